This is an optimization exercise on Yosys and OpenROAD, whose aim is small area, a short achievable clock period and few clock cycles per item, not a production implementation. The RTL was checked by simulation tests, not by an equivalence proof against the original design. Runs are listed by start time; runs that overlapped did not see each other's results, and the first one shown may already differ from the original design. Some runs may be left out. An edit can pass the tests and still lose a function that they never use. Power and IR drop assume default switching activity.

### run.sh
#!/bin/bash
# synth_recipe.tcl (not shown) runs the flow's synth.tcl, then flattens the netlist and writes it again
# the make line also repeats each setting of config.mk as NAME=value (left out here)
make -C /OpenROAD-flow-scripts/flow DESIGN_CONFIG=/design/flow/config.mk WORK_HOME=/design/flow/orfs CLKGATE_MAP_FILE= SYNTH_SCRIPT=/design/flow/synth_recipe.tcl finish
### config.mk
export PLATFORM = sky130hd
export DESIGN_NAME = pma_engine
export DESIGN_NICKNAME = pma_engine
export VERILOG_FILES = /design/flow/design.v
export SDC_FILE = /design/flow/constraint.sdc
export NUM_CORES = 4
export LEC_CHECK = 0
export CAP_MARGIN = 20
export CORE_MARGIN = 2
export CORE_UTILIZATION = 40
export SLEW_MARGIN = 20
### constraint.sdc
create_clock -name core_clock -period 10.0 [get_ports {clk}]
set_input_delay 2.0000 -clock core_clock [delete_from_list [all_inputs] [get_ports {clk}]]
set_output_delay 2.0000 -clock core_clock [all_outputs]
set_load 0.01 [all_outputs]
### design.v
module pma_engine (
    input  wire        clk,
    input  wire        rst,
    input  wire        cmd_valid,
    output wire        cmd_ready,
    input  wire [31:0] cmd_word,
    input  wire [7:0]  cmd_len,
    input  wire        in_valid,
    output wire        in_ready,
    input  wire [7:0]  in_data,
    output wire        out_valid,
    input  wire        out_ready,
    output wire [7:0]  out_data,
    output wire        res_valid,
    input  wire        res_ready,
    output wire [3:0]  res_status,
    output wire [31:0] res_value
);
    localparam NCH     = 4;
    localparam ACC_CAP = 16;
    localparam QDEPTH  = 2;
    localparam MAXJ    = 16;
    localparam OBUF    = 2 * MAXJ + 4;    
    localparam [7:0] SOP = 8'h7E, EOP = 8'h7F, ESC = 8'h7D;
    localparam [7:0] C_SOP = 8'h5E, C_EOP = 8'h5F, C_ESC = 8'h5D;
    localparam [7:0] OP_STUFF = 8'h01, OP_UNSTUFF = 8'h02, OP_CSUM = 8'h03,
                     OP_VERIFY = 8'h04, OP_WRAP = 8'h05, OP_UNWRAP = 8'h06,
                     OP_SEAL = 8'h07, OP_PUSH = 8'h10, OP_POP = 8'h11,
                     OP_CLOSE = 8'h12, OP_STAT = 8'h13;
    localparam [3:0] ST_OK = 4'h0, ST_FRAMING = 4'h1, ST_ESC_END = 4'h2,
                     ST_INV_ESC = 4'h3, ST_CSUM = 4'h4, ST_ILLEGAL = 4'h5,
                     ST_LENGTH = 4'h6, ST_FULL = 4'h7, ST_EMPTY = 4'h8,
                     ST_OVERFLOW = 4'h9;
    localparam [2:0] S_IDLE = 3'd0, S_LOAD = 3'd1, S_EXEC = 3'd2,
                     S_OUT = 3'd3, S_RES = 3'd4,
                     S_CHK = 3'd5;
    localparam [2:0] P_PRE = 3'd0, P_BODY = 3'd1, P_CK = 3'd2,
                     P_EOP = 3'd3, P_FIN = 3'd4;
    reg [2:0]  state;
    reg [2:0]  phase;
    reg [31:0] cmd;
    reg [7:0]  len;
    reg [7:0]  cnt;
    reg [7:0]  job  [0:MAXJ-1];
    reg [7:0]  obuf [0:OBUF-1];
    reg [5:0]  olen;
    reg [5:0]  rd;
    reg [3:0]  r_status;
    reg [31:0] r_value;
    reg [7:0]  idx;
    reg [7:0]  idx_end;
    reg [5:0]  o;
    reg [7:0]  sum;
    reg        esc;
    reg                 ch_state [0:NCH-1];
    reg [4:0]           ch_alen  [0:NCH-1];
    reg [7:0]           ch_acc   [0:NCH-1][0:ACC_CAP-1];
    reg [1:0]           ch_qcnt  [0:NCH-1];
    reg                 ch_qhead [0:NCH-1];
    reg [4:0]           ch_qlen  [0:NCH-1][0:QDEPTH-1];
    reg [7:0]           ch_qdata [0:NCH-1][0:QDEPTH-1][0:ACC_CAP-1];
    wire [7:0] op   = cmd[7:0];
    wire [7:0] imm8 = cmd[15:8];
    wire [7:0] chn  = cmd[23:16];
    wire [7:0] rsvd = cmd[31:24];
    wire [1:0] c    = chn[1:0];
    wire is_codec = (op >= OP_STUFF) && (op <= OP_SEAL);
    wire is_rsm   = (op >= OP_PUSH) && (op <= OP_STAT);
    reg illegal;
    always @(*) begin
        illegal = 1'b0;
        if (rsvd != 8'd0)
            illegal = 1'b1;
        else if (is_codec)
            illegal = (imm8 != 8'd0) || (chn != 8'd0);
        else if (is_rsm)
            illegal = (chn >= NCH) || (len != 8'd0) ||
                      ((op != OP_PUSH) && (imm8 != 8'd0));
        else
            illegal = 1'b1;
    end
    wire [7:0] jb       = job[idx[3:0]];
    wire [7:0] jb_last  = job[len[3:0] - 4'd1];
    wire       reserved = (jb == SOP) || (jb == EOP) || (jb == ESC);
    wire [7:0] neg_sum  = 8'd0 - sum;
    wire       ck_res   = (neg_sum == SOP) || (neg_sum == EOP) || (neg_sum == ESC);
    function [7:0] stuff_code(input [7:0] b);
        case (b)
            SOP:     stuff_code = C_SOP;
            EOP:     stuff_code = C_EOP;
            default: stuff_code = C_ESC;
        endcase
    endfunction
    wire pops_now  = (state == S_OUT) && out_ready;
    wire res_done  = (state == S_RES) && res_ready;
    assign cmd_ready  = (state == S_IDLE);
    assign in_ready   = (state == S_LOAD);
    assign out_valid  = (state == S_OUT);
    assign out_data   = obuf[rd];
    assign res_valid  = (state == S_RES);
    assign res_status = r_status;
    assign res_value  = r_value;
    integer k, q;
    always @(posedge clk) begin
        if (rst) begin
            state <= S_IDLE;
            phase <= P_PRE;
            for (k = 0; k < NCH; k = k + 1) begin
                ch_state[k] <= 1'b0;
                ch_alen[k]  <= 5'd0;
                ch_qcnt[k]  <= 2'd0;
                ch_qhead[k] <= 1'b0;
            end
        end else begin
            case (state)
            S_IDLE: begin
                if (cmd_valid) begin
                    cmd   <= cmd_word;
                    len   <= cmd_len;
                    cnt   <= 8'd0;
                    phase <= P_PRE;
                    state <= (cmd_len == 8'd0) ? S_EXEC : S_LOAD;
                end
            end
            S_LOAD: begin
                if (in_valid) begin
                    if (cnt < MAXJ)
                        job[cnt[3:0]] <= in_data;
                    cnt <= cnt + 8'd1;
                    if (cnt == len - 8'd1)
                        state <= S_EXEC;
                end
            end
            S_EXEC: begin
                case (phase)
                P_PRE: begin
                    o   <= 6'd0;
                    sum <= 8'd0;
                    esc <= 1'b0;
                    idx <= 8'd0;
                    idx_end <= len;
                    if (illegal) begin
                        r_status <= ST_ILLEGAL; r_value <= 32'd0; olen <= 6'd0;
                        state <= S_CHK;
                    end else if (is_codec && len > MAXJ) begin
                        r_status <= ST_LENGTH; r_value <= 32'd0; olen <= 6'd0;
                        state <= S_CHK;
                    end else begin
                        case (op)
                        OP_WRAP, OP_SEAL: begin
                            obuf[0] <= SOP;
                            o <= 6'd1;
                            phase <= P_BODY;
                        end
                        OP_UNWRAP: begin
                            if (len < 8'd2 || job[0] != SOP || jb_last != EOP) begin
                                r_status <= ST_FRAMING; r_value <= 32'd0; olen <= 6'd0;
                                state <= S_CHK;
                            end else begin
                                idx <= 8'd1;
                                idx_end <= len - 8'd1;
                                phase <= P_BODY;
                            end
                        end
                        OP_PUSH: begin
                            r_value <= 32'd0;
                            olen    <= 6'd0;
                            state   <= S_RES;
                            r_status <= ST_OK;
                            if (ch_qcnt[c] == QDEPTH) begin
                                r_status <= ST_FULL;
                            end else if (!ch_state[c]) begin
                                if (imm8 == SOP) begin
                                    ch_acc[c][0] <= imm8;
                                    ch_alen[c]   <= 5'd1;
                                    ch_state[c]  <= 1'b1;
                                end
                            end else if (ch_alen[c] == ACC_CAP) begin
                                ch_alen[c]  <= 5'd0;
                                ch_state[c] <= 1'b0;
                                r_status    <= ST_OVERFLOW;
                            end else begin
                                ch_acc[c][ch_alen[c][3:0]] <= imm8;
                                ch_alen[c] <= ch_alen[c] + 5'd1;
                                if (imm8 == EOP) begin
                                    for (q = 0; q < ACC_CAP; q = q + 1)
                                        ch_qdata[c][ch_qhead[c] ^ ch_qcnt[c][0]][q] <=
                                            (q == ch_alen[c]) ? imm8 : ch_acc[c][q];
                                    ch_qlen[c][ch_qhead[c] ^ ch_qcnt[c][0]] <= ch_alen[c] + 5'd1;
                                    ch_qcnt[c]  <= ch_qcnt[c] + 2'd1;
                                    ch_alen[c]  <= 5'd0;
                                    ch_state[c] <= 1'b0;
                                    r_value     <= 32'd1;
                                end
                            end
                        end
                        OP_POP: begin
                            state <= S_CHK;
                            if (ch_qcnt[c] == 2'd0) begin
                                r_status <= ST_EMPTY; r_value <= 32'd0; olen <= 6'd0;
                            end else begin
                                for (q = 0; q < ACC_CAP; q = q + 1)
                                    obuf[q] <= ch_qdata[c][ch_qhead[c]][q];
                                r_status <= ST_OK;
                                r_value  <= {27'd0, ch_qlen[c][ch_qhead[c]]};
                                olen     <= {1'b0, ch_qlen[c][ch_qhead[c]]};
                                ch_qhead[c] <= ~ch_qhead[c];
                                ch_qcnt[c]  <= ch_qcnt[c] - 2'd1;
                            end
                        end
                        OP_CLOSE: begin
                            ch_state[c] <= 1'b0;
                            ch_alen[c]  <= 5'd0;
                            ch_qcnt[c]  <= 2'd0;
                            r_status <= ST_OK; r_value <= 32'd0; olen <= 6'd0;
                            state <= S_CHK;
                        end
                        OP_STAT: begin
                            r_status <= ST_OK;
                            r_value  <= {11'd0, ch_alen[c], 6'd0, ch_qcnt[c],
                                         5'd0, ch_qcnt[c] == QDEPTH,
                                         ch_qcnt[c] != 2'd0, ch_state[c]};
                            olen  <= 6'd0;
                            state <= S_CHK;
                        end
                        default: phase <= P_BODY;    
                        endcase
                    end
                end
                P_BODY: begin
                    if (idx == idx_end) begin
                        case (op)
                        OP_WRAP: phase <= P_EOP;
                        OP_SEAL: phase <= P_CK;
                        OP_STUFF: begin
                            r_status <= ST_OK; r_value <= {26'd0, o}; olen <= o;
                            state <= S_CHK;
                        end
                        OP_CSUM: begin
                            r_status <= ST_OK; r_value <= {24'd0, neg_sum}; olen <= 6'd0;
                            state <= S_CHK;
                        end
                        OP_VERIFY: begin
                            r_status <= (neg_sum == 8'd0) ? ST_OK : ST_CSUM;
                            r_value <= {24'd0, neg_sum}; olen <= 6'd0;
                            state <= S_CHK;
                        end
                        default: begin   
                            if (esc) begin
                                r_status <= ST_ESC_END; r_value <= {24'd0, idx - 8'd1};
                                olen <= 6'd0;
                            end else if (op == OP_UNWRAP && neg_sum != 8'd0) begin
                                r_status <= ST_CSUM; r_value <= {24'd0, neg_sum};
                                olen <= 6'd0;
                            end else begin
                                r_status <= ST_OK; r_value <= {26'd0, o}; olen <= o;
                            end
                            state <= S_CHK;
                        end
                        endcase
                    end else begin
                        idx <= idx + 8'd1;
                        case (op)
                        OP_STUFF, OP_WRAP, OP_SEAL: begin
                            sum <= sum + jb;
                            if (reserved) begin
                                obuf[o]        <= ESC;
                                obuf[o + 6'd1] <= stuff_code(jb);
                                o <= o + 6'd2;
                            end else begin
                                obuf[o] <= jb;
                                o <= o + 6'd1;
                            end
                        end
                        OP_CSUM, OP_VERIFY: sum <= sum + jb;
                        default: begin   
                            if (esc) begin
                                esc <= 1'b0;
                                case (jb)
                                C_SOP: begin obuf[o] <= SOP; sum <= sum + SOP; o <= o + 6'd1; end
                                C_EOP: begin obuf[o] <= EOP; sum <= sum + EOP; o <= o + 6'd1; end
                                C_ESC: begin obuf[o] <= ESC; sum <= sum + ESC; o <= o + 6'd1; end
                                default: begin
                                    r_status <= ST_INV_ESC; r_value <= {24'd0, idx - 8'd1};
                                    olen <= 6'd0;
                                    state <= S_CHK;
                                end
                                endcase
                            end else if (jb == ESC) begin
                                esc <= 1'b1;
                            end else begin
                                obuf[o] <= jb;
                                sum <= sum + jb;
                                o <= o + 6'd1;
                            end
                        end
                        endcase
                    end
                end
                P_CK: begin
                    if (ck_res) begin
                        obuf[o]        <= ESC;
                        obuf[o + 6'd1] <= stuff_code(neg_sum);
                        o <= o + 6'd2;
                    end else begin
                        obuf[o] <= neg_sum;
                        o <= o + 6'd1;
                    end
                    phase <= P_EOP;
                end
                P_EOP: begin
                    obuf[o] <= EOP;
                    o <= o + 6'd1;
                    phase <= P_FIN;
                end
                default: begin   
                    r_status <= ST_OK; r_value <= {26'd0, o}; olen <= o;
                    state <= S_CHK;
                end
                endcase
            end
            S_OUT: begin
                if (pops_now) begin
                    rd <= rd + 6'd1;
                    if (rd == olen - 6'd1)
                        state <= S_RES;
                end
            end
            S_CHK: begin
                rd    <= 6'd0;
                state <= (olen != 6'd0) ? S_OUT : S_RES;
            end
            default: begin   
                if (res_done)
                    state <= S_IDLE;
            end
            endcase
        end
    end
endmodule
==> results of run 1 <==
==> tightest hold or removal path: stages, from the launching register on <==
cell	delay [ns]
dfxtp_1	0.31
nand3_1	0.06
o21ai_1	0.05
==> Yosys cell counts (38+ instances only) <==
| master | count | area share |
|---|---|---|
| xnor2_1 | 45 | 0.0041 |
| o22a_1 | 39 | 0.0036 |
| inv_1 | 51 | 0.0020 |
| and2_1 | 50 | 0.0033 |
| edfxtp_1 | 1914 | 0.60 |
| nor2b_1 | 118 | 0.0077 |
| buf_1 | 75 | 0.0029 |
| nand2_1 | 723 | 0.028 |
| o21ai_0 | 248 | 0.013 |
| nand3_1 | 174 | 0.0091 |
| clkbuf_1 | 309 | 0.012 |
| dfxtp_1 | 338 | 0.071 |
| mux2_2 | 154 | 0.018 |
| nor2_1 | 415 | 0.016 |
| o21ai_1 | 51 | 0.0027 |
| o211ai_1 | 38 | 0.0030 |
| mux2i_1 | 190 | 0.020 |
| or3_1 | 38 | 0.0025 |
| mux4_2 | 287 | 0.068 |
| a311oi_1 | 61 | 0.0056 |
| o22ai_1 | 95 | 0.0062 |
| buf_2 | 55 | 0.0029 |
| nor3_1 | 156 | 0.0082 |
| a211oi_1 | 147 | 0.012 |
| a21oi_1 | 378 | 0.020 |
==> flip-flops by register name (all words and copies together), names as in the netlist, named ones only <==
| signal | count |
|---|---|
| ch_acc | 512 |
| phase | 3 |
| o | 6 |
| ch_qcnt | 8 |
| r_status | 4 |
| ch_qhead | 4 |
| obuf | 384 |
| state | 3 |
| esc | 1 |
| cnt | 8 |
| rd | 6 |
| cmd | 32 |
| r_value | 15 |
| olen | 6 |
| ch_state | 4 |
| ch_qlen | 40 |
| idx | 8 |
| ch_qdata | 1024 |
| sum | 8 |
| idx_end | 8 |
| len | 8 |
| ch_alen | 20 |
| job | 128 |
==> where the power goes <==
group          switching, uW  internal (uW)
logic                   1210            606
clock network           3720           4860
registers                159          10400
==> cells by family after synthesis <==
| group | Yosys count | synth area share |
|---|---|---|
| xor gates and xnor gates | 73 | 0.006690 |
| AOI/OAI and AO/OA | 1309 | 0.08838 |
| other | 1 | 0.00003924 |
| muxes | 651 | 0.1080 |
| and+or+nand+nor | 1918 | 0.09692 |
| buffers and inverters | 525 | 0.02283 |
| DFF | 2252 | 0.6722 |
| adders and majority gates | 36 | 0.004870 |
==> worst paths after layout <==
check                   start         endpoint  slack, ns
setup / recovery     register      out_data[5]       3.15
hold / removal    obuf[22][7]      obuf[22][7]       0.47
setup reg to reg      cmd[10]  ch_qdata[30][0]       3.91
hold reg to reg   obuf[22][7]      obuf[22][7]       0.47
==> area by class of cell <==
| cell class | instances | share of cell area |
|---|---|---|
| Sequential cell | 2252 | 0.5987 |
| Clock inverter | 135 | 0.01546 |
| Tap cell | 3167 | 0.03692 |
| Clock buffer | 279 | 0.05431 |
| Inverter | 53 | 0.001853 |
| Multi-Input combinational cell | 4004 | 0.2752 |
| Timing Repair Buffer | 202 | 0.01736 |
| Antenna cell | 11 | 0.0002565 |
==> metal layers <==
layer | wire (um) | GRT usage
met5 | 27 | 0
met4 | 7099 | 0.05977
met3 | 21780 | 0.03634
met2 | 124000 | 0.3367
met1 | 118900 | 0.3241
==> per-stage QoR <==
stage               hold slack, ns  utilization  cell area [um^2]  instances  setup WS [ns]
floorplan                   0.4330            -             95630       6781         0.3664
global placement            0.4493       0.4198             99760       9678          3.305
detailed placement          0.4510       0.4199             99770       9678          3.218
CTS                         0.4639       0.4514            107300      10090          3.009
global route                0.4864       0.4516            107300      10090          2.850
finish                      0.4650       0.4517            107300      10100          3.152
==> reports/results.txt, run 1 <==
Yosys reg bits: 2252
Max-slew violation total from the final report: 0
Worst-Margin Slew: 1.317 ns
RSZ-0062 raised after global routing: false
Largest fanout on the critical path: 54
Core footprint: 0.2376 mm^2
CP Launch Type: register
CP max stage delay: 0.90 ns
Peak supply drop: 0.1686 mV
Initial antenna violation count: 11
Tmin final: 6.848 ns
Sequential Area: 0.06426 mm^2
TritonCTS clock tree: built
P&R area growth vs syn: 12.31%
Largest net degree at the start of global routing: 140
WP data arrival: 4.85 ns
CP max-delay cell: dfxtp_4
Worst slew margin: 0.09913
Routed wire per std cell: 26.90 um
Critical Path RT: 8.00 ns
Filler cells: 20680
Clock root buffer: clkbuf_16
Clock sinks: 2252
Post-synthesis area per instance: 14.13 um^2
Hold Path Class: register to register
Number of max-cap violations: 0
Critical path type: register to output port
Worst path most repeated cell: mux4_2
Status: no timing/DRC/antenna violations
Final hold vios: 0
Post-layout nets: 6824
Fmax: 146.0 MHz
IO Port Bufs: 84
Setup TNS: 0 ns
Worst path top cell family by delay: buffers and inverters
Htree depth: 4
CP Buf/Inv Count: 2
Synth warn: 4
WHS Path Cells: 2
TritonCTS buffer count: 221
Later-pin clock latency in the skew report: 0.92 ns
Final setup fails: 0
Commonest non-fill, non-tap cell in the layout: edfxtp_1
DRT Pass-1 Iters: 7
Setup Skew: 0.1171 ns
Async set or reset register ratio after synthesis: 0
Reg clk slew, reported paths: 0.06 ns
Number of global-route vias before repair: 57350
Num rows: 179
Final Cycle Share: 0.6848
Post-synth top flop: edfxtp_1
Pwr dens: 195.0 mW/mm^2
Tot GR Track Use: 0.2198
Gpl congestion: 0.8839
Vias post-DR: 59610
Post-DP HPWL: 170100 um
Setup bufs post-CTS: 0
Die Wd: 492.8 um
Share of layout cells above drive strength 1: 0.1453
Synthesized area: 0.09557 mm^2
Pwr Total: 20930 uW
Multi-input logic area: 0.02953 mm^2
Deepest clock path buffer count: 3
Total global routing overflow: 0
Number of flops mapped to enable cells by yosys: 1914
# DRC: 0
CP cell instances: buf_4 -> mux4_2 -> mux4_2 -> mux2i_1 -> o21ai_0 -> clkdlybuf4s50_1
Post-synthesis sequential area ratio: 0.6722
WP depth: 6
Total Die Area: 0.2428 mm^2
Gate Count Post-Synth: 6765
Die height: 492.8 um
Via/cell ratio: 5.900
Leak: 0.03536 uW
Starting Density: 0.4022
WL final: 271800 um
CTS hold repair buffers: 0
Crit end category: output port
Most frequent cells in the layout: 1914 x edfxtp_1, 722 x nand2_1, 401 x nor2_1, 375 x a21oi_1, 333 x dfxtp_1
IO Pins: 102
Cts repair resizes: 0
Post-route ant nets: 0
Cells on worst reg2reg path: 10
First-pass GRT wire length: 397400 um
Post-synth cell types: 107
DR iter-0 viols: 6935
Testbench counts, summed over its fixed seeds: cycles 57,336, items 5,121.
==> run 2: changes to the inputs <==
==> design.v (replaced) <==
module pma_engine (
    input  wire        clk,
    input  wire        rst,
    input  wire        cmd_valid,
    output wire        cmd_ready,
    input  wire [31:0] cmd_word,
    input  wire [7:0]  cmd_len,
    input  wire        in_valid,
    output wire        in_ready,
    input  wire [7:0]  in_data,
    output wire        out_valid,
    input  wire        out_ready,
    output wire [7:0]  out_data,
    output wire        res_valid,
    input  wire        res_ready,
    output wire [3:0]  res_status,
    output wire [31:0] res_value
);
    localparam [7:0] SOP = 8'h7E, EOP = 8'h7F, ESC = 8'h7D;
    localparam [3:0] K_STUFF = 4'd1, K_UNSTUFF = 4'd2, K_CSUM = 4'd3,
                     K_VERIFY = 4'd4, K_WRAP = 4'd5, K_UNWRAP = 4'd6,
                     K_SEAL = 4'd7, K_PUSH = 4'd8, K_POP = 4'd9,
                     K_CLOSE = 4'd10, K_STAT = 4'd11, K_ILL = 4'd12,
                     K_LEN = 4'd13;
    localparam [3:0] ST_OK = 4'h0, ST_FRAMING = 4'h1, ST_ESC_END = 4'h2,
                     ST_INV_ESC = 4'h3, ST_CSUM = 4'h4, ST_ILLEGAL = 4'h5,
                     ST_LENGTH = 4'h6, ST_FULL = 4'h7, ST_EMPTY = 4'h8,
                     ST_OVERFLOW = 4'h9;
    localparam [1:0] M_PLAIN = 2'd0, M_STUFF = 2'd1, M_WRAP = 2'd2, M_SEAL = 2'd3;
    localparam [1:0] S_NONE = 2'd0, S_SLOT = 2'd1, S_JOB = 2'd2;
    localparam RQD = 8;      
    localparam RQW = 3;
    function is_res(input [7:0] b);
        is_res = (b == SOP) || (b == EOP) || (b == ESC);
    endfunction
    wire [7:0] d_op  = cmd_word[7:0];
    wire [7:0] d_imm = cmd_word[15:8];
    wire [7:0] d_ch  = cmd_word[23:16];
    wire [7:0] d_rsv = cmd_word[31:24];
    wire d_codec = (d_op >= 8'h01) && (d_op <= 8'h07);
    wire d_rsm   = (d_op >= 8'h10) && (d_op <= 8'h13);
    wire d_ill   = (d_rsv != 8'd0) || !(d_codec || d_rsm) ||
                   (d_codec && ((d_imm != 8'd0) || (d_ch != 8'd0))) ||
                   (d_rsm && ((d_ch >= 8'd4) || (cmd_len != 8'd0) ||
                              ((d_op != 8'h10) && (d_imm != 8'd0))));
    reg [3:0] d_k;
    reg [7:0] d_x;
    always @(*) begin
        if (d_ill) begin
            d_k = K_ILL; d_x = cmd_len;
        end else if (d_codec && (cmd_len > 8'd16)) begin
            d_k = K_LEN; d_x = cmd_len;
        end else if (d_codec) begin
            d_k = d_op[3:0]; d_x = cmd_len;
        end else begin
            d_k = {2'b10, d_op[1:0]}; d_x = d_imm;
        end
    end
    wire [17:0] c_in = {d_k, d_ch[1:0], d_x, d_x == 8'd0, d_x == 8'd1,
                        d_x == SOP, d_x == EOP};
    reg [17:0] cq0, cq1;
    reg [1:0]  ccnt;
    reg        c_rdy;
    wire       c_push = cmd_valid & c_rdy;
    wire       c_pop;
    always @(posedge clk) begin
        if (rst) begin
            ccnt  <= 2'd0;
            c_rdy <= 1'b1;
        end else begin
            ccnt  <= ccnt + {1'b0, c_push} - {1'b0, c_pop};
            c_rdy <= !((ccnt == 2'd2 && !c_pop) || (ccnt == 2'd1 && c_push && !c_pop));
            if ((ccnt == 2'd0 && c_push) || (ccnt == 2'd1 && c_push && c_pop))
                cq0 <= c_in;
            else if (ccnt == 2'd2 && c_pop)
                cq0 <= cq1;
            if (ccnt == 2'd1 && c_push && !c_pop)
                cq1 <= c_in;
        end
    end
    assign cmd_ready = c_rdy;
    wire [11:0] b_in = {in_data, in_data == SOP, in_data == EOP, in_data == ESC,
                        (in_data == 8'h5E) || (in_data == 8'h5F) || (in_data == 8'h5D)};
    reg [11:0] bq0, bq1;
    reg [1:0]  bcnt;
    reg        b_rdy;
    wire       b_push = in_valid & b_rdy;
    wire       b_pop;
    always @(posedge clk) begin
        if (rst) begin
            bcnt  <= 2'd0;
            b_rdy <= 1'b1;
        end else begin
            bcnt  <= bcnt + {1'b0, b_push} - {1'b0, b_pop};
            b_rdy <= !((bcnt == 2'd2 && !b_pop) || (bcnt == 2'd1 && b_push && !b_pop));
            if ((bcnt == 2'd0 && b_push) || (bcnt == 2'd1 && b_push && b_pop))
                bq0 <= b_in;
            else if (bcnt == 2'd2 && b_pop)
                bq0 <= bq1;
            if (bcnt == 2'd1 && b_push && !b_pop)
                bq1 <= b_in;
        end
    end
    assign in_ready = b_rdy;
    reg [7:0] mem [0:7][0:13];           
    reg [7:0] jb  [0:1][0:15];           
    reg [4:0] j_len  [0:1];
    reg [1:0] j_mode [0:1];
    reg [7:0] j_ck   [0:1];
    reg [1:0] busy;                      
    reg [1:0] j_done;                    
    reg        ch_acc  [0:3];
    reg [4:0]  ch_alen [0:3];
    reg [1:0]  ch_qcnt [0:3];
    reg        ch_head [0:3];
    reg [3:0]  s_len   [0:7];            
    reg [7:0]  pinned;                   
    reg        w_en;
    reg [2:0]  w_slot;
    reg [3:0]  w_idx;
    reg [7:0]  w_dat;
    reg [RQW:0] occ;
    reg         occ_full;
    wire        x1_rec;                  
    wire        rq_pop;
    wire       hv  = (ccnt != 2'd0);
    wire [3:0] hk  = cq0[17:14];
    wire [1:0] hc  = cq0[13:12];
    wire [7:0] hx  = cq0[11:4];
    wire       hx0 = cq0[3];
    wire       hx1 = cq0[2];
    wire       hxs = cq0[1];
    wire       hxe = cq0[0];
    wire       bv    = (bcnt != 2'd0);
    wire [7:0] bd    = bq0[11:4];
    wire       b_sop = bq0[3];
    wire       b_eop = bq0[2];
    wire       b_esc = bq0[1];
    wire       b_code = bq0[0];
    wire       b_res = b_sop | b_eop | b_esc;
    wire h_rsm  = (hk[3:2] == 2'b10);
    wire h_stf  = (hk == K_STUFF) || (hk == K_WRAP) || (hk == K_SEAL);
    wire h_unst = (hk == K_UNSTUFF) || (hk == K_UNWRAP);
    wire h_buf  = h_stf || h_unst;
    reg       walk;      
    reg [7:0] en;        
    reg [7:0] rem;       
    reg       rem1;      
    reg [7:0] sum;
    reg [5:0] ol;        
    reg       esc, ierr, fbad;
    reg [3:0] epos;
    reg       ex_st;     
    reg       ex_b;      
    wire r0 = walk ? 1'b0 : hx0;
    wire r1 = walk ? rem1 : hx1;
    wire buf_free = !(busy[0] & busy[1]);
    wire nb = busy[0];                   
    wire cb = ex_st ? ex_b : nb;         
    wire go       = !h_buf || ex_st || (buf_free && (!h_stf || !occ_full));
    wire j_ok     = hv && !h_rsm && go;
    wire take     = j_ok && bv && !r0 && (h_stf || !r1 || !occ_full);
    wire fin_ct   = j_ok && h_stf && (r0 || (bv && r1));
    wire fin_job  = j_ok && !h_stf && !occ_full && (r0 || (bv && r1));
    wire push_ct  = j_ok && h_stf && !ex_st;
    wire alloc    = j_ok && h_buf && !ex_st;
    wire ct_alloc = !((hk == K_STUFF) && hx0);
    wire       c_acc  = ch_acc[hc];
    wire [4:0] c_alen = ch_alen[hc];
    wire [1:0] c_qcnt = ch_qcnt[hc];
    wire       c_head = ch_head[hc];
    wire       c_as   = c_head ^ c_qcnt[0];       
    wire       c_full = c_qcnt[1];
    wire       c_emp  = (c_qcnt == 2'd0);
    wire       stall_pin = (hk == K_PUSH) && pinned[{hc, c_as}];
    wire       fin_rsm = hv && h_rsm && !occ_full && !stall_pin;
    assign c_pop  = fin_job || fin_rsm || fin_ct;
    assign b_pop  = take;
    assign x1_rec = fin_job || fin_rsm || push_ct;
    reg [7:0] n_sum;
    reg [5:0] n_ol;
    reg       n_esc, n_ierr, n_fbad;
    reg [3:0] n_epos;
    reg       wr_en;
    reg [3:0] wr_idx;
    reg [7:0] wr_dat;
    reg       body;
    always @(*) begin
        n_sum = sum; n_ol = ol; n_esc = esc; n_ierr = ierr; n_fbad = fbad; n_epos = epos;
        wr_en = 1'b0; wr_idx = en[3:0]; wr_dat = bd;
        body = (hk == K_UNSTUFF) || (walk && !r1);
        if (h_stf) begin
            n_sum = sum + bd;
            n_ol  = ol + (b_res ? 6'd2 : 6'd1);
            wr_en = 1'b1;
        end else if (h_unst) begin
            if (hk == K_UNWRAP) begin
                if (!walk && !b_sop) n_fbad = 1'b1;
                if (r1 && !b_eop)    n_fbad = 1'b1;
            end
            wr_idx = ol[3:0];
            wr_dat = {bd[7:6], bd[5] ^ esc, bd[4:0]};
            if (body && !ierr) begin
                if (esc) begin
                    n_esc = 1'b0;
                    if (b_code) begin
                        wr_en = 1'b1;
                        n_ol  = ol + 6'd1;
                        n_sum = sum + {bd[7:6], ~bd[5], bd[4:0]};
                    end else begin
                        n_ierr = 1'b1;
                        n_epos = en[3:0] - 4'd1;
                    end
                end else if (b_esc) begin
                    n_esc = 1'b1;
                end else begin
                    wr_en = 1'b1;
                    n_ol  = ol + 6'd1;
                    n_sum = sum + bd;
                end
            end
        end else begin
            n_sum = sum + bd;
        end
        if (!take) begin
            n_sum = sum; n_ol = ol; n_esc = esc; n_ierr = ierr; n_fbad = fbad; n_epos = epos;
            wr_en = 1'b0;
        end
    end
    wire [7:0] rem_cur = walk ? rem : hx;
    reg        x2_v;
    reg        x2_job;       
    reg [3:0]  x2_st;
    reg [7:0]  x2_val;       
    reg        x2_stat;
    reg [1:0]  x2_src;
    reg [2:0]  x2_sid;
    reg [3:0]  x2_k;
    reg [5:0]  x2_ol;
    reg        x2_esc, x2_ierr, x2_fbad, x2_lt2;
    reg [3:0]  x2_epos, x2_pos;
    reg        x2_b;
    reg [3:0] p_st;
    reg [7:0] p_v;
    reg       p_stat;
    reg [1:0] p_src;
    reg [2:0] p_sid;
    always @(*) begin
        p_st = ST_OK; p_v = 8'd0; p_stat = 1'b0; p_src = S_NONE; p_sid = {2'b00, cb};
        case (hk)
        K_PUSH: begin
            if (c_full)
                p_st = ST_FULL;
            else if (c_acc && c_alen[4])
                p_st = ST_OVERFLOW;
            else if (c_acc && hxe)
                p_v = 8'd1;
        end
        K_POP: begin
            if (c_emp) begin
                p_st = ST_EMPTY;
            end else begin
                p_v   = {4'd0, s_len[{hc, c_head}]};
                p_src = S_SLOT;
                p_sid = {hc, c_head};
            end
        end
        K_STAT: begin
            p_stat = 1'b1;
            p_v    = {c_alen, c_qcnt, c_acc};
        end
        default: begin       
            if (h_stf && ct_alloc) p_src = S_JOB;
        end
        endcase
    end
    reg [3:0] f_st;
    reg [7:0] f_v;
    reg       f_stat;
    reg [1:0] f_src;
    reg [2:0] f_sid;
    wire [7:0] x2_ck = 8'd0 - x2_val;
    always @(*) begin
        f_st = x2_st; f_v = x2_val; f_stat = x2_stat; f_src = x2_src; f_sid = x2_sid;
        if (x2_job) begin
            f_st = ST_OK; f_v = 8'd0; f_stat = 1'b0; f_src = S_NONE; f_sid = {2'b00, x2_b};
            case (x2_k)
            K_CSUM: f_v = x2_ck;
            K_VERIFY: begin
                f_v = x2_ck;
                if (x2_val != 8'd0) f_st = ST_CSUM;
            end
            K_UNSTUFF: begin
                if (x2_ierr) begin
                    f_st = ST_INV_ESC; f_v = {4'd0, x2_epos};
                end else if (x2_esc) begin
                    f_st = ST_ESC_END; f_v = {4'd0, x2_pos};
                end else if (x2_ol != 6'd0) begin
                    f_src = S_JOB;
                end
            end
            K_UNWRAP: begin
                if (x2_lt2 || x2_fbad) begin
                    f_st = ST_FRAMING;
                end else if (x2_ierr) begin
                    f_st = ST_INV_ESC; f_v = {4'd0, x2_epos};
                end else if (x2_esc) begin
                    f_st = ST_ESC_END; f_v = {4'd0, x2_pos - 4'd1};
                end else if (x2_val != 8'd0) begin
                    f_st = ST_CSUM; f_v = x2_ck;
                end else if (x2_ol != 6'd0) begin
                    f_src = S_JOB;
                end
            end
            K_ILL: f_st = ST_ILLEGAL;
            default: f_st = ST_LENGTH;
            endcase
        end
    end
    reg [3:0] rq_st   [0:RQD-1];
    reg [7:0] rq_v    [0:RQD-1];
    reg       rq_stat [0:RQD-1];
    reg [1:0] rq_src  [0:RQD-1];
    reg [2:0] rq_sid  [0:RQD-1];
    reg [RQW-1:0] rq_wr, rq_rd;
    reg [RQW:0]   rq_cnt;
    wire       e_rel;                     
    reg  [1:0] e_src;
    reg  [2:0] e_sid;
    wire       x2_rel = x2_v && x2_job && (x2_k == K_UNSTUFF || x2_k == K_UNWRAP) &&
                        (f_src == S_NONE);
    integer i, j;
    always @(posedge clk) begin
        if (rst) begin
            walk <= 1'b0; en <= 8'd0; sum <= 8'd0; ol <= 6'd0;
            esc <= 1'b0; ierr <= 1'b0; fbad <= 1'b0; epos <= 4'd0;
            ex_st <= 1'b0; ex_b <= 1'b0;
            busy <= 2'b00; j_done <= 2'b00; pinned <= 8'd0;
            w_en <= 1'b0;
            x2_v <= 1'b0;
            occ <= {(RQW+1){1'b0}}; occ_full <= 1'b0;
            rq_wr <= {RQW{1'b0}}; rq_rd <= {RQW{1'b0}}; rq_cnt <= {(RQW+1){1'b0}};
            for (i = 0; i < 4; i = i + 1) begin
                ch_acc[i] <= 1'b0; ch_alen[i] <= 5'd0;
                ch_qcnt[i] <= 2'd0; ch_head[i] <= 1'b0;
            end
        end else begin
            if (fin_job || fin_ct) begin
                walk <= 1'b0; en <= 8'd0; sum <= 8'd0; ol <= 6'd0;
                esc <= 1'b0; ierr <= 1'b0; fbad <= 1'b0;
            end else if (take) begin
                walk <= 1'b1; en <= en + 8'd1;
                rem  <= rem_cur - 8'd1;
                rem1 <= (rem_cur == 8'd2);
                sum <= n_sum; ol <= n_ol;
                esc <= n_esc; ierr <= n_ierr; fbad <= n_fbad; epos <= n_epos;
            end
            if (wr_en)
                jb[cb][wr_idx] <= wr_dat;
            if (alloc) begin
                ex_b <= nb;
                j_done[nb] <= 1'b0;
                j_mode[nb] <= (hk == K_STUFF) ? M_STUFF : (hk == K_WRAP) ? M_WRAP :
                              (hk == K_SEAL) ? M_SEAL : M_PLAIN;
                j_len[nb]  <= hx[4:0];
            end
            if (fin_ct || fin_job)
                ex_st <= 1'b0;
            else if (alloc)
                ex_st <= 1'b1;
            if ((fin_ct || fin_job) && h_buf) begin
                j_done[cb] <= 1'b1;
                j_ck[cb]   <= 8'd0 - n_sum;
                if (h_unst) j_len[cb] <= n_ol[4:0];
            end
            for (j = 0; j < 2; j = j + 1) begin
                if (alloc && nb == j && !(h_stf && !ct_alloc))
                    busy[j] <= 1'b1;
                else if ((e_rel && e_src == S_JOB && e_sid[0] == j) ||
                         (x2_rel && x2_b == j) ||
                         (alloc && nb == j))
                    busy[j] <= 1'b0;
            end
            w_en <= 1'b0;
            if (fin_rsm) begin
                case (hk)
                K_PUSH: begin
                    if (!c_full) begin
                        if (!c_acc) begin
                            if (hxs) begin
                                ch_acc[hc]  <= 1'b1;
                                ch_alen[hc] <= 5'd1;
                            end
                        end else if (c_alen[4]) begin
                            ch_acc[hc]  <= 1'b0;
                            ch_alen[hc] <= 5'd0;
                        end else if (hxe) begin
                            s_len[{hc, c_as}] <= c_alen[3:0] - 4'd1;
                            ch_qcnt[hc] <= c_qcnt + 2'd1;
                            ch_acc[hc]  <= 1'b0;
                            ch_alen[hc] <= 5'd0;
                        end else begin
                            ch_alen[hc] <= c_alen + 5'd1;
                            w_en <= (c_alen[3:0] != 4'd15);
                        end
                    end
                end
                K_POP: begin
                    if (!c_emp) begin
                        ch_head[hc] <= ~c_head;
                        ch_qcnt[hc] <= c_qcnt - 2'd1;
                    end
                end
                K_CLOSE: begin
                    ch_acc[hc]  <= 1'b0;
                    ch_alen[hc] <= 5'd0;
                    ch_qcnt[hc] <= 2'd0;
                end
                default: ;
                endcase
            end
            w_slot <= {hc, c_as};
            w_idx  <= c_alen[3:0] - 4'd1;
            w_dat  <= hx;
            if (w_en)
                mem[w_slot][w_idx] <= w_dat;
            for (j = 0; j < 8; j = j + 1)
                if ((fin_rsm && p_src == S_SLOT && p_sid == j) ||
                    (e_rel && e_src == S_SLOT && e_sid == j))
                    pinned[j] <= fin_rsm && p_src == S_SLOT && p_sid == j;
            x2_v <= x1_rec;
            if (x1_rec) begin
                x2_job  <= fin_job;
                x2_st   <= p_st;
                x2_val  <= fin_job ? n_sum : p_v;
                x2_stat <= p_stat;
                x2_src  <= p_src;
                x2_sid  <= p_sid;
                x2_k    <= hk;
                x2_ol   <= n_ol;
                x2_esc  <= n_esc;
                x2_ierr <= n_ierr;
                x2_fbad <= n_fbad;
                x2_lt2  <= !walk;
                x2_epos <= n_epos;
                x2_pos  <= en[3:0];
                x2_b    <= cb;
            end
            if (x2_v) begin
                rq_st[rq_wr]   <= f_st;
                rq_v[rq_wr]    <= f_v;
                rq_stat[rq_wr] <= f_stat;
                rq_src[rq_wr]  <= f_src;
                rq_sid[rq_wr]  <= f_sid;
                rq_wr <= rq_wr + 1'b1;
            end
            if (rq_pop)
                rq_rd <= rq_rd + 1'b1;
            rq_cnt <= rq_cnt + {{RQW{1'b0}}, x2_v} - {{RQW{1'b0}}, rq_pop};
            occ <= occ + {{RQW{1'b0}}, x1_rec} - {{RQW{1'b0}}, rq_pop};
            occ_full <= (occ + {{RQW{1'b0}}, x1_rec} - {{RQW{1'b0}}, rq_pop}) == RQD;
        end
    end
    localparam [2:0] PH_INIT = 3'd0, PH_SOP = 3'd1, PH_BODY = 3'd2, PH_BESC = 3'd3,
                     PH_CK = 3'd4, PH_CESC = 3'd5, PH_EOP = 3'd6, PH_DONE = 3'd7;
    reg       e_v;
    reg [3:0] e_st;
    reg [7:0] e_val;
    reg       e_stat;
    reg       e_sop, e_stf, e_ckp;
    reg [4:0] e_blen;
    reg [2:0] ph;
    reg [5:0] e_cnt;
    reg [4:0] rp;
    reg [7:0] rb;
    reg       rb_v;
    reg       o_valid;
    reg [7:0] o_data;
    reg       r_valid;
    reg [3:0] r_st;
    reg [7:0] r_lo;
    reg [1:0] r_q;
    reg [4:0] r_al;
    wire       e_slot = (e_src == S_SLOT);
    wire       e_jid  = e_sid[0];
    wire       e_data = (e_src != S_NONE);
    wire [7:0] e_ck   = j_ck[e_jid];
    wire       e_jd   = j_done[e_jid];
    wire o_free = !o_valid || out_ready;
    wire r_free = !r_valid || res_ready;
    wire [2:0] eph = (ph == PH_INIT) ? (e_sop ? PH_SOP : PH_BODY) : ph;
    wire       e_last = (rp == e_blen);
    wire [2:0] after_body = e_ckp ? PH_CK : (e_sop ? PH_EOP : PH_DONE);
    wire       ck_res = is_res(e_ck);
    wire       rb_res = is_res(rb);
    reg [7:0] g_byte;
    reg [2:0] g_ph;
    reg       g_inc;
    reg       g_wait;
    always @(*) begin
        g_byte = 8'd0; g_ph = eph; g_inc = 1'b0; g_wait = 1'b0;
        case (eph)
        PH_SOP: begin
            g_byte = SOP;
            g_ph   = (e_blen == 5'd0) ? (e_ckp ? PH_CK : PH_EOP) : PH_BODY;
        end
        PH_BODY: begin
            g_wait = !rb_v;
            if (e_stf && rb_res) begin
                g_byte = ESC; g_ph = PH_BESC;
            end else begin
                g_byte = rb; g_inc = 1'b1;
                g_ph = e_last ? after_body : PH_BODY;
            end
        end
        PH_BESC: begin
            g_byte = rb ^ 8'h20; g_inc = 1'b1;
            g_ph = e_last ? after_body : PH_BODY;
        end
        PH_CK: begin
            g_wait = !e_jd;
            if (ck_res) begin
                g_byte = ESC; g_ph = PH_CESC;
            end else begin
                g_byte = e_ck; g_ph = PH_EOP;
            end
        end
        PH_CESC: begin
            g_byte = e_ck ^ 8'h20; g_ph = PH_EOP;
        end
        PH_EOP: begin
            g_byte = EOP; g_ph = PH_DONE;
        end
        default: g_wait = 1'b1;
        endcase
    end
    wire e_emit = e_v && e_data && !g_wait && o_free && r_free;
    assign e_rel = e_v && r_free && (!e_data || (eph == PH_DONE && o_free));
    wire   e_load = (!e_v || e_rel) && (rq_cnt != {(RQW+1){1'b0}});
    assign rq_pop = e_load;
    wire [1:0] n_src  = rq_src[rq_rd];
    wire [2:0] n_sid  = rq_sid[rq_rd];
    wire [7:0] n_val  = rq_v[rq_rd];
    wire [1:0] n_mode = j_mode[n_sid[0]];
    wire       n_slot = (n_src == S_SLOT);
    wire [4:0] avail   = (e_slot || e_jd) ? e_blen : en[4:0];
    wire       rd_go   = e_v && e_data && (!rb_v || (e_emit && g_inc)) && (rp < avail);
    wire [7:0] rd_byte = e_slot ? mem[e_sid][rp[3:0]] : jb[e_jid][rp[3:0]];
    always @(posedge clk) begin
        if (rst) begin
            e_v <= 1'b0; ph <= PH_INIT; e_cnt <= 6'd0;
            rb_v <= 1'b0; rp <= 5'd0;
            o_valid <= 1'b0; r_valid <= 1'b0;
        end else begin
            if (e_emit) begin
                o_data <= g_byte;
                ph <= g_ph;
                e_cnt <= e_cnt + 6'd1;
            end
            if (o_free)
                o_valid <= e_emit;
            if (rd_go) begin
                rb   <= rd_byte;
                rb_v <= 1'b1;
                rp   <= rp + 5'd1;
            end else if (e_emit && g_inc) begin
                rb_v <= 1'b0;
            end
            if (e_rel) begin
                r_st <= e_st;
                r_lo <= e_stat ? {5'd0, e_val[2:1] == 2'd2, e_val[2:1] != 2'd0, e_val[0]} :
                        e_data ? {2'b00, e_cnt} : e_val;
                r_q  <= e_stat ? e_val[2:1] : 2'd0;
                r_al <= e_stat ? e_val[7:3] : 5'd0;
            end
            if (r_free)
                r_valid <= e_rel;
            if (e_rel && !e_load)
                e_v <= 1'b0;
            if (e_load) begin
                e_v    <= 1'b1;
                e_st   <= rq_st[rq_rd];
                e_val  <= n_val;
                e_stat <= rq_stat[rq_rd];
                e_src  <= n_src;
                e_sid  <= n_sid;
                e_sop  <= n_slot || (n_mode == M_WRAP) || (n_mode == M_SEAL);
                e_stf  <= !n_slot && (n_mode != M_PLAIN);
                e_ckp  <= !n_slot && (n_mode == M_SEAL);
                e_blen <= n_slot ? n_val[4:0] : j_len[n_sid[0]];
                ph     <= PH_INIT;
                e_cnt  <= 6'd0;
                rb     <= jb[n_sid[0]][0];
                rb_v   <= (n_src == S_JOB) && (j_done[n_sid[0]] || (en != 8'd0));
                rp     <= ((n_src == S_JOB) && (j_done[n_sid[0]] || (en != 8'd0))) ? 5'd1 : 5'd0;
            end
        end
    end
    assign out_valid  = o_valid;
    assign out_data   = o_data;
    assign res_valid  = r_valid;
    assign res_status = r_st;
    assign res_value  = {11'd0, r_al, 6'd0, r_q, r_lo};
endmodule
==> run 2 against run 1 <==
  * Maximum frequency grew 17%
  * Largest power group unchanged
  * Clock skew shrank 0.083 ns
  * Sequential cell count fell by 581
  * Clock power shrank 29%
  * Via count decreased by 40%
  * Synthesized cell count shrank 43%
  * Still clean
  * Critical path depth up 4
  * Critical path type is now register to register
  * Largest cell class unchanged
  * Total power is 4.7% lower
  * Highest routed layer unchanged
==> reports/results.txt, run 2 <==
Clock sinks: 1671 (-26%)
TritonCTS buffer count: 164 (-26%)
Core footprint: 0.1715 mm^2 (-28%)
Num rows: 152 (-15%)
Hold Path Class: register to register
Pwr Total: 19940 uW (-4.7%)
Die Wd: 419.5 um (-15%)
Post-synth top flop: edfxtp_1
Later-pin clock latency in the skew report: 0.80 ns (-0.12 ns)
Largest net degree at the start of global routing: 109 (-22%)
WL final: 167200 um (-38%)
Max-slew violation total from the final report: 0 (unchanged)
Critical Path RT: 10.55 ns (+2.55 ns)
Commonest non-fill, non-tap cell in the layout: edfxtp_1
Final hold vios: 0 (unchanged)
Total Die Area: 0.1760 mm^2 (-28%)
Share of layout cells above drive strength 1: 0.2069 (+0.06159)
Worst path most repeated cell: mux4_2
Initial antenna violation count: 4 (-7)
First-pass GRT wire length: 244700 um (-38%)
CP max stage delay: 1.35 ns (+0.45 ns)
Multi-input logic area: 0.01885 mm^2 (-36%)
Setup Skew: 0.03387 ns (-0.08318 ns)
Sequential Area: 0.04928 mm^2 (-23%)
Number of global-route vias before repair: 35620 (-38%)
Synth warn: 1 (-3)
Total global routing overflow: 0 (unchanged)
P&R area growth vs syn: 13.21%
Final setup fails: 0 (unchanged)
Htree depth: 4 (unchanged)
DRT Pass-1 Iters: 5 (-2)
Async set or reset register ratio after synthesis: 0 (unchanged)
Die height: 419.5 um (-15%)
Most frequent cells in the layout: 1580 x edfxtp_1, 400 x mux4_2, 348 x nor2_1, 170 x nand2_1, 169 x clkbuf_16
Setup bufs post-CTS: 0 (unchanged)
DR iter-0 viols: 3390 (-51%)
Final Cycle Share: 0.5856 (-0.09919)
Filler cells: 14720 (-29%)
Post-synth cell types: 89 (-17%)
Worst slew margin: 0.2257 (+0.1266)
RSZ-0062 raised after global routing: false
Peak supply drop: 0.2067 mV (+23%)
Post-route ant nets: 0 (unchanged)
CP Launch Type: register
CP cell instances: inv_1 -> ha_1 -> inv_1 -> fa_4 -> buf_4 -> mux4_2 -> mux4_2 -> mux4_2 -> nor2b_1 -> or3_1
Post-layout nets: 4129 (-39%)
Synthesized area: 0.06905 mm^2 (-28%)
Status: no timing/DRC/antenna violations
IO Port Bufs: 84 (unchanged)
Share of the synthesized area in the top cell type: 0.6871 (+0.08565)
Routed wire per std cell: 25.92 um (-3.7%)
CTS hold repair buffers: 0 (unchanged)
Clock root buffer: clkbuf_16
Crit end category: register
Deepest clock path buffer count: 3 (unchanged)
Top-count cell post-synth: edfxtp_1
Fmax: 170.8 MHz (+17%)
Post-synth top cells: 1580 x edfxtp_1, 400 x mux4_2, 354 x nor2_1
Number of flops mapped to enable cells by yosys: 1580 (-17%)
Via/cell ratio: 5.546 (-6.0%)
Cts repair resizes: 0 (unchanged)
IO Pins: 102 (unchanged)
Tot GR Track Use: 0.1903 (-0.02950)
CP max-delay cell: fa_4
Largest fanout on the critical path: 53 (-1.9%)
Post-DP HPWL: 107100 um (-37%)
# DRC: 0 (unchanged)
Setup TNS: 0 ns (unchanged)
Leak: 0.02462 uW (-30%)
Worst-Margin Slew: 1.156 ns (-0.1612 ns)
Synth area leaders: edfxtp_1 69%, mux4_2 13%, dfxtp_1 2.6%
Number of max-cap violations: 0 (unchanged)
Reg clk slew, reported paths: 0.06 ns (about the same)
Yosys reg bits: 1671 (-26%)
Pwr dens: 255.0 mW/mm^2 (+31%)
Post-synthesis sequential area ratio: 0.7134 (+0.04122)
Gpl congestion: 0.8584 (-2.9%)
Largest register FFs: 896 (-13%)
Final core occ: 0.4557 (+0.004034)
WP data arrival: 6.40 ns (+1.55 ns)
TritonCTS clock tree: built
Post-synthesis area per instance: 17.95 um^2 (+27%)
Leading area contributor after synthesis: edfxtp_1
Critical path type: register to register
Starting Density: 0.4025 (about the same)
Vias post-DR: 35770 (-40%)
Tmin final: 5.856 ns (-0.9919 ns)
Gate Count Post-Synth: 3848 (-43%)
## run 2: metrics by stage
stage          setup WS (ns)  instances  cell area, um^2  hold slack, ns
2_1_floorplan          4.950       3864            69120          0.4003
3_3_place_gp           4.185       6137            72750          0.4069
3_5_place_dp           4.140       6137            72750          0.4059
4_1_cts                4.132       6441            78040          0.4337
5_1_grt                3.958       6450            78180          0.4470
6_report               4.144       6450            78180          0.4300
## run 2: worst paths after layout
check / from / to / slack (ns) / depth (start not counted)
worst max-delay path: e_sid[0] / rb[3] / 4.14 / 10
worst min-delay path: e_st[2] / r_st[2] / 0.43 / 0
worst max register to register: e_sid[0] / rb[3] / 4.14 / 10
worst min register to register: e_st[2] / r_st[2] / 0.43 / 0
## run 2: critical path, delay by kind of cell, from the launching register on
kind	cells	cell delay, ns
DFF	1	0.60
buffers and inverters	3	1.20
muxes	3	1.45
and+or+nand+nor	2	0.46
adders and majority gates	2	1.79
## run 2: cell type report
type / instances / share of cell area
clock inverters: 95 / 0.01077
inverters: 91 / 0.004369
flip-flops and latches: 1671 / 0.6303
repair buffers: 166 / 0.01951
clock buffers: 209 / 0.05691
diodes: 2 / 0.00006402
multi-input cells: 1906 / 0.2411
well taps: 2310 / 0.03697
## run 2: logic make-up (layout without fill, tap and decap cells)
| kind of cell | Yosys count | count (layout) | share of synthesized area |
|---|---|---|---|
| muxes | 547 | 547 | 0.1530 |
| buffers and inverters | 287 | 561 | 0.01748 |
| other | 1 | 19 | 0.00005430 |
| xor gates and xnor gates | 74 | 74 | 0.009603 |
| AOI/OAI and AO/OA | 349 | 349 | 0.03434 |
| adders and majority gates | 75 | 75 | 0.01489 |
| and+or+nand+nor | 844 | 844 | 0.05720 |
| DFF | 1671 | 1671 | 0.7134 |
## run 2: power by group
group / total [uW] / switching (uW) / internal [uW]
Sequential: 8520 / 314 / 8200
Clock: 6100 / 2660 / 3450
Combinational: 5320 / 3190 / 2130
## run 2: routing by layer
metal	track usage	vias up	wire length, um
met1	0.2626	18800	71600
li1	-	15670	-
met2	0.3122	1085	82390
met5	0	-	13
met3	0.02912	214	8948
met4	0.05761	2	4218
Testbench counts for the RTL of run 2, summed over its fixed seeds: cycles 19,455, items 5,121.
==> run 3: changes to the inputs <==
--- a/design.v
+++ b/design.v
@@ -58,5 +58,8 @@
     end
-    wire [17:0] c_in = {d_k, d_ch[1:0], d_x, d_x == 8'd0, d_x == 8'd1,
+    wire d_stf  = (d_k == K_STUFF) || (d_k == K_WRAP) || (d_k == K_SEAL);
+    wire d_unst = (d_k == K_UNSTUFF) || (d_k == K_UNWRAP);
+    wire [20:0] c_in = {d_k[3:2] == 2'b10, d_stf, d_unst,
+                        d_k, d_ch[1:0], d_x, d_x == 8'd0, d_x == 8'd1,
                         d_x == SOP, d_x == EOP};
-    reg [17:0] cq0, cq1;
+    reg [20:0] cq0, cq1;
     reg [1:0]  ccnt;
@@ -104,3 +107,2 @@
     assign in_ready = b_rdy;
-    reg [7:0] mem [0:7][0:13];           
     reg [7:0] jb  [0:1][0:15];           
@@ -140,5 +142,5 @@
     wire       b_res = b_sop | b_eop | b_esc;
-    wire h_rsm  = (hk[3:2] == 2'b10);
-    wire h_stf  = (hk == K_STUFF) || (hk == K_WRAP) || (hk == K_SEAL);
-    wire h_unst = (hk == K_UNSTUFF) || (hk == K_UNWRAP);
+    wire h_rsm  = cq0[20];
+    wire h_stf  = cq0[19];
+    wire h_unst = cq0[18];
     wire h_buf  = h_stf || h_unst;
@@ -154,2 +156,6 @@
     reg       ex_b;      
+    reg       jw_en, jw_b, jd_set;
+    reg [3:0] jw_idx;
+    reg [7:0] jw_dat;
+    reg [7:0] en_d;      
     wire r0 = walk ? 1'b0 : hx0;
@@ -326,2 +332,5 @@
     reg [RQW:0]   rq_cnt;
+    reg           rq_ne;
+    wire [RQW:0]  rq_cnt_a = rq_cnt + {{RQW{1'b0}}, x2_v};
+    wire [RQW:0]  occ_a    = occ + {{RQW{1'b0}}, x1_rec};
     wire       e_rel;                     
@@ -337,2 +346,3 @@
             ex_st <= 1'b0; ex_b <= 1'b0;
+            jw_en <= 1'b0; jd_set <= 1'b0; en_d <= 8'd0;
             busy <= 2'b00; j_done <= 2'b00; pinned <= 8'd0;
@@ -342,2 +352,3 @@
             rq_wr <= {RQW{1'b0}}; rq_rd <= {RQW{1'b0}}; rq_cnt <= {(RQW+1){1'b0}};
+            rq_ne <= 1'b0;
             for (i = 0; i < 4; i = i + 1) begin
@@ -357,4 +368,12 @@
             end
-            if (wr_en)
-                jb[cb][wr_idx] <= wr_dat;
+            jw_en  <= wr_en;
+            jw_b   <= cb;
+            jw_idx <= wr_idx;
+            jw_dat <= wr_dat;
+            if (jw_en)
+                jb[jw_b][jw_idx] <= jw_dat;
+            en_d <= en;
+            jd_set <= (fin_ct || fin_job) && h_buf;
+            if (jd_set)
+                j_done[jw_b] <= 1'b1;
             if (alloc) begin
@@ -371,3 +390,2 @@
             if ((fin_ct || fin_job) && h_buf) begin
-                j_done[cb] <= 1'b1;
                 j_ck[cb]   <= 8'd0 - n_sum;
@@ -424,4 +442,2 @@
             w_dat  <= hx;
-            if (w_en)
-                mem[w_slot][w_idx] <= w_dat;
             for (j = 0; j < 8; j = j + 1)
@@ -458,5 +474,6 @@
                 rq_rd <= rq_rd + 1'b1;
-            rq_cnt <= rq_cnt + {{RQW{1'b0}}, x2_v} - {{RQW{1'b0}}, rq_pop};
-            occ <= occ + {{RQW{1'b0}}, x1_rec} - {{RQW{1'b0}}, rq_pop};
-            occ_full <= (occ + {{RQW{1'b0}}, x1_rec} - {{RQW{1'b0}}, rq_pop}) == RQD;
+            rq_cnt <= rq_pop ? rq_cnt_a - 1'b1 : rq_cnt_a;
+            rq_ne  <= rq_pop ? (rq_cnt_a > 1) : (rq_cnt_a != 0);
+            occ <= rq_pop ? occ_a - 1'b1 : occ_a;
+            occ_full <= !rq_pop && ((occ == RQD) || ((occ == RQD - 1) && x1_rec));
         end
@@ -473,3 +490,6 @@
     reg [5:0] e_cnt;
+    reg       e_nd;      
+    reg       e_pd;      
     reg [4:0] rp;
+    reg [3:0] rpa, rpb, rpj;     
     reg [7:0] rb;
@@ -537,4 +557,4 @@
     wire e_emit = e_v && e_data && !g_wait && o_free && r_free;
-    assign e_rel = e_v && r_free && (!e_data || (eph == PH_DONE && o_free));
-    wire   e_load = (!e_v || e_rel) && (rq_cnt != {(RQW+1){1'b0}});
+    assign e_rel = r_free && (e_nd || (e_pd && o_free));
+    wire   e_load = (!e_v || e_rel) && rq_ne;
     assign rq_pop = e_load;
@@ -545,5 +565,17 @@
     wire       n_slot = (n_src == S_SLOT);
-    wire [4:0] avail   = (e_slot || e_jd) ? e_blen : en[4:0];
+    wire       n_prime = (n_src == S_JOB) && (j_done[n_sid[0]] || (en_d != 8'd0));
+    wire [4:0] avail   = (e_slot || e_jd) ? e_blen : en_d[4:0];
     wire       rd_go   = e_v && e_data && (!rb_v || (e_emit && g_inc)) && (rp < avail);
-    wire [7:0] rd_byte = e_slot ? mem[e_sid][rp[3:0]] : jb[e_jid][rp[3:0]];
+    wire [7:0] s_byte [0:7];
+    genvar gs;
+    generate
+        for (gs = 0; gs < 8; gs = gs + 1) begin : SLOT
+            reg [7:0] m [0:13];
+            always @(posedge clk)
+                if (w_en && w_slot == gs)
+                    m[w_idx] <= w_dat;
+            assign s_byte[gs] = m[(gs < 4) ? rpa : rpb];
+        end
+    endgenerate
+    wire [7:0] rd_byte = e_slot ? s_byte[e_sid] : jb[e_jid][rpj];
     always @(posedge clk) begin
@@ -551,3 +583,4 @@
             e_v <= 1'b0; ph <= PH_INIT; e_cnt <= 6'd0;
-            rb_v <= 1'b0; rp <= 5'd0;
+            e_nd <= 1'b0; e_pd <= 1'b0;
+            rb_v <= 1'b0; rp <= 5'd0; rpa <= 4'd0; rpb <= 4'd0; rpj <= 4'd0;
             o_valid <= 1'b0; r_valid <= 1'b0;
@@ -557,2 +590,3 @@
                 ph <= g_ph;
+                e_pd <= (g_ph == PH_DONE);
                 e_cnt <= e_cnt + 6'd1;
@@ -565,2 +599,5 @@
                 rp   <= rp + 5'd1;
+                rpa  <= rpa + 4'd1;
+                rpb  <= rpb + 4'd1;
+                rpj  <= rpj + 4'd1;
             end else if (e_emit && g_inc) begin
@@ -577,6 +614,11 @@
                 r_valid <= e_rel;
-            if (e_rel && !e_load)
-                e_v <= 1'b0;
+            if (e_rel && !e_load) begin
+                e_v  <= 1'b0;
+                e_nd <= 1'b0;
+                e_pd <= 1'b0;
+            end
             if (e_load) begin
                 e_v    <= 1'b1;
+                e_nd   <= (n_src == S_NONE);
+                e_pd   <= 1'b0;
                 e_st   <= rq_st[rq_rd];
@@ -593,4 +635,7 @@
                 rb     <= jb[n_sid[0]][0];
-                rb_v   <= (n_src == S_JOB) && (j_done[n_sid[0]] || (en != 8'd0));
-                rp     <= ((n_src == S_JOB) && (j_done[n_sid[0]] || (en != 8'd0))) ? 5'd1 : 5'd0;
+                rb_v   <= n_prime;
+                rp     <= {4'd0, n_prime};
+                rpa    <= {3'd0, n_prime};
+                rpb    <= {3'd0, n_prime};
+                rpj    <= {3'd0, n_prime};
             end
==> run 3 against run 2 <==
  * Setup slack improved by 1.3 ns
  * Via count is 1.2% higher
  * Worst hold slack improved by 0.0083 ns
  * Count of clock-buffer cells in the layout increased by 12
  * Largest cell class unchanged
  * Highest routed layer unchanged
==> reports/results.txt, run 3 <==
Worst-Margin Slew: 1.193 ns (+0.03649 ns)
Clock root buffer: clkbuf_16
CTS hold repair buffers: 0 (unchanged)
WP data arrival: 5.03 ns (-1.37 ns)
TritonCTS buffer count: 171 (+4.3%)
CP Launch Type: register
Cells on worst reg2reg path: 9 (-1)
Async set or reset register ratio after synthesis: 0 (unchanged)
Die height: 422.4 um (+0.70%)
Synth area leaders: edfxtp_1 69%, mux4_2 13%, dfxtp_1 3.3%
Final setup fails: 0 (unchanged)
Worst path top cell family by delay: buffers and inverters
Cts repair resizes: 0 (unchanged)
Critical Path RT: 10.52 ns (-0.03 ns)
FF-to-FF Start: rpb[0]
Setup bufs post-CTS: 0 (unchanged)
WL final: 168400 um (+0.77%)
Hold Path Class: register to register
P&R area growth vs syn: 13.23% (about the same)
Htree depth: 4 (unchanged)
Post-synth top cells: 1599 x edfxtp_1, 391 x mux4_2, 337 x nor2_1
TritonCTS clock tree: built
Vias post-DR: 36190 (+1.2%)
Total Die Area: 0.1785 mm^2 (+1.4%)
Status: no timing/DRC/antenna violations
Tmin final: 4.508 ns (-1.348 ns)
Share of the synthesized area in the top cell type: 0.6856 (-0.001465)
Later-pin clock latency in the skew report: 0.81 ns (about the same)
Gate Count Post-Synth: 3931 (+2.2%)
Critical path type: register to register
Total global routing overflow: 0 (unchanged)
Reg clk slew, reported paths: 0.06 ns (about the same)
Yosys reg bits: 1715 (+2.6%)
Largest net degree at the start of global routing: 112 (+2.8%)
Clock sinks: 1715 (+2.6%)
Initial antenna violation count: 2 (-2)
Core footprint: 0.1738 mm^2 (+1.3%)
RSZ-0062 raised after global routing: false
Post-route ant nets: 0 (unchanged)
Post-synth cell types: 91 (+2.2%)
Worst Hold Launch: e_st[3]
DR iter-0 viols: 3524 (+4.0%)
Die Wd: 422.4 um (+0.70%)
Final hold vios: 0 (unchanged)
Commonest non-fill, non-tap cell in the layout: edfxtp_1
CP max-delay cell: a221oi_1
Post-synth top flop: edfxtp_1
Worst slew margin: 0.2027 (-0.02296)
Num rows: 153 (+0.66%)
Post-layout nets: 4167 (+0.92%)
Leading area contributor after synthesis: edfxtp_1
Leak: 0.02465 uW (+0.11%)
Hold endpoint: r_st[3]
Final core occ: 0.4562 (+0.0004860)
Tot GR Track Use: 0.1867 (-0.003561)
Setup TNS: 0 ns (unchanged)
Setup Skew: 0.02342 ns (-0.01046 ns)
Max-slew violation total from the final report: 0 (unchanged)
Crit end category: register
Largest fanout on the critical path: 79 (+49%)
Deepest clock path buffer count: 3 (unchanged)
# DRC: 0 (unchanged)
Number of flops mapped to enable cells by yosys: 1599 (+1.2%)
WHS Path Cells: 0 (unchanged)
Placed Area: 0.07353 mm^2 (+1.1%)
Finished Layout Cells: 6534 (+1.3%)
Top-count cell post-synth: edfxtp_1
Fmax: 221.8 MHz (+30%)
Design area: 0.07930 mm^2 (+1.4%)
Routed wire per std cell: 25.78 um (-0.53%)
Post-synthesis sequential area ratio: 0.7188 (+0.005313)
Share of layout cells above drive strength 1: 0.2115 (+0.004588)
Most frequent cells in the layout: 1599 x edfxtp_1, 391 x mux4_2, 330 x nor2_1, 216 x nand2_1, 174 x clkbuf_16
Reg2Reg Setup Slack: 5.49 ns (+1.35 ns)
Number of max-cap violations: 0 (unchanged)
Worst flop-to-flop path endpoint: rb[1]
Synth warn: 1 (unchanged)
DRT Pass-1 Iters: 6 (+1)
Via/cell ratio: 5.538 (-0.14%)
WP depth: 9 (-1)
CP cell instances: buf_12 -> buf_4 -> mux4_2 -> mux4_2 -> nand3_1 -> a21oi_1 -> a2bb2oi_1 -> a221oi_1 -> o21ai_1
Post-DP HPWL: 106900 um (-0.15%)
Peak supply drop: 0.1943 mV (-6.0%)
Final Cycle Share: 0.4508 (-0.1348)
Worst path most repeated cell: mux4_2
Pwr Total: 17350 uW (-13%)
CP Buf/Inv Count: 2 (-1)
Placed instance count: 6213 (+1.2%)
Synthesized area: 0.07003 mm^2 (+1.4%)
Number of global-route vias before repair: 35930 (+0.87%)
Largest register FFs: 896 (unchanged)
IO Port Bufs: 84 (unchanged)
IO Pins: 102 (unchanged)
Starting Density: 0.4029 (about the same)
CP max stage delay: 0.65 ns (-0.70 ns)
Post-synthesis area per instance: 17.82 um^2 (-0.72%)
Pwr dens: 218.8 mW/mm^2 (-14%)
First-pass GRT wire length: 246200 um (+0.62%)
Antenna diode count: 0 (-2)
Gpl congestion: 0.8327 (-3.0%)
==> run 3: cell types whose count changed after synthesis, sizes merged, moves of 19 or more <==
cell,previous run,this run
a21oi,84,110
buf,81,101
dfxtp,91,116
edfxtp,1580,1599
ha,63,43
mux2,67,118
nand2,170,216
o21ai,68,91
==> run 3: kinds of logic after synthesis <==
family | Yosys count | share of synthesized area
flip-flops | 1715 | 0.7188
AND/OR/NAND/NOR | 886 | 0.05935
multiplexers | 572 | 0.1538
AO/OA/AOI/OAI | 354 | 0.03294
buffers and inverters | 287 | 0.01788
XOR/XNOR | 71 | 0.008986
adder cells (fa/ha/maj) | 45 | 0.008254
other | 1 | 0.00005354
==> run 3: layout make-up <==
type	count	area, um^2
clock buffers	221	4631
clock inverters	93	1013
fillers	14960	94520
inverters	78	292.8
multi-input cells	1945	18590
flip-flops and latches	1715	50370
well taps	2325	2909
repair buffers	157	1500
==> run 3: worst max-delay path by stage <==
stage | slack [ns] | endpoint | start
6_report | 5.49 | rb[1] | rpb[0]
5_1_grt | 5.20 | rb[5] | rpb[0]
4_1_cts | 5.48 | rb[5] | rpb[0]
3_5_place_dp | 4.82 | rb[6] | out_ready
3_3_place_gp | 4.91 | rb[4] | out_ready
2_1_floorplan | 5.36 | rq_sid[0][0] | rst
==> run 3: worst register-to-register path: stages (launching register included) <==
cell and delay (ns):
dfxtp_4 0.63, buf_12 0.57, buf_4 0.70, mux4_2 0.66, mux4_2 0.49, nand3_1 0.10
a21oi_1 0.15, a2bb2oi_1 0.18, a221oi_1 0.65, o21ai_1 0.11
==> run 3: report_power, final <==
group	leakage (uW)	switching (uW)	internal, uW
logic	0.00646	1400	872
registers	0.0154	290	8310
clock network	0.00275	2730	3750
==> run 3: metrics by stage <==
step | hold slack (ns) | setup WS, ns
after global routing | 0.4464 | 5.199
after detailed placement | 0.4285 | 4.821
final | 0.4383 | 5.492
after CTS | 0.4449 | 5.482
after floorplan | 0.4003 | 5.358
after global placement | 0.4224 | 4.911
==> run 3: metal layers <==
layer	global-route usage	vias up	wire (um)
met5	0	-	13
met4	0.05411	2	4235
met3	0.03197	222	10330
met2	0.3075	1130	83520
met1	0.2555	18950	70350
li1	-	15880	-
Testbench counts for the RTL of run 3, summed over its fixed seeds: cycles 19,455, items 5,121.
==> run 4: changes to the inputs <==
--- a/design.v
+++ b/design.v
@@ -147,3 +147,3 @@
     reg       walk;      
-    reg [7:0] en;        
+    reg [4:0] en;        
     reg [7:0] rem;       
@@ -159,3 +159,3 @@
     reg [7:0] jw_dat;
-    reg [7:0] en_d;      
+    reg [4:0] en_d;      
     wire r0 = walk ? 1'b0 : hx0;
@@ -325,7 +325,6 @@
     end
-    reg [3:0] rq_st   [0:RQD-1];
-    reg [7:0] rq_v    [0:RQD-1];
-    reg       rq_stat [0:RQD-1];
-    reg [1:0] rq_src  [0:RQD-1];
-    reg [2:0] rq_sid  [0:RQD-1];
+    reg [13:0] rq_e [0:RQD-1];
+    wire [13:0] f_enc = (f_src == S_JOB)  ? {2'd2, 11'd0, f_sid[0]} :
+                        (f_src == S_SLOT) ? {2'd3, 5'd0, f_sid, f_v[3:0]} :
+                        f_stat            ? {2'd1, 4'd0, f_v} : {2'd0, f_st, f_v};
     reg [RQW-1:0] rq_wr, rq_rd;
@@ -336,2 +335,3 @@
     wire       e_rel;                     
+    wire       e_fr;                      
     reg  [1:0] e_src;
@@ -343,6 +343,6 @@
         if (rst) begin
-            walk <= 1'b0; en <= 8'd0; sum <= 8'd0; ol <= 6'd0;
+            walk <= 1'b0; en <= 5'd0; sum <= 8'd0; ol <= 6'd0;
             esc <= 1'b0; ierr <= 1'b0; fbad <= 1'b0; epos <= 4'd0;
             ex_st <= 1'b0; ex_b <= 1'b0;
-            jw_en <= 1'b0; jd_set <= 1'b0; en_d <= 8'd0;
+            jw_en <= 1'b0; jd_set <= 1'b0; en_d <= 5'd0;
             busy <= 2'b00; j_done <= 2'b00; pinned <= 8'd0;
@@ -359,6 +359,6 @@
             if (fin_job || fin_ct) begin
-                walk <= 1'b0; en <= 8'd0; sum <= 8'd0; ol <= 6'd0;
+                walk <= 1'b0; en <= 5'd0; sum <= 8'd0; ol <= 6'd0;
                 esc <= 1'b0; ierr <= 1'b0; fbad <= 1'b0;
             end else if (take) begin
-                walk <= 1'b1; en <= en + 8'd1;
+                walk <= 1'b1; en <= en + 5'd1;
                 rem  <= rem_cur - 8'd1;
@@ -396,3 +396,3 @@
                     busy[j] <= 1'b1;
-                else if ((e_rel && e_src == S_JOB && e_sid[0] == j) ||
+                else if ((e_fr && e_src == S_JOB && e_sid[0] == j) ||
                          (x2_rel && x2_b == j) ||
@@ -444,3 +444,3 @@
                 if ((fin_rsm && p_src == S_SLOT && p_sid == j) ||
-                    (e_rel && e_src == S_SLOT && e_sid == j))
+                    (e_fr && e_src == S_SLOT && e_sid == j))
                     pinned[j] <= fin_rsm && p_src == S_SLOT && p_sid == j;
@@ -465,7 +465,3 @@
             if (x2_v) begin
-                rq_st[rq_wr]   <= f_st;
-                rq_v[rq_wr]    <= f_v;
-                rq_stat[rq_wr] <= f_stat;
-                rq_src[rq_wr]  <= f_src;
-                rq_sid[rq_wr]  <= f_sid;
+                rq_e[rq_wr] <= f_enc;
                 rq_wr <= rq_wr + 1'b1;
@@ -492,2 +488,3 @@
     reg       e_pd;      
+    reg       e_frd;     
     reg [4:0] rp;
@@ -557,2 +554,3 @@
     wire e_emit = e_v && e_data && !g_wait && o_free && r_free;
+    assign e_fr = e_emit && (g_ph == PH_EOP || g_ph == PH_DONE) && !e_frd;
     assign e_rel = r_free && (e_nd || (e_pd && o_free));
@@ -560,9 +558,10 @@
     assign rq_pop = e_load;
-    wire [1:0] n_src  = rq_src[rq_rd];
-    wire [2:0] n_sid  = rq_sid[rq_rd];
-    wire [7:0] n_val  = rq_v[rq_rd];
+    wire [13:0] n_e   = rq_e[rq_rd];
+    wire [1:0] n_src  = (n_e[13:12] == 2'd2) ? S_JOB : (n_e[13:12] == 2'd3) ? S_SLOT : S_NONE;
+    wire [2:0] n_sid  = (n_e[13:12] == 2'd3) ? n_e[6:4] : {2'b00, n_e[0]};
+    wire [7:0] n_val  = (n_e[13:12] == 2'd3) ? {4'd0, n_e[3:0]} : n_e[7:0];
     wire [1:0] n_mode = j_mode[n_sid[0]];
     wire       n_slot = (n_src == S_SLOT);
-    wire       n_prime = (n_src == S_JOB) && (j_done[n_sid[0]] || (en_d != 8'd0));
-    wire [4:0] avail   = (e_slot || e_jd) ? e_blen : en_d[4:0];
+    wire       n_prime = (n_src == S_JOB) && (j_done[n_sid[0]] || (en_d != 5'd0));
+    wire [4:0] avail   = (e_slot || e_jd) ? e_blen : en_d;
     wire       rd_go   = e_v && e_data && (!rb_v || (e_emit && g_inc)) && (rp < avail);
@@ -587,2 +586,4 @@
         end else begin
+            if (e_fr)
+                e_frd <= 1'b1;
             if (e_emit) begin
@@ -623,5 +624,6 @@
                 e_pd   <= 1'b0;
-                e_st   <= rq_st[rq_rd];
+                e_frd  <= 1'b0;
+                e_st   <= (n_e[13:12] == 2'd0) ? n_e[11:8] : ST_OK;
                 e_val  <= n_val;
-                e_stat <= rq_stat[rq_rd];
+                e_stat <= (n_e[13:12] == 2'd1);
                 e_src  <= n_src;
--- a/config.mk
+++ b/config.mk
@@ -9,3 +9,3 @@
 export CORE_MARGIN = 2
-export CORE_UTILIZATION = 40
+export CORE_UTILIZATION = 60
 export SLEW_MARGIN = 20
==> run 4 against run 3 <==
  * Total power down 2.1%
  * Sequential share of layout area increased by 0.69 points
  * Synthesized cell count up 0.99%
  * Synthesized area is 1.8% lower
  * Via count up 2.6%
  * Count of clock-buffer cells in the layout fell by 12
  * Register-to-register slack got worse by 0.12 ns
  * Combinational power about the same
  * Core utilization increased by 22 points
  * Routed wire length is 1.9% lower
  * Sequential power fell by 1%
  * Critical path depth fell by 1
==> reports/results.txt, run 4 <==
Setup bufs post-CTS: 0 (unchanged)
WP data arrival: 5.57 ns (+0.54 ns)
Critical Path RT: 10.60 ns (+0.08 ns)
Top-count cell post-synth: edfxtp_1
Combinational power share: 0.136 (+0.005)
CP max-delay cell: nand2_1
Worst slew margin: 0.1823 (-0.02043)
Die Wd: 342.6 um (-19%)
Starting Density: 0.6033 (+0.2004)
Synth area leaders: edfxtp_1 68%, mux4_2 11%, dfxtp_1 3.2%
Pwr dens: 221.1 mW/mm^2 (+1.1%)
TritonCTS buffer count: 168 (-1.8%)
Largest fanout on the critical path: 29 (-63%)
Via/cell ratio: 6.465 (+17%)
Synthesized area: 0.06880 mm^2 (-1.8%)
Die height: 342.6 um (-19%)
Number of flops mapped to enable cells by yosys: 1568 (-1.9%)
IO Pins: 102 (unchanged)
Part of the power in the clock network: 0.363 (-0.010)
# DRC: 0 (unchanged)
Cts repair resizes: 0 (unchanged)
Sw frac: 0.2572 (+0.002507)
Gate Count Post-Synth: 3970 (+0.99%)
Post-route ant nets: 0 (unchanged)
Post-synth top cells: 1568 x edfxtp_1, 365 x nor2_1, 328 x mux4_2
Fmax: 201.0 MHz (-9.4%)
Total global routing overflow: 0 (unchanged)
Share of layout cells above drive strength 1: 0.1850 (-0.02643)
Post-layout nets: 4202 (+0.84%)
Tot GR Track Use: 0.2857 (+0.09894)
Gpl congestion: 0.8960 (+7.6%)
Htree depth: 4 (unchanged)
CP cell instances: clkdlybuf4s50_1 -> nand2b_1 -> a21oi_1 -> o21ai_0 -> and2_1 -> inv_1 -> nand2_1 -> o21ai_0
Reg clk slew, reported paths: 0.06 ns (about the same)
Reg power frac: 0.501 (+0.005)
Post-synth top flop: edfxtp_1
P&R area growth vs syn: 11.65%
Synth warn: 1 (unchanged)
Largest register FFs: 896 (unchanged)
Largest net degree at the start of global routing: 90 (-20%)
Final setup fails: 0 (unchanged)
DRT Pass-1 Iters: 12 (+6)
Clock root buffer: clkbuf_16
CP max stage delay: 0.93 ns (+0.28 ns)
Post-synthesis sequential area ratio: 0.7164 (-0.002349)
Routed wire per std cell: 28.76 um (+12%)
Post-synthesis area per instance: 17.33 um^2 (-2.7%)
Leak: 0.02414 uW (-2.1%)
Cell-internal power: 12620 uW (-2.4%)
TritonCTS clock tree: built
IO Port Bufs: 84 (unchanged)
Async set or reset register ratio after synthesis: 0 (unchanged)
First-pass GRT wire length: 243700 um (-1.0%)
Status: no timing/DRC/antenna violations
Core footprint: 0.1140 mm^2 (-34%)
Max-slew violation total from the final report: 0 (unchanged)
Number of global-route vias before repair: 36650 (+2.0%)
WL final: 165200 um (-1.9%)
Initial antenna violation count: 6 (+4)
RSZ-0062 raised after global routing: false
Worst path most repeated cell: o21ai_0
Critical path type: input port to register
Filler cells: 7585 (-49%)
Total Die Area: 0.1174 mm^2 (-34%)
Crit end category: register
Hold Path Class: register to register
CTS hold repair buffers: 0 (unchanged)
Setup Skew: 0.02784 ns (+0.004423 ns)
Commonest non-fill, non-tap cell in the layout: edfxtp_1
DR iter-0 viols: 4720 (+34%)
Finished Layout Cells: 5745 (-12%)
Most frequent cells in the layout: 1568 x edfxtp_1, 364 x nor2_1, 328 x mux4_2, 187 x nand2_1, 172 x clkbuf_16
Tmin final: 4.974 ns (+0.4661 ns)
Clock sinks: 1678 (-2.2%)
Final hold vios: 0 (unchanged)
Peak supply drop: 0.1813 mV (-6.7%)
Post-DP HPWL: 108900 um (+1.8%)
Worst-Margin Slew: 1.224 ns (+0.03103 ns)
Final Cycle Share: 0.4974 (+0.04661)
Vias post-DR: 37140 (+2.6%)
Yosys reg bits: 1678 (-2.2%)
Leading area contributor after synthesis: edfxtp_1
Post-synth cell types: 94 (+3.3%)
Number of max-cap violations: 0 (unchanged)
Setup TNS: 0 ns (unchanged)
Share of the synthesized area in the top cell type: 0.6844 (-0.001199)
Deepest clock path buffer count: 3 (unchanged)
Later-pin clock latency in the skew report: 0.77 ns (-0.04 ns)
Switching pwr: 4368 uW (-1.1%)
Placed instance count: 5436 (-13%)
Num rows: 124 (-19%)
CP Launch Type: input port
run 4: cell types whose count changed after synthesis, moves of 28 or more:
cell and change:
mux2i_1 +94, mux2_2 -31, nand2_1 -28, nor2_1 +28, edfxtp_1 -31, o21ai_0 +35
mux4_2 -63
run 4: cell families after synthesis:
family,count (synthesis),synth area share
xor+xnor,83,0.01068
mux,576,0.1469
compound gates,399,0.03767
flops,1678,0.7164
other cells,1,0.00005451
buf+inv,283,0.01740
fa+ha+maj,49,0.009112
simple gates,901,0.06176
run 4: per-layer routing:
layer  GRT usage  vias to the layer above  part of all wire
met5           0                        -           0.00011
met1      0.4381                    19260              0.43
met4     0.07977                        2             0.025
li1            -                    15950                 -
met3     0.04953                      250             0.088
met2      0.4296                     1685              0.46
run 4: critical path: cells and delay by family:
family	cells	cell delay, ns
buffers and inverters	2	1.16
AND/OR/NAND/NOR	3	1.85
AO/OA/AOI/OAI	3	0.56
run 4: area by class of cell:
class	count	area, um^2	area share
well taps	1512	1892	0.02463
clock buffers	209	4463	0.05810
inverters	75	281.5	0.003665
multi-input cells	2025	18480	0.2406
diodes	1	2.502	0.00003258
repair buffers	152	1431	0.01863
flip-flops and latches	1678	49320	0.6421
clock inverters	93	940.9	0.01225
run 4: metrics by stage:
step / area (um^2) / worst slack [ns] / hold slack, ns / util / total power (uW)
finish: 76810 / 5.026 / 0.4487 / 0.6736 / 16990
detailed placement: 71290 / 4.309 / 0.4339 / 0.6252 / 10940
CTS: 76690 / 5.132 / 0.4499 / 0.6726 / 17050
floorplan: 68860 / 5.198 / 0.4003 / - / 10070
global route: 76810 / 4.683 / 0.4783 / 0.6736 / 17540
global placement: 71260 / 4.437 / 0.4452 / 0.6249 / 10850
run 4: worst paths after layout:
kind | to | cells past startpoint | slack [ns] | startpoint
worst max-delay path | rp[0] | 8 | 5.03 | out_ready
worst max register to register | j_ck[1][6] | 9 | 5.37 | cq0[19]
worst min register to register | e_v | 2 | 0.45 | rq_ne
worst min-delay path | e_v | 2 | 0.45 | rq_ne
run 4: power by group through the flow:
stage	clock network [uW]	logic (uW)	registers, uW
after floorplan	0	1520	8560
after global placement	0	2180	8660
after detailed placement	0	2260	8670
after CTS	6250	2270	8530
after global routing	6520	2470	8540
final	6170	2300	8510
Testbench counts for the RTL of run 4, summed over its fixed seeds: cycles 19,320, items 5,121.
==> run 5: changes to the inputs <==
--- a/design.v
+++ b/design.v
@@ -60,6 +60,6 @@
     wire d_unst = (d_k == K_UNSTUFF) || (d_k == K_UNWRAP);
-    wire [20:0] c_in = {d_k[3:2] == 2'b10, d_stf, d_unst,
+    wire [21:0] c_in = {d_k == K_PUSH, d_k[3:2] == 2'b10, d_stf, d_unst,
                         d_k, d_ch[1:0], d_x, d_x == 8'd0, d_x == 8'd1,
                         d_x == SOP, d_x == EOP};
-    reg [20:0] cq0, cq1;
+    reg [21:0] cq0, cq1;
     reg [1:0]  ccnt;
@@ -145,2 +145,3 @@
     wire h_unst = cq0[18];
+    wire h_push = cq0[21];
     wire h_buf  = h_stf || h_unst;
@@ -156,3 +157,3 @@
     reg       ex_b;      
-    reg       jw_en, jw_b, jd_set;
+    reg       jw_en, jw_b, jd_set, jd_z;
     reg [3:0] jw_idx;
@@ -180,3 +181,10 @@
     wire       c_emp  = (c_qcnt == 2'd0);
-    wire       stall_pin = (hk == K_PUSH) && pinned[{hc, c_as}];
+    wire [3:0] cp;                       
+    genvar gc;
+    generate
+        for (gc = 0; gc < 4; gc = gc + 1) begin : CPIN
+            assign cp[gc] = (ch_head[gc] ^ ch_qcnt[gc][0]) ? pinned[2*gc+1] : pinned[2*gc];
+        end
+    endgenerate
+    wire       stall_pin = h_push && cp[hc];
     wire       fin_rsm = hv && h_rsm && !occ_full && !stall_pin;
@@ -193,4 +201,9 @@
     reg       body;
+    wire [7:0] c_sum  = walk ? sum : 8'd0;
+    wire [5:0] c_ol   = walk ? ol : 6'd0;
+    wire       c_esc  = walk & esc;
+    wire       c_ierr = walk & ierr;
+    wire       c_fbad = walk & fbad;
     always @(*) begin
-        n_sum = sum; n_ol = ol; n_esc = esc; n_ierr = ierr; n_fbad = fbad; n_epos = epos;
+        n_sum = c_sum; n_ol = c_ol; n_esc = c_esc; n_ierr = c_ierr; n_fbad = c_fbad; n_epos = epos;
         wr_en = 1'b0; wr_idx = en[3:0]; wr_dat = bd;
@@ -198,4 +211,4 @@
         if (h_stf) begin
-            n_sum = sum + bd;
-            n_ol  = ol + (b_res ? 6'd2 : 6'd1);
+            n_sum = c_sum + bd;
+            n_ol  = c_ol + (b_res ? 6'd2 : 6'd1);
             wr_en = 1'b1;
@@ -206,6 +219,6 @@
             end
-            wr_idx = ol[3:0];
-            wr_dat = {bd[7:6], bd[5] ^ esc, bd[4:0]};
-            if (body && !ierr) begin
-                if (esc) begin
+            wr_idx = c_ol[3:0];
+            wr_dat = {bd[7:6], bd[5] ^ c_esc, bd[4:0]};
+            if (body && !c_ierr) begin
+                if (c_esc) begin
                     n_esc = 1'b0;
@@ -213,4 +226,4 @@
                         wr_en = 1'b1;
-                        n_ol  = ol + 6'd1;
-                        n_sum = sum + {bd[7:6], ~bd[5], bd[4:0]};
+                        n_ol  = c_ol + 6'd1;
+                        n_sum = c_sum + {bd[7:6], ~bd[5], bd[4:0]};
                     end else begin
@@ -223,4 +236,4 @@
                     wr_en = 1'b1;
-                    n_ol  = ol + 6'd1;
-                    n_sum = sum + bd;
+                    n_ol  = c_ol + 6'd1;
+                    n_sum = c_sum + bd;
                 end
@@ -228,6 +241,6 @@
         end else begin
-            n_sum = sum + bd;
+            n_sum = c_sum + bd;
         end
         if (!take) begin
-            n_sum = sum; n_ol = ol; n_esc = esc; n_ierr = ierr; n_fbad = fbad; n_epos = epos;
+            n_sum = c_sum; n_ol = c_ol; n_esc = c_esc; n_ierr = c_ierr; n_fbad = c_fbad; n_epos = epos;
             wr_en = 1'b0;
@@ -343,4 +356,3 @@
         if (rst) begin
-            walk <= 1'b0; en <= 5'd0; sum <= 8'd0; ol <= 6'd0;
-            esc <= 1'b0; ierr <= 1'b0; fbad <= 1'b0; epos <= 4'd0;
+            walk <= 1'b0; en <= 5'd0;
             ex_st <= 1'b0; ex_b <= 1'b0;
@@ -359,6 +371,7 @@
             if (fin_job || fin_ct) begin
-                walk <= 1'b0; en <= 5'd0; sum <= 8'd0; ol <= 6'd0;
-                esc <= 1'b0; ierr <= 1'b0; fbad <= 1'b0;
+                walk <= 1'b0; en <= 5'd0;
             end else if (take) begin
                 walk <= 1'b1; en <= en + 5'd1;
+            end
+            if (take) begin
                 rem  <= rem_cur - 8'd1;
@@ -376,4 +389,7 @@
             jd_set <= (fin_ct || fin_job) && h_buf;
-            if (jd_set)
+            jd_z   <= !(walk || take);
+            if (jd_set) begin
                 j_done[jw_b] <= 1'b1;
+                j_ck[jw_b]   <= jd_z ? 8'd0 : 8'd0 - sum;
+            end
             if (alloc) begin
@@ -389,6 +405,4 @@
                 ex_st <= 1'b1;
-            if ((fin_ct || fin_job) && h_buf) begin
-                j_ck[cb]   <= 8'd0 - n_sum;
-                if (h_unst) j_len[cb] <= n_ol[4:0];
-            end
+            if ((fin_ct || fin_job) && h_unst)
+                j_len[cb] <= n_ol[4:0];
             for (j = 0; j < 2; j = j + 1) begin
@@ -447,6 +461,6 @@
             x2_v <= x1_rec;
-            if (x1_rec) begin
-                x2_job  <= fin_job;
+            begin
+                x2_job  <= !h_rsm && !h_stf;
                 x2_st   <= p_st;
-                x2_val  <= fin_job ? n_sum : p_v;
+                x2_val  <= h_rsm ? p_v : n_sum;
                 x2_stat <= p_stat;
@@ -490,12 +504,14 @@
     reg [4:0] rp;
-    reg [3:0] rpa, rpb, rpj;     
-    reg [7:0] rb;
+    reg [3:0] rp0, rp1, rp2, rp3, rpj;   
+    reg [7:0] rbs, rbj;                  
     reg       rb_v;
-    reg       o_valid;
-    reg [7:0] o_data;
-    reg       r_valid;
-    reg [3:0] r_st;
-    reg [7:0] r_lo;
-    reg [1:0] r_q;
-    reg [4:0] r_al;
+    reg [8:0]  ob0, ob1;
+    reg [1:0]  ocnt;
+    reg        ob_sp;
+    reg [19:0] rr0, rr1;
+    reg [1:0]  rcnt;
+    reg        rr_sp;
+    reg        need_rec;     
+    reg        o_valid;
+    reg        r_valid;
     wire       e_slot = (e_src == S_SLOT);
@@ -505,4 +521,2 @@
     wire       e_jd   = j_done[e_jid];
-    wire o_free = !o_valid || out_ready;
-    wire r_free = !r_valid || res_ready;
     wire [2:0] eph = (ph == PH_INIT) ? (e_sop ? PH_SOP : PH_BODY) : ph;
@@ -511,2 +525,3 @@
     wire       ck_res = is_res(e_ck);
+    wire [7:0] rb     = e_slot ? rbs : rbj;
     wire       rb_res = is_res(rb);
@@ -553,5 +568,5 @@
     end
-    wire e_emit = e_v && e_data && !g_wait && o_free && r_free;
+    wire e_emit = e_v && e_data && !g_wait && ob_sp;
     assign e_fr = e_emit && (g_ph == PH_EOP || g_ph == PH_DONE) && !e_frd;
-    assign e_rel = r_free && (e_nd || (e_pd && o_free));
+    assign e_rel = rr_sp && (e_nd || e_pd);
     wire   e_load = (!e_v || e_rel) && rq_ne;
@@ -575,6 +590,7 @@
                     m[w_idx] <= w_dat;
-            assign s_byte[gs] = m[(gs < 4) ? rpa : rpb];
+            assign s_byte[gs] = m[(gs < 2) ? rp0 : (gs < 4) ? rp1 : (gs < 6) ? rp2 : rp3];
         end
     endgenerate
-    wire [7:0] rd_byte = e_slot ? s_byte[e_sid] : jb[e_jid][rpj];
+    wire [7:0] rd_sbyte = s_byte[e_sid];
+    wire [7:0] rd_jbyte = jb[e_jid][rpj];
     always @(posedge clk) begin
@@ -583,4 +599,4 @@
             e_nd <= 1'b0; e_pd <= 1'b0;
-            rb_v <= 1'b0; rp <= 5'd0; rpa <= 4'd0; rpb <= 4'd0; rpj <= 4'd0;
-            o_valid <= 1'b0; r_valid <= 1'b0;
+            rb_v <= 1'b0; rp <= 5'd0;
+            rp0 <= 4'd0; rp1 <= 4'd0; rp2 <= 4'd0; rp3 <= 4'd0; rpj <= 4'd0;
         end else begin
@@ -589,3 +605,2 @@
             if (e_emit) begin
-                o_data <= g_byte;
                 ph <= g_ph;
@@ -594,10 +609,11 @@
             end
-            if (o_free)
-                o_valid <= e_emit;
             if (rd_go) begin
-                rb   <= rd_byte;
+                rbs  <= rd_sbyte;
+                rbj  <= rd_jbyte;
                 rb_v <= 1'b1;
                 rp   <= rp + 5'd1;
-                rpa  <= rpa + 4'd1;
-                rpb  <= rpb + 4'd1;
+                rp0  <= rp0 + 4'd1;
+                rp1  <= rp1 + 4'd1;
+                rp2  <= rp2 + 4'd1;
+                rp3  <= rp3 + 4'd1;
                 rpj  <= rpj + 4'd1;
@@ -606,11 +622,2 @@
             end
-            if (e_rel) begin
-                r_st <= e_st;
-                r_lo <= e_stat ? {5'd0, e_val[2:1] == 2'd2, e_val[2:1] != 2'd0, e_val[0]} :
-                        e_data ? {2'b00, e_cnt} : e_val;
-                r_q  <= e_stat ? e_val[2:1] : 2'd0;
-                r_al <= e_stat ? e_val[7:3] : 5'd0;
-            end
-            if (r_free)
-                r_valid <= e_rel;
             if (e_rel && !e_load) begin
@@ -636,7 +643,9 @@
                 e_cnt  <= 6'd0;
-                rb     <= jb[n_sid[0]][0];
+                rbj    <= jb[n_sid[0]][0];
                 rb_v   <= n_prime;
                 rp     <= {4'd0, n_prime};
-                rpa    <= {3'd0, n_prime};
-                rpb    <= {3'd0, n_prime};
+                rp0    <= {3'd0, n_prime};
+                rp1    <= {3'd0, n_prime};
+                rp2    <= {3'd0, n_prime};
+                rp3    <= {3'd0, n_prime};
                 rpj    <= {3'd0, n_prime};
@@ -645,7 +654,60 @@
     end
+    wire [8:0]  ob_in = {g_ph == PH_DONE, g_byte};
+    wire [19:0] rr_in = {e_data, e_st,
+                         e_stat ? {5'd0, e_val[2:1] == 2'd2, e_val[2:1] != 2'd0, e_val[0]} :
+                         e_data ? {2'b00, e_cnt} : e_val,
+                         e_stat ? e_val[2:1] : 2'd0,
+                         e_stat ? e_val[7:3] : 5'd0};
+    wire o_pop  = o_valid && out_ready;
+    wire r_pop  = r_valid && res_ready;
+    wire o_push = e_emit;
+    wire r_push = e_rel;
+    reg [1:0]  ocnt_n, rcnt_n;
+    reg [8:0]  ob0_n;
+    reg [19:0] rr0_n;
+    reg        nr_n;
+    always @(*) begin
+        ocnt_n = ocnt + {1'b0, o_push} - {1'b0, o_pop};
+        rcnt_n = rcnt + {1'b0, r_push} - {1'b0, r_pop};
+        ob0_n = ob0;
+        if (o_pop)
+            ob0_n = (ocnt == 2'd2) ? ob1 : ob_in;
+        else if (ocnt == 2'd0)
+            ob0_n = ob_in;
+        rr0_n = rr0;
+        if (r_pop)
+            rr0_n = (rcnt == 2'd2) ? rr1 : rr_in;
+        else if (rcnt == 2'd0)
+            rr0_n = rr_in;
+        nr_n = need_rec;
+        if (o_pop && ob0[8])
+            nr_n = 1'b1;
+        else if (r_pop && rr0[19])
+            nr_n = 1'b0;
+    end
+    always @(posedge clk) begin
+        if (rst) begin
+            ocnt <= 2'd0; rcnt <= 2'd0; ob_sp <= 1'b1; rr_sp <= 1'b1;
+            need_rec <= 1'b0; o_valid <= 1'b0; r_valid <= 1'b0;
+        end else begin
+            ocnt  <= ocnt_n;
+            rcnt  <= rcnt_n;
+            ob_sp <= (ocnt_n != 2'd2);
+            rr_sp <= (rcnt_n != 2'd2);
+            ob0   <= ob0_n;
+            rr0   <= rr0_n;
+            if ((o_push && ocnt == 2'd1 && !o_pop) || (o_push && ocnt == 2'd2 && o_pop))
+                ob1 <= ob_in;
+            if ((r_push && rcnt == 2'd1 && !r_pop) || (r_push && rcnt == 2'd2 && r_pop))
+                rr1 <= rr_in;
+            need_rec <= nr_n;
+            o_valid <= (ocnt_n != 2'd0) && !nr_n && !((rcnt_n != 2'd0) && !rr0_n[19]);
+            r_valid <= (rcnt_n != 2'd0) && (!rr0_n[19] || nr_n);
+        end
+    end
     assign out_valid  = o_valid;
-    assign out_data   = o_data;
+    assign out_data   = ob0[7:0];
     assign res_valid  = r_valid;
-    assign res_status = r_st;
-    assign res_value  = {11'd0, r_al, 6'd0, r_q, r_lo};
+    assign res_status = rr0[18:15];
+    assign res_value  = {11'd0, rr0[4:0], 6'd0, rr0[6:5], rr0[14:7]};
 endmodule
==> run 5 against run 4 <==
  * Worst hold slack got worse by 0.0017 ns
  * Largest cell class unchanged
  * Critical endpoint is now cq0[1]
  * Register-to-register slack better by 0.67 ns
  * Highest routed layer is now met4
  * Maximum frequency rose by 20%
  * Synthesized area up 3.7%
  * Sequential cell count is 56 higher
==> reports/results.txt, run 5 <==
Status: no timing/DRC/antenna violations
Leading area contributor after synthesis: edfxtp_1
Deepest clock path buffer count: 3 (unchanged)
Htree depth: 4 (unchanged)
WP data arrival: 4.76 ns (-0.81 ns)
CTS hold repair buffers: 0 (unchanged)
Die Wd: 348.8 um (+1.8%)
Via/cell ratio: 6.304 (-2.5%)
Gpl congestion: 0.8884 (-0.85%)
CP Buf/Inv Count: 1 (-1)
Worst hold margin: 0.4470 ns (-0.001731 ns)
DR iter-0 viols: 4288 (-9.2%)
Post-synth cell types: 87 (-7.4%)
Num rows: 126 (+1.6%)
First-pass GRT wire length: 244100 um (+0.14%)
IO Pins: 102 (unchanged)
Setup bufs post-CTS: 0 (unchanged)
Worst slew margin: 0.2300 (+0.04768)
Post-synth top cells: 1630 x edfxtp_1, 408 x nor2_1, 361 x mux4_2
Core footprint: 0.1179 mm^2 (+3.4%)
Final hold vios: 0 (unchanged)
Gate Count Post-Synth: 4167 (+5.0%)
Tmin final: 4.148 ns (-0.8264 ns)
TritonCTS buffer count: 171 (+1.8%)
Worst-Margin Slew: 1.152 ns (-0.07135 ns)
Clock root buffer: clkbuf_16
Share of layout cells above drive strength 1: 0.1925 (+0.007436)
Largest register FFs: 896 (unchanged)
Initial antenna violation count: 5 (-1)
Leak: 0.02536 uW (+5.0%)
Reg clk slew, reported paths: 0.06 ns (about the same)
Post-synth top flop: edfxtp_1
Xor/xnor cell area share of the yosys netlist: 0.01154 (+0.0008672)
Commonest non-fill, non-tap cell in the layout: edfxtp_1
Placed Area: 0.07364 mm^2 (+3.3%)
Worst path top cell family by delay: simple AND/OR/NAND/NOR gates
Largest family of logic cells by synthesized area: multiplexers
Combinational power share: 0.147 (+0.011)
IO Port Bufs: 84 (unchanged)
Part of the power in the clock network: 0.364 (about the same)
Pre-CTS WS: 5.037 ns (+0.7281 ns)
Final setup fails: 0 (unchanged)
Later-pin clock latency in the skew report: 0.80 ns (+0.03 ns)
Simple-Gate Fraction of Synth Area: 0.06391 (+0.002144)
Max-slew violation total from the final report: 0 (unchanged)
Synth area leaders: edfxtp_1 69%, mux4_2 11%, dfxtp_1 2.9%
Placed instance count: 5640 (+3.8%)
Pwr dens: 227.1 mW/mm^2 (+2.7%)
Cells on worst reg2reg path: 8 (-1)
Number of global-route vias before repair: 36590 (-0.17%)
Switching pwr: 4666 uW (+6.8%)
Post-synthesis sequential area ratio: 0.7154 (-0.0009676)
Post-layout nets: 4389 (+4.5%)
CP max-delay cell: nor4_1
Setup slack after layout: 5.852 ns (+0.8264 ns)
CP Launch Type: input port
Reg power frac: 0.489 (-0.012)
Cts repair resizes: 0 (unchanged)
CP max stage delay: 0.55 ns (-0.38 ns)
WHS Path Cells: 0 (-2)
Die height: 348.8 um (+1.8%)
Compound-Gate Fraction of Synth Area: 0.03551 (-0.002159)
CP cell instances: clkdlybuf4s50_1 -> nor4_1 -> nand4_1 -> a2111oi_4 -> and2_4 -> a21oi_1 -> nor4_2 -> nand2_2 -> o31ai_2
TritonCTS clock tree: built
Critical Path RT: 10.61 ns (about the same)
Largest net degree at the start of global routing: 108 (+20%)
Adder-cell area share of the yosys netlist: 0.009999 (+0.0008875)
Starting Density: 0.6048 (+0.001538)
Crit end category: register
Top-count cell post-synth: edfxtp_1
Antenna diode count: 0 (-1)
Setup TNS: 0 ns (unchanged)
P&R area growth vs syn: 11.40%
Largest fanout on the critical path: 12 (-59%)
Hold Path Class: register to register
Final Cycle Share: 0.4148 (-0.08264)
Routed wire per std cell: 27.49 um (-4.4%)
Number of max-cap violations: 0 (unchanged)
Post-synthesis area per instance: 17.12 um^2 (-1.2%)
Critical path type: input port to register
Mux cell area share after synthesis: 0.1431 (-0.003785)
Tot GR Track Use: 0.2736 (-0.01209)
Fmax: 241.1 MHz (+20%)
WL final: 163900 um (-0.77%)
RSZ-0062 raised after global routing: false
# DRC: 0 (unchanged)
Clock sinks: 1734 (+3.3%)
Total Die Area: 0.1216 mm^2 (+3.6%)
Setup Skew: 0.02278 ns (-0.005059 ns)
Most frequent cells in the layout: 1630 x edfxtp_1, 405 x nor2_1, 361 x mux4_2, 273 x nand2_1, 180 x clkbuf_16
Number of flops mapped to enable cells by yosys: 1630 (+4.0%)
Post-route ant nets: 0 (unchanged)
WP depth: 9 (+1)
Finished Layout Cells: 5963 (+3.8%)
Share of the synthesized area in the top cell type: 0.6863 (+0.001851)
Yosys reg bits: 1734 (+3.3%)
Cell-internal power: 13380 uW (+6.0%)
Synth warn: 1 (unchanged)
Async set or reset register ratio after synthesis: 0 (unchanged)
Synthesized area: 0.07132 mm^2 (+3.7%)
Post-DP HPWL: 106400 um (-2.3%)
Peak supply drop: 0.2003 mV (+10%)
DRT Pass-1 Iters: 7 (-5)
Vias post-DR: 37590 (+1.2%)
Total global routing overflow: 0 (unchanged)
Design area: 0.07946 mm^2 (+3.4%)
Sw frac: 0.2586 (+0.001417)
-- run 5: cell types whose count changed after synthesis, sizes merged, moves of 10 or more --
cell	previous run	this run
nand2	188	275
edfxtp	1568	1630
mux2i	157	95
nor2	365	408
a21oi	85	116
buf	86	117
mux4	335	361
mux2	84	99
a211oi	29	15
inv	72	84
o211ai	18	7
xor2	41	52
a22o	3	13
-- run 5: cells by family (layout without fill, tap and decap cells) --
group / count (synthesis) / count (layout)
flip-flops: 1734 / 1734
AND/OR/NAND/NOR: 1007 / 1007
multiplexers: 555 / 555
AO/OA/AOI/OAI: 399 / 399
buffers and inverters: 321 / 565
XOR/XNOR: 94 / 94
adder cells (fa/ha/maj): 56 / 56
other: 1 / 17
-- run 5: metal layers --
metal / up-vias / track usage / wire, um
met5: - / 0 / 0
met4: 0 / 0.06844 / 3432
met3: 228 / 0.04652 / 12530
met2: 1511 / 0.4067 / 75200
met1: 19360 / 0.4278 / 72780
li1: 16490 / - / -
-- run 5: area by class of cell --
type                            instances  area, um^2
Clock buffer                          225        4763
Clock inverter                         95        1002
Fill cell                            7930       38470
Inverter                               88       332.8
Multi-Input combinational cell       2128       18970
Sequential cell                      1734       51060
Tap cell                             1536        1922
Timing Repair Buffer                  157        1408
-- run 5: path summary, 6_finish.rpt --
check,start,endpoint,slack [ns]
worst max register to register,rp1[0],rbs[6],6.04
worst min register to register,cq0[11],w_dat[7],0.45
worst min-delay path,cq0[11],w_dat[7],0.45
worst max-delay path,cmd_word[12],cq0[1],5.85
-- run 5: metrics by stage --
stage / util / power, uW
floorplan: - / 10650
global placement: 0.6244 / 11600
detailed placement: 0.6244 / 11630
CTS: 0.6733 / 18150
global route: 0.6738 / 18670
finish: 0.6738 / 18040
-- run 5: power groups by stage --
stage	clock network (uW)	registers (uW)	logic (uW)
6_report	6570	8830	2650
5_1_grt	6940	8860	2860
4_1_cts	6660	8840	2650
3_5_place_dp	0	8990	2640
3_3_place_gp	0	8980	2610
2_1_floorplan	0	8840	1800
Testbench counts for the RTL of run 5, summed over its fixed seeds: cycles 19,320, items 5,121.
==> run 6: changes to the inputs <==
--- a/design.v
+++ b/design.v
@@ -45,20 +45,14 @@
                               ((d_op != 8'h10) && (d_imm != 8'd0))));
-    reg [3:0] d_k;
-    reg [7:0] d_x;
-    always @(*) begin
-        if (d_ill) begin
-            d_k = K_ILL; d_x = cmd_len;
-        end else if (d_codec && (cmd_len > 8'd16)) begin
-            d_k = K_LEN; d_x = cmd_len;
-        end else if (d_codec) begin
-            d_k = d_op[3:0]; d_x = cmd_len;
-        end else begin
-            d_k = {2'b10, d_op[1:0]}; d_x = d_imm;
-        end
-    end
-    wire d_stf  = (d_k == K_STUFF) || (d_k == K_WRAP) || (d_k == K_SEAL);
-    wire d_unst = (d_k == K_UNSTUFF) || (d_k == K_UNWRAP);
-    wire [21:0] c_in = {d_k == K_PUSH, d_k[3:2] == 2'b10, d_stf, d_unst,
-                        d_k, d_ch[1:0], d_x, d_x == 8'd0, d_x == 8'd1,
-                        d_x == SOP, d_x == EOP};
+    wire d_len0  = (cmd_len == 8'd0);
+    wire d_big   = (cmd_len > 8'd16);
+    wire d_okc   = !d_ill && d_codec && !d_big;
+    wire d_okr   = !d_ill && d_rsm;
+    wire [3:0] d_k = d_ill ? K_ILL : d_codec ? (d_big ? K_LEN : d_op[3:0]) :
+                     {2'b10, d_op[1:0]};
+    wire [7:0] d_x = ((d_op == 8'h10) && d_len0) ? d_imm : cmd_len;
+    wire d_stf  = d_okc && ((d_op[2:0] == 3'd1) || (d_op[2:0] == 3'd5) || (d_op[2:0] == 3'd7));
+    wire d_unst = d_okc && ((d_op[2:0] == 3'd2) || (d_op[2:0] == 3'd6));
+    wire [21:0] c_in = {d_okr && (d_op[1:0] == 2'd0), d_okr, d_stf, d_unst,
+                        d_k, d_ch[1:0], d_x, d_len0, cmd_len == 8'd1,
+                        d_imm == SOP, d_imm == EOP};
     reg [21:0] cq0, cq1;
@@ -526,3 +520,4 @@
     wire [7:0] rb     = e_slot ? rbs : rbj;
-    wire       rb_res = is_res(rb);
+    reg        rbj_res;                  
+    wire       rb_res = rbj_res;         
     reg [7:0] g_byte;
@@ -579,5 +574,8 @@
     wire       n_slot = (n_src == S_SLOT);
+    wire [4:0] n_blen  = n_slot ? n_val[4:0] : j_len[n_sid[0]];
     wire       n_prime = (n_src == S_JOB) && (j_done[n_sid[0]] || (en_d != 5'd0));
-    wire [4:0] avail   = (e_slot || e_jd) ? e_blen : en_d;
-    wire       rd_go   = e_v && e_data && (!rb_v || (e_emit && g_inc)) && (rp < avail);
+    reg        rlt_b, rlt_e;
+    wire       rd_ok   = e_v && e_data && rlt_b && (e_slot || e_jd || rlt_e);
+    wire       rd_go   = rd_ok && (!rb_v || (e_emit && g_inc));
+    wire [4:0] rp_1    = rp + 5'd1;
     wire [7:0] s_byte [0:7];
@@ -599,3 +597,3 @@
             e_nd <= 1'b0; e_pd <= 1'b0;
-            rb_v <= 1'b0; rp <= 5'd0;
+            rb_v <= 1'b0; rp <= 5'd0; rlt_b <= 1'b0; rlt_e <= 1'b0;
             rp0 <= 4'd0; rp1 <= 4'd0; rp2 <= 4'd0; rp3 <= 4'd0; rpj <= 4'd0;
@@ -609,2 +607,5 @@
             end
+            rlt_e <= rd_go ? (rp_1 < en) : (rp < en);
+            if (rd_go)
+                rlt_b <= (rp_1 < e_blen);
             if (rd_go) begin
@@ -612,2 +613,3 @@
                 rbj  <= rd_jbyte;
+                rbj_res <= is_res(rd_jbyte);
                 rb_v <= 1'b1;
@@ -640,3 +642,5 @@
                 e_ckp  <= !n_slot && (n_mode == M_SEAL);
-                e_blen <= n_slot ? n_val[4:0] : j_len[n_sid[0]];
+                e_blen <= n_blen;
+                rlt_b  <= ({4'd0, n_prime} < n_blen);
+                rlt_e  <= ({4'd0, n_prime} < en);
                 ph     <= PH_INIT;
@@ -644,2 +648,3 @@
                 rbj    <= jb[n_sid[0]][0];
+                rbj_res <= is_res(jb[n_sid[0]][0]);
                 rb_v   <= n_prime;
==> run 6 against run 5 <==
  * Synthesized area up 0.40%
  * Core utilization down 0.088 points
  * Final cell count down 0.89%
  * Synthesized cell count decreased by 1.1%
  * Sequential share of layout area is essentially flat
  * Non-clock buffer count decreased by 8
  * Clock power down 2%
  * Critical path type unchanged
  * Largest power group unchanged
==> reports/results.txt, run 6 <==
Number of global-route vias before repair: 38320 (+4.7%)
Post-synthesis area per instance: 17.38 um^2 (+1.5%)
Max-slew violation total from the final report: 0 (unchanged)
Reg clk slew, reported paths: 0.06 ns (about the same)
Worst hold margin: 0.4650 ns (+0.01799 ns)
Commonest non-fill, non-tap cell in the layout: edfxtp_1
Metal-1 WL: 67960 um (-6.6%)
Share of layout cells above drive strength 1: 0.1877 (-0.004755)
WP data arrival: 4.63 ns (-0.13 ns)
Critical Path RT: 10.54 ns (-0.07 ns)
Status: no timing/DRC/antenna violations
Share of the synthesized area in the top cell type: 0.6839 (-0.002326)
Largest net degree at the start of global routing: 111 (+2.8%)
Number of max-cap violations: 0 (unchanged)
Top-count cell post-synth: edfxtp_1
Post-synth cell types: 91 (+4.6%)
P&R area growth vs syn: 11.11%
Largest register FFs: 896 (unchanged)
Gate Count Post-Synth: 4121 (-1.1%)
Placed instance count: 5589 (-0.90%)
Leading area contributor after synthesis: edfxtp_1
Htree depth: 4 (unchanged)
DR WL met2: 82020 um (+9.1%)
CTS hold repair buffers: 0 (unchanged)
IO Pins: 102 (unchanged)
Setup TNS: 0 ns (unchanged)
Tot GR Track Use: 0.2759 (+0.002320)
Clock sinks: 1737 (+0.17%)
DRT Pass-1 Iters: 6 (-1)
Synth warn: 1 (unchanged)
Via/cell ratio: 6.449 (+2.3%)
Routed wire per std cell: 28.12 um (+2.3%)
Setup Skew: 0.01985 ns (-0.002929 ns)
Post-synth top flop: edfxtp_1
IO Port Bufs: 84 (unchanged)
CP max stage delay: 0.57 ns (+0.02 ns)
Setup bufs post-CTS: 0 (unchanged)
Gpl congestion: 0.9287 (+4.5%)
Worst-Margin Slew: 1.083 ns (-0.06874 ns)
Final core occ: 0.6729 (-0.0008760)
Total Die Area: 0.1221 mm^2 (+0.40%)
CP max-delay cell: buf_4
Async set or reset register ratio after synthesis: 0 (unchanged)
Total global routing overflow: 0 (unchanged)
WHS Path Cells: 0 (unchanged)
Post-synth top cells: 1631 x edfxtp_1, 365 x nor2_1, 356 x mux4_2
Filler cells: 7750 (-2.3%)
Later-pin clock latency in the skew report: 0.80 ns (about the same)
Vias post-DR: 38120 (+1.4%)
Critical path type: input port to register
Worst path most repeated cell: buf_4
TritonCTS clock tree: built
Post-DP HPWL: 108100 um (+1.6%)
RSZ-0062 raised after global routing: false
Worst slew margin: 0.2634 (+0.03340)
# DRC: 0 (unchanged)
CP cell instances: buf_4 -> inv_4 -> buf_4 -> buf_4 -> and2_1 -> nand3_1 -> mux2_2
Yosys reg bits: 1737 (+0.17%)
Finished Layout Cells: 5910 (-0.89%)
TritonCTS buffer count: 175 (+2.3%)
Tmin final: 4.095 ns (-0.05248 ns)
Hold Path Class: register to register
Cells on worst reg2reg path: 6 (-2)
Starting Density: 0.6057 (+0.0008104)
Final hold vios: 0 (unchanged)
Die Wd: 349.5 um (+0.20%)
Top sig layer: met4
Synthesized area: 0.07161 mm^2 (+0.40%)
Cts repair resizes: 0 (unchanged)
Most frequent cells in the layout: 1631 x edfxtp_1, 361 x nor2_1, 356 x mux4_2, 180 x nand2_1, 179 x clkbuf_16
Clock root buffer: clkbuf_16
Fmax: 244.2 MHz (+1.3%)
Core footprint: 0.1182 mm^2 (+0.27%)
Post-route ant nets: 0 (unchanged)
Synth area leaders: edfxtp_1 68%, mux4_2 11%, dfxtp_1 3.0%
Number of flops mapped to enable cells by yosys: 1631 (+0.061%)
DR iter-0 viols: 4220 (-1.6%)
Peak supply drop: 0.1741 mV (-13%)
Initial antenna violation count: 0 (-5)
Deepest clock path buffer count: 3 (unchanged)
Largest fanout on the critical path: 44 (+32)
Leak: 0.02531 uW (-0.20%)
Num rows: 126 (unchanged)
Final setup fails: 0 (unchanged)
Pwr dens: 216.9 mW/mm^2 (-4.5%)
WL final: 166200 um (+1.4%)
Post-layout nets: 4348 (-0.93%)
First-pass GRT wire length: 247000 um (+1.2%)
Post-synthesis sequential area ratio: 0.7136 (-0.001884)
Final Cycle Share: 0.4095 (-0.005248)
CP Launch Type: input port
Met3 routed WL: 10820 um (-14%)
Crit end category: register
Die height: 349.5 um (+0.20%)
Antenna diode count: 0 (unchanged)
[run 6: cell types whose count changed after synthesis, sizes merged, moves of 12 or more]
cell and change:
o21ai -28, a21oi -21, nand2 -94, nor3 -12
nor2 -42, a22oi +29, mux2 +24
[run 6: routing by layer]
| layer | vias up | GRT usage |
|---|---|---|
| li1 | 16530 | - |
| met1 | 19790 | 0.3855 |
| met2 | 1501 | 0.4505 |
| met3 | 298 | 0.04162 |
| met4 | 0 | 0.09553 |
| met5 | - | 0 |
[run 6: cells by family after synthesis]
kind of cell               share of synthesized area
buffers and inverters                        0.02041
DFF                                           0.7136
AOI/OAI and AO/OA                            0.04076
other                                     0.00005237
xor gates and xnor gates                     0.01137
adders and majority gates                    0.01139
muxes                                         0.1437
and+or+nand+nor                              0.05878
[run 6: worst max-delay path: cells and delay by family]
family / cells / cell delay, ns
AND/OR/NAND/NOR: 2 / 0.49
multiplexers: 1 / 0.39
buffers and inverters: 4 / 1.69
[run 6: path summary, 6_finish.rpt]
path	from	end	slack, ns
min reg2reg	e_st[1]	rr1[16]	0.46
max reg2reg	cq0[12]	ch_alen[1][3]	5.99
min	e_st[1]	rr1[16]	0.46
max	rst	j_len[1][1]	5.90
[run 6: stage by stage]
step                power [uW]  instance area [um^2]  setup WS (ns)
detailed placement       11000                 73910          5.109
finish                   17260                 79570          5.905
global route             17830                 79570          5.628
floorplan                10170                 71670          4.801
CTS                      17360                 79540          5.948
global placement         10910                 73890          5.215
[run 6: report_power, final]
part / leakage [uW] / internal (uW) / switching, uW
combinational: 0.00686 / 719 / 1340
clock: 0.00275 / 3700 / 2720
sequential: 0.0157 / 8480 / 312
total: 0.0253 / 12900 / 4360
[run 6: area by class of cell]
cell class / instances / area, um^2 / area share
Clock buffer: 221 / 4667 / 0.05866
Clock inverter: 100 / 958.4 / 0.01205
Inverter: 97 / 366.6 / 0.004608
Multi-Input combinational cell: 2070 / 19190 / 0.2411
Sequential cell: 1737 / 51130 / 0.6426
Tap cell: 1536 / 1922 / 0.02415
Timing Repair Buffer: 149 / 1338 / 0.01681
Testbench counts for the RTL of run 6, summed over its fixed seeds: cycles 19,320, items 5,121.
==> run 7: changes to the inputs <==
--- a/design.v
+++ b/design.v
@@ -69,10 +69,12 @@
             c_rdy <= !((ccnt == 2'd2 && !c_pop) || (ccnt == 2'd1 && c_push && !c_pop));
-            if ((ccnt == 2'd0 && c_push) || (ccnt == 2'd1 && c_push && c_pop))
-                cq0 <= c_in;
-            else if (ccnt == 2'd2 && c_pop)
-                cq0 <= cq1;
-            if (ccnt == 2'd1 && c_push && !c_pop)
-                cq1 <= c_in;
         end
     end
+    always @(posedge clk) begin
+        if ((ccnt == 2'd0 && c_push) || (ccnt == 2'd1 && c_push && c_pop))
+            cq0 <= c_in;
+        else if (ccnt == 2'd2 && c_pop)
+            cq0 <= cq1;
+        if (ccnt == 2'd1 && c_push && !c_pop)
+            cq1 <= c_in;
+    end
     assign cmd_ready = c_rdy;
@@ -92,10 +94,12 @@
             b_rdy <= !((bcnt == 2'd2 && !b_pop) || (bcnt == 2'd1 && b_push && !b_pop));
-            if ((bcnt == 2'd0 && b_push) || (bcnt == 2'd1 && b_push && b_pop))
-                bq0 <= b_in;
-            else if (bcnt == 2'd2 && b_pop)
-                bq0 <= bq1;
-            if (bcnt == 2'd1 && b_push && !b_pop)
-                bq1 <= b_in;
         end
     end
+    always @(posedge clk) begin
+        if ((bcnt == 2'd0 && b_push) || (bcnt == 2'd1 && b_push && b_pop))
+            bq0 <= b_in;
+        else if (bcnt == 2'd2 && b_pop)
+            bq0 <= bq1;
+        if (bcnt == 2'd1 && b_push && !b_pop)
+            bq1 <= b_in;
+    end
     assign in_ready = b_rdy;
@@ -351,3 +355,3 @@
             walk <= 1'b0; en <= 5'd0;
-            ex_st <= 1'b0; ex_b <= 1'b0;
+            ex_st <= 1'b0;
             jw_en <= 1'b0; jd_set <= 1'b0; en_d <= 5'd0;
@@ -369,28 +373,9 @@
             end
-            if (take) begin
-                rem  <= rem_cur - 8'd1;
-                rem1 <= (rem_cur == 8'd2);
-                sum <= n_sum; ol <= n_ol;
-                esc <= n_esc; ierr <= n_ierr; fbad <= n_fbad; epos <= n_epos;
-            end
             jw_en  <= wr_en;
-            jw_b   <= cb;
-            jw_idx <= wr_idx;
-            jw_dat <= wr_dat;
-            if (jw_en)
-                jb[jw_b][jw_idx] <= jw_dat;
             en_d <= en;
             jd_set <= (fin_ct || fin_job) && h_buf;
-            jd_z   <= !(walk || take);
-            if (jd_set) begin
+            if (jd_set)
                 j_done[jw_b] <= 1'b1;
-                j_ck[jw_b]   <= jd_z ? 8'd0 : 8'd0 - sum;
-            end
-            if (alloc) begin
-                ex_b <= nb;
+            if (alloc)
                 j_done[nb] <= 1'b0;
-                j_mode[nb] <= (hk == K_STUFF) ? M_STUFF : (hk == K_WRAP) ? M_WRAP :
-                              (hk == K_SEAL) ? M_SEAL : M_PLAIN;
-                j_len[nb]  <= hx[4:0];
-            end
             if (fin_ct || fin_job)
@@ -399,4 +384,2 @@
                 ex_st <= 1'b1;
-            if ((fin_ct || fin_job) && h_unst)
-                j_len[cb] <= n_ol[4:0];
             for (j = 0; j < 2; j = j + 1) begin
@@ -423,3 +406,2 @@
                         end else if (hxe) begin
-                            s_len[{hc, c_as}] <= c_alen[3:0] - 4'd1;
                             ch_qcnt[hc] <= c_qcnt + 2'd1;
@@ -447,5 +429,2 @@
             end
-            w_slot <= {hc, c_as};
-            w_idx  <= c_alen[3:0] - 4'd1;
-            w_dat  <= hx;
             for (j = 0; j < 8; j = j + 1)
@@ -455,23 +434,4 @@
             x2_v <= x1_rec;
-            begin
-                x2_job  <= !h_rsm && !h_stf;
-                x2_st   <= p_st;
-                x2_val  <= h_rsm ? p_v : n_sum;
-                x2_stat <= p_stat;
-                x2_src  <= p_src;
-                x2_sid  <= p_sid;
-                x2_k    <= hk;
-                x2_ol   <= n_ol;
-                x2_esc  <= n_esc;
-                x2_ierr <= n_ierr;
-                x2_fbad <= n_fbad;
-                x2_lt2  <= !walk;
-                x2_epos <= n_epos;
-                x2_pos  <= en[3:0];
-                x2_b    <= cb;
-            end
-            if (x2_v) begin
-                rq_e[rq_wr] <= f_enc;
+            if (x2_v)
                 rq_wr <= rq_wr + 1'b1;
-            end
             if (rq_pop)
@@ -484,2 +444,48 @@
     end
+    always @(posedge clk) begin
+        if (take) begin
+            rem  <= rem_cur - 8'd1;
+            rem1 <= (rem_cur == 8'd2);
+            sum <= n_sum; ol <= n_ol;
+            esc <= n_esc; ierr <= n_ierr; fbad <= n_fbad; epos <= n_epos;
+        end
+        jw_b   <= cb;
+        jw_idx <= wr_idx;
+        jw_dat <= wr_dat;
+        if (jw_en)
+            jb[jw_b][jw_idx] <= jw_dat;
+        jd_z   <= !(walk || take);
+        if (jd_set)
+            j_ck[jw_b] <= jd_z ? 8'd0 : 8'd0 - sum;
+        if (alloc) begin
+            ex_b <= nb;
+            j_mode[nb] <= (hk == K_STUFF) ? M_STUFF : (hk == K_WRAP) ? M_WRAP :
+                          (hk == K_SEAL) ? M_SEAL : M_PLAIN;
+            j_len[nb]  <= hx[4:0];
+        end
+        if ((fin_ct || fin_job) && h_unst)
+            j_len[cb] <= n_ol[4:0];
+        if (fin_rsm && h_push && !c_full && c_acc && !c_alen[4] && hxe)
+            s_len[{hc, c_as}] <= c_alen[3:0] - 4'd1;
+        w_slot <= {hc, c_as};
+        w_idx  <= c_alen[3:0] - 4'd1;
+        w_dat  <= hx;
+        x2_job  <= !h_rsm && !h_stf;
+        x2_st   <= p_st;
+        x2_val  <= h_rsm ? p_v : n_sum;
+        x2_stat <= p_stat;
+        x2_src  <= p_src;
+        x2_sid  <= p_sid;
+        x2_k    <= hk;
+        x2_ol   <= n_ol;
+        x2_esc  <= n_esc;
+        x2_ierr <= n_ierr;
+        x2_fbad <= n_fbad;
+        x2_lt2  <= !walk;
+        x2_epos <= n_epos;
+        x2_pos  <= en[3:0];
+        x2_b    <= cb;
+        if (x2_v)
+            rq_e[rq_wr] <= f_enc;
+    end
     localparam [2:0] PH_INIT = 3'd0, PH_SOP = 3'd1, PH_BODY = 3'd2, PH_BESC = 3'd3,
@@ -611,5 +617,2 @@
             if (rd_go) begin
-                rbs  <= rd_sbyte;
-                rbj  <= rd_jbyte;
-                rbj_res <= is_res(rd_jbyte);
                 rb_v <= 1'b1;
@@ -634,11 +637,2 @@
                 e_frd  <= 1'b0;
-                e_st   <= (n_e[13:12] == 2'd0) ? n_e[11:8] : ST_OK;
-                e_val  <= n_val;
-                e_stat <= (n_e[13:12] == 2'd1);
-                e_src  <= n_src;
-                e_sid  <= n_sid;
-                e_sop  <= n_slot || (n_mode == M_WRAP) || (n_mode == M_SEAL);
-                e_stf  <= !n_slot && (n_mode != M_PLAIN);
-                e_ckp  <= !n_slot && (n_mode == M_SEAL);
-                e_blen <= n_blen;
                 rlt_b  <= ({4'd0, n_prime} < n_blen);
@@ -647,4 +641,2 @@
                 e_cnt  <= 6'd0;
-                rbj    <= jb[n_sid[0]][0];
-                rbj_res <= is_res(jb[n_sid[0]][0]);
                 rb_v   <= n_prime;
@@ -659,2 +651,22 @@
     end
+    always @(posedge clk) begin
+        if (e_load) begin
+            e_st   <= (n_e[13:12] == 2'd0) ? n_e[11:8] : ST_OK;
+            e_val  <= n_val;
+            e_stat <= (n_e[13:12] == 2'd1);
+            e_src  <= n_src;
+            e_sid  <= n_sid;
+            e_sop  <= n_slot || (n_mode == M_WRAP) || (n_mode == M_SEAL);
+            e_stf  <= !n_slot && (n_mode != M_PLAIN);
+            e_ckp  <= !n_slot && (n_mode == M_SEAL);
+            e_blen <= n_blen;
+            rbj    <= jb[n_sid[0]][0];
+            rbj_res <= is_res(jb[n_sid[0]][0]);
+        end else if (rd_go) begin
+            rbj    <= rd_jbyte;
+            rbj_res <= is_res(rd_jbyte);
+        end
+        if (rd_go)
+            rbs <= rd_sbyte;
+    end
     wire [8:0]  ob_in = {g_ph == PH_DONE, g_byte};
@@ -701,8 +713,2 @@
             rr_sp <= (rcnt_n != 2'd2);
-            ob0   <= ob0_n;
-            rr0   <= rr0_n;
-            if ((o_push && ocnt == 2'd1 && !o_pop) || (o_push && ocnt == 2'd2 && o_pop))
-                ob1 <= ob_in;
-            if ((r_push && rcnt == 2'd1 && !r_pop) || (r_push && rcnt == 2'd2 && r_pop))
-                rr1 <= rr_in;
             need_rec <= nr_n;
@@ -712,2 +718,10 @@
     end
+    always @(posedge clk) begin
+        ob0 <= ob0_n;
+        rr0 <= rr0_n;
+        if ((o_push && ocnt == 2'd1 && !o_pop) || (o_push && ocnt == 2'd2 && o_pop))
+            ob1 <= ob_in;
+        if ((r_push && rcnt == 2'd1 && !r_pop) || (r_push && rcnt == 2'd2 && r_pop))
+            rr1 <= rr_in;
+    end
     assign out_valid  = o_valid;
==> run 7 against run 6 <==
  * Synthesized area down 0.86%
  * Final cell count up 2.1%
  * Global-route usage up 0.22 points
  * Register-to-register slack worse by 0.16 ns
  * Clock power down 1%
  * Maximum frequency down 3.7%
  * Clock skew up 0.00097 ns
==> reports/results.txt, run 7 <==
Synth warn: 1 (unchanged)
Post-synth cell types: 87 (-4.4%)
Cell-internal power: 13930 uW (+8.0%)
Filler cells: 8024 (+3.5%)
Gpl congestion: 0.9050 (-2.6%)
Worst-Margin Slew: 1.153 ns (+0.06910 ns)
Switching pwr: 5478 uW (+26%)
Post-route ant nets: 0 (unchanged)
Most frequent cells in the layout: 1562 x edfxtp_1, 423 x nor2_1, 337 x mux4_2, 256 x nand2_1, 181 x clkbuf_16
First-pass GRT wire length: 246100 um (-0.35%)
Via/cell ratio: 6.222 (-3.5%)
Routed wire per std cell: 27.41 um (-2.5%)
CP cell instances: clkdlybuf4s50_1 -> or4_1 -> nor3_1 -> nand4_1 -> nor2_1 -> o21ai_1 -> a21o_1 -> mux2_2
Peak supply drop: 0.2040 mV (+17%)
Finished Layout Cells: 6035 (+2.1%)
Part of the power in the clock network: 0.326 (-0.046)
Reg clk slew, reported paths: 0.06 ns (about the same)
Critical path type: input port to register
Number of max-cap violations: 0 (unchanged)
Post-synth top cells: 1562 x edfxtp_1, 427 x nor2_1, 337 x mux4_2
Commonest non-fill, non-tap cell in the layout: edfxtp_1
Die height: 348.0 um (-0.43%)
WL final: 165400 um (-0.46%)
Setup bufs post-CTS: 0 (unchanged)
Hold Path Class: register to register
Htree depth: 4 (unchanged)
Critical Path RT: 10.54 ns (about the same)
Final hold vios: 0 (unchanged)
P&R area growth vs syn: 10.87%
Synth area leaders: edfxtp_1 66%, mux4_2 11%, dfxtp_1 4.9%
CP max-delay cell: nor3_1
Leading area contributor after synthesis: edfxtp_1
Crit end category: register
Pwr dens: 246.5 mW/mm^2 (+14%)
Share of the synthesized area in the top cell type: 0.6607 (-0.02325)
Clock root buffer: clkbuf_16
Yosys reg bits: 1737 (unchanged)
Sw frac: 0.2823 (+0.02949)
Post-synthesis sequential area ratio: 0.7100 (-0.003541)
TritonCTS buffer count: 172 (-1.7%)
Top-count cell post-synth: edfxtp_1
TritonCTS clock tree: built
Worst slew margin: 0.2270 (-0.03642)
Core footprint: 0.1178 mm^2 (-0.40%)
Max-slew violation total from the final report: 0 (unchanged)
CTS hold repair buffers: 0 (unchanged)
Cts repair resizes: 0 (unchanged)
Async set or reset register ratio after synthesis: 0 (unchanged)
DR iter-0 viols: 3791 (-10%)
Share of layout cells above drive strength 1: 0.1772 (-0.01051)
Tmin final: 4.252 ns (+0.1568 ns)
Largest fanout on the critical path: 4 (-91%)
CP max stage delay: 0.73 ns (+0.16 ns)
Later-pin clock latency in the skew report: 0.79 ns (about the same)
Setup Skew: 0.02082 ns (+0.0009709 ns)
Number of flops mapped to enable cells by yosys: 1562 (-4.2%)
Combinational power share: 0.159 (+0.040)
DRT Pass-1 Iters: 5 (-1)
Final Cycle Share: 0.4252 (+0.01568)
Total global routing overflow: 0 (unchanged)
IO Port Bufs: 84 (unchanged)
Leak: 0.02524 uW (-0.29%)
Post-DP HPWL: 106700 um (-1.3%)
Synthesized area: 0.07100 mm^2 (-0.86%)
Post-synth top flop: edfxtp_1
Num rows: 126 (unchanged)
Largest register FFs: 896 (unchanged)
Post-synthesis area per instance: 16.65 um^2 (-4.2%)
Initial antenna violation count: 8 (+8)
RSZ-0062 raised after global routing: false
Fmax: 235.2 MHz (-3.7%)
Post-layout nets: 4477 (+3.0%)
Clock sinks: 1737 (unchanged)
Gate Count Post-Synth: 4265 (+3.5%)
Die Wd: 348.0 um (-0.43%)
Number of global-route vias before repair: 37440 (-2.3%)
Setup TNS: 0 ns (unchanged)
CP Launch Type: input port
Placed instance count: 5721 (+2.4%)
Total Die Area: 0.1211 mm^2 (-0.85%)
# DRC: 0 (unchanged)
Final setup fails: 0 (unchanged)
Vias post-DR: 37550 (-1.5%)
WP data arrival: 4.79 ns (+0.16 ns)
Status: no timing/DRC/antenna violations
Starting Density: 0.6029 (-0.002795)
Reg power frac: 0.515 (+0.006)
IO Pins: 102 (unchanged)
Tot GR Track Use: 0.2781 (+0.002199)
Deepest clock path buffer count: 3 (unchanged)
Largest net degree at the start of global routing: 91 (-18%)
## run 7: changes by cell type in the layout (fill, tap and decap cells not counted), sizes merged, moves of 10 or more
cell	change
nand2	+77
dfxtp	+69
edfxtp	-69
nor2	+62
a21oi	+36
o21ai	+33
a22oi	-32
mux2i	+29
clkbuf	+22
clkinv	-22
mux2	-19
mux4	-19
nor3	+19
xor2	-10
## run 7: path summary, 6_finish.rpt
check,to,cells past startpoint,slack (ns),startpoint
worst min-delay path,w_dat[7],0,0.41,cq0[11]
worst min register to register,w_dat[7],0,0.41,cq0[11]
worst max-delay path,cq0[16],8,5.75,cmd_word[29]
worst max register to register,rbs[6],8,5.83,rp1[0]
## run 7: metal layers
metal | global-route usage | part of all wire | vias to the layer above
li1 | - | - | 16720
met1 | 0.3861 | 0.41 | 19390
met4 | 0.09798 | 0.033 | 4
met3 | 0.03858 | 0.055 | 268
met2 | 0.4584 | 0.50 | 1162
met5 | 0 | 0.00016 | -
## run 7: kinds of logic after synthesis
kind of cell,count (synthesis),share of synthesized area
simple gates,1044,0.06701
fa+ha+maj,66,0.01177
compound gates,439,0.03844
other cells,1,0.00005282
xor+xnor,92,0.01135
flops,1737,0.7100
buf+inv,332,0.02145
mux,554,0.1399
## run 7: power groups by stage
| stage | Sequential (uW) | Combinational, uW | Clock, uW |
|---|---|---|---|
| floorplan | 9930 | 1880 | 0 |
| global placement | 10100 | 3030 | 0 |
| detailed placement | 10200 | 3090 | 0 |
| CTS | 10000 | 3100 | 6420 |
| global route | 10100 | 3350 | 6690 |
| finish | 10000 | 3080 | 6330 |
## run 7: final cells by class
class                   count  area, um^2  area share
clock inverters            70       640.6    0.008139
diodes                      1       2.502  0.00003179
multi-input cells        2212       19180      0.2437
flip-flops and latches   1737       50470      0.6413
inverters                  95       356.6    0.004530
well taps                1536        1922     0.02442
clock buffers             243        4862     0.06177
repair buffers            141        1271     0.01615
## run 7: metrics by stage
step | worst slack (ns) | total power [uW] | area (um^2) | hold WS, ns | util
global placement | 4.920 | 13170 | 73160 | 0.4021 | 0.6212
detailed placement | 4.967 | 13250 | 73190 | 0.3972 | 0.6215
floorplan | 5.899 | 11820 | 71060 | 0.3290 | -
global route | 5.616 | 20110 | 78710 | 0.4354 | 0.6684
CTS | 5.809 | 19530 | 78700 | 0.4158 | 0.6682
finish | 5.748 | 19400 | 78710 | 0.4130 | 0.6684
## run 7: critical path, delay by kind of cell
family          cells  cell delay (ns)
simple gates        4             1.76
mux                 1             0.26
compound gates      2             0.38
buf+inv             1             0.39
Testbench counts for the RTL of run 7, summed over its fixed seeds: cycles 19,320, items 5,121.
==> run 8: changes to the inputs <==
--- a/config.mk
+++ b/config.mk
@@ -10,2 +10,3 @@
 export CORE_UTILIZATION = 60
+export CTS_BUF_LIST = sky130_fd_sc_hd__clkbuf_8
 export SLEW_MARGIN = 20
==> run 8 against run 7 <==
  * Total power shrank 3.0%
  * First-iteration DRC count down 6.5%
  * Routed wire length grew 1.0%
  * Core utilization decreased by 0.26 points
  * Clock skew increased by 0.017 ns
  * Non-clock buffer count stayed put
  * Synthesized area stayed put
  * Via count rose by 1.5%
  * Still clean
  * Final cell count rose by 3.1%
  * Critical path type is now register to register
  * Count of clock-buffer cells in the layout grew 72
==> reports/results.txt, run 8 <==
Status: no timing/DRC/antenna violations
Post-synth top cells: 1562 x edfxtp_1, 427 x nor2_1, 337 x mux4_2
Part of the power in the clock network: 0.305 (-0.021)
Crit path launch: rp1[0]
Synthesized area: 0.07100 mm^2 (unchanged)
Tmin final: 4.225 ns (-0.02692 ns)
First-pass GRT wire length: 248300 um (+0.88%)
Number of flops mapped to enable cells by yosys: 1562 (unchanged)
Share of layout cells above drive strength 1: 0.1950 (+0.01786)
Die height: 348.0 um (unchanged)
Commonest non-fill, non-tap cell in the layout: edfxtp_1
Post-layout nets: 4603 (+2.8%)
Pwr dens: 240.1 mW/mm^2 (-2.6%)
CP Launch Type: register
Placed Area: 0.07319 mm^2 (unchanged)
Cts repair resizes: 0 (unchanged)
Final Cycle Share: 0.4225 (-0.002692)
Peak supply drop: 0.1704 mV (-16%)
Post-route ant nets: 0 (unchanged)
IO Port Bufs: 84 (unchanged)
Leak: 0.02565 uW (+1.6%)
Post-synthesis area per instance: 16.65 um^2 (unchanged)
Via/cell ratio: 6.125 (-1.6%)
Async set or reset register ratio after synthesis: 0 (unchanged)
Later-pin clock latency in the skew report: 0.99 ns (+0.20 ns)
Final setup fails: 0 (unchanged)
Leading area contributor after synthesis: edfxtp_1
Filler cells: 8211 (+2.3%)
Switching pwr: 5565 uW (+1.6%)
Hold Path Class: register to register
Tot GR Track Use: 0.2808 (+0.002690)
Post-synthesis sequential area ratio: 0.7100 (unchanged)
Cells on worst reg2reg path: 8 (unchanged)
Critical path type: register to register
Cell-internal power: 13260 uW (-4.8%)
FF-to-FF Start: rp1[0]
Core footprint: 0.1178 mm^2 (unchanged)
Clock sinks: 1737 (unchanged)
DR iter-0 viols: 3546 (-6.5%)
Setup TNS: 0 ns (unchanged)
Number of global-route vias before repair: 38330 (+2.4%)
TritonCTS clock tree: built
WL final: 167100 um (+1.0%)
Max-slew violation total from the final report: 0 (unchanged)
Reg clk slew, reported paths: 0.06 ns (about the same)
Final hold vios: 0 (unchanged)
Largest net degree at the start of global routing: 91 (unchanged)
Clock root buffer: clkbuf_8
Die Wd: 348.0 um (unchanged)
Deepest clock path buffer count: 4 (+1)
Fmax: 236.7 MHz (+0.64%)
RSZ-0062 raised after global routing: false
Post-DP HPWL: 106700 um (unchanged)
Worst flop-to-flop path endpoint: rbs[6]
Placed instance count: 5721 (unchanged)
Num rows: 126 (unchanged)
Total global routing overflow: 0 (unchanged)
DRT Pass-1 Iters: 5 (unchanged)
Synth area leaders: edfxtp_1 66%, mux4_2 11%, dfxtp_1 4.9%
Sw frac: 0.2957 (+0.01334)
Setup bufs post-CTS: 0 (unchanged)
WP data arrival: 4.91 ns (+0.12 ns)
Largest fanout on the critical path: 40 (+36)
# DRC: 0 (unchanged)
Reg power frac: 0.532 (+0.017)
Critical Path RT: 10.69 ns (+0.15 ns)
Initial antenna violation count: 6 (-2)
Design area: 0.07840 mm^2 (-0.39%)
CTS hold repair buffers: 0 (unchanged)
Gpl congestion: 0.9050 (unchanged)
Yosys reg bits: 1737 (unchanged)
Most frequent cells in the layout: 1562 x edfxtp_1, 423 x nor2_1, 337 x mux4_2, 315 x clkbuf_8, 256 x nand2_1
Reg2Reg Setup Slack: 5.77 ns (-0.06 ns)
Number of max-cap violations: 0 (unchanged)
TritonCTS buffer count: 298 (+73%)
Worst slew margin: 0.2248 (-0.002146)
Htree depth: 5 (+1)
Starting Density: 0.6029 (unchanged)
Combinational power share: 0.164 (+0.005)
Post-synth top flop: edfxtp_1
Top-count cell post-synth: edfxtp_1
Routed wire per std cell: 26.85 um (-2.0%)
CP Capture Point: rbs[6]
Synth warn: 1 (unchanged)
IO Pins: 102 (unchanged)
Pwr Total: 18820 uW (-3.0%)
Finished Layout Cells: 6224 (+3.1%)
P&R area growth vs syn: 10.43%
Worst-Margin Slew: 1.160 ns (+0.007362 ns)
Largest register FFs: 896 (unchanged)
Vias post-DR: 38120 (+1.5%)
Gate Count Post-Synth: 4265 (unchanged)
Crit end category: register
Setup Skew: 0.03808 ns (+0.01726 ns)
Total Die Area: 0.1211 mm^2 (unchanged)
Share of the synthesized area in the top cell type: 0.6607 (unchanged)
Post-synth cell types: 87 (unchanged)
## run 8: cell counts after synthesis
No cell type changed its count.
## run 8: worst min path at each step
stage | from | slack [ns] | cells past startpoint | to
after floorplan | en[2] | 0.33 | 0 | x2_pos[2]
after global placement | cq0[11] | 0.40 | 0 | w_dat[7]
after detailed placement | cq0[11] | 0.40 | 0 | w_dat[7]
after CTS | cq0[11] | 0.40 | 0 | w_dat[7]
after global routing | cq0[11] | 0.41 | 0 | w_dat[7]
final | cq0[11] | 0.40 | 0 | w_dat[7]
## run 8: kinds of logic after synthesis
kind of cell | Yosys count | synth area share
AOI/OAI and AO/OA | 439 | 0.03844
xor gates and xnor gates | 92 | 0.01135
adders and majority gates | 66 | 0.01177
buffers and inverters | 332 | 0.02145
DFF | 1737 | 0.7100
muxes | 554 | 0.1399
other | 1 | 0.00005282
and+or+nand+nor | 1044 | 0.06701
## run 8: cell type report
cell class / count / area, um^2 / share of cell area
Sequential cell: 1737 / 50470 / 0.6438
Multi-Input combinational cell: 2212 / 19180 / 0.2447
Clock buffer: 315 / 4335 / 0.05530
Tap cell: 1536 / 1922 / 0.02451
Timing Repair Buffer: 141 / 1271 / 0.01621
Clock inverter: 186 / 855.8 / 0.01092
Inverter: 95 / 356.6 / 0.004548
Antenna cell: 2 / 5.005 / 0.00006383
## run 8: worst max-delay path, cell delays in order (launching register included)
cell and delay (ns):
dfxtp_4 0.68, buf_4 0.70, mux4_2 0.62, nor2_1 0.21, a21oi_1 0.07, a21oi_1 0.37, o21ai_0 0.14, a2111oi_0 0.95
a21oi_1 0.11
## run 8: power groups by stage
stage | combinational, uW | clock [uW] | sequential (uW)
final | 3080 | 5730 | 10000
after global routing | 3350 | 6160 | 10100
after CTS | 3100 | 5850 | 10000
after detailed placement | 3090 | 0 | 10200
after global placement | 3030 | 0 | 10100
after floorplan | 1880 | 0 | 9930
## run 8: metal layers
layer	global-route usage	part of all wire	wire length [um]
met4	0.1019	0.032	5423
met2	0.4579	0.50	82740
met1	0.3850	0.41	67910
met5	0	0	0
met3	0.05026	0.066	11070
## run 8: through the flow
stage               setup WS, ns  hold slack [ns]    util
detailed placement         4.967           0.3972  0.6215
global placement           4.920           0.4021  0.6212
finish                     5.775           0.3971  0.6658
CTS                        5.830           0.4028  0.6656
global route               5.629           0.4107  0.6658
floorplan                  5.899           0.3290       -
==> run 9: changes to the inputs <==
--- a/design.v
+++ b/design.v
@@ -41,3 +41,3 @@
     wire d_rsm   = (d_op >= 8'h10) && (d_op <= 8'h13);
-    wire d_ill   = (d_rsv != 8'd0) || !(d_codec || d_rsm) ||
+    wire d_ill   = !(d_codec || d_rsm) ||
                    (d_codec && ((d_imm != 8'd0) || (d_ch != 8'd0))) ||
@@ -54,6 +54,6 @@
     wire d_unst = d_okc && ((d_op[2:0] == 3'd2) || (d_op[2:0] == 3'd6));
-    wire [21:0] c_in = {d_okr && (d_op[1:0] == 2'd0), d_okr, d_stf, d_unst,
+    wire [22:0] c_in = {d_rsv != 8'd0, d_okr && (d_op[1:0] == 2'd0), d_okr, d_stf, d_unst,
                         d_k, d_ch[1:0], d_x, d_len0, cmd_len == 8'd1,
                         d_imm == SOP, d_imm == EOP};
-    reg [21:0] cq0, cq1;
+    reg [22:0] cq0, cq1;
     reg [1:0]  ccnt;
@@ -126,3 +126,4 @@
     wire       hv  = (ccnt != 2'd0);
-    wire [3:0] hk  = cq0[17:14];
+    wire       h_rsv = cq0[22];
+    wire [3:0] hk  = h_rsv ? K_ILL : cq0[17:14];
     wire [1:0] hc  = cq0[13:12];
@@ -140,6 +141,6 @@
     wire       b_res = b_sop | b_eop | b_esc;
-    wire h_rsm  = cq0[20];
-    wire h_stf  = cq0[19];
-    wire h_unst = cq0[18];
-    wire h_push = cq0[21];
+    wire h_rsm  = cq0[20] && !h_rsv;
+    wire h_stf  = cq0[19] && !h_rsv;
+    wire h_unst = cq0[18] && !h_rsv;
+    wire h_push = cq0[21] && !h_rsv;
     wire h_buf  = h_stf || h_unst;
@@ -351,3 +352,3 @@
                         (f_src == S_NONE);
-    integer i, j;
+    integer i, j, k;
     always @(posedge clk) begin
@@ -504,3 +505,4 @@
     reg [4:0] rp;
-    reg [3:0] rp0, rp1, rp2, rp3, rpj;   
+    reg [3:0] rps [0:7];                 
+    reg [3:0] rpj;                       
     reg [7:0] rbs, rbj;                  
@@ -594,3 +596,3 @@
                     m[w_idx] <= w_dat;
-            assign s_byte[gs] = m[(gs < 2) ? rp0 : (gs < 4) ? rp1 : (gs < 6) ? rp2 : rp3];
+            assign s_byte[gs] = m[rps[gs]];
         end
@@ -604,3 +606,4 @@
             rb_v <= 1'b0; rp <= 5'd0; rlt_b <= 1'b0; rlt_e <= 1'b0;
-            rp0 <= 4'd0; rp1 <= 4'd0; rp2 <= 4'd0; rp3 <= 4'd0; rpj <= 4'd0;
+            for (k = 0; k < 8; k = k + 1) rps[k] <= 4'd0;
+            rpj <= 4'd0;
         end else begin
@@ -619,6 +622,3 @@
                 rp   <= rp + 5'd1;
-                rp0  <= rp0 + 4'd1;
-                rp1  <= rp1 + 4'd1;
-                rp2  <= rp2 + 4'd1;
-                rp3  <= rp3 + 4'd1;
+                for (k = 0; k < 8; k = k + 1) rps[k] <= rps[k] + 4'd1;
                 rpj  <= rpj + 4'd1;
@@ -643,6 +643,3 @@
                 rp     <= {4'd0, n_prime};
-                rp0    <= {3'd0, n_prime};
-                rp1    <= {3'd0, n_prime};
-                rp2    <= {3'd0, n_prime};
-                rp3    <= {3'd0, n_prime};
+                for (k = 0; k < 8; k = k + 1) rps[k] <= {3'd0, n_prime};
                 rpj    <= {3'd0, n_prime};
==> run 9 against run 8 <==
  * Non-clock buffer count grew 11
  * Setup slack gained 0.069 ns
  * Via count grew 0.85%
  * Sequential power is essentially flat
==> reports/results.txt, run 9 <==
Post-layout nets: 4623 (+0.43%)
Worst slew margin: 0.2821 (+0.05727)
Max-slew violation total from the final report: 0 (unchanged)
Filler cells: 8122 (-1.1%)
Synth warn: 2 (+1)
Tmin final: 4.156 ns (-0.06899 ns)
Post-DP HPWL: 105700 um (-0.94%)
Starting Density: 0.6064 (+0.003574)
Fmax: 240.6 MHz (+1.7%)
Worst Hold Launch: bq0[7]
Setup bufs post-CTS: 0 (unchanged)
Async set or reset register ratio after synthesis: 0 (unchanged)
WHS Path Cells: 0 (unchanged)
Share of the synthesized area in the top cell type: 0.6541 (-0.006555)
Clock sinks: 1755 (+1.0%)
Multi-input logic area: 0.01961 mm^2 (+2.2%)
Peak supply drop: 0.1638 mV (-3.9%)
Clock root buffer: clkbuf_8
Worst flop-to-flop path endpoint: x2_val[2]
Commonest non-fill, non-tap cell in the layout: edfxtp_1
Number of max-cap violations: 0 (unchanged)
FF-to-FF Start: cq0[22]
IO Pins: 102 (unchanged)
DRT Pass-1 Iters: 6 (+1)
Setup TNS: 0 ns (unchanged)
Critical path type: register to output port
CP max-delay cell: clkdlybuf4s50_1
Hold endpoint: jw_dat[3]
Leading area contributor after synthesis: edfxtp_1
CP cell instances: clkdlybuf4s50_1
Core footprint: 0.1184 mm^2 (+0.54%)
Crit end category: output port
Final Cycle Share: 0.4156 (-0.006899)
P&R area growth vs syn: 10.82%
Reg2Reg Setup Slack: 5.91 ns (+0.14 ns)
IO Port Bufs: 84 (unchanged)
Tot GR Track Use: 0.2780 (-0.002750)
RSZ-0062 raised after global routing: false
WP data arrival: 2.16 ns (-2.75 ns)
Deepest clock path buffer count: 4 (unchanged)
# DRC: 0 (unchanged)
Post-synth cell types: 96 (+10%)
Die height: 349.9 um (+0.56%)
Gpl congestion: 0.8643 (-4.5%)
Hold Path Class: register to register
Final core occ: 0.6720 (+0.006282)
Post-synth top cells: 1564 x edfxtp_1, 382 x nor2_1, 336 x mux4_2
Total global routing overflow: 0 (unchanged)
CTS hold repair buffers: 0 (unchanged)
Later-pin clock latency in the skew report: 1.00 ns (about the same)
Largest net degree at the start of global routing: 109 (+20%)
First-pass GRT wire length: 248100 um (about the same)
Final setup fails: 0 (unchanged)
Via/cell ratio: 6.090 (-0.57%)
Sequential Area: 0.05084 mm^2 (+0.72%)
Die Wd: 349.9 um (+0.56%)
Gate Count Post-Synth: 4284 (+0.45%)
Worst-Margin Slew: 1.074 ns (-0.08610 ns)
Cells on worst reg2reg path: 8 (unchanged)
Vias post-DR: 38450 (+0.85%)
Routed wire per std cell: 26.33 um (-2.0%)
TritonCTS clock tree: built
Post-route ant nets: 0 (unchanged)
Reg clk slew, reported paths: 0.06 ns (about the same)
Total Die Area: 0.1224 mm^2 (+1.1%)
Number of global-route vias before repair: 38540 (+0.57%)
Post-synth top flop: edfxtp_1
CP max stage delay: 0.62 ns (-0.33 ns)
Most frequent cells in the layout: 1564 x edfxtp_1, 372 x nor2_1, 336 x mux4_2, 324 x clkbuf_8, 248 x nand2_1
Worst hold margin: 0.3927 ns (-0.004385 ns)
Post-synthesis sequential area ratio: 0.7074 (-0.002646)
Htree depth: 5 (unchanged)
Worst path top cell family by delay: buffers and inverters
Leak: 0.02581 uW (+0.63%)
Final hold vios: 0 (unchanged)
Synth area leaders: edfxtp_1 65%, mux4_2 11%, dfxtp_1 5.3%
Cts repair resizes: 0 (unchanged)
CP Launch Type: register
Initial antenna violation count: 8 (+2)
Top-count cell post-synth: edfxtp_1
TritonCTS buffer count: 298 (unchanged)
Share of layout cells above drive strength 1: 0.2019 (+0.006819)
WL final: 166200 um (-0.55%)
Num rows: 126 (unchanged)
Largest fanout on the critical path: 2 (-95%)
DR iter-0 viols: 3773 (+6.4%)
Yosys reg bits: 1755 (+1.0%)
Largest register FFs: 896 (unchanged)
Synthesized area: 0.07180 mm^2 (+1.1%)
Pwr dens: 236.3 mW/mm^2 (-1.5%)
Critical Path RT: 8.00 ns (-2.69 ns)
Setup Skew: 0.04751 ns (+0.009428 ns)
Post-synthesis area per instance: 16.76 um^2 (+0.68%)
Number of flops mapped to enable cells by yosys: 1564 (+0.13%)
Status: no timing/DRC/antenna violations
CP Buf/Inv Count: 1 (unchanged)
## run 9: cell types whose count changed in the layout (fill, tap and decap cells not counted), moves of 9 or more
cell,change
dfxtp_1,+21
nand4_1,+13
o21ai_0,-51
nor2_1,-51
o22ai_1,-14
a22oi_1,+31
buf_4,+11
xor2_1,+14
a32oi_1,+10
a21oi_1,-46
o21ai_1,+19
clkbuf_8,+9
and2_1,+10
## run 9: kinds of logic after synthesis
group / synth area share
mux: 0.1387
flops: 0.7074
buf+inv: 0.02147
compound gates: 0.03987
xor+xnor: 0.01354
other cells: 0.00005223
simple gates: 0.06678
fa+ha+maj: 0.01220
## run 9: final cells by class
cell class / count / share of cell area
clock inverter: 186 / 0.01181
inverter: 97 / 0.004576
antenna: 2 / 0.00006290
multi-input combinational: 2197 / 0.2464
timing repair buffer: 152 / 0.01697
sequential: 1755 / 0.6389
tap: 1600 / 0.02516
clock buffer: 324 / 0.05604
## run 9: worst reg2reg max path: cells and delay by family, from the launching register on
family | cells | cell delay (ns)
buffers and inverters | 1 | 0.37
AND/OR/NAND/NOR | 2 | 1.15
AO/OA/AOI/OAI | 5 | 1.87
flip-flops | 1 | 0.57
## run 9: metal layers
metal | share of wire | track usage
met1 | 0.42 | 0.3854
met2 | 0.48 | 0.4440
met3 | 0.071 | 0.06065
met4 | 0.030 | 0.09148
met5 | 0.00035 | 0
## run 9: worst max path at each step
stage / from / endpoint / slack [ns] / cells past startpoint
finish: b_rdy / in_ready / 5.84 / 1
global route: cq0[22] / bcnt[1] / 5.52 / 12
CTS: b_rdy / in_ready / 5.78 / 1
detailed placement: cmd_len[4] / cq0[17] / 5.05 / 8
global placement: cmd_len[4] / cq0[17] / 5.11 / 8
floorplan: cmd_valid / cq1[0] / 5.42 / 4
## run 9: report_power, final
| group | internal (uW) | switching (uW) | total, uW |
|---|---|---|---|
| combinational | 978 | 2080 | 3060 |
| sequential | 9270 | 576 | 9850 |
| clock | 3140 | 2750 | 5890 |
| total | 13400 | 5410 | 18800 |
## run 9: per-stage QoR
stage	setup slack (ns)	instances	area [um^2]	power, uW
floorplan	5.424	4300	71860	11720
global placement	5.115	5801	74120	13010
detailed placement	5.049	5801	74140	13070
CTS	5.782	6311	79540	18940
global route	5.519	6313	79570	19590
finish	5.844	6313	79570	18810
Testbench counts for the RTL of run 9, summed over its fixed seeds: cycles 19,320, items 5,121.
==> run 10: changes to the inputs <==
--- a/config.mk
+++ b/config.mk
@@ -10,3 +10,2 @@
 export CORE_UTILIZATION = 60
-export CTS_BUF_LIST = sky130_fd_sc_hd__clkbuf_8
 export SLEW_MARGIN = 20
==> run 10 against run 9 <==
  * Global-route usage decreased by 0.31 points
  * Critical path depth is 7 higher
  * Largest power group unchanged
  * Synthesized cell count stayed put
  * Maximum frequency decreased by 1.2%
  * Critical endpoint is now cq0[17]
  * Total power up 3.0%
  * Setup slack lost 0.050 ns
  * Clock skew fell by 0.023 ns
  * Count of clock-buffer cells in the layout down 87
  * Sequential share of layout area decreased by 0.22 points
  * Via count down 1.7%
==> reports/results.txt, run 10 <==
Number of flops mapped to enable cells by yosys: 1564 (unchanged)
Post-synth top cells: 1564 x edfxtp_1, 382 x nor2_1, 336 x mux4_2
WL final: 164900 um (-0.82%)
CP cell instances: clkdlybuf4s50_1 -> nor4_1 -> nand3b_1 -> or4_1 -> or3b_1 -> o41ai_2 -> nand3_1 -> mux2_2
Largest register FFs: 896 (unchanged)
Num rows: 126 (unchanged)
TritonCTS buffer count: 176 (-41%)
Post-synthesis sequential area ratio: 0.7074 (unchanged)
P&R area growth vs syn: 11.20%
Crit end category: register
Synth warn: 2 (unchanged)
IO Pins: 102 (unchanged)
Total global routing overflow: 0 (unchanged)
DR iter-0 viols: 3883 (+2.9%)
Yosys reg bits: 1755 (unchanged)
Synth area leaders: edfxtp_1 65%, mux4_2 11%, dfxtp_1 5.3%
RSZ-0062 raised after global routing: false
Post-synthesis area per instance: 16.76 um^2 (unchanged)
First-pass GRT wire length: 245200 um (-1.2%)
# DRC: 0 (unchanged)
Placed Area: 0.07414 mm^2 (unchanged)
Largest net degree at the start of global routing: 109 (unchanged)
Peak supply drop: 0.1958 mV (+20%)
Multi-input logic area: 0.01961 mm^2 (unchanged)
Largest fanout on the critical path: 4 (+2)
Gpl congestion: 0.8643 (unchanged)
Post-layout nets: 4501 (-2.6%)
Post-route ant nets: 0 (unchanged)
Htree depth: 4 (-1)
Core footprint: 0.1184 mm^2 (unchanged)
Async set or reset register ratio after synthesis: 0 (unchanged)
Critical Path RT: 10.53 ns (+2.53 ns)
Leading area contributor after synthesis: edfxtp_1
Leak: 0.02540 uW (-1.6%)
Routed wire per std cell: 26.90 um (+2.2%)
Worst-Margin Slew: 1.078 ns (+0.003733 ns)
CP max-delay cell: or4_1
Later-pin clock latency in the skew report: 0.80 ns (-0.20 ns)
Sequential Area: 0.05084 mm^2 (unchanged)
Most frequent cells in the layout: 1564 x edfxtp_1, 372 x nor2_1, 336 x mux4_2, 248 x nand2_1, 182 x clkbuf_16
Max-slew violation total from the final report: 0 (unchanged)
Tot GR Track Use: 0.2749 (-0.003141)
TritonCTS clock tree: built
Clock sinks: 1755 (unchanged)
Final Cycle Share: 0.4206 (+0.004979)
Clock root buffer: clkbuf_16
CTS hold repair buffers: 0 (unchanged)
Placed instance count: 5801 (unchanged)
Setup Skew: 0.02452 ns (-0.02299 ns)
Die height: 349.9 um (unchanged)
Number of global-route vias before repair: 37360 (-3.1%)
Final core occ: 0.6743 (+0.002293)
Fmax: 237.8 MHz (-1.2%)
CP Launch Type: input port
Total Die Area: 0.1224 mm^2 (unchanged)
Post-DP HPWL: 105700 um (unchanged)
Setup TNS: 0 ns (unchanged)
Die Wd: 349.9 um (unchanged)
Pwr Total: 19380 uW (+3.0%)
Design area: 0.07984 mm^2 (+0.34%)
Starting Density: 0.6064 (unchanged)
Pwr dens: 242.7 mW/mm^2 (+2.7%)
Worst slew margin: 0.2796 (-0.002496)
Deepest clock path buffer count: 3 (-1)
Filler cells: 7935 (-2.3%)
Post-synth cell types: 96 (unchanged)
Antenna diode count: 0 (-2)
Gate Count Post-Synth: 4284 (unchanged)
IO Port Bufs: 84 (unchanged)
Status: no timing/DRC/antenna violations
Share of the synthesized area in the top cell type: 0.6541 (unchanged)
Hold Path Class: register to register
Critical path type: input port to register
Via/cell ratio: 6.167 (+1.3%)
Post-synth top flop: edfxtp_1
Synthesized area: 0.07180 mm^2 (unchanged)
Reg clk slew, reported paths: 0.06 ns (about the same)
CP max stage delay: 0.55 ns (-0.07 ns)
Final hold vios: 0 (unchanged)
Final setup fails: 0 (unchanged)
Commonest non-fill, non-tap cell in the layout: edfxtp_1
WP data arrival: 4.74 ns (+2.58 ns)
DRT Pass-1 Iters: 6 (unchanged)
Tmin final: 4.206 ns (+0.04979 ns)
Number of max-cap violations: 0 (unchanged)
Vias post-DR: 37800 (-1.7%)
Share of layout cells above drive strength 1: 0.1855 (-0.01640)
Top-count cell post-synth: edfxtp_1
Finished Layout Cells: 6129 (-2.9%)
Initial antenna violation count: 7 (-1)
Cts repair resizes: 0 (unchanged)
Setup bufs post-CTS: 0 (unchanged)
run 10: cell counts after synthesis:
Identical to the previous run, type by type.
run 10: cells by family (layout without fill, tap and decap cells):
group,count (synthesis),in the layout,synth area share
other,1,17,0.00005223
and+or+nand+nor,1028,1028,0.06678
buffers and inverters,348,577,0.02147
adders and majority gates,69,69,0.01220
DFF,1755,1755,0.7074
xor gates and xnor gates,111,111,0.01354
AOI/OAI and AO/OA,415,415,0.03987
muxes,557,557,0.1387
run 10: metal layers:
metal	up-vias	global-route usage	share of wire
met3	232	0.04757	0.066
met1	19410	0.3907	0.42
met5	-	0	0.00050
met4	12	0.07811	0.025
met2	1231	0.4438	0.49
li1	16910	-	-
run 10: worst max-delay path: cells and delay by family:
kind            cells  cell delay [ns]
compound gates      1             0.11
buf+inv             1             0.46
mux                 1             0.32
simple gates        5             1.86
run 10: cell type report:
class                   count  share of cell area
clock buffers             237             0.06026
clock inverters            91             0.01083
inverters                  97            0.004560
multi-input cells        2197              0.2456
flip-flops and latches   1755              0.6368
well taps                1600             0.02507
repair buffers            152             0.01691
run 10: worst paths after layout:
kind              startpoint        end  slack (ns)  cells after the start
setup / recovery  cmd_len[4]    cq0[17]        5.79                      8
hold / removal        bq0[7]  jw_dat[3]        0.39                      0
hold reg to reg       bq0[7]  jw_dat[3]        0.39                      0
setup reg to reg     cq0[22]  x2_val[2]        5.92                      8
run 10: report_power, final:
group          total (uW)  internal (uW)  switching [uW]
Combinational        3060            977            2080
Sequential           9850           9270             574
Clock                6470           3730            2740
run 10: metrics by stage:
step | setup WS, ns | hold WS (ns)
detailed placement | 5.049 | 0.3835
global placement | 5.115 | 0.3812
global route | 5.548 | 0.4111
floorplan | 5.424 | 0.3462
finish | 5.794 | 0.3940
CTS | 5.887 | 0.4005
==> run 11: changes to the inputs <==
--- a/design.v
+++ b/design.v
@@ -60,3 +60,3 @@
     reg        c_rdy;
-    wire       c_push = cmd_valid & c_rdy;
+    wire       c_push = cmd_valid & (ccnt != 2'd2);
     wire       c_pop;
@@ -85,3 +85,3 @@
     reg        b_rdy;
-    wire       b_push = in_valid & b_rdy;
+    wire       b_push = in_valid & (bcnt != 2'd2);
     wire       b_pop;
@@ -674,4 +674,6 @@
                          e_stat ? e_val[7:3] : 5'd0};
-    wire o_pop  = o_valid && out_ready;
-    wire r_pop  = r_valid && res_ready;
+    wire o_vi   = (ocnt != 2'd0) && !need_rec && !((rcnt != 2'd0) && !rr0[19]);
+    wire r_vi   = (rcnt != 2'd0) && (!rr0[19] || need_rec);
+    wire o_pop  = o_vi && out_ready;
+    wire r_pop  = r_vi && res_ready;
     wire o_push = e_emit;
==> run 11 against run 10 <==
  * Highest routed layer unchanged
  * Clock skew increased by 0.00090 ns
  * Via count decreased by 0.58%
  * Setup slack better by 0.17 ns
  * First-iteration DRC count decreased by 7.6%
  * Critical path depth fell by 2
  * Synthesized cell count shrank 0.33%
  * Still clean
  * Total power shrank 4.4%
  * Count of clock-buffer cells in the layout grew 4
  * Largest power group unchanged
  * Die area hardly changed
==> reports/results.txt, run 11 <==
Status: no timing/DRC/antenna violations
Post-synth top flop: edfxtp_1
DR iter-0 viols: 3589 (-7.6%)
Most frequent cells in the layout: 1564 x edfxtp_1, 424 x nor2_1, 341 x mux4_2, 183 x clkbuf_16, 180 x nand2_1
Leak: 0.02553 uW (+0.51%)
Worst hold margin: 0.4218 ns (+0.02780 ns)
Worst slew margin: 0.2666 (-0.01305)
Routed wire per std cell: 26.52 um (-1.4%)
Later-pin clock latency in the skew report: 0.81 ns (about the same)
Placed instance count: 5779 (-0.38%)
Critical Path RT: 10.55 ns (+0.02 ns)
Commonest non-fill, non-tap cell in the layout: edfxtp_1
Top-count cell post-synth: edfxtp_1
Post-synth cell types: 90 (-6.3%)
WL final: 162000 um (-1.7%)
Htree depth: 4 (unchanged)
Tmin final: 4.036 ns (-0.1699 ns)
Async set or reset register ratio after synthesis: 0 (unchanged)
Clock root buffer: clkbuf_16
Total Die Area: 0.1224 mm^2 (about the same)
Max-slew violation total from the final report: 0 (unchanged)
Final Cycle Share: 0.4036 (-0.01699)
Peak supply drop: 0.1786 mV (-8.8%)
GR Util met3: 0.04784 (+0.0002658)
Number of global-route vias before repair: 37400 (+0.12%)
Core footprint: 0.1184 mm^2 (unchanged)
Die height: 349.8 um (about the same)
Finished Layout Cells: 6110 (-0.31%)
Pwr dens: 232.1 mW/mm^2 (-4.4%)
TritonCTS clock tree: built
Critical path type: input port to register
Reg clk slew, reported paths: 0.06 ns (about the same)
Die Wd: 349.8 um (about the same)
Leading area contributor after synthesis: edfxtp_1
Busiest grt layer: met2
Post-synthesis area per instance: 16.81 um^2 (+0.27%)
Largest fanout on the critical path: 4 (unchanged)
DRT Pass-1 Iters: 6 (unchanged)
Synthesized area: 0.07176 mm^2 (about the same)
Synth area leaders: edfxtp_1 65%, mux4_2 11%, dfxtp_1 5.3%
Via/cell ratio: 6.150 (-0.28%)
Initial antenna violation count: 7 (unchanged)
Fmax: 247.8 MHz (+4.2%)
Post-route ant nets: 0 (unchanged)
WP data arrival: 4.58 ns (-0.16 ns)
Number of flops mapped to enable cells by yosys: 1564 (unchanged)
Final hold vios: 0 (unchanged)
Final setup fails: 0 (unchanged)
Vias post-DR: 37580 (-0.58%)
Yosys reg bits: 1755 (unchanged)
Largest net degree at the start of global routing: 94 (-14%)
Setup TNS: 0 ns (unchanged)
Total global routing overflow: 0 (unchanged)
Post-layout nets: 4482 (-0.42%)
RSZ-0062 raised after global routing: false
Starting Density: 0.6061 (about the same)
CP Launch Type: input port
Cts repair resizes: 0 (unchanged)
Deepest clock path buffer count: 3 (unchanged)
Crit end category: register
First-pass GRT wire length: 242200 um (-1.2%)
IO Pins: 102 (unchanged)
Setup bufs post-CTS: 0 (unchanged)
Share of the synthesized area in the top cell type: 0.6545 (about the same)
Number of max-cap violations: 0 (unchanged)
Post-synthesis sequential area ratio: 0.7078 (about the same)
Num rows: 126 (unchanged)
Worst-Margin Slew: 1.097 ns (+0.01951 ns)
TritonCTS buffer count: 177 (+0.57%)
Post-synth top cells: 1564 x edfxtp_1, 430 x nor2_1, 341 x mux4_2
Hold Path Class: register to register
Synth warn: 2 (unchanged)
Met2 usage: 0.4360 (-0.007825)
Tot GR Track Use: 0.2708 (-0.004089)
Clock sinks: 1755 (unchanged)
CTS hold repair buffers: 0 (unchanged)
Gpl congestion: 0.8892 (+2.9%)
# DRC: 0 (unchanged)
GR Layer Usage met1: 0.3790 (-0.01168)
Gate Count Post-Synth: 4270 (-0.33%)
P&R area growth vs syn: 11.19% (about the same)
IO Port Bufs: 84 (unchanged)
Largest register FFs: 896 (unchanged)
Post-DP HPWL: 104400 um (-1.2%)
Share of layout cells above drive strength 1: 0.1870 (+0.001571)
Setup Skew: 0.02542 ns (+0.0008950 ns)
## run 11: cell count changes after synthesis, sizes merged, moves of 16 or more
cell    delta
nand2     -67
nor2      +48
a21oi     +35
a22oi     -30
mux2i     +19
clkbuf    -18
o21ai     +17
nand3     -16
nor3      -16
## run 11: final cells by class
cell class,count,area [um^2]
flip-flops and latches,1755,50850
fillers,7925,38610
multi-input cells,2179,19540
clock buffers,241,4979
well taps,1600,2002
repair buffers,140,1264
clock inverters,85,749.5
inverters,107,401.6
diodes,3,7.507
## run 11: final timing paths
path | startpoint | endpoint | slack (ns) | cells past startpoint
max | cmd_len[0] | cq0[17] | 5.96 | 6
min | bq0[6] | jw_dat[2] | 0.42 | 0
max reg2reg | x2_val[0] | rq_e[0][10] | 5.99 | 12
min reg2reg | bq0[6] | jw_dat[2] | 0.42 | 0
## run 11: logic make-up after synthesis
kind of cell	after synthesis	synth area share
AOI/OAI and AO/OA	433	0.03883
buffers and inverters	352	0.02181
muxes	589	0.1443
DFF	1755	0.7078
xor gates and xnor gates	105	0.01282
and+or+nand+nor	967	0.06237
other	1	0.00005226
adders and majority gates	68	0.01207
## run 11: worst max-delay path: stages
cell,delay (ns)
clkdlybuf4s50_1,0.44
or4_1,0.55
a2111oi_0,0.79
nand2_1,0.18
or2_2,0.35
mux2_2,0.27
## run 11: where the power goes
| group | internal (uW) | switching [uW] |
|---|---|---|
| Combinational | 904 | 1700 |
| Clock | 3750 | 2730 |
| Sequential | 8960 | 485 |
| Total | 13600 | 4910 |
## run 11: per-stage QoR
step,utilization,power (uW),worst slack [ns],area [um^2]
3_3_place_gp,0.6250,12140,5.125,73990
6_report,0.6739,18520,5.964,79780
5_1_grt,0.6738,19200,5.644,79780
3_5_place_dp,0.6251,12200,5.158,74010
2_1_floorplan,-,11110,5.619,71820
4_1_cts,0.6735,18640,5.948,79740
## run 11: metal layers
metal	part of all wire	routed length (um)
met1	0.42	67840
met2	0.49	79070
met3	0.062	10110
met4	0.031	4955
met5	0.00030	49
Testbench counts for the RTL of run 11, summed over its fixed seeds: cycles 19,320, items 5,121.
==> run 12: changes to the inputs <==
--- a/design.v
+++ b/design.v
@@ -43,10 +43,8 @@
                    (d_codec && ((d_imm != 8'd0) || (d_ch != 8'd0))) ||
-                   (d_rsm && ((d_ch >= 8'd4) || (cmd_len != 8'd0) ||
-                              ((d_op != 8'h10) && (d_imm != 8'd0))));
+                   (d_rsm && ((d_ch >= 8'd4) || ((d_op != 8'h10) && (d_imm != 8'd0))));
     wire d_len0  = (cmd_len == 8'd0);
     wire d_big   = (cmd_len > 8'd16);
-    wire d_okc   = !d_ill && d_codec && !d_big;
+    wire d_okc   = !d_ill && d_codec;
     wire d_okr   = !d_ill && d_rsm;
-    wire [3:0] d_k = d_ill ? K_ILL : d_codec ? (d_big ? K_LEN : d_op[3:0]) :
-                     {2'b10, d_op[1:0]};
+    wire [3:0] d_k = d_ill ? K_ILL : d_codec ? d_op[3:0] : {2'b10, d_op[1:0]};
     wire [7:0] d_x = ((d_op == 8'h10) && d_len0) ? d_imm : cmd_len;
@@ -54,6 +52,6 @@
     wire d_unst = d_okc && ((d_op[2:0] == 3'd2) || (d_op[2:0] == 3'd6));
-    wire [22:0] c_in = {d_rsv != 8'd0, d_okr && (d_op[1:0] == 2'd0), d_okr, d_stf, d_unst,
+    wire [23:0] c_in = {d_big, d_rsv != 8'd0, d_okr && (d_op[1:0] == 2'd0), d_okr, d_stf, d_unst,
                         d_k, d_ch[1:0], d_x, d_len0, cmd_len == 8'd1,
                         d_imm == SOP, d_imm == EOP};
-    reg [22:0] cq0, cq1;
+    reg [23:0] cq0, cq1;
     reg [1:0]  ccnt;
@@ -127,3 +125,6 @@
     wire       h_rsv = cq0[22];
-    wire [3:0] hk  = h_rsv ? K_ILL : cq0[17:14];
+    wire       h_big = cq0[23];
+    wire [3:0] h_kr  = cq0[17:14];
+    wire       h_kill = h_rsv || (cq0[20] && !cq0[3]);
+    wire [3:0] hk  = h_kill ? K_ILL : (!h_kr[3] && h_big) ? K_LEN : h_kr;
     wire [1:0] hc  = cq0[13:12];
@@ -141,6 +142,6 @@
     wire       b_res = b_sop | b_eop | b_esc;
-    wire h_rsm  = cq0[20] && !h_rsv;
-    wire h_stf  = cq0[19] && !h_rsv;
-    wire h_unst = cq0[18] && !h_rsv;
-    wire h_push = cq0[21] && !h_rsv;
+    wire h_rsm  = cq0[20] && !h_rsv && cq0[3];
+    wire h_stf  = cq0[19] && !h_rsv && !h_big;
+    wire h_unst = cq0[18] && !h_rsv && !h_big;
+    wire h_push = cq0[21] && !h_rsv && cq0[3];
     wire h_buf  = h_stf || h_unst;
==> run 12 against run 11 <==
  * Synthesized cell count up 1.4%
  * Sequential share of layout area down 0.24 points
  * Setup slack worse by 0.041 ns
  * Register-to-register slack worse by 0.07 ns
  * Routed wire length up 2.3%
  * Still clean
  * Critical path type is now register to register
  * Total power up 2.5%
  * Critical endpoint is now rq_e[0][8]
==> reports/results.txt, run 12 <==
Status: no timing/DRC/antenna violations
Filler cells: 8133 (+2.6%)
Setup TNS: 0 ns (unchanged)
Share of layout cells above drive strength 1: 0.1855 (-0.001581)
Xor/xnor cell area share of the yosys netlist: 0.01324 (+0.0004195)
Final setup fails: 0 (unchanged)
FF-to-FF Start: x2_val[0]
WP data arrival: 4.52 ns (-0.06 ns)
Largest fanout on the critical path: 10 (+6)
Setup bufs post-CTS: 0 (unchanged)
Reg power frac: 0.512 (+0.002)
Final Cycle Share: 0.4077 (+0.004118)
Number of flops mapped to enable cells by yosys: 1566 (+0.13%)
Later-pin clock latency in the skew report: 0.80 ns (about the same)
Synth area leaders: edfxtp_1 65%, mux4_2 11%, dfxtp_1 5.3%
Mux cell area share after synthesis: 0.1413 (-0.002983)
CTS hold repair buffers: 0 (unchanged)
Setup slack after layout: 5.923 ns (-0.04118 ns)
Gate Count Post-Synth: 4330 (+1.4%)
Die height: 350.7 um (+0.26%)
# DRC: 0 (unchanged)
Synth warn: 2 (unchanged)
Cts repair resizes: 0 (unchanged)
Post-layout nets: 4541 (+1.3%)
Part of the power in the clock network: 0.340 (-0.010)
Simple-Gate Fraction of Synth Area: 0.06612 (+0.003754)
Setup Skew: 0.02416 ns (-0.001261 ns)
Finished Layout Cells: 6182 (+1.2%)
Clock root buffer: clkbuf_16
Number of global-route vias before repair: 38370 (+2.6%)
Worst slew margin: 0.1950 (-0.07153)
Total Die Area: 0.1230 mm^2 (+0.51%)
Share of the synthesized area in the top cell type: 0.6519 (-0.002551)
P&R area growth vs syn: 11.16% (about the same)
Post-synth top flop: edfxtp_1
Tot GR Track Use: 0.2763 (+0.005484)
Yosys reg bits: 1757 (+0.11%)
TritonCTS clock tree: built
Sequential Area: 0.05090 mm^2 (+0.11%)
Largest register FFs: 896 (unchanged)
Synthesized area: 0.07213 mm^2 (+0.52%)
Critical path type: register to register
Pre-CTS WS: 5.414 ns (+0.2557 ns)
Vias post-DR: 38130 (+1.5%)
Leading area contributor after synthesis: edfxtp_1
Die Wd: 350.7 um (+0.26%)
RSZ-0062 raised after global routing: false
First-pass GRT wire length: 248500 um (+2.6%)
Gpl congestion: 0.8982 (+1.0%)
Number of max-cap violations: 0 (unchanged)
Peak supply drop: 0.1863 mV (+4.3%)
Multi-input logic area: 0.01984 mm^2 (+1.5%)
Post-route ant nets: 0 (unchanged)
Core footprint: 0.1197 mm^2 (+1.1%)
Starting Density: 0.6028 (-0.003253)
Deepest clock path buffer count: 3 (unchanged)
Post-DP HPWL: 107400 um (+2.9%)
Post-synthesis area per instance: 16.66 um^2 (-0.87%)
Post-synth top cells: 1566 x edfxtp_1, 388 x nor2_1, 342 x mux4_2
Critical Path RT: 10.44 ns (-0.11 ns)
DR iter-0 viols: 3438 (-4.2%)
Routed wire per std cell: 26.81 um (+1.1%)
Final hold vios: 0 (unchanged)
Worst Hold Launch: en[3]
Combinational power share: 0.147 (+0.007)
Fmax: 245.3 MHz (-1.0%)
Post-synthesis sequential area ratio: 0.7050 (-0.002826)
Async set or reset register ratio after synthesis: 0 (unchanged)
Clock sinks: 1757 (+0.11%)
Crit end category: register
Post-synth cell types: 100 (+11%)
Via/cell ratio: 6.168 (+0.28%)
Reg clk slew, reported paths: 0.06 ns (about the same)
Placed instance count: 5852 (+1.3%)
Worst hold margin: 0.4004 ns (-0.02138 ns)
DRT Pass-1 Iters: 5 (-1)
CP Launch Type: register
Compound-Gate Fraction of Synth Area: 0.04035 (+0.001517)
TritonCTS buffer count: 176 (-0.56%)
Top-count cell post-synth: edfxtp_1
Worst-Margin Slew: 1.204 ns (+0.1070 ns)
Commonest non-fill, non-tap cell in the layout: edfxtp_1
Hold Path Class: register to register
Largest net degree at the start of global routing: 99 (+5.3%)
Total global routing overflow: 0 (unchanged)
Tmin final: 4.077 ns (+0.04118 ns)
Htree depth: 4 (unchanged)
Initial antenna violation count: 4 (-3)
Max-slew violation total from the final report: 0 (unchanged)
Most frequent cells in the layout: 1566 x edfxtp_1, 380 x nor2_1, 342 x mux4_2, 236 x nand2_1, 178 x clkbuf_16
Sw frac: 0.2752 (+0.009887)
CP cell instances: inv_1 -> ha_1 -> or3b_2 -> nor4b_1 -> nand2_1 -> nand2_1 -> a41o_1 -> inv_1 -> ha_1 -> nor3_1
Crit path launch: x2_val[0]
Adder-cell area share of the yosys netlist: 0.01214 (+0.00007640)
CP max stage delay: 0.86 ns (+0.07 ns)
CP max-delay cell: nor3_1
IO Port Bufs: 84 (unchanged)
Largest family of logic cells by synthesized area: multiplexers
Switching pwr: 5227 uW (+6.4%)
IO Pins: 102 (unchanged)
Cell-internal power: 13770 uW (+1.2%)
Leak: 0.02565 uW (+0.49%)
Num rows: 127 (+0.79%)
Pwr dens: 236.9 mW/mm^2 (+2.0%)
WL final: 165700 um (+2.3%)
run 12: power groups by stage:
stage / clock (uW) / combinational (uW) / sequential, uW
finish: 6470 / 2790 / 9730
global placement: 0 / 2730 / 9890
CTS: 6560 / 2780 / 9750
detailed placement: 0 / 2770 / 9900
global route: 6840 / 3050 / 9800
floorplan: 0 / 1750 / 9680
run 12: worst paths after layout:
check                             endpoint  slack (ns)  cells past startpoint
worst max-delay path            rq_e[0][8]        5.92                     10
worst min-delay path             x2_pos[3]        0.40                      0
worst max register to register  rq_e[0][8]        5.92                     10
worst min register to register   x2_pos[3]        0.40                      0
run 12: final cells by class:
type                            count  share of cell area
Sequential cell                  1757              0.6348
Multi-Input combinational cell   2229              0.2474
Clock buffer                      234             0.06005
Tap cell                         1612             0.02515
Timing Repair Buffer              145             0.01637
Clock inverter                     92             0.01077
Inverter                          110            0.005306
Antenna cell                        3          0.00009363
run 12: cells by family (layout without fill, tap and decap cells):
group | count (synthesis) | count (layout)
muxes | 575 | 575
buffers and inverters | 360 | 581
adders and majority gates | 69 | 69
AOI/OAI and AO/OA | 448 | 448
other | 1 | 20
DFF | 1757 | 1757
xor gates and xnor gates | 109 | 109
and+or+nand+nor | 1011 | 1011
run 12: per-layer routing:
metal	up-vias	GRT usage	wire length [um]
met5	-	0	12
met4	2	0.1042	5417
met3	286	0.04051	8683
met2	1156	0.4608	83720
met1	19640	0.3732	67890
li1	17040	-	-
run 12: worst max-delay path, delay by kind of cell (launching register included):
kind	cells	cell delay [ns]
and+or+nand+nor	5	2.42
adders and majority gates	2	0.58
DFF	1	0.35
AOI/OAI and AO/OA	1	0.20
buffers and inverters	2	0.16
run 12: stage by stage:
step | power [uW] | area [um^2] | utilization
floorplan | 11420 | 72190 | -
global placement | 12620 | 74440 | 0.6221
detailed placement | 12670 | 74460 | 0.6223
CTS | 19100 | 80130 | 0.6697
global route | 19680 | 80180 | 0.6701
finish | 18990 | 80180 | 0.6701
Testbench counts for the RTL of run 12, summed over its fixed seeds: cycles 19,320, items 5,121.
==> run 13: changes to the inputs <==
--- a/design.v
+++ b/design.v
@@ -151,3 +151,3 @@
     reg       rem1;      
-    reg [7:0] sum;
+    reg [7:0] sum;       
     reg [5:0] ol;        
@@ -157,3 +157,3 @@
     reg       ex_b;      
-    reg       jw_en, jw_b, jd_set, jd_z;
+    reg       jw_en, jw_b, jd_set, jd_z, jd_unst;
     reg [3:0] jw_idx;
@@ -211,3 +211,3 @@
         if (h_stf) begin
-            n_sum = c_sum + bd;
+            n_sum = c_sum - bd;
             n_ol  = c_ol + (b_res ? 6'd2 : 6'd1);
@@ -227,3 +227,3 @@
                         n_ol  = c_ol + 6'd1;
-                        n_sum = c_sum + {bd[7:6], ~bd[5], bd[4:0]};
+                        n_sum = c_sum - {bd[7:6], ~bd[5], bd[4:0]};
                     end else begin
@@ -237,3 +237,3 @@
                     n_ol  = c_ol + 6'd1;
-                    n_sum = c_sum + bd;
+                    n_sum = c_sum - bd;
                 end
@@ -241,3 +241,3 @@
         end else begin
-            n_sum = c_sum + bd;
+            n_sum = c_sum - bd;
         end
@@ -300,3 +300,3 @@
     reg [2:0] f_sid;
-    wire [7:0] x2_ck = 8'd0 - x2_val;
+    wire [7:0] x2_ck = x2_val;
     always @(*) begin
@@ -460,3 +460,3 @@
         if (jd_set)
-            j_ck[jw_b] <= jd_z ? 8'd0 : 8'd0 - sum;
+            j_ck[jw_b] <= jd_z ? 8'd0 : sum;
         if (alloc) begin
@@ -467,4 +467,5 @@
         end
-        if ((fin_ct || fin_job) && h_unst)
-            j_len[cb] <= n_ol[4:0];
+        jd_unst <= h_unst;
+        if (jd_set && jd_unst)
+            j_len[jw_b] <= jd_z ? 5'd0 : ol[4:0];
         if (fin_rsm && h_push && !c_full && c_acc && !c_alen[4] && hxe)
==> run 13 against run 12 <==
  * Still clean on timing, DRC and antenna
  * Synthesized area down 0.28%
  * Synthesized cell count grew 0.69%
  * Combinational power is 7.2% higher
  * Setup slack better by 0.074 ns
  * Die area is 0.28% lower
  * Non-clock buffer count up 2
  * Global-route usage fell by 0.29 points
  * Clock skew is 0.00084 ns lower
  * Count of clock-buffer cells in the layout shrank 5
  * Clock power increased by 2%
  * Critical path type unchanged
  * Critical endpoint is now epos[2]
  * Highest routed layer is now met4
==> reports/results.txt, run 13 <==
Commonest non-fill, non-tap cell in the layout: edfxtp_1
Final hold vios: 0 (unchanged)
Initial antenna violation count: 3 (-1)
Crit end category: register
Gate Count Post-Synth: 4360 (+0.69%)
Hold Path Class: register to register
CP max-delay cell: buf_4
CP cell instances: or3b_1 -> a221oi_2 -> or3_1 -> a311o_2 -> inv_2 -> buf_4 -> nand3_1 -> or3_1 -> nand2_1 -> o21ai_1
Tmin final: 4.003 ns (-0.07418 ns)
Deepest clock path buffer count: 3 (unchanged)
Simple-Gate Fraction of Synth Area: 0.06798 (+0.001856)
Synthesized area: 0.07193 mm^2 (-0.28%)
WP data arrival: 4.52 ns (about the same)
Cts repair resizes: 0 (unchanged)
DRT Pass-1 Iters: 6 (+1)
Later-pin clock latency in the skew report: 0.80 ns (about the same)
Largest net degree at the start of global routing: 93 (-6.1%)
Mux cell area share after synthesis: 0.1374 (-0.003916)
Top-count cell post-synth: edfxtp_1
Largest fanout on the critical path: 47 (+37)
Yosys reg bits: 1758 (+0.057%)
Filler cells: 8186 (+0.65%)
Placed Area: 0.07419 mm^2 (-0.35%)
Final setup fails: 0 (unchanged)
Post-route ant nets: 0 (unchanged)
IO Pins: 102 (unchanged)
Largest family of logic cells by synthesized area: multiplexers
DR iter-0 viols: 3714 (+8.0%)
Clock root buffer: clkbuf_16
IO Port Bufs: 84 (unchanged)
Pwr dens: 242.6 mW/mm^2 (+2.4%)
Post-synthesis sequential area ratio: 0.7072 (+0.002265)
Largest register FFs: 896 (unchanged)
Finished Layout Cells: 6207 (+0.40%)
Gpl congestion: 0.8769 (-2.4%)
Total global routing overflow: 0 (unchanged)
Worst-Margin Slew: 1.119 ns (-0.08535 ns)
Placed instance count: 5878 (+0.44%)
Critical path type: register to register
Worst path most repeated cell: or3_1
Final Cycle Share: 0.4003 (-0.007418)
Leading area contributor after synthesis: edfxtp_1
Design area: 0.08004 mm^2 (-0.17%)
Adder-cell area share of the yosys netlist: 0.01152 (-0.0006268)
TritonCTS buffer count: 176 (unchanged)
P&R area growth vs syn: 11.28%
Tot GR Track Use: 0.2734 (-0.002882)
WL final: 165700 um (about the same)
# DRC: 0 (unchanged)
Setup bufs post-CTS: 0 (unchanged)
Post-layout nets: 4564 (+0.51%)
Reg clk slew, reported paths: 0.06 ns (about the same)
Share of the synthesized area in the top cell type: 0.6538 (+0.001837)
Starting Density: 0.6019 (-0.0008946)
Vias post-DR: 38140 (+0.024%)
Post-synth top cells: 1566 x edfxtp_1, 404 x nor2_1, 338 x mux4_2
Fmax: 249.8 MHz (+1.9%)
Num rows: 127 (unchanged)
Post-synth cell types: 99 (-1.0%)
Number of max-cap violations: 0 (unchanged)
Setup TNS: 0 ns (unchanged)
Core footprint: 0.1195 mm^2 (-0.13%)
Routed wire per std cell: 26.69 um (-0.44%)
Die height: 350.2 um (-0.14%)
Peak supply drop: 0.2006 mV (+7.7%)
Htree depth: 4 (unchanged)
Total Die Area: 0.1227 mm^2 (-0.28%)
Die Wd: 350.2 um (-0.14%)
Most frequent cells in the layout: 1566 x edfxtp_1, 403 x nor2_1, 338 x mux4_2, 289 x nand2_1, 179 x clkbuf_16
Post-synth top flop: edfxtp_1
Worst slew margin: 0.2521 (+0.05706)
Async set or reset register ratio after synthesis: 0 (unchanged)
Post-DP HPWL: 106400 um (-0.92%)
First-pass GRT wire length: 245000 um (-1.4%)
Number of flops mapped to enable cells by yosys: 1566 (unchanged)
Status: no timing/DRC/antenna violations
Number of global-route vias before repair: 37500 (-2.3%)
Via/cell ratio: 6.144 (-0.38%)
Leak: 0.02558 uW (-0.26%)
CP Launch Type: register
CTS hold repair buffers: 0 (unchanged)
Synth warn: 2 (unchanged)
Xor/xnor cell area share of the yosys netlist: 0.01205 (-0.001180)
TritonCTS clock tree: built
Critical Path RT: 10.51 ns (+0.07 ns)
Clock sinks: 1758 (+0.057%)
Share of layout cells above drive strength 1: 0.1802 (-0.005226)
Max-slew violation total from the final report: 0 (unchanged)
RSZ-0062 raised after global routing: false
Compound-Gate Fraction of Synth Area: 0.04144 (+0.001088)
Synth area leaders: edfxtp_1 65%, mux4_2 11%, dfxtp_1 5.3%
CP max stage delay: 0.55 ns (-0.31 ns)
Setup Skew: 0.02332 ns (-0.0008390 ns)
Post-synthesis area per instance: 16.50 um^2 (-0.97%)
-- run 13: changes by cell type in the layout (fill, tap and decap cells not counted), moves of 13 or more --
cell | before | now
a21oi_1 | 89 | 118
o21ai_0 | 112 | 77
mux2_1 | 1 | 14
o21bai_1 | 2 | 20
o21ai_1 | 3 | 25
nand2_1 | 236 | 289
nand2b_1 | 21 | 34
mux2_2 | 111 | 83
a211oi_1 | 25 | 12
nor2_1 | 380 | 403
-- run 13: area by class of cell --
| type | instances | area [um^2] | share of cell area |
|---|---|---|---|
| well taps | 1612 | 2017 | 0.02520 |
| repair buffers | 147 | 1331 | 0.01663 |
| inverters | 107 | 406.6 | 0.005080 |
| clock inverters | 98 | 958.4 | 0.01197 |
| diodes | 1 | 2.502 | 0.00003126 |
| clock buffers | 229 | 4847 | 0.06056 |
| multi-input cells | 2255 | 19560 | 0.2444 |
| flip-flops and latches | 1758 | 50920 | 0.6361 |
-- run 13: cell families after synthesis --
logic type / Yosys count
AOI/OAI and AO/OA: 460
xor gates and xnor gates: 99
adders and majority gates: 65
buffers and inverters: 363
DFF: 1758
muxes: 550
other: 1
and+or+nand+nor: 1064
-- run 13: worst paths after layout --
check	to	slack, ns	cells past startpoint	startpoint
setup / recovery	epos[2]	6.00	10	cq0[22]
hold / removal	jw_dat[2]	0.44	0	bq0[6]
setup reg to reg	epos[2]	6.00	10	cq0[22]
hold reg to reg	jw_dat[2]	0.44	0	bq0[6]
-- run 13: power breakdown --
part / internal [uW] / switching, uW / leakage [uW]
registers: 9240 / 611 / 0.0157
clock network: 3820 / 2770 / 0.00287
logic: 944 / 2040 / 0.00697
total: 14000 / 5420 / 0.0256
-- run 13: per-layer routing --
metal	part of all wire	wire length, um	GRT usage
met3	0.055	9100	0.04411
met2	0.49	81280	0.4411
met5	0	0	0
met1	0.43	70550	0.3884
met4	0.029	4734	0.08531
-- run 13: metrics by stage --
| stage | power [uW] | setup slack [ns] | util | hold slack, ns |
|---|---|---|---|---|
| 3_3_place_gp | 12920 | 5.477 | 0.6209 | 0.4164 |
| 6_report | 19420 | 5.997 | 0.6699 | 0.4358 |
| 2_1_floorplan | 11630 | 5.978 | - | 0.3290 |
| 5_1_grt | 20120 | 5.788 | 0.6698 | 0.4402 |
| 3_5_place_dp | 12990 | 5.461 | 0.6209 | 0.3983 |
| 4_1_cts | 19540 | 6.024 | 0.6695 | 0.4298 |
-- run 13: worst max-delay path: cells and delay by family, from the launching register on --
family	cells	cell delay, ns
AO/OA/AOI/OAI	3	0.75
AND/OR/NAND/NOR	5	1.67
flip-flops	1	0.54
buffers and inverters	2	0.71
Testbench counts for the RTL of run 13, summed over its fixed seeds: cycles 19,320, items 5,121.
==> run 14: changes to the inputs <==
--- a/config.mk
+++ b/config.mk
@@ -7,5 +7,5 @@
 export LEC_CHECK = 0
-export CAP_MARGIN = 20
+export CAP_MARGIN = 0
 export CORE_MARGIN = 2
 export CORE_UTILIZATION = 60
-export SLEW_MARGIN = 20
+export SLEW_MARGIN = 0
==> run 14 against run 13 <==
  * Largest power group unchanged
  * Non-clock buffer count decreased by 1
  * Sequential power about the same
  * Final cell count about the same
  * Sequential share of layout area about the same
  * Clock skew about the same
  * Synthesized area unchanged
  * Design area about the same
  * Global-route usage unchanged
  * Still clean on timing, DRC and antenna
  * Core utilization about the same
  * Clock power about the same
  * Worst hold slack got worse by 0.0038 ns
==> reports/results.txt, run 14 <==
Post-synthesis sequential area ratio: 0.7072 (unchanged)
Worst flop-to-flop path endpoint: epos[2]
Most frequent cells in the layout: 1566 x edfxtp_1, 403 x nor2_1, 338 x mux4_2, 289 x nand2_1, 179 x clkbuf_16
Share of layout cells above drive strength 1: 0.1788 (-0.001485)
TritonCTS buffer count: 176 (unchanged)
Starting Density: 0.6019 (unchanged)
Adder-cell area share of the yosys netlist: 0.01152 (unchanged)
Synthesized area: 0.07193 mm^2 (unchanged)
CP Capture Point: epos[2]
Routed wire per std cell: 26.67 um (about the same)
Hold Path Class: register to register
Number of max-cap violations: 0 (unchanged)
Cells on worst reg2reg path: 10 (unchanged)
Post-synthesis area per instance: 16.50 um^2 (unchanged)
Compound-Gate Fraction of Synth Area: 0.04144 (unchanged)
Number of flops mapped to enable cells by yosys: 1566 (unchanged)
Gate Count Post-Synth: 4360 (unchanged)
Post-route ant nets: 0 (unchanged)
# DRC: 0 (unchanged)
Largest fanout on the critical path: 47 (unchanged)
Worst-Margin Slew: 1.199 ns (+0.08067 ns)
DR iter-0 viols: 3628 (-2.3%)
Worst slew margin: 0.1919 (-0.06014)
Final setup fails: 0 (unchanged)
Reg2Reg Setup Slack: 6.00 ns (about the same)
Crit path launch: cq0[22]
Async set or reset register ratio after synthesis: 0 (unchanged)
Final hold vios: 0 (unchanged)
Deepest clock path buffer count: 3 (unchanged)
First-pass GRT wire length: 245000 um (unchanged)
Synth area leaders: edfxtp_1 65%, mux4_2 11%, dfxtp_1 5.3%
Setup bufs post-CTS: 0 (unchanged)
Share of the synthesized area in the top cell type: 0.6538 (unchanged)
Pwr Total: 19410 uW (about the same)
Final Cycle Share: 0.3997 (-0.0005600)
Peak supply drop: 0.2002 mV (-0.17%)
Tot GR Track Use: 0.2734 (unchanged)
Largest family of logic cells by synthesized area: multiplexers
Num rows: 127 (unchanged)
CTS hold repair buffers: 0 (unchanged)
Pwr dens: 242.6 mW/mm^2 (about the same)
Synth warn: 2 (unchanged)
Post-synth top cells: 1566 x edfxtp_1, 404 x nor2_1, 338 x mux4_2
CP Launch Type: register
Initial antenna violation count: 3 (unchanged)
Critical Path RT: 10.52 ns (about the same)
Crit end category: register
Finished Layout Cells: 6206 (-0.016%)
Status: no timing/DRC/antenna violations
TritonCTS clock tree: built
Xor/xnor cell area share of the yosys netlist: 0.01205 (unchanged)
Reg clk slew, reported paths: 0.06 ns (about the same)
Post-layout nets: 4563 (-0.022%)
Commonest non-fill, non-tap cell in the layout: edfxtp_1
Largest register FFs: 896 (unchanged)
Gpl congestion: 0.8769 (unchanged)
Max-slew violation total from the final report: 0 (unchanged)
Mux cell area share after synthesis: 0.1374 (unchanged)
Setup TNS: 0 ns (unchanged)
Post-DP HPWL: 106400 um (unchanged)
Top-count cell post-synth: edfxtp_1
Critical path type: register to register
Later-pin clock latency in the skew report: 0.81 ns (about the same)
Clock sinks: 1758 (unchanged)
Die Wd: 350.2 um (unchanged)
P&R area growth vs syn: 11.22% (about the same)
Yosys reg bits: 1758 (unchanged)
Leading area contributor after synthesis: edfxtp_1
Setup Skew: 0.02355 ns (+0.0002351 ns)
Htree depth: 4 (unchanged)
RSZ-0062 raised after global routing: false
Post-synth cell types: 99 (unchanged)
Total global routing overflow: 0 (unchanged)
Total Die Area: 0.1227 mm^2 (unchanged)
Simple-Gate Fraction of Synth Area: 0.06798 (unchanged)
Cts repair resizes: 0 (unchanged)
WP data arrival: 4.51 ns (about the same)
Number of global-route vias before repair: 37500 (unchanged)
Core footprint: 0.1195 mm^2 (unchanged)
WL final: 165500 um (about the same)
IO Port Bufs: 84 (unchanged)
Fmax: 250.2 MHz (+0.14%)
Post-synth top flop: edfxtp_1
Die height: 350.2 um (unchanged)
Leak: 0.02557 uW (about the same)
IO Pins: 102 (unchanged)
Vias post-DR: 38140 (+0.0052%)
DRT Pass-1 Iters: 6 (unchanged)
Placed instance count: 5878 (unchanged)
FF-to-FF Start: cq0[22]
Via/cell ratio: 6.146 (about the same)
Tmin final: 3.997 ns (-0.005600 ns)
Largest net degree at the start of global routing: 93 (unchanged)
Clock root buffer: clkbuf_16
## run 14: changes by cell type in the layout (fill, tap and decap cells not counted), sizes merged
cell / before / now
buf: 64 / 63
## run 14: final cells by class
class | count | area [um^2]
antenna | 1 | 2.502
clock buffer | 229 | 4847
clock inverter | 98 | 958.4
fill | 8192 | 39490
inverter | 107 | 406.6
multi-input combinational | 2255 | 19550
sequential | 1758 | 50920
tap | 1612 | 2017
timing repair buffer | 146 | 1304
## run 14: routing by layer
layer  up-vias  GRT usage  routed length [um]
met2      1156     0.4411               81270
met3       265    0.04411                9516
met4         0    0.08531                4663
li1      17040          -                   -
met5         -          0                   0
met1     19680     0.3884               70090
## run 14: stage by stage
stage                     setup slack [ns]  area (um^2)  hold WS (ns)  utilization
after global routing                 5.788        80000        0.4404       0.6695
after detailed placement             5.461        74190        0.3983       0.6209
after floorplan                      5.978        71990        0.3290            -
after global placement               5.477        74190        0.4164       0.6209
final                                6.003        80000        0.4320       0.6695
after CTS                            6.024        80000        0.4298       0.6695
## run 14: cell families (layout without fill, tap and decap cells)
family | after synthesis | in the layout
compound gates | 460 | 460
xor+xnor | 99 | 99
fa+ha+maj | 65 | 65
buf+inv | 363 | 580
flops | 1758 | 1758
mux | 550 | 550
other cells | 1 | 18
simple gates | 1064 | 1064
## run 14: worst max-delay path, cell delays in order, from the launching register on
cell	delay (ns)
edfxtp_1	0.54
or3b_1	0.39
a221oi_2	0.14
or3_1	0.47
a311o_2	0.53
inv_2	0.16
buf_4	0.56
nand3_1	0.20
or3_1	0.50
nand2_1	0.11
o21ai_1	0.08
## run 14: worst min path at each step
stage | endpoint | from | slack [ns] | depth (start not counted)
after global routing | jw_dat[2] | bq0[6] | 0.44 | 0
after detailed placement | jw_dat[2] | bq0[6] | 0.40 | 0
after floorplan | x2_pos[2] | en[2] | 0.33 | 0
after CTS | jw_dat[2] | bq0[6] | 0.43 | 0
after global placement | jw_dat[2] | bq0[6] | 0.42 | 0
final | jw_dat[2] | bq0[6] | 0.43 | 0
## run 14: report_power, final
part,switching [uW],total [uW],internal [uW],leakage [uW]
combinational,2040,2970,932,0.00696
clock,2770,6590,3820,0.00287
sequential,608,9850,9240,0.0157
total,5420,19400,14000,0.0256
==> run 15: changes to the inputs <==
--- a/config.mk
+++ b/config.mk
@@ -7,5 +7,6 @@
 export LEC_CHECK = 0
-export CAP_MARGIN = 0
+export CAP_MARGIN = 20
 export CORE_MARGIN = 2
 export CORE_UTILIZATION = 60
-export SLEW_MARGIN = 0
+export GPL_TIMING_DRIVEN = 0
+export SLEW_MARGIN = 20
==> run 15 against run 14 <==
  * Combinational power increased by 9.8%
  * Total power rose by 0.74%
  * Clock skew is 0.0045 ns higher
  * Sequential power about the same
  * Maximum frequency decreased by 28%
  * Worst hold slack got worse by 0.085 ns
  * Still clean
  * Die area unchanged
  * Highest routed layer unchanged
  * First-iteration DRC count is 37% higher
  * Register-to-register slack worse by 1.5 ns
  * Core utilization grew 0.83 points
  * Synthesized area stayed put
  * Sequential share of layout area shrank 0.79 points
==> reports/results.txt, run 15 <==
Multi-input logic area: 0.01958 mm^2 (+0.15%)
Max-slew violation total from the final report: 0 (unchanged)
Htree depth: 4 (unchanged)
Post-synthesis area per instance: 16.50 um^2 (unchanged)
Crit path launch: walk
Reg clk slew, reported paths: 0.06 ns (about the same)
IO Port Bufs: 84 (unchanged)
WL final: 178300 um (+7.7%)
Yosys reg bits: 1758 (unchanged)
Hold Path Class: register to register
Post-synth top cells: 1566 x edfxtp_1, 404 x nor2_1, 338 x mux4_2
Fmax: 180.3 MHz (-28%)
CTS hold repair buffers: 0 (unchanged)
Most frequent cells in the layout: 1566 x edfxtp_1, 395 x nor2_1, 338 x mux4_2, 289 x nand2_1, 180 x clkbuf_16
Pwr dens: 241.4 mW/mm^2 (-0.50%)
Starting Density: 0.6019 (unchanged)
Top sig layer: met4
Number of global-route vias before repair: 39210 (+4.6%)
Final core occ: 0.6778 (+0.008345)
First-pass GRT wire length: 260900 um (+6.5%)
Largest register FFs: 896 (unchanged)
Total Die Area: 0.1227 mm^2 (unchanged)
Cells on worst reg2reg path: 14 (+4)
Largest fanout on the critical path: 10 (-79%)
Async set or reset register ratio after synthesis: 0 (unchanged)
Leak: 0.02601 uW (+1.7%)
Post-route ant nets: 0 (unchanged)
Share of layout cells above drive strength 1: 0.1787 (about the same)
Leading area contributor after synthesis: edfxtp_1
DRT Pass-1 Iters: 6 (unchanged)
TritonCTS buffer count: 177 (+0.57%)
Share of the synthesized area in the top cell type: 0.6538 (unchanged)
Largest net degree at the start of global routing: 69 (-26%)
Setup TNS: 0 ns (unchanged)
CP Capture Point: sum[6]
Final hold vios: 0 (unchanged)
Synthesized area: 0.07193 mm^2 (unchanged)
Final Cycle Share: 0.5547 (+0.1549)
Clock sinks: 1758 (unchanged)
Final setup fails: 0 (unchanged)
Post-layout nets: 4782 (+4.8%)
Later-pin clock latency in the skew report: 0.80 ns (about the same)
Met3 routed WL: 13460 um (+41%)
Synth area leaders: edfxtp_1 65%, mux4_2 11%, dfxtp_1 5.3%
Commonest non-fill, non-tap cell in the layout: edfxtp_1
Status: no timing/DRC/antenna violations
Worst slew margin: 0.2430 (+0.05102)
Post-synthesis sequential area ratio: 0.7072 (unchanged)
Worst-Margin Slew: 1.136 ns (-0.06385 ns)
Crit end category: register
DR iter-0 viols: 4961 (+37%)
Total global routing overflow: 0 (unchanged)
Routed wire per std cell: 27.76 um (+4.1%)
Sequential Area: 0.05091 mm^2 (about the same)
Metal-1 WL: 71600 um (+2.2%)
Post-DP HPWL: 121600 um (+14%)
Die Wd: 350.2 um (unchanged)
Peak supply drop: 0.1904 mV (-4.9%)
Synth warn: 2 (unchanged)
Initial antenna violation count: 4 (+1)
Via/cell ratio: 6.192 (+0.75%)
Top-count cell post-synth: edfxtp_1
Num rows: 127 (unchanged)
FF-to-FF Start: walk
Tmin final: 5.547 ns (+1.549 ns)
Reg2Reg Setup Slack: 4.45 ns (-1.55 ns)
DR WL met2: 86720 um (+6.7%)
IO Pins: 102 (unchanged)
Die height: 350.2 um (unchanged)
RSZ-0062 raised after global routing: false
Clock root buffer: clkbuf_16
Gpl congestion: 0.9230 (+5.3%)
Vias post-DR: 39760 (+4.3%)
CP Launch Type: register
TritonCTS clock tree: built
Filler cells: 8193 (+0.012%)
Gate Count Post-Synth: 4360 (unchanged)
P&R area growth vs syn: 12.61%
Setup bufs post-CTS: 0 (unchanged)
Deepest clock path buffer count: 3 (unchanged)
Critical path type: register to register
Critical Path RT: 10.64 ns (+0.12 ns)
Worst flop-to-flop path endpoint: sum[6]
Cts repair resizes: 0 (unchanged)
Number of flops mapped to enable cells by yosys: 1566 (unchanged)
WP data arrival: 6.19 ns (+1.68 ns)
# DRC: 0 (unchanged)
Number of max-cap violations: 0 (unchanged)
Post-synth cell types: 99 (unchanged)
Post-synth top flop: edfxtp_1
Setup Skew: 0.02805 ns (+0.004494 ns)
Tot GR Track Use: 0.2953 (+0.02190)
Core footprint: 0.1195 mm^2 (unchanged)
[run 15: changes by cell type in the layout (fill, tap and decap cells not counted), moves of 10 or more]
cell,change
buf_1,+31
buf_2,+38
buf_4,-10
clkbuf_1,+142
clkbuf_8,-12
[run 15: how the worst min path moves through the flow]
stage / from / endpoint / slack [ns] / depth (start not counted)
2_1_floorplan: en[2] / x2_pos[2] / 0.33 / 0
3_3_place_gp: en[2] / x2_pos[2] / 0.34 / 0
3_5_place_dp: en[2] / x2_pos[2] / 0.34 / 0
4_1_cts: en[2] / x2_pos[2] / 0.35 / 0
5_1_grt: en[2] / x2_pos[2] / 0.36 / 0
6_report: en[2] / x2_pos[2] / 0.35 / 0
[run 15: area by class of cell]
type	count	share of cell area
Sequential cell	1758	0.6285
Multi-Input combinational cell	2255	0.2417
Clock buffer	232	0.05876
Tap cell	1612	0.02490
Timing Repair Buffer	108	0.01568
Buffer	256	0.01498
Clock inverter	91	0.01030
Inverter	107	0.005020
Antenna cell	3	0.00009268
[run 15: cells by family after synthesis]
| family | count (synthesis) | share of synthesized area |
|---|---|---|
| flops | 1758 | 0.7072 |
| fa+ha+maj | 65 | 0.01152 |
| simple gates | 1064 | 0.06798 |
| other cells | 1 | 0.00005214 |
| xor+xnor | 99 | 0.01205 |
| mux | 550 | 0.1374 |
| buf+inv | 363 | 0.02237 |
| compound gates | 460 | 0.04144 |
[run 15: critical path: stages (launching register included)]
cell	delay (ns)
dfxtp_1	0.41
buf_1	0.61
clkbuf_1	0.68
clkbuf_1	0.65
buf_1	0.67
nand2_1	0.13
ha_1	0.27
fa_1	0.45
nor2b_1	0.15
o21a_1	0.18
o21ai_0	0.19
o311ai_0	0.41
a22oi_1	0.14
mux2_2	0.32
a21oi_1	0.15
[run 15: per-layer routing]
metal	vias to the layer above	GRT usage
li1	17480	-
met1	20290	0.4062
met2	1669	0.4797
met3	321	0.05270
met4	0	0.1074
met5	-	0
[run 15: per-stage QoR]
stage	instance area [um^2]	setup slack, ns	hold WS [ns]	power (uW)	std cells
global placement	74850	4.113	0.3400	13130	6072
CTS	80970	4.539	0.3489	19610	6419
floorplan	71990	5.978	0.3290	11630	4376
detailed placement	75370	4.141	0.3370	13240	6096
global route	80990	4.253	0.3635	20200	6419
finish	81000	4.453	0.3469	19550	6422
[run 15: power breakdown]
part	total (uW)	internal (uW)	switching, uW	leakage [uW]
combinational	3260	1110	2150	0.00754
clock	6440	3730	2710	0.00273
sequential	9860	9230	630	0.0157
total	19600	14100	5490	0.0260
==> run 16: changes to the inputs <==
--- a/design.v
+++ b/design.v
@@ -230,6 +230,6 @@
                         n_ierr = 1'b1;
-                        n_epos = en[3:0] - 4'd1;
                     end
                 end else if (b_esc) begin
-                    n_esc = 1'b1;
+                    n_esc  = 1'b1;
+                    n_epos = en[3:0];
                 end else begin
@@ -259,3 +259,3 @@
     reg        x2_esc, x2_ierr, x2_fbad, x2_lt2;
-    reg [3:0]  x2_epos, x2_pos;
+    reg [3:0]  x2_epos;
     reg        x2_b;
@@ -315,3 +315,3 @@
                 end else if (x2_esc) begin
-                    f_st = ST_ESC_END; f_v = {4'd0, x2_pos};
+                    f_st = ST_ESC_END; f_v = {4'd0, x2_epos};
                 end else if (x2_ol != 6'd0) begin
@@ -326,3 +326,3 @@
                 end else if (x2_esc) begin
-                    f_st = ST_ESC_END; f_v = {4'd0, x2_pos - 4'd1};
+                    f_st = ST_ESC_END; f_v = {4'd0, x2_epos};
                 end else if (x2_val != 8'd0) begin
@@ -488,3 +488,2 @@
         x2_epos <= n_epos;
-        x2_pos  <= en[3:0];
         x2_b    <= cb;
--- a/config.mk
+++ b/config.mk
@@ -7,6 +7,5 @@
 export LEC_CHECK = 0
-export CAP_MARGIN = 20
+export CAP_MARGIN = 0
 export CORE_MARGIN = 2
 export CORE_UTILIZATION = 60
-export GPL_TIMING_DRIVEN = 0
-export SLEW_MARGIN = 20
+export SLEW_MARGIN = 0
==> run 16 against run 15 <==
  * Critical path depth shrank 5
  * Routed wire length shrank 7.8%
  * Critical path type unchanged
  * Core utilization shrank 0.74 points
==> reports/results.txt, run 16 <==
Total Die Area: 0.1218 mm^2 (-0.69%)
Filler cells: 8077 (-1.4%)
Post-synth top cells: 1566 x edfxtp_1, 392 x nor2_1, 348 x mux4_2
Reg clk slew, reported paths: 0.06 ns (about the same)
Later-pin clock latency in the skew report: 0.79 ns (about the same)
Max-slew violation total from the final report: 0 (unchanged)
Num rows: 126 (-0.79%)
Clock root buffer: clkbuf_16
Yosys reg bits: 1754 (-0.23%)
Largest register FFs: 896 (unchanged)
Synth area leaders: edfxtp_1 66%, mux4_2 11%, dfxtp_1 5.3%
DRT Pass-1 Iters: 5 (-1)
RSZ-0062 raised after global routing: false
Post-synthesis area per instance: 16.84 um^2 (+2.1%)
Peak supply drop: 0.1957 mV (+2.8%)
Htree depth: 4 (unchanged)
Status: no timing/DRC/antenna violations
Initial antenna violation count: 5 (+1)
Post-synthesis sequential area ratio: 0.7111 (+0.003847)
TritonCTS buffer count: 174 (-1.7%)
CP max-delay cell: or3b_1
TritonCTS clock tree: built
Gate Count Post-Synth: 4241 (-2.7%)
FF-to-FF Start: cq0[22]
Routed wire per std cell: 27.32 um (-1.6%)
Setup TNS: 0 ns (unchanged)
Tmin final: 4.205 ns (-1.341 ns)
P&R area growth vs syn: 10.83%
Post-synth top flop: edfxtp_1
Core footprint: 0.1181 mm^2 (-1.2%)
CTS hold repair buffers: 0 (unchanged)
Top-count cell post-synth: edfxtp_1
Synthesized area: 0.07143 mm^2 (-0.70%)
Tot GR Track Use: 0.2744 (-0.02086)
Final Cycle Share: 0.4205 (-0.1341)
Pwr dens: 238.2 mW/mm^2 (-1.3%)
CP Capture Point: x2_val[3]
Cells on worst reg2reg path: 9 (-5)
Most frequent cells in the layout: 1566 x edfxtp_1, 385 x nor2_1, 348 x mux4_2, 268 x nand2_1, 178 x clkbuf_16
Total global routing overflow: 0 (unchanged)
Starting Density: 0.6049 (+0.002958)
Leak: 0.02519 uW (-3.1%)
Clock sinks: 1754 (-0.23%)
Largest fanout on the critical path: 27 (+17)
Gpl congestion: 0.8903 (-3.5%)
Deepest clock path buffer count: 3 (unchanged)
Number of global-route vias before repair: 36840 (-6.0%)
Number of flops mapped to enable cells by yosys: 1566 (unchanged)
Setup slack after layout: 5.795 ns (+1.341 ns)
Final hold vios: 0 (unchanged)
Number of max-cap violations: 0 (unchanged)
Crit path launch: cq0[22]
Die height: 349.0 um (-0.35%)
CP Launch Type: register
WHS Path Cells: 0 (unchanged)
Setup bufs post-CTS: 0 (unchanged)
Post-synth cell types: 89 (-10%)
Largest net degree at the start of global routing: 91 (+32%)
Vias post-DR: 37420 (-5.9%)
Hold Path Class: register to register
Setup Skew: 0.02069 ns (-0.007351 ns)
Post-route ant nets: 0 (unchanged)
Critical path type: register to register
First-pass GRT wire length: 244300 um (-6.4%)
Pre-CTS WS: 5.376 ns (+1.235 ns)
Commonest non-fill, non-tap cell in the layout: edfxtp_1
Die Wd: 349.0 um (-0.35%)
DR iter-0 viols: 3899 (-21%)
Crit end category: register
CP cell instances: or3b_1 -> a311oi_1 -> nand3_1 -> inv_2 -> buf_4 -> and3_1 -> mux2_1 -> nand2_1 -> o21ai_1
Async set or reset register ratio after synthesis: 0 (unchanged)
Fmax: 237.8 MHz (+32%)
Critical Path RT: 10.65 ns (about the same)
Post-layout nets: 4451 (-6.9%)
Post-DP HPWL: 106100 um (-13%)
Share of the synthesized area in the top cell type: 0.6584 (+0.004592)
WP data arrival: 4.85 ns (-1.34 ns)
Worst flop-to-flop path endpoint: x2_val[3]
IO Port Bufs: 84 (unchanged)
Reg2Reg Setup Slack: 5.79 ns (+1.34 ns)
Share of layout cells above drive strength 1: 0.1841 (+0.005436)
Via/cell ratio: 6.223 (+0.50%)
WL final: 164300 um (-7.8%)
Synth warn: 2 (unchanged)
IO Pins: 102 (unchanged)
Final setup fails: 0 (unchanged)
Leading area contributor after synthesis: edfxtp_1
CP max stage delay: 0.60 ns (-0.08 ns)
# DRC: 0 (unchanged)
Worst slew margin: 0.1968 (-0.04616)
Worst-Margin Slew: 1.192 ns (+0.05663 ns)
Cts repair resizes: 0 (unchanged)
-- run 16: metal layers --
metal | up-vias | GRT usage | share of wire
met5 | - | 0 | 0.00024
met4 | 6 | 0.08973 | 0.030
met3 | 273 | 0.04359 | 0.059
met2 | 1219 | 0.4405 | 0.49
met1 | 19210 | 0.3905 | 0.42
li1 | 16710 | - | -
-- run 16: cell families after synthesis --
group                    share of synthesized area
AO/OA/AOI/OAI                              0.03884
XOR/XNOR                                   0.01153
adder cells (fa/ha/maj)                    0.01139
buffers and inverters                      0.02139
flip-flops                                  0.7111
multiplexers                                0.1403
other                                   0.00005250
AND/OR/NAND/NOR                            0.06548
-- run 16: power by group --
| group | leakage (uW) | switching, uW | internal, uW |
|---|---|---|---|
| clock | 0.00269 | 2670 | 3640 |
| sequential | 0.0157 | 615 | 9130 |
| combinational | 0.00680 | 1870 | 928 |
| total | 0.0252 | 5160 | 13700 |
-- run 16: worst min-delay path by stage --
stage / start / end / slack, ns
after global placement: bq0[7] / jw_dat[3] / 0.36
final: bq0[7] / jw_dat[3] / 0.37
after global routing: cq0[9] / w_dat[5] / 0.39
after detailed placement: cq0[9] / w_dat[5] / 0.37
after floorplan: cq0[9] / w_dat[5] / 0.35
after CTS: bq0[7] / jw_dat[3] / 0.38
-- run 16: layout make-up --
| type | count | area, um^2 | share of cell area |
|---|---|---|---|
| flip-flops and latches | 1754 | 50840 | 0.6422 |
| multi-input cells | 2160 | 19220 | 0.2428 |
| clock buffers | 240 | 4807 | 0.06072 |
| well taps | 1536 | 1922 | 0.02428 |
| repair buffers | 148 | 1316 | 0.01663 |
| clock inverters | 77 | 693.2 | 0.008756 |
| inverters | 96 | 360.3 | 0.004552 |
| diodes | 2 | 5.005 | 0.00006322 |
-- run 16: stage by stage --
stage | total power (uW) | std cells | util | hold WS [ns] | area, um^2
after global placement | 12650 | 5694 | 0.6238 | 0.3630 | 73660
after floorplan | 11450 | 4257 | - | 0.3473 | 71490
after CTS | 18970 | 6011 | 0.6704 | 0.3814 | 79160
after detailed placement | 12700 | 5694 | 0.6238 | 0.3658 | 73660
after global routing | 19530 | 6013 | 0.6704 | 0.3896 | 79160
final | 18850 | 6013 | 0.6704 | 0.3745 | 79160
-- run 16: critical path: cells and delay by family, from the launching register on --
kind | cells | cell delay [ns]
buffers and inverters | 2 | 1.02
AO/OA/AOI/OAI | 2 | 0.39
AND/OR/NAND/NOR | 4 | 1.70
multiplexers | 1 | 0.38
flip-flops | 1 | 0.57
Testbench counts for the RTL of run 16, summed over its fixed seeds: cycles 19,320, items 5,121.

==> what the ideal ports hide <==
The flow's constraints put no driver on any port. The routed layouts listed below were extracted and timed again, unchanged, in two steps.
Step 1 sets driving cells, clkbuf_16 on the clock port and buf_2 on the other inputs (assumed; they add their load-dependent delay and slew).
Step 2 moves the port delays by t, midway between the first and last clock arrival at a register: inputs arrive t later, outputs are due t later. That takes back most of the time a late clock gives input paths.
a / b / c = no drivers / after step 1 / after step 2; a / b = the first two.
| run | t (ns) | setup slack, ns | worst setup path at the end | slew at the worst register clock pin (ns) | pins driven straight from the clock port |
|---|---|---|---|---|---|
| run 1 | 0.946 | 3.152 / 3.063 / 3.064 | input to register | 0.07 / 0.07 | 1 |
| run 2 | 0.868 | 4.144 / 4.144 / 4.144 | register to register | 0.07 / 0.07 | 1 |
| run 3 | 0.875 | 5.492 / 5.492 / 4.833 | input to register | 0.07 / 0.07 | 1 |
| run 4 | 0.834 | 5.026 / 5.080 / 4.246 | input to register | 0.07 / 0.07 | 1 |
| run 5 | 0.863 | 5.852 / 5.906 / 5.043 | input to register | 0.07 / 0.07 | 1 |
| run 6 | 0.859 | 5.905 / 5.949 / 5.089 | input to register | 0.07 / 0.07 | 1 |
| run 7 | 0.862 | 5.748 / 5.808 / 4.946 | input to register | 0.07 / 0.07 | 1 |
| run 8 | 1.047 | 5.775 / 5.775 / 4.874 | input to register | 0.07 / 0.07 | 1 |
| run 9 | 1.039 | 5.844 / 5.771 / 4.988 | input to register | 0.07 / 0.07 | 1 |
| run 10 | 0.863 | 5.794 / 5.845 / 4.983 | input to register | 0.07 / 0.07 | 1 |
| run 11 | 0.869 | 5.964 / 5.987 / 5.145 | input to register | 0.07 / 0.07 | 1 |
| run 12 | 0.867 | 5.923 / 5.923 / 5.388 | input to register | 0.07 / 0.07 | 1 |
| run 13 | 0.861 | 5.997 / 5.997 / 5.439 | input to register | 0.07 / 0.07 | 1 |
| run 14 | 0.863 | 6.003 / 6.003 / 5.444 | input to register | 0.07 / 0.07 | 1 |
| run 15 | 0.865 | 4.453 / 4.453 / 4.146 | input to register | 0.06 / 0.06 | 1 |
| run 16 | 0.859 | 5.795 / 5.795 / 5.375 | input to register | 0.06 / 0.06 | 1 |
After both steps every run listed still meets setup and hold. The setup slack of run 8, which loses most, moves by 0.000 ns with the drivers and by -0.901 ns with both steps.
